Background: an optimization exercise with open tools, aiming at a short achievable clock period and few clock cycles per item. Do not read the settings as production practice. At most, simulation tests tie the RTL to the original design; equivalence was not proved. The runs stand in the order in which they began. Some may have run side by side, so a run need not build on the results above it, and the first need not be the original design. Some runs may be left out. An edit can pass the tests and still lose a function that they never use. No functional check of the RTL was part of runs 1 to 4. Power figures rest on the tool's default switching activity, not on a simulated workload.

[flow/run.sh]
#!/bin/bash
# synth_recipe.tcl (not shown) runs the flow's synth.tcl, then flattens the netlist and writes it again
# the make line also repeats each setting of config.mk as NAME=value (left out here)
make -C /OpenROAD-flow-scripts/flow DESIGN_CONFIG=/design/flow/config.mk WORK_HOME=/design/flow/orfs CLKGATE_MAP_FILE= SYNTH_SCRIPT=/design/flow/synth_recipe.tcl finish
[flow/config.mk]
export PLATFORM = sky130hd
export DESIGN_NAME = snappy_deframer
export DESIGN_NICKNAME = snappy_deframer
export VERILOG_FILES = /design/flow/design.v
export SDC_FILE = /design/flow/constraint.sdc
export NUM_CORES = 4
export LEC_CHECK = 0
export CAP_MARGIN = 20
export CORE_MARGIN = 2
export CORE_UTILIZATION = 40
export SLEW_MARGIN = 20
[flow/constraint.sdc]
create_clock -name core_clock -period 15.0 [get_ports {clk}]
set_input_delay 3.0000 -clock core_clock [delete_from_list [all_inputs] [get_ports {clk}]]
set_output_delay 3.0000 -clock core_clock [all_outputs]
set_load 0.01 [all_outputs]
[flow/design.v]
module snappy_deframer (
    input  wire        clk,
    input  wire        rst,             
    input  wire        cfg_crc_check,   
    input  wire        in_valid,
    output wire        in_ready,
    input  wire [31:0] in_data,         
    input  wire [2:0]  in_cnt,          
    input  wire        in_last,         
    output reg         out_valid,
    input  wire        out_ready,
    output reg  [31:0] out_data,
    output reg  [2:0]  out_cnt,
    output reg         out_last,        
    output reg         out_cmp,         
    output reg  [31:0] out_stored,      
    output reg  [31:0] out_crc,         
    output reg         done,
    output reg         err,
    output reg  [3:0]  err_code,
    output reg  [31:0] err_pos,
    output reg  [8:0]  err_info
);
    localparam PH_HDR  = 3'd0;    
    localparam PH_SID  = 3'd1;    
    localparam PH_CSUM = 3'd2;    
    localparam PH_DATA = 3'd3;    
    localparam PH_SKIP = 3'd4;    
    localparam E_MALFORMED = 4'h1;
    localparam E_UNSUP     = 4'h2;
    localparam E_SHORT     = 4'h6;
    localparam E_TOOLARGE  = 4'h7;
    localparam E_TRUNC     = 4'h8;
    localparam E_CHECKSUM  = 4'h9;
    localparam [31:0] CRC_POLY = 32'h82F63B78;
    localparam [31:0] CRC_MASK = 32'ha282ead8;
    reg [31:0] wdata;
    reg [2:0]  wcnt;
    reg        wlast;
    reg [2:0]  ph;
    reg [2:0]  idx;           
    reg [7:0]  kind;
    reg [15:0] len_lo;        
    reg [23:0] rem;           
    reg [31:0] pos;           
    reg [31:0] frame_pos;     
    reg        ident_seen;
    reg        sid_bad;
    reg [31:0] stored;
    reg [31:0] crc;
    wire fin  = done | err;
    wire step = (wcnt != 3'd0) && !fin && (!out_valid || out_ready);
    wire [7:0] b = wdata[7:0];
    wire eos = (wcnt == 3'd1) && wlast;    
    assign in_ready = !fin && ((wcnt == 3'd0) || ((wcnt == 3'd1) && step));
    reg [31:0] crc_next;
    integer k;
    always @* begin
        crc_next = crc ^ {24'd0, b};
        for (k = 0; k < 8; k = k + 1)
            crc_next = crc_next[0] ? ((crc_next >> 1) ^ CRC_POLY) : (crc_next >> 1);
    end
    wire [31:0] crc_fin_data  = ~crc_next;
    wire [31:0] masked_data   = {crc_fin_data[14:0], crc_fin_data[31:15]} + CRC_MASK;
    wire [31:0] masked_empty  = CRC_MASK;    
    wire [23:0] hdr_len  = {b, len_lo};
    wire        k_sid    = (kind == 8'hff);
    wire        k_cmp    = (kind == 8'h00);
    wire        k_unc    = (kind == 8'h01);
    wire        k_unsup  = (kind >= 8'h02) && (kind <= 8'h7f);
    wire        k_data   = k_cmp | k_unc;
    reg [7:0] magic;
    always @* begin
        case (idx)
            3'd0: magic = 8'h73;   
            3'd1: magic = 8'h4e;   
            3'd2: magic = 8'h61;   
            3'd3: magic = 8'h50;   
            3'd4: magic = 8'h70;   
            default: magic = 8'h59;   
        endcase
    end
    wire [31:0] cur_frame_pos = (ph == PH_HDR && idx == 3'd0) ? pos : frame_pos;
    reg [2:0]  ph_n;
    reg [2:0]  idx_n;
    reg [23:0] rem_n;
    reg        ident_n;
    reg        sid_bad_n;
    reg        raise;
    reg [3:0]  raise_code;
    reg [8:0]  raise_info;
    reg        emit;
    reg        emit_last;
    reg        emit_empty;
    reg        crc_bad;
    always @* begin
        ph_n       = ph;
        idx_n      = idx;
        rem_n      = rem;
        ident_n    = ident_seen;
        sid_bad_n  = sid_bad;
        raise      = 1'b0;
        raise_code = 4'h0;
        raise_info = 9'h000;
        emit       = 1'b0;
        emit_last  = 1'b0;
        emit_empty = 1'b0;
        crc_bad    = 1'b0;
        case (ph)
            PH_HDR: begin
                idx_n = idx + 3'd1;
                if (idx == 3'd3) begin
                    idx_n = 3'd0;
                    if (!ident_seen && !k_sid) begin
                        raise = 1'b1; raise_code = E_MALFORMED; raise_info = {1'b1, kind};
                    end else if (k_sid && hdr_len != 24'd6) begin
                        raise = 1'b1; raise_code = E_MALFORMED; raise_info = 9'h1ff;
                    end else if (k_unsup) begin
                        raise = 1'b1; raise_code = E_UNSUP; raise_info = {1'b1, kind};
                    end else if (k_data && hdr_len < 24'd4) begin
                        raise = 1'b1; raise_code = E_SHORT; raise_info = {1'b1, kind};
                    end else if (hdr_len > 24'd65532) begin
                        raise = 1'b1; raise_code = E_TOOLARGE; raise_info = {1'b1, kind};
                    end else if (k_sid) begin
                        ph_n = PH_SID; sid_bad_n = 1'b0;
                    end else if (k_data) begin
                        ph_n = PH_CSUM; rem_n = hdr_len - 24'd4;
                    end else if (hdr_len != 24'd0) begin
                        ph_n = PH_SKIP; rem_n = hdr_len;
                    end
                end
            end
            PH_SID: begin
                idx_n = idx + 3'd1;
                if (b != magic) sid_bad_n = 1'b1;
                if (idx == 3'd5) begin
                    idx_n = 3'd0;
                    ph_n  = PH_HDR;
                    if (sid_bad || b != magic) begin
                        raise = 1'b1; raise_code = E_MALFORMED; raise_info = 9'h1ff;
                    end else begin
                        ident_n = 1'b1;
                    end
                end
            end
            PH_CSUM: begin
                idx_n = idx + 3'd1;
                if (idx == 3'd3) begin
                    idx_n = 3'd0;
                    if (rem == 24'd0) begin
                        ph_n       = PH_HDR;
                        emit       = 1'b1;
                        emit_last  = 1'b1;
                        emit_empty = 1'b1;
                        crc_bad    = k_unc && cfg_crc_check && ({b, stored[31:8]} != masked_empty);
                    end else begin
                        ph_n = PH_DATA;
                    end
                end
            end
            PH_DATA: begin
                emit  = 1'b1;
                rem_n = rem - 24'd1;
                if (rem == 24'd1) begin
                    ph_n      = PH_HDR;
                    emit_last = 1'b1;
                    crc_bad   = k_unc && cfg_crc_check && (stored != masked_data);
                end
            end
            default: begin   
                rem_n = rem - 24'd1;
                if (rem == 24'd1) ph_n = PH_HDR;
            end
        endcase
        if (crc_bad) begin
            raise = 1'b1; raise_code = E_CHECKSUM; raise_info = {1'b1, kind};
        end
        if (!raise && eos && !(ph_n == PH_HDR && idx_n == 3'd0)) begin
            raise      = 1'b1;
            raise_code = E_TRUNC;
            raise_info = (ph == PH_HDR && idx != 3'd3) ? 9'h000 : {1'b1, kind};
        end
    end
    always @(posedge clk) begin
        if (rst) begin
            wcnt       <= 3'd0;
            wlast      <= 1'b0;
            ph         <= PH_HDR;
            idx        <= 3'd0;
            pos        <= 32'd0;
            ident_seen <= 1'b0;
            out_valid  <= 1'b0;
            done       <= 1'b0;
            err        <= 1'b0;
        end else begin
            if (out_valid && out_ready)
                out_valid <= 1'b0;
            if (in_valid && in_ready) begin
                wdata <= in_data;
                wcnt  <= in_cnt;
                wlast <= in_last;
            end else if (step) begin
                wdata <= {8'd0, wdata[31:8]};
                wcnt  <= wcnt - 3'd1;
            end
            if (step) begin
                ph         <= ph_n;
                idx        <= idx_n;
                rem        <= rem_n;
                ident_seen <= ident_n;
                sid_bad    <= sid_bad_n;
                pos        <= pos + 32'd1;
                if (ph == PH_HDR) begin
                    case (idx)
                        3'd0: begin kind <= b; frame_pos <= pos; end
                        3'd1: len_lo[7:0]  <= b;
                        3'd2: len_lo[15:8] <= b;
                        default: ;
                    endcase
                end
                if (ph == PH_CSUM) begin
                    stored <= {b, stored[31:8]};
                    crc    <= 32'hffffffff;
                end
                if (ph == PH_DATA)
                    crc <= crc_next;
                if (emit) begin
                    out_valid  <= 1'b1;
                    out_data   <= {24'd0, b};
                    out_cnt    <= emit_empty ? 3'd0 : 3'd1;
                    out_last   <= emit_last;
                    out_cmp    <= k_cmp;
                    out_stored <= (ph == PH_CSUM) ? {b, stored[31:8]} : stored;
                    out_crc    <= emit_empty ? masked_empty : masked_data;
                end
                if (raise) begin
                    err      <= 1'b1;
                    err_code <= raise_code;
                    err_pos  <= cur_frame_pos;
                    err_info <= raise_info;
                end else if (eos) begin
                    done <= 1'b1;
                end
            end
        end
    end
endmodule
==> results of run 1 <==
==> state kept, by name (all words and copies together) (netlist names), 16 cells and up <==
name        count
crc            32
err_pos        32
frame_pos      32
out_crc        32
out_stored     32
pos            32
stored         32
wdata          32
rem            24
len_lo         16
==> worst max-delay path by stage <==
stage                          from           endpoint  slack, ps  depth (start not counted)
after floorplan           out_ready  out_cmp$_DFFE_PP_       6510                          6
after global placement    out_ready           in_ready       7440                          6
after detailed placement  out_ready           in_ready       7440                          6
after CTS                 out_ready           in_ready       7440                          6
after global routing      out_ready           in_ready       7310                          6
final                     out_ready           in_ready       7450                          6
==> per-stage QoR <==
stage,instances,utilization (%),area (µm²)
global placement,2385,45.5,21200
finish,2457,48.3,22500
detailed placement,2386,45.6,21200
CTS,2457,48.3,22500
floorplan,1672,-,19000
global route,2457,48.3,22500
==> critical path, cell delays in order <==
cell and delay [ps]:
clkdlybuf4s50_1 480, nand2b_1 130, a21oi_1 70, nor3_1 140, buf_4 180, clkdlybuf4s50_1 550
==> cell families after synthesis <==
| kind of cell | Yosys count |
|---|---|
| mux | 74 |
| buf+inv | 119 |
| other cells | 1 |
| xor+xnor | 233 |
| fa+ha+maj | 17 |
| simple gates | 643 |
| flops | 343 |
| compound gates | 217 |
==> cell type report <==
| cell class | count | area, µm² |
|---|---|---|
| Sequential cell | 343 | 9840 |
| Inverter | 26 | 97.6 |
| Tap cell | 607 | 759 |
| Clock buffer | 53 | 1060 |
| Fill cell | 4187 | 24100 |
| Clock inverter | 18 | 215 |
| Multi-Input combinational cell | 1210 | 8610 |
| Timing Repair Buffer | 200 | 1910 |
==> layer usage <==
metal	share of wire, %	up-vias	GRT usage, %
met5	0	-	0
met4	3.5	0	8.23
met3	7.1	88	4.06
met2	47	456	33.4
met1	42	6550	26.4
li1	-	6324	-
==> cell usage after synthesis (4+ instances only) <==
library cell / n / area [µm²]
a2111oi_0: 8 / 70.1
a211oi_1: 13 / 97.6
a21oi_1: 55 / 275
a311oi_1: 5 / 43.8
a31oi_1: 6 / 37.5
and2_1: 17 / 106
and3_1: 29 / 181
and4_1: 7 / 61.3
and4b_1: 5 / 50.1
buf_2: 5 / 25.0
buf_4: 32 / 240
clkbuf_1: 52 / 195
dfxtp_1: 46 / 921
edfxtp_1: 297 / 8920
ha_1: 17 / 213
inv_1: 26 / 97.6
mux2_2: 64 / 721
mux2i_1: 10 / 100
nand2_1: 220 / 826
nand2b_1: 16 / 100
nand3_1: 52 / 260
nand4_1: 30 / 188
nand4b_1: 6 / 52.6
nor2_1: 142 / 533
nor2b_1: 9 / 56.3
nor3_1: 34 / 170
nor4_1: 27 / 169
o2111a_1: 5 / 56.3
o2111ai_1: 5 / 43.8
o211ai_1: 11 / 82.6
o21a_1: 5 / 37.5
o21ai_0: 52 / 260
o31ai_1: 7 / 52.6
or2_2: 11 / 68.8
or3_1: 14 / 87.6
or4_1: 8 / 60.1
xnor2_1: 110 / 963
xnor2_2: 5 / 81.3
xnor2_4: 6 / 165
xnor3_1: 34 / 766
xnor3_2: 4 / 95.1
xor2_1: 67 / 587
xor3_1: 4 / 95.1
==> flow_metrics.env, run 1 <==
export IMPL_synth_comb_area_leader="simple AND/OR/NAND/NOR gates"
export IMPL_r2r_start="wdata[2]$_DFFE_PP_"
export IMPL_synth_compound_area_share_pct=7.87
export IMPL_vias=13400
export IMPL_port_buffers=164
export IMPL_core_um2=46600
export IMPL_synthMuxAreaShare_pct=4.35
export IMPL_dr_pass1_iters=5
export IMPL_rr_worst_depth=17
export IMPL_die_x_um=221
export IMPL_cts_hold_buf=0
export IMPL_synth_distinct_cells=85
export IMPL_fin_crit_sh_pct=50.3
export IMPL_diodes=0
export IMPL_gr_total_overflow=0
export IMPL_grt_usage_pct=20.4
export IMPL_hold_end="frame_pos[31]$_DFFE_PP_"
export IMPL_die_area_um2=48900
export IMPL_grt_pass1_wl_mm=77.9
export IMPL_syn_inst=1647
export IMPL_min_from="pos[31]$_SDFFE_PP0P_"
export IMPL_path_clk_slew_ps=60
export IMPL_place_congestion=0.911
export IMPL_cts_root_buf="clkbuf_16"
export IMPL_cts_resized=0
export IMPL_status="complete, no violations"
export IMPL_end_kind="output port"
export IMPL_ys_seq_elements=343
export IMPL_r2r_slack_ps=8650
export IMPL_mostFrequentLayoutCell="edfxtp_1"
export IMPL_area_growth_pct=19.2
export IMPL_max_clock_freq_mhz=132
export IMPL_cts_path_max_buffers=3
export IMPL_ios=191
export IMPL_cts_tree="built"
export IMPL_numCtsBuffers=39
export IMPL_period_needed_ps=7550
export IMPL_setup_viol=0
export IMPL_initial_core_util_pct=40.5
export IMPL_synth_edff_count=297
export IMPL_syn_area_um2=18900
export IMPL_antenna_found_initial=1
export IMPL_yosysWarnings=1
export IMPL_clkSinkCount=343
export IMPL_wl_per_cell_um=20.7
export IMPL_initialDrtViolationCount=1034
export IMPL_arrival_ps=4550
export IMPL_synth_seq_area_share_pct=52.1
export IMPL_startpoint_type="input port"
export IMPL_grt_pass1_vias=13200
export IMPL_maxCapViolations=0
export IMPL_synth_simple_area_share_pct=16.5
export IMPL_synth_main_ff_cell="edfxtp_1"
export IMPL_crit_required_ps=12000
export IMPL_htreeDepth=2
export IMPL_finClkSkew_ps=24.2
export IMPL_hold_class="flop to flop"
export IMPL_rows=79
export IMPL_post_cts_buffers=0
export IMPL_wirelength_mm=50.9
export IMPL_synthAdderAreaFrac_pct=1.13
export IMPL_drc=0
export IMPL_final_hold_violation_count=0
export IMPL_slew_viol_final=0
export IMPL_rsz0062_at_grt="false"
export IMPL_slew_headroom_pct=29.9
export IMPL_hpwl_mm=35.9
export IMPL_die_h_um=221
export IMPL_worstMarginPinSlew_ps=1040
export IMPL_grt_max_degree=64
export IMPL_whs_path_depth=0
export IMPL_layout_common_cells="edfxtp_1, nand2_1, clkdlybuf4s50_1"
export IMPL_clk_latency_ps=570
export IMPL_holdWs_ps=495
export IMPL_worstReg2RegEnd="err_pos[27]$_DFFE_PP_"
export IMPL_pre_cts_ws_ps=7440
export IMPL_cp_max_fo=11
export IMPL_syn_area_per_cell_um2=11.5
export IMPL_setup_tns_ps=0
export IMPL_async_flop_share_pct=0
export IMPL_layout_drive_gt1_share_pct=11.5
export IMPL_worstSetupPathType="input port to output port"
export IMPL_layout_setup_ws_ps=7450
export IMPL_nets=1878
export IMPL_synth_xor_xnor_area_share_pct=14.9
export IMPL_viasPerCell=5.46
export IMPL_drtAntennaViolNets=0
Power of run 1 is not shown: the default activity estimate is doubtful for this run.
==> run 2: changes to the inputs <==
==> flow/design.v (replaced) <==
module snappy_deframer (
    input  wire        clk,
    input  wire        rst,             
    input  wire        cfg_crc_check,   
    input  wire        in_valid,
    output wire        in_ready,
    input  wire [31:0] in_data,         
    input  wire [2:0]  in_cnt,          
    input  wire        in_last,         
    output reg         out_valid,
    input  wire        out_ready,
    output reg  [31:0] out_data,
    output reg  [2:0]  out_cnt,
    output reg         out_last,        
    output reg         out_cmp,         
    output reg  [31:0] out_stored,      
    output reg  [31:0] out_crc,         
    output reg         done,
    output reg         err,
    output reg  [3:0]  err_code,
    output reg  [31:0] err_pos,
    output reg  [8:0]  err_info
);
    localparam E_MALFORMED = 4'h1;
    localparam E_UNSUP     = 4'h2;
    localparam E_SHORT     = 4'h6;
    localparam E_TOOLARGE  = 4'h7;
    localparam E_TRUNC     = 4'h8;
    localparam E_CHECKSUM  = 4'h9;
    localparam [31:0] CRC_POLY = 32'h82F63B78;
    localparam [31:0] CRC_MASK = 32'ha282ead8;
    localparam [47:0] MAGIC    = 48'h59_70_50_61_4e_73;    
    localparam FD = 16;           
    localparam FA = 4;            
    localparam FTH = 4;           
    localparam FW = 32 + 3 + 1 + 1 + 32 + 32;
    function [31:0] crc_bytes;
        input [31:0] c;
        input [31:0] d;
        input [2:0]  n;
        integer i, j;
        reg [31:0] x;
        begin
            x = c;
            for (i = 0; i < 4; i = i + 1)
                if (i < n) begin
                    x = x ^ {24'd0, d[8*i +: 8]};
                    for (j = 0; j < 8; j = j + 1)
                        x = x[0] ? ((x >> 1) ^ CRC_POLY) : (x >> 1);
                end
            crc_bytes = x;
        end
    endfunction
    reg        in_rdy;
    reg        last_acc;      
    reg        i_v;
    reg [31:0] i_data;
    reg [2:0]  i_cnt;
    reg        i_last;
    assign in_ready = in_rdy;
    wire acc = in_valid & in_rdy;
    always @(posedge clk) begin
        i_data <= in_data;
        i_cnt  <= in_cnt;
        i_last <= in_last;
        if (rst) i_v <= 1'b0;
        else     i_v <= acc;
    end
    reg [23:0] lo;            
    reg [1:0]  lo_n;          
    reg        lo_fl;         
    reg        r_v;
    reg [31:0] r_data;
    reg [2:0]  r_cnt;
    reg        r_last;
    reg [55:0] cmb;
    always @* begin
        case (lo_n)
            2'd0: cmb = {24'd0, i_data};
            2'd1: cmb = {16'd0, i_data, lo[7:0]};
            2'd2: cmb = {8'd0, i_data, lo[15:0]};
            default: cmb = {i_data, lo};
        endcase
    end
    wire [2:0] tot = {1'b0, lo_n} + i_cnt;
    wire       tot4 = (tot >= 3'd4);
    always @(posedge clk) begin
        if (rst) begin
            r_v   <= 1'b0;
            lo_n  <= 2'd0;
            lo_fl <= 1'b0;
        end else begin
            r_v <= 1'b0;
            if (i_v) begin
                if (tot4) begin
                    r_v    <= 1'b1;
                    r_data <= cmb[31:0];
                    r_cnt  <= 3'd4;
                    r_last <= i_last && (tot == 3'd4);
                    lo     <= cmb[55:32];
                    lo_n   <= tot[1:0];
                    lo_fl  <= i_last && (tot != 3'd4);
                end else if (i_last) begin
                    r_v    <= 1'b1;
                    r_data <= cmb[31:0];
                    r_cnt  <= tot;
                    r_last <= 1'b1;
                    lo_n   <= 2'd0;
                end else begin
                    lo     <= cmb[23:0];
                    lo_n   <= tot[1:0];
                end
            end else if (lo_fl) begin
                r_v    <= 1'b1;
                r_data <= {8'd0, lo};
                r_cnt  <= {1'b0, lo_n};
                r_last <= 1'b1;
                lo_n   <= 2'd0;
                lo_fl  <= 1'b0;
            end
        end
    end
    reg signed [17:0] pD;
    reg [31:0] pw;            
    reg [31:0] pw2;           
    reg [3:0]  pP;            
    reg [7:0]  pkind;         
    reg        pfirst;        
    wire       p_cont = !pD[17] && (pD != 18'sd0);
    wire [55:0] win7 = {r_data, pw[31:8]};    
    reg  [31:0] p_hdr;
    always @* begin
        case (pD[1:0])
            2'b01:   p_hdr = win7[31:0];      
            2'b10:   p_hdr = win7[39:8];      
            2'b11:   p_hdr = win7[47:16];     
            default: p_hdr = win7[55:24];     
        endcase
    end
    wire signed [17:0] p_Dn = p_cont ? (pD - 18'sd4)
                                     : ($signed({2'b00, p_hdr[23:8]}) + pD);
    reg        q_v;
    reg [31:0] q_data, q_pw, q_pw2, q_hdr;
    reg signed [17:0] q_D, q_Dn;
    reg [3:0]  q_P;
    reg [7:0]  q_kind;
    reg        q_first;
    reg [2:0]  q_cnt;
    reg        q_last;
    always @(posedge clk) begin
        if (rst) begin
            pD     <= 18'sd0;
            pP     <= 4'd0;
            pkind  <= 8'd0;
            pfirst <= 1'b1;
            q_v    <= 1'b0;
        end else begin
            q_v <= r_v;
            if (r_v) begin
                pD     <= p_Dn;
                pw     <= r_data;
                pw2    <= pw;
                pP     <= p_cont ? ((pP >= 4'd4) ? 4'd8 : pP + 4'd4) : {2'b00, -pD[1:0]};
                if (!p_cont) pkind <= p_hdr[7:0];
                pfirst <= pfirst & p_cont;
            end
        end
        q_data  <= r_data;
        q_pw    <= pw;
        q_pw2   <= pw2;
        q_hdr   <= p_hdr;
        q_D     <= pD;
        q_Dn    <= p_Dn;
        q_P     <= pP;
        q_kind  <= pkind;
        q_first <= pfirst;
        q_cnt   <= r_cnt;
        q_last  <= r_last;
    end
    reg [31:0] wpos;          
    reg [31:0] fpos;          
    reg [31:0] stq;           
    wire       cont  = !q_D[17] && (q_D != 18'sd0);
    wire       dge5  = cont && (q_D > 18'sd4);
    wire [2:0] dlo   = q_D[2:0];
    wire       isdat = (q_kind[7:1] == 7'd0);
    wire       iscmp = (q_kind == 8'h00);
    wire       isunc = (q_kind == 8'h01);
    wire       issid = (q_kind == 8'hff);
    wire [2:0] ba    = (q_P >= 4'd4) ? 3'd0 : (3'd4 - q_P[2:0]);
    wire [2:0] dcap  = dge5 ? 3'd4 : dlo;
    wire [2:0] bb    = (dcap > q_cnt) ? q_cnt : dcap;
    wire       fe    = cont && !dge5;                   
    wire       fev   = fe && (dlo <= q_cnt);            
    wire       bany  = (bb > ba);
    wire [2:0] nb    = (cont && isdat && bany) ? (bb - ba) : 3'd0;
    wire       beat  = cont && isdat && (bany || fev);
    wire       cstart = cont && isdat && (q_P <= 4'd4);
    wire [31:0] bdata = q_data >> {ba, 3'b000};
    wire        csum_done = cont && isdat && (q_P <= 4'd3) && ({1'b0, 2'd3 - q_P[1:0]} < q_cnt);
    wire [63:0] win8 = {q_data, q_pw};                   
    wire [31:0] st_new = win8 >> {(3'd4 - q_P[2:0]), 3'b000};
    wire [31:0] st_cur = csum_done ? st_new : stq;
    wire [95:0] win12 = {q_data, q_pw, q_pw2};          
    wire [47:0] sid6  = win12 >> {(dlo + 3'd2), 3'b000};
    wire        sid_err = fev && issid && (sid6 != MAGIC);
    wire [1:0]  hend  = q_D[1:0] + 2'd3;                
    wire        hcomp = !cont && ({1'b0, hend} < q_cnt);
    wire [7:0]  hk    = q_hdr[7:0];
    wire [23:0] hl    = q_hdr[31:8];
    reg         hdr_bad;
    reg  [3:0]  hdr_code;
    reg  [8:0]  hdr_info;
    always @* begin
        hdr_bad  = 1'b1;
        hdr_code = E_MALFORMED;
        hdr_info = {1'b1, hk};
        if (q_first && hk != 8'hff) begin
            hdr_code = E_MALFORMED;
        end else if (hk == 8'hff && hl != 24'd6) begin
            hdr_code = E_MALFORMED; hdr_info = 9'h1ff;
        end else if (hk >= 8'h02 && hk <= 8'h7f) begin
            hdr_code = E_UNSUP;
        end else if (hk <= 8'h01 && hl < 24'd4) begin
            hdr_code = E_SHORT;
        end else if (hl > 24'd65532) begin
            hdr_code = E_TOOLARGE;
        end else begin
            hdr_bad = 1'b0;
        end
    end
    wire        hdr_err = hcomp && hdr_bad;
    wire [31:0] pos_d  = wpos + {{14{q_D[17]}}, q_D};    
    wire signed [18:0] dn4 = {q_Dn[17], q_Dn} + 19'sd4;   
    wire [31:0] pos_n  = wpos + {29'd0, dn4[2:0]};
    reg        bnd;           
    reg [8:0]  tr_info;
    reg [31:0] tr_pos;
    always @* begin
        bnd     = 1'b0;
        tr_info = 9'h000;
        tr_pos  = pos_d;
        if (cont) begin
            if (dge5 || dlo > q_cnt) begin
                tr_info = {1'b1, q_kind};
                tr_pos  = fpos;
            end else if (dlo == q_cnt) begin
                bnd = 1'b1;
            end
        end else if (hcomp) begin
            if (dn4 > $signed({16'd0, q_cnt})) begin
                tr_info = {1'b1, hk};
            end else if (dn4 < $signed({16'd0, q_cnt})) begin
                tr_pos = pos_n;
            end else begin
                bnd = 1'b1;
            end
        end
    end
    reg        x_v, x_beat, x_last, x_cmp, x_start, x_chk, x_eb, x_done;
    reg [31:0] x_data, x_stored, x_fpos, x_epos;
    reg [2:0]  x_n;
    reg [3:0]  x_ecode;
    reg [8:0]  x_einfo;
    always @(posedge clk) begin
        if (rst) begin
            wpos <= 32'd0;
            x_v  <= 1'b0;
        end else begin
            x_v <= q_v;
            if (q_v) begin
                wpos <= wpos + 32'd4;
                if (hcomp) fpos <= pos_d;
                if (csum_done) stq <= st_new;
            end
        end
        x_beat   <= beat;
        x_data   <= bdata;
        x_n      <= nb;
        x_last   <= fev;
        x_cmp    <= iscmp;
        x_stored <= st_cur;
        x_start  <= cstart;
        x_chk    <= fev && isunc && cfg_crc_check;
        x_fpos   <= fpos;
        x_eb     <= sid_err || hdr_err || (q_last && !bnd);
        x_done   <= q_last && bnd && !sid_err && !hdr_err;
        if (sid_err) begin
            x_ecode <= E_MALFORMED; x_einfo <= 9'h1ff; x_epos <= fpos;
        end else if (hdr_err) begin
            x_ecode <= hdr_code; x_einfo <= hdr_info; x_epos <= pos_d;
        end else begin
            x_ecode <= E_TRUNC; x_einfo <= tr_info; x_epos <= tr_pos;
        end
    end
    reg        c_v, c_beat, c_last, c_cmp, c_start, c_chk, c_eb, c_done;
    reg [31:0] c_data, c_stored, c_fpos, c_epos, c_x;
    reg [2:0]  c_n;
    reg [3:0]  c_ecode;
    reg [8:0]  c_einfo;
    always @(posedge clk) begin
        if (rst) c_v <= 1'b0;
        else     c_v <= x_v;
        c_x      <= crc_bytes(x_start ? 32'hffffffff : 32'd0, x_data, x_n);
        c_beat   <= x_beat;
        c_data   <= x_data;
        c_n      <= x_n;
        c_last   <= x_last;
        c_cmp    <= x_cmp;
        c_stored <= x_stored;
        c_start  <= x_start;
        c_chk    <= x_chk;
        c_fpos   <= x_fpos;
        c_eb     <= x_eb;
        c_done   <= x_done;
        c_ecode  <= x_ecode;
        c_einfo  <= x_einfo;
        c_epos   <= x_epos;
    end
    reg [31:0] crc;
    reg [31:0] crc_keep;
    always @* begin
        case (c_n)
            3'd1:    crc_keep = crc_bytes(crc, 32'd0, 3'd1);
            3'd2:    crc_keep = crc_bytes(crc, 32'd0, 3'd2);
            3'd3:    crc_keep = crc_bytes(crc, 32'd0, 3'd3);
            3'd4:    crc_keep = crc_bytes(crc, 32'd0, 3'd4);
            default: crc_keep = crc;
        endcase
    end
    reg        m_v, m_beat, m_last, m_cmp, m_chk, m_eb, m_done;
    reg [31:0] m_data, m_stored, m_fpos, m_epos;
    reg [2:0]  m_n;
    reg [3:0]  m_ecode;
    reg [8:0]  m_einfo;
    always @(posedge clk) begin
        if (rst) m_v <= 1'b0;
        else     m_v <= c_v;
        if (c_v) crc <= (c_start ? 32'd0 : crc_keep) ^ c_x;
        m_beat   <= c_beat;
        m_data   <= c_data;
        m_n      <= c_n;
        m_last   <= c_last;
        m_cmp    <= c_cmp;
        m_stored <= c_stored;
        m_chk    <= c_chk;
        m_fpos   <= c_fpos;
        m_eb     <= c_eb;
        m_done   <= c_done;
        m_ecode  <= c_ecode;
        m_einfo  <= c_einfo;
        m_epos   <= c_epos;
    end
    wire [31:0] crc_fin = ~crc;
    wire [31:0] masked  = {crc_fin[14:0], crc_fin[31:15]} + CRC_MASK;
    reg        f_v, f_beat, f_last, f_cmp, f_chk, f_eb, f_done;
    reg [31:0] f_data, f_stored, f_fpos, f_epos, f_crc;
    reg [2:0]  f_n;
    reg [3:0]  f_ecode;
    reg [8:0]  f_einfo;
    always @(posedge clk) begin
        if (rst) f_v <= 1'b0;
        else     f_v <= m_v;
        f_crc    <= masked;
        f_beat   <= m_beat;
        f_data   <= m_data;
        f_n      <= m_n;
        f_last   <= m_last;
        f_cmp    <= m_cmp;
        f_stored <= m_stored;
        f_chk    <= m_chk;
        f_fpos   <= m_fpos;
        f_eb     <= m_eb;
        f_done   <= m_done;
        f_ecode  <= m_ecode;
        f_einfo  <= m_einfo;
        f_epos   <= m_epos;
    end
    wire fin  = err | done;
    wire push = f_v && f_beat && !fin;
    wire [FW-1:0] pdata = {f_data, f_n, f_last, f_cmp, f_stored, f_crc};
    always @(posedge clk) begin
        if (rst) begin
            done <= 1'b0;
            err  <= 1'b0;
        end else if (f_v && !fin) begin
            if (f_chk && (f_crc != f_stored)) begin
                err      <= 1'b1;
                err_code <= E_CHECKSUM;
                err_info <= 9'h101;
                err_pos  <= f_fpos;
            end else if (f_eb) begin
                err      <= 1'b1;
                err_code <= f_ecode;
                err_info <= f_einfo;
                err_pos  <= f_epos;
            end else if (f_done) begin
                done <= 1'b1;
            end
        end
    end
    reg [FW-1:0] fmem [0:FD-1];
    reg [FA-1:0] wp, rp;
    wire [FA-1:0] used = wp - rp;
    wire fne  = (wp != rp);
    wire take = !out_valid || out_ready;
    always @(posedge clk) begin
        if (push) fmem[wp] <= pdata;
    end
    always @(posedge clk) begin
        if (rst) begin
            wp        <= {FA{1'b0}};
            rp        <= {FA{1'b0}};
            out_valid <= 1'b0;
        end else begin
            if (push) wp <= wp + 1'b1;
            if (take) begin
                out_valid <= fne || push;
                if (fne || push) rp <= rp + 1'b1;
            end
        end
        if (take)
            {out_data, out_cnt, out_last, out_cmp, out_stored, out_crc} <= fne ? fmem[rp] : pdata;
    end
    always @(posedge clk) begin
        if (rst) begin
            in_rdy   <= 1'b1;
            last_acc <= 1'b0;
        end else begin
            if (acc && in_last) last_acc <= 1'b1;
            in_rdy <= !fin && !last_acc && !(acc && in_last) && (used <= FTH);
        end
    end
endmodule
==> run 2 against run 1 <==
  * Synthesized cell count increased to 4.3 times the previous value
  * Setup slack improved by 210 ps
  * Sequential share of layout area increased by 16 points
  * Register-to-register slack got worse by 990 ps
  * Worst hold slack got worse by 240 ps
  * Critical path depth increased by 14
  * Cell count increased to 4.6 times the previous value
  * Sequential cell count increased by 2610
  * Maximum frequency increased by 2.8%
  * Still clean
==> flow_metrics.env, run 2 <==
export IMPL_finClkSkew_ps=86.4
export IMPL_regMostFlops="fmem"
export IMPL_grt_pass1_vias=63200
export IMPL_async_flop_share_pct=0
export IMPL_vias=62100
export IMPL_hpwl_mm=183
export IMPL_die_x_um=542
export IMPL_rsz0062_at_grt="false"
export IMPL_syn_area_um2=116000
export IMPL_synth_top_cell_area_share_pct=51.4
export IMPL_cts_resized=0
export IMPL_slew_headroom_pct=25.1
export IMPL_yosys_top_cells_area="edfxtp_1, dfxtp_1, mux4_2"
export IMPL_cts_root_buf="clkbuf_16"
export IMPL_post_cts_buffers=0
export IMPL_die_area_um2=294000
export IMPL_crit_buf_inv=1
export IMPL_synth_largest_area_cell="edfxtp_1"
export IMPL_layout_common_cells="edfxtp_1, dfxtp_1, mux4_2"
export IMPL_grt_max_degree=162
export IMPL_nets=7460
export IMPL_seqCellArea_um2=79000
export IMPL_port_buffers=190
export IMPL_max_clock_freq_mhz=136
export IMPL_dr_pass1_iters=6
export IMPL_drtAntennaViolNets=0
export IMPL_yosysWarnings=1
export IMPL_arrival_ps=8110
export IMPL_ys_seq_elements=2953
export IMPL_layout_drive_gt1_share_pct=19.2
export IMPL_numCtsBuffers=312
export IMPL_die_h_um=542
export IMPL_path_delay_family="XOR/XNOR gates"
export IMPL_multiInputGateArea_um2=35300
export IMPL_post_route_util_pct=46.1
export IMPL_synth_cells_most_frequent="edfxtp_1, dfxtp_1, mux4_2"
export IMPL_slew_viol_final=0
export IMPL_fin_crit_sh_pct=49.0
export IMPL_initialDrtViolationCount=5928
export IMPL_synth_main_ff_cell="edfxtp_1"
export IMPL_final_hold_violation_count=0
export IMPL_initial_core_util_pct=40.2
export IMPL_core_um2=288000
export IMPL_setup_tns_ps=0
export IMPL_clk_latency_ps=920
export IMPL_synth_distinct_cells=89
export IMPL_slowest_delay_ps=770
export IMPL_rows=197
export IMPL_syn_inst=7068
export IMPL_crit_required_ps=15760
export IMPL_mostFrequentLayoutCell="edfxtp_1"
export IMPL_grt_pass1_wl_mm=440
export IMPL_viasPerCell=5.45
export IMPL_syn_area_per_cell_um2=16.4
export IMPL_synth_most_common_cell="edfxtp_1"
export IMPL_synth_seq_area_share_pct=68.1
export IMPL_gr_total_overflow=0
export IMPL_maxCapViolations=0
export IMPL_crit_chain="buf_4 > or3_1 > nor2_1 > a21oi_1 > xnor2_1 > xnor3_1 > xnor3_1 > mux2i_4 > xor2_2 > xnor3_1 > xor3_1 > mux2i_2 > xnor2_2 > xor3_2 > xor2_4 > xor2_2 > xnor2_1 > xnor2_1 > nand2_1 > o21ai_1"
export IMPL_status="complete, no violations"
export IMPL_place_congestion=0.879
export IMPL_cts_path_max_buffers=4
export IMPL_htreeDepth=5
export IMPL_area_growth_pct=14.7
export IMPL_largest_register_ffs=1616
export IMPL_antenna_found_initial=12
export IMPL_startpoint_type="flop"
export IMPL_ios=191
export IMPL_synth_edff_count=1982
export IMPL_setup_viol=0
export IMPL_worstMarginPinSlew_ps=1120
export IMPL_period_needed_ps=7340
export IMPL_wl_per_cell_um=26.5
export IMPL_cp_max_fo=55
export IMPL_grt_usage_pct=20.2
export IMPL_worstSetupPathType="flop to flop"
export IMPL_fill_cells=24400
export IMPL_drc=0
export IMPL_clkSinkCount=2953
export IMPL_hold_class="flop to flop"
export IMPL_cts_hold_buf=0
export IMPL_path_clk_slew_ps=60
export IMPL_wirelength_mm=301
export IMPL_end_kind="flop"
export IMPL_cts_tree="built"
export IMPL_cpMaxStageDelayCell="nor2_1"
run 2: layout make-up:
cell class	instances	share of cell area, %
inverters	127	0.359
flip-flops and latches	2953	59.4
diodes	4	0.00753
clock inverters	153	1.24
well taps	3781	3.56
clock buffers	423	6.72
multi-input cells	3640	26.6
repair buffers	299	2.13
run 2: kinds of logic after synthesis:
kind of cell    after synthesis  synth area share, %
fa+ha+maj                    86                0.955
mux                         852                 13.4
buf+inv                     475                 1.57
flops                      2953                 68.1
compound gates              794                 4.35
xor+xnor                    851                 7.41
simple gates               1057                 4.14
run 2: path summary, 6_finish.rpt:
check,start,to,slack (ps),depth (start not counted)
worst max register to register,x_n[2]$_SDFF_PN0_,c_x[10]$_DFF_P_,7660,20
worst max-delay path,x_n[2]$_SDFF_PN0_,c_x[10]$_DFF_P_,7660,20
worst min-delay path,m_data[23]$_DFF_P_,f_data[23]$_DFF_P_,250,0
worst min register to register,m_data[23]$_DFF_P_,f_data[23]$_DFF_P_,250,0
run 2: per-layer routing:
| layer | routed length [µm] | vias to the layer above | GRT usage [%] |
|---|---|---|---|
| met1 | 132000 | 32200 | 28.3 |
| met5 | 0 | - | 0 |
| met2 | 145000 | 2051 | 33.1 |
| li1 | - | 27400 | - |
| met4 | 7690 | 0 | 5.56 |
| met3 | 16600 | 418 | 2.62 |
run 2: stage by stage:
step	instances	worst slack (ps)	hold slack [ps]	instance area, µm²
5_1_grt	11400	7140	264	133000
2_1_floorplan	7068	6360	310	116000
4_1_cts	11400	7610	240	133000
3_5_place_dp	10800	7640	312	122000
3_3_place_gp	10800	7730	310	122000
6_report	11400	7660	252	133000
Power of run 2 is left out: the tool's default activity adds up to more than one toggle a clock period on the data nets, which glitch-free logic cannot reach.
==> run 3: changes to the inputs <==
--- a/flow/design.v
+++ b/flow/design.v
@@ -53,2 +53,14 @@
     endfunction
+    function [31:0] crc_init;
+        input [2:0] n;
+        begin
+            case (n)
+                3'd1:    crc_init = crc_bytes(32'hffffffff, 32'd0, 3'd1);
+                3'd2:    crc_init = crc_bytes(32'hffffffff, 32'd0, 3'd2);
+                3'd3:    crc_init = crc_bytes(32'hffffffff, 32'd0, 3'd3);
+                3'd4:    crc_init = crc_bytes(32'hffffffff, 32'd0, 3'd4);
+                default: crc_init = 32'hffffffff;
+            endcase
+        end
+    endfunction
     reg        in_rdy;
@@ -199,2 +211,11 @@
     wire [31:0] bdata = q_data >> {ba, 3'b000};
+    wire [3:0]  bmask;
+    genvar gi;
+    generate
+        for (gi = 0; gi < 4; gi = gi + 1) begin : g_bm
+            assign bmask[gi] = (gi >= ba) && (gi < bb);
+        end
+    endgenerate
+    wire [31:0] bmasked = q_data & {{8{bmask[3]}}, {8{bmask[2]}}, {8{bmask[1]}}, {8{bmask[0]}}};
+    wire [31:0] bhigh   = bmasked << {(3'd4 - bb), 3'b000};
     wire        csum_done = cont && isdat && (q_P <= 4'd3) && ({1'b0, 2'd3 - q_P[1:0]} < q_cnt);
@@ -260,2 +281,3 @@
     reg        x_v, x_beat, x_last, x_cmp, x_start, x_chk, x_eb, x_done;
+    reg [31:0] x_high;
     reg [31:0] x_data, x_stored, x_fpos, x_epos;
@@ -278,2 +300,3 @@
         x_data   <= bdata;
+        x_high   <= (cont && isdat) ? bhigh : 32'd0;
         x_n      <= nb;
@@ -303,3 +326,3 @@
         else     c_v <= x_v;
-        c_x      <= crc_bytes(x_start ? 32'hffffffff : 32'd0, x_data, x_n);
+        c_x      <= crc_bytes(32'd0, x_high, 3'd4) ^ (x_start ? crc_init(x_n) : 32'd0);
         c_beat   <= x_beat;
==> flow/flow/run.sh (new file) <==
#!/bin/bash
# Standard ORFS layout, with timing repair asked to leave a setup margin so
# that the optimiser works towards a shorter period than the 15 ns clock
# (the SDC and clock are unchanged).
set -euo pipefail
export SETUP_SLACK_MARGIN=10.8
bash standard.sh > standard.log 2>&1
==> flow/standard.sh (new file) <==
#!/bin/bash
# synth_recipe.tcl (not shown) runs the flow's synth.tcl, then flattens the netlist and writes it again
# the make line also repeats each setting of config.mk as NAME=value (left out here)
make -C /OpenROAD-flow-scripts/flow DESIGN_CONFIG=/design/flow/config.mk WORK_HOME=/design/flow/orfs CLKGATE_MAP_FILE= SYNTH_SCRIPT=/design/flow/synth_recipe.tcl "${@:-finish}"
removed: flow/run.sh
==> run 3 against run 2 <==
  * Via count is 4.0% higher
  * Register-to-register slack better by 2600 ps
  * Critical path depth is 5 lower
  * Critical endpoint is now crc[12]$_DFFE_PP_
  * Worst hold slack better by 34 ps
  * Sequential share of layout area is 2.1 points lower
  * Cell count is 3.9% higher
  * Sequential cell count is 32 higher
  * Maximum frequency is 53% higher
  * Count of clock-buffer cells in the layout is 12 lower
  * Area after synthesis is 0.60% higher
  * Highest routed layer unchanged
  * Non-clock buffer count is 332 higher
  * First-iteration DRC count is 13% higher
==> flow_metrics.env, run 3 <==
export IMPL_synth_compound_area_share_pct=4.28
export IMPL_slowest_delay_ps=520
export IMPL_numCtsBuffers=307
export IMPL_r2r_start="crc[12]$_DFFE_PP_"
export IMPL_final_hold_violation_count=0
export IMPL_fin_crit_sh_pct=31.9
export IMPL_status="complete, no violations"
export IMPL_viasPerCell=5.46
export IMPL_cts_hold_buf=0
export IMPL_cp_max_fo=4
export IMPL_rsz0062_at_grt="true"
export IMPL_mostFrequentLayoutCell="edfxtp_1"
export IMPL_layout_drive_gt1_share_pct=28.1
export IMPL_die_h_um=544
export IMPL_worstMarginPinSlew_ps=1130
export IMPL_die_x_um=544
export IMPL_setup_tns_ps=0
export IMPL_whs_path_depth=0
export IMPL_largest_register_ffs=1616
export IMPL_critical_path_depth=15
export IMPL_place_congestion=0.928
export IMPL_wirelength_mm=313
export IMPL_nets=7793
export IMPL_slew_headroom_pct=24.8
export IMPL_max_clock_freq_mhz=209
export IMPL_drc=0
export IMPL_initialDrtViolationCount=6727
export IMPL_hold_class="flop to flop"
export IMPL_grt_pass1_vias=65400
export IMPL_yosysWarnings=1
export IMPL_path_clk_slew_ps=60
export IMPL_htreeDepth=5
export IMPL_synth_edff_count=1982
export IMPL_setup_viol=0
export IMPL_synth_comb_area_leader="multiplexers"
export IMPL_syn_inst=7087
export IMPL_wl_per_cell_um=26.5
export IMPL_r2r_slack_ps=10210
export IMPL_finClkSkew_ps=81.9
export IMPL_antenna_found_initial=15
export IMPL_met3_length_mm=21.0
export IMPL_clkSinkCount=2985
export IMPL_synth_main_ff_cell="edfxtp_1"
export IMPL_startpoint_type="flop"
export IMPL_wl_met1_mm=137
export IMPL_ys_seq_elements=2985
export IMPL_ios=191
export IMPL_cts_root_buf="clkbuf_16"
export IMPL_hpwl_mm=180
export IMPL_vias=64600
export IMPL_gr_total_overflow=0
export IMPL_area_growth_pct=19.3
export IMPL_rows=198
export IMPL_wl_met2_mm=148
export IMPL_end_kind="flop"
export IMPL_cpMaxStageDelayCell="xnor3_2"
export IMPL_port_buffers=190
export IMPL_highest_signal_layer="met4"
export IMPL_worstSetupPathType="flop to flop"
export IMPL_synth_cells_most_frequent="edfxtp_1, dfxtp_1, mux4_2"
export IMPL_grt_usage_pct=20.9
export IMPL_syn_area_per_cell_um2=16.4
export IMPL_drtAntennaViolNets=0
export IMPL_path_delay_family="XOR/XNOR gates"
export IMPL_regMostFlops="fmem"
export IMPL_cts_path_max_buffers=4
export IMPL_async_flop_share_pct=0
export IMPL_synth_largest_area_cell="edfxtp_1"
export IMPL_period_needed_ps=4790
export IMPL_synthMuxAreaShare_pct=12.9
export IMPL_yosys_top_cells_area="edfxtp_1, dfxtp_1, mux4_2"
export IMPL_die_area_um2=296000
export IMPL_synth_seq_area_share_pct=68.3
export IMPL_rr_worst_depth=15
export IMPL_layout_setup_ws_ps=10210
export IMPL_grt_max_degree=158
export IMPL_core_um2=290000
export IMPL_pre_cts_ws_ps=9030
export IMPL_hold_end="m_fpos[7]$_DFF_P_"
export IMPL_slew_viol_final=0
export IMPL_layout_common_cells="edfxtp_1, dfxtp_1, mux4_2"
export IMPL_synthAdderAreaFrac_pct=0.960
export IMPL_crit_required_ps=15610
export IMPL_min_from="c_fpos[7]$_DFF_P_"
export IMPL_clk_latency_ps=930
export IMPL_cts_tree="built"
export IMPL_synth_simple_area_share_pct=4.41
export IMPL_crit_chain="xor3_1 > xnor3_2 > xnor3_2 > xnor3_2 > xor2_4 > buf_4 > xor2_4 > buf_4 > buf_4 > xnor2_2 > a21oi_1 > a22oi_1 > o22ai_1 > or3_1 > xnor2_1"
export IMPL_initial_core_util_pct=40.1
export IMPL_dr_pass1_iters=10
export IMPL_holdWs_ps=286
export IMPL_synth_top_cell_area_share_pct=51.1
export IMPL_arrival_ps=5400
export IMPL_synth_distinct_cells=82
export IMPL_synth_most_common_cell="edfxtp_1"
export IMPL_synth_xor_xnor_area_share_pct=7.56
export IMPL_syn_area_um2=117000
export IMPL_worstReg2RegEnd="crc[12]$_DFFE_PP_"
export IMPL_grt_pass1_wl_mm=455
export IMPL_crit_buf_inv=3
export IMPL_maxCapViolations=0
[run 3: changes by cell type in the layout (fill, tap and decap cells not counted), sizes merged, moves of 17 or more]
cell	delta
a221o	+17
mux2i	-44
xor2	-23
buf	+482
and2	+19
o22ai	-20
nor2	+36
dfxtp	+32
clkdlybuf4s50	-150
o21ai	-45
nand2	-67
[run 3: area by class of cell]
type	count	area, µm²
clock inverters	155	1590
fillers	24400	151000
multi-input cells	3616	38400
inverters	124	477
clock buffers	411	8540
diodes	1	2.50
well taps	3900	4880
repair buffers	631	5430
flip-flops and latches	2985	79700
[run 3: stage by stage]
stage | cells | cell area [µm²] | utilization [%]
3_3_place_gp | 10900 | 124000 | 42.7
5_1_grt | 11800 | 139000 | 47.9
2_1_floorplan | 7087 | 118000 | -
6_report | 11800 | 139000 | 47.9
3_5_place_dp | 10900 | 124000 | 42.7
4_1_cts | 11700 | 137000 | 47.2
[run 3: timing repair]
item | CTS | global route
endpoints found under the setup margin | 670 | 476
resized for setup | 844 | 192
gates cloned | 2 | 1
pin swaps | 128 | 133
setup buffers | 231 | 114
[run 3: worst max-delay path by stage]
stage	start	endpoint
global placement	crc[1]$_DFFE_PP_	crc[20]$_DFFE_PP_
global route	crc[2]$_DFFE_PP_	crc[20]$_DFFE_PP_
floorplan	done$_SDFFE_PP0P_	fmem[12][0]$_DFFE_PP_
finish	crc[12]$_DFFE_PP_	crc[12]$_DFFE_PP_
detailed placement	crc[1]$_DFFE_PP_	crc[20]$_DFFE_PP_
CTS	crc[1]$_DFFE_PP_	crc[12]$_DFFE_PP_
[run 3: logic make-up after synthesis]
kind of cell             count (synthesis)
buffers and inverters                  488
flip-flops                            2985
XOR/XNOR                               851
AO/OA/AOI/OAI                          766
multiplexers                           803
adder cells (fa/ha/maj)                 87
AND/OR/NAND/NOR                       1107
[run 3: per-layer routing]
metal	vias to the layer above	global-route usage [%]
li1	28100	-
met1	33700	29.9
met2	2401	33.4
met3	437	3.21
met4	0	4.95
met5	-	0
Power of run 3 is not shown: the default activity estimate is doubtful for this run.
==> run 4: changes to the inputs <==
==> flow/run.sh (new file) <==
#!/bin/bash
# synth_recipe.tcl (not shown) runs the flow's synth.tcl, then flattens the netlist and writes it again
# the make line also repeats each setting of config.mk as NAME=value (left out here)
make -C /OpenROAD-flow-scripts/flow DESIGN_CONFIG=/design/flow/config.mk WORK_HOME=/design/flow/orfs CLKGATE_MAP_FILE= SYNTH_SCRIPT=/design/flow/synth_recipe.tcl finish
removed: flow/flow/run.sh
removed: flow/standard.sh
==> run 4 against run 3 <==
  * Largest cell class unchanged
  * Via count is 2.9% lower
  * Cell area is 4.2% lower
  * Synthesized cell count stayed put
  * Utilization is 2.0 points lower
  * Routed wire length is 2.2% lower
  * Critical endpoint is now crc[14]$_DFFE_PP_
  * Setup slack worse by 1700 ps
==> flow_metrics.env, run 4 <==
export IMPL_crit_buf_inv=0
export IMPL_place_congestion=0.931
export IMPL_syn_area_per_cell_um2=16.4
export IMPL_area_growth_pct=14.3
export IMPL_path_clk_slew_ps=60
export IMPL_rsz0062_at_grt="false"
export IMPL_largest_register_ffs=1616
export IMPL_grt_usage_pct=20.3
export IMPL_die_h_um=544
export IMPL_port_buffers=190
export IMPL_synth_top_cell_area_share_pct=51.1
export IMPL_dr_pass1_iters=9
export IMPL_mostFrequentLayoutCell="edfxtp_1"
export IMPL_slowest_delay_ps=990
export IMPL_clk_latency_ps=920
export IMPL_grtUsageMet2_pct=32.6
export IMPL_slew_viol_final=0
export IMPL_cts_resized=0
export IMPL_period_needed_ps=6530
export IMPL_layout_common_cells="edfxtp_1, dfxtp_1, mux4_2"
export IMPL_initialDrtViolationCount=6977
export IMPL_setup_viol=0
export IMPL_grt_pass1_vias=62400
export IMPL_vias=62700
export IMPL_viasPerCell=5.45
export IMPL_synth_cells_most_frequent="edfxtp_1, dfxtp_1, mux4_2"
export IMPL_path_delay_family="XOR/XNOR gates"
export IMPL_grtUsageMet3_pct=2.88
export IMPL_drc=0
export IMPL_startpoint_type="flop"
export IMPL_worstMarginPinSlew_ps=1110
export IMPL_cpMaxStageDelayCell="edfxtp_1"
export IMPL_hold_class="flop to flop"
export IMPL_die_area_um2=296000
export IMPL_cp_max_fo=19
export IMPL_crit_chain="xnor2_1 > xor2_1 > xnor2_1 > xnor3_1 > xor2_2 > xor3_2 > xor2_2 > xor2_2 > xor2_1 > xnor2_1 > xnor2_1 > a221oi_1 > a21oi_1 > nor3_1 > xor2_1"
export IMPL_busiest_layer="met2"
export IMPL_synth_distinct_cells=82
export IMPL_end_kind="flop"
export IMPL_syn_inst=7087
export IMPL_crit_required_ps=15630
export IMPL_ys_seq_elements=2985
export IMPL_max_clock_freq_mhz=153
export IMPL_core_um2=290000
export IMPL_cts_root_buf="clkbuf_16"
export IMPL_final_hold_violation_count=0
export IMPL_wl_per_cell_um=26.6
export IMPL_rows=198
export IMPL_synth_seq_area_share_pct=68.3
export IMPL_hpwl_mm=190
export IMPL_finClkSkew_ps=49.4
export IMPL_worstSetupPathType="flop to flop"
export IMPL_async_flop_share_pct=0
export IMPL_cts_tree="built"
export IMPL_arrival_ps=7160
export IMPL_synth_edff_count=1982
export IMPL_synth_largest_area_cell="edfxtp_1"
export IMPL_nets=7475
export IMPL_maxCapViolations=0
export IMPL_ios=191
export IMPL_grt_max_degree=140
export IMPL_htreeDepth=5
export IMPL_synth_main_ff_cell="edfxtp_1"
export IMPL_fin_crit_sh_pct=43.5
export IMPL_regMostFlops="fmem"
export IMPL_syn_area_um2=117000
export IMPL_die_x_um=544
export IMPL_slew_headroom_pct=26.2
export IMPL_yosysWarnings=1
export IMPL_grt_pass1_wl_mm=441
export IMPL_fill_cells=25000
export IMPL_layout_drive_gt1_share_pct=18.9
export IMPL_r2r_slack_ps=8470
export IMPL_post_cts_buffers=0
export IMPL_cts_hold_buf=0
export IMPL_status="complete, no violations"
export IMPL_gr_total_overflow=0
export IMPL_wirelength_mm=306
export IMPL_drtAntennaViolNets=0
export IMPL_initial_core_util_pct=40.1
export IMPL_cts_path_max_buffers=4
export IMPL_setup_tns_ps=0
export IMPL_numCtsBuffers=310
export IMPL_antenna_found_initial=19
export IMPL_synth_most_common_cell="edfxtp_1"
export IMPL_grt_met1_usage_pct=29.1
export IMPL_yosys_top_cells_area="edfxtp_1, dfxtp_1, mux4_2"
export IMPL_clkSinkCount=2985
export IMPL_cp_common_cell="xnor2_1"
==> run 4: changes by cell type in the layout (fill, tap and decap cells not counted), moves of 77 or more <==
cell / previous run / this run
buf_4: 323 / 119
clkdlybuf4s50_1: 39 / 189
xnor2_1: 370 / 512
buf_2: 136 / 0
buf_6: 84 / 0
xnor2_2: 108 / 31
==> run 4: stage by stage <==
stage | utilization (%) | worst slack, ps | hold WS (ps) | std cells | instance area, µm²
detailed placement | 42.4 | 8590 | 312 | 10900 | 123000
CTS | 45.9 | 8560 | 314 | 11500 | 133000
global route | 45.9 | 8180 | 308 | 11500 | 133000
global placement | 42.4 | 8730 | 310 | 10900 | 123000
floorplan | - | 6360 | 310 | 7087 | 117000
finish | 45.9 | 8470 | 310 | 11500 | 133000
==> run 4: final cells by class <==
type | instances | area [µm²] | area share (%)
inverter | 124 | 465 | 0.349
sequential | 2985 | 79600 | 59.8
clock buffer | 437 | 8810 | 6.62
clock inverter | 132 | 1180 | 0.889
tap | 3900 | 4880 | 3.66
timing repair buffer | 312 | 2870 | 2.15
multi-input combinational | 3614 | 35400 | 26.5
antenna | 12 | 30.0 | 0.0225
==> run 4: kinds of logic after synthesis <==
kind of cell             share of synthesized area [%]
buffers and inverters                             1.61
XOR/XNOR                                          7.56
multiplexers                                      12.9
adder cells (fa/ha/maj)                          0.960
flip-flops                                        68.3
AND/OR/NAND/NOR                                   4.41
AO/OA/AOI/OAI                                     4.28
==> run 4: final timing paths <==
path	start	endpoint	cells after the start
setup / recovery	crc[2]$_DFFE_PP_	crc[14]$_DFFE_PP_	15
hold / removal	m_epos[14]$_DFF_P_	f_epos[14]$_DFF_P_	0
setup reg to reg	crc[2]$_DFFE_PP_	crc[14]$_DFFE_PP_	15
hold reg to reg	m_epos[14]$_DFF_P_	f_epos[14]$_DFF_P_	0
==> run 4: routing by layer <==
layer / routed length [µm] / share of wire (%)
met1: 133000 / 44
met2: 144000 / 47
met3: 20900 / 6.8
met4: 7800 / 2.5
met5: 27 / 0.0088
Power of run 4 is not shown: the default activity estimate is doubtful for this run.
==> run 5: changes to the inputs <==
--- a/flow/design.v
+++ b/flow/design.v
@@ -29,3 +29,2 @@
     localparam E_CHECKSUM  = 4'h9;
-    localparam [31:0] CRC_POLY = 32'h82F63B78;
     localparam [31:0] CRC_MASK = 32'ha282ead8;
@@ -34,22 +33,227 @@
     localparam FA = 4;            
-    localparam FTH = 4;           
+    localparam FTH = 3;           
     localparam FW = 32 + 3 + 1 + 1 + 32 + 32;
-    function [31:0] crc_bytes;
-        input [31:0] c;
+    function [31:0] crc_loop;
+        input [31:0] t;
+        begin
+            crc_loop[0] = t[31];
+            crc_loop[1] = t[0];
+            crc_loop[2] = t[1];
+            crc_loop[3] = t[2];
+            crc_loop[4] = t[3];
+            crc_loop[5] = t[4];
+            crc_loop[6] = t[5] ^ t[31];
+            crc_loop[7] = t[6];
+            crc_loop[8] = t[7] ^ t[31];
+            crc_loop[9] = t[8] ^ t[31];
+            crc_loop[10] = t[9] ^ t[31];
+            crc_loop[11] = t[10] ^ t[31];
+            crc_loop[12] = t[11];
+            crc_loop[13] = t[12] ^ t[31];
+            crc_loop[14] = t[13] ^ t[31];
+            crc_loop[15] = t[14];
+            crc_loop[16] = t[15];
+            crc_loop[17] = t[16];
+            crc_loop[18] = t[17] ^ t[31];
+            crc_loop[19] = t[18] ^ t[31];
+            crc_loop[20] = t[19] ^ t[31];
+            crc_loop[21] = t[20];
+            crc_loop[22] = t[21] ^ t[31];
+            crc_loop[23] = t[22] ^ t[31];
+            crc_loop[24] = t[23];
+            crc_loop[25] = t[24] ^ t[31];
+            crc_loop[26] = t[25] ^ t[31];
+            crc_loop[27] = t[26] ^ t[31];
+            crc_loop[28] = t[27] ^ t[31];
+            crc_loop[29] = t[28];
+            crc_loop[30] = t[29];
+            crc_loop[31] = t[30];
+        end
+    endfunction
+    function [31:0] crc_in;
         input [31:0] d;
-        input [2:0]  n;
-        integer i, j;
-        reg [31:0] x;
         begin
-            x = c;
-            for (i = 0; i < 4; i = i + 1)
-                if (i < n) begin
-                    x = x ^ {24'd0, d[8*i +: 8]};
-                    for (j = 0; j < 8; j = j + 1)
-                        x = x[0] ? ((x >> 1) ^ CRC_POLY) : (x >> 1);
-                end
-            crc_bytes = x;
+            crc_in[0] = d[1] ^ d[3] ^ d[5] ^ d[8] ^ d[14] ^ d[15] ^ d[16] ^ d[22] ^ d[27] ^ d[28] ^ d[30];
+            crc_in[1] = d[0] ^ d[1] ^ d[2] ^ d[4] ^ d[5] ^ d[7] ^ d[9] ^ d[10] ^ d[11] ^ d[13] ^ d[14] ^ d[17] ^ d[21] ^ d[26] ^ d[28] ^ d[30] ^ d[31];
+            crc_in[2] = d[1] ^ d[3] ^ d[5] ^ d[6] ^ d[7] ^ d[8] ^ d[9] ^ d[11] ^ d[13] ^ d[14] ^ d[15] ^ d[16] ^ d[17] ^ d[18] ^ d[25] ^ d[26] ^ d[27] ^ d[28] ^ d[29] ^ d[31];
+            crc_in[3] = d[1] ^ d[2] ^ d[8] ^ d[10] ^ d[11] ^ d[14] ^ d[15] ^ d[17] ^ d[18] ^ d[19] ^ d[20] ^ d[21] ^ d[22] ^ d[25] ^ d[30] ^ d[31];
+            crc_in[4] = d[3] ^ d[4] ^ d[7] ^ d[9] ^ d[10] ^ d[11] ^ d[14] ^ d[15] ^ d[18] ^ d[21] ^ d[22] ^ d[23] ^ d[26] ^ d[27] ^ d[28] ^ d[31];
+            crc_in[5] = d[2] ^ d[3] ^ d[4] ^ d[5] ^ d[7] ^ d[8] ^ d[9] ^ d[10] ^ d[13] ^ d[14] ^ d[16] ^ d[17] ^ d[19] ^ d[20] ^ d[21] ^ d[22] ^ d[23] ^ d[24] ^ d[25] ^ d[29] ^ d[31];
+            crc_in[6] = d[1] ^ d[2] ^ d[4] ^ d[5] ^ d[7] ^ d[8] ^ d[10] ^ d[12] ^ d[14] ^ d[15] ^ d[18] ^ d[19] ^ d[22] ^ d[25] ^ d[26] ^ d[29] ^ d[30];
+            crc_in[7] = d[3] ^ d[4] ^ d[5] ^ d[8] ^ d[9] ^ d[10] ^ d[11] ^ d[12] ^ d[16] ^ d[17] ^ d[19] ^ d[23] ^ d[24] ^ d[27] ^ d[28] ^ d[29] ^ d[31];
+            crc_in[8] = d[1] ^ d[3] ^ d[6] ^ d[8] ^ d[9] ^ d[10] ^ d[11] ^ d[12] ^ d[15] ^ d[17] ^ d[18] ^ d[19] ^ d[20] ^ d[24] ^ d[26] ^ d[29] ^ d[30];
+            crc_in[9] = d[2] ^ d[3] ^ d[6] ^ d[7] ^ d[8] ^ d[10] ^ d[11] ^ d[14] ^ d[15] ^ d[19] ^ d[20] ^ d[21] ^ d[23] ^ d[25] ^ d[26] ^ d[28];
+            crc_in[10] = d[2] ^ d[3] ^ d[5] ^ d[9] ^ d[10] ^ d[17] ^ d[19] ^ d[21] ^ d[24] ^ d[25];
+            crc_in[11] = d[2] ^ d[5] ^ d[7] ^ d[9] ^ d[11] ^ d[14] ^ d[15] ^ d[16] ^ d[18] ^ d[19] ^ d[20] ^ d[23] ^ d[24];
+            crc_in[12] = d[1] ^ d[3] ^ d[5] ^ d[6] ^ d[7] ^ d[9] ^ d[12] ^ d[13] ^ d[15] ^ d[16] ^ d[18] ^ d[20] ^ d[22] ^ d[25] ^ d[27] ^ d[28] ^ d[29] ^ d[30];
+            crc_in[13] = d[1] ^ d[2] ^ d[4] ^ d[5] ^ d[7] ^ d[8] ^ d[11] ^ d[12] ^ d[14] ^ d[15] ^ d[16] ^ d[18] ^ d[20] ^ d[21] ^ d[23] ^ d[24] ^ d[26] ^ d[27] ^ d[28] ^ d[31];
+            crc_in[14] = d[5] ^ d[6] ^ d[7] ^ d[8] ^ d[9] ^ d[10] ^ d[14] ^ d[15] ^ d[16] ^ d[18] ^ d[19] ^ d[20] ^ d[21] ^ d[22] ^ d[23] ^ d[24] ^ d[25] ^ d[27] ^ d[29] ^ d[31];
+            crc_in[15] = d[6] ^ d[7] ^ d[9] ^ d[10] ^ d[11] ^ d[12] ^ d[13] ^ d[14] ^ d[17] ^ d[18] ^ d[19] ^ d[21] ^ d[22] ^ d[23] ^ d[24] ^ d[26] ^ d[30] ^ d[31];
+            crc_in[16] = d[4] ^ d[6] ^ d[7] ^ d[10] ^ d[11] ^ d[14] ^ d[15] ^ d[18] ^ d[25] ^ d[27] ^ d[28] ^ d[29] ^ d[30];
+            crc_in[17] = d[2] ^ d[4] ^ d[7] ^ d[8] ^ d[10] ^ d[11] ^ d[12] ^ d[17] ^ d[20] ^ d[24] ^ d[26] ^ d[29] ^ d[30];
+            crc_in[18] = d[1] ^ d[3] ^ d[4] ^ d[6] ^ d[9] ^ d[11] ^ d[12] ^ d[13] ^ d[18] ^ d[19] ^ d[21] ^ d[22] ^ d[23] ^ d[27] ^ d[28] ^ d[29] ^ d[31];
+            crc_in[19] = d[1] ^ d[2] ^ d[3] ^ d[4] ^ d[5] ^ d[6] ^ d[12] ^ d[13] ^ d[16] ^ d[17] ^ d[18] ^ d[21] ^ d[26] ^ d[27] ^ d[29];
+            crc_in[20] = d[4] ^ d[6] ^ d[8] ^ d[9] ^ d[10] ^ d[15] ^ d[16] ^ d[17] ^ d[19] ^ d[24] ^ d[25] ^ d[27] ^ d[28] ^ d[30];
+            crc_in[21] = d[3] ^ d[8] ^ d[10] ^ d[11] ^ d[12] ^ d[13] ^ d[16] ^ d[17] ^ d[20] ^ d[24] ^ d[25] ^ d[27] ^ d[29];
+            crc_in[22] = d[1] ^ d[2] ^ d[8] ^ d[10] ^ d[12] ^ d[16] ^ d[17] ^ d[19] ^ d[20] ^ d[21] ^ d[22] ^ d[23] ^ d[24] ^ d[26] ^ d[29] ^ d[30] ^ d[31];
+            crc_in[23] = d[1] ^ d[2] ^ d[3] ^ d[9] ^ d[10] ^ d[12] ^ d[13] ^ d[14] ^ d[16] ^ d[17] ^ d[19] ^ d[20] ^ d[24] ^ d[25] ^ d[26] ^ d[27] ^ d[28] ^ d[29];
+            crc_in[24] = d[1] ^ d[5] ^ d[6] ^ d[12] ^ d[19] ^ d[20] ^ d[22] ^ d[26] ^ d[28] ^ d[29] ^ d[30] ^ d[31];
+            crc_in[25] = d[1] ^ d[2] ^ d[3] ^ d[6] ^ d[8] ^ d[9] ^ d[10] ^ d[11] ^ d[13] ^ d[14] ^ d[16] ^ d[18] ^ d[19] ^ d[20] ^ d[21] ^ d[25] ^ d[27] ^ d[29] ^ d[31];
+            crc_in[26] = d[3] ^ d[6] ^ d[7] ^ d[11] ^ d[13] ^ d[14] ^ d[15] ^ d[18] ^ d[21] ^ d[23] ^ d[24] ^ d[27] ^ d[28] ^ d[29] ^ d[30];
+            crc_in[27] = d[2] ^ d[3] ^ d[7] ^ d[11] ^ d[13] ^ d[14] ^ d[15] ^ d[17] ^ d[18] ^ d[19] ^ d[22] ^ d[23] ^ d[24] ^ d[25] ^ d[28] ^ d[29] ^ d[30];
+            crc_in[28] = d[1] ^ d[2] ^ d[5] ^ d[11] ^ d[12] ^ d[13] ^ d[14] ^ d[15] ^ d[17] ^ d[18] ^ d[19] ^ d[20] ^ d[21] ^ d[22] ^ d[24] ^ d[26] ^ d[27] ^ d[28] ^ d[29] ^ d[30] ^ d[31];
+            crc_in[29] = d[1] ^ d[10] ^ d[12] ^ d[13] ^ d[17] ^ d[18] ^ d[19] ^ d[20] ^ d[23] ^ d[24] ^ d[26] ^ d[27] ^ d[28] ^ d[29] ^ d[30] ^ d[31];
+            crc_in[30] = d[4] ^ d[6] ^ d[11] ^ d[16] ^ d[17] ^ d[19] ^ d[23] ^ d[24] ^ d[26] ^ d[29] ^ d[30];
+            crc_in[31] = d[1] ^ d[3] ^ d[4] ^ d[5] ^ d[6] ^ d[13] ^ d[14] ^ d[15] ^ d[17] ^ d[18] ^ d[19] ^ d[20] ^ d[23] ^ d[24] ^ d[25] ^ d[26];
+        end
+    endfunction
+    function [31:0] crc_out0;
+        input [31:0] t;
+        begin
+            crc_out0[0] = t[0] ^ t[2] ^ t[5] ^ t[8] ^ t[10] ^ t[11] ^ t[15] ^ t[17] ^ t[21] ^ t[22] ^ t[24] ^ t[25] ^ t[26] ^ t[27] ^ t[31];
+            crc_out0[1] = t[2] ^ t[4] ^ t[6] ^ t[8] ^ t[10] ^ t[11] ^ t[13] ^ t[15] ^ t[16] ^ t[17] ^ t[18] ^ t[21] ^ t[22] ^ t[23] ^ t[24] ^ t[26] ^ t[29] ^ t[30] ^ t[31];
+            crc_out0[2] = t[2] ^ t[4] ^ t[5] ^ t[6] ^ t[7] ^ t[9] ^ t[11] ^ t[12] ^ t[18] ^ t[20] ^ t[24] ^ t[25] ^ t[26] ^ t[27] ^ t[29] ^ t[31];
+            crc_out0[3] = t[1] ^ t[4] ^ t[5] ^ t[6] ^ t[8] ^ t[9] ^ t[10] ^ t[11] ^ t[13] ^ t[14] ^ t[15] ^ t[17] ^ t[19] ^ t[20] ^ t[23] ^ t[25] ^ t[27] ^ t[31];
+            crc_out0[4] = t[1] ^ t[3] ^ t[4] ^ t[5] ^ t[7] ^ t[9] ^ t[11] ^ t[14] ^ t[15] ^ t[17] ^ t[18] ^ t[19] ^ t[22] ^ t[26] ^ t[28] ^ t[29] ^ t[30] ^ t[31];
+            crc_out0[5] = t[1] ^ t[2] ^ t[3] ^ t[4] ^ t[5] ^ t[7] ^ t[9] ^ t[10] ^ t[11] ^ t[13] ^ t[14] ^ t[17] ^ t[19] ^ t[20] ^ t[23] ^ t[24] ^ t[28] ^ t[29] ^ t[31];
+            crc_out0[6] = t[4] ^ t[8] ^ t[14] ^ t[15] ^ t[20] ^ t[21] ^ t[22] ^ t[23] ^ t[24] ^ t[27];
+            crc_out0[7] = t[1] ^ t[4] ^ t[5] ^ t[6] ^ t[8] ^ t[9] ^ t[13] ^ t[14] ^ t[18] ^ t[20] ^ t[25] ^ t[27] ^ t[29] ^ t[30];
+            crc_out0[8] = t[2] ^ t[4] ^ t[5] ^ t[7] ^ t[9] ^ t[10] ^ t[12] ^ t[14] ^ t[16] ^ t[24] ^ t[25] ^ t[26] ^ t[27] ^ t[31];
+            crc_out0[9] = t[1] ^ t[5] ^ t[6] ^ t[7] ^ t[9] ^ t[16] ^ t[18] ^ t[19] ^ t[20] ^ t[21] ^ t[22] ^ t[24] ^ t[26] ^ t[29];
+            crc_out0[10] = t[2] ^ t[3] ^ t[4] ^ t[5] ^ t[10] ^ t[11] ^ t[12] ^ t[13] ^ t[14] ^ t[15] ^ t[16] ^ t[17] ^ t[19] ^ t[20] ^ t[22] ^ t[23] ^ t[24] ^ t[28] ^ t[31];
+            crc_out0[11] = t[1] ^ t[2] ^ t[4] ^ t[7] ^ t[9] ^ t[12] ^ t[14] ^ t[16] ^ t[19] ^ t[20] ^ t[21] ^ t[22] ^ t[24] ^ t[25] ^ t[28];
+            crc_out0[12] = t[2] ^ t[3] ^ t[5] ^ t[8] ^ t[9] ^ t[10] ^ t[12] ^ t[13] ^ t[14] ^ t[18] ^ t[19] ^ t[21] ^ t[23] ^ t[25] ^ t[28] ^ t[29] ^ t[31];
+            crc_out0[13] = t[1] ^ t[2] ^ t[5] ^ t[9] ^ t[11] ^ t[13] ^ t[15] ^ t[16] ^ t[17] ^ t[18] ^ t[19] ^ t[20] ^ t[23] ^ t[27] ^ t[29] ^ t[30];
+            crc_out0[14] = t[2] ^ t[3] ^ t[5] ^ t[6] ^ t[8] ^ t[13] ^ t[14] ^ t[16] ^ t[20] ^ t[21] ^ t[22] ^ t[24] ^ t[27] ^ t[29] ^ t[30];
+            crc_out0[15] = t[1] ^ t[3] ^ t[5] ^ t[6] ^ t[7] ^ t[8] ^ t[9] ^ t[13] ^ t[14] ^ t[15] ^ t[16] ^ t[18] ^ t[21] ^ t[22] ^ t[25] ^ t[26];
+            crc_out0[16] = t[1] ^ t[3] ^ t[5] ^ t[6] ^ t[7] ^ t[11] ^ t[12] ^ t[15] ^ t[17] ^ t[18] ^ t[22] ^ t[23] ^ t[24] ^ t[25] ^ t[26] ^ t[28] ^ t[30] ^ t[31];
+            crc_out0[17] = t[5] ^ t[6] ^ t[8] ^ t[13] ^ t[14] ^ t[15] ^ t[16] ^ t[18] ^ t[20] ^ t[21] ^ t[24] ^ t[25] ^ t[26] ^ t[27] ^ t[30] ^ t[31];
+            crc_out0[18] = t[1] ^ t[2] ^ t[4] ^ t[6] ^ t[7] ^ t[8] ^ t[9] ^ t[13] ^ t[16] ^ t[22] ^ t[23] ^ t[24] ^ t[25] ^ t[27] ^ t[29] ^ t[31];
+            crc_out0[19] = t[2] ^ t[4] ^ t[6] ^ t[9] ^ t[12] ^ t[13] ^ t[14] ^ t[15] ^ t[16] ^ t[17] ^ t[19] ^ t[20] ^ t[24] ^ t[25] ^ t[26] ^ t[27] ^ t[28] ^ t[30];
+            crc_out0[20] = t[2] ^ t[3] ^ t[7] ^ t[11] ^ t[15] ^ t[17] ^ t[18] ^ t[20] ^ t[22] ^ t[24] ^ t[26] ^ t[27] ^ t[28] ^ t[29] ^ t[30] ^ t[31];
+            crc_out0[21] = t[2] ^ t[3] ^ t[8] ^ t[12] ^ t[13] ^ t[15] ^ t[20] ^ t[23] ^ t[25] ^ t[27] ^ t[30];
+            crc_out0[22] = t[1] ^ t[3] ^ t[5] ^ t[6] ^ t[9] ^ t[10] ^ t[11] ^ t[13] ^ t[14] ^ t[18] ^ t[21] ^ t[23] ^ t[26] ^ t[28];
+            crc_out0[23] = t[8] ^ t[9] ^ t[10] ^ t[15] ^ t[18] ^ t[19] ^ t[24] ^ t[26] ^ t[28] ^ t[29];
+            crc_out0[24] = t[1] ^ t[2] ^ t[3] ^ t[5] ^ t[8] ^ t[9] ^ t[10] ^ t[15] ^ t[18] ^ t[19] ^ t[22] ^ t[23] ^ t[25] ^ t[26] ^ t[30];
+            crc_out0[25] = t[4] ^ t[5] ^ t[6] ^ t[7] ^ t[9] ^ t[14] ^ t[22] ^ t[23] ^ t[26] ^ t[27] ^ t[28] ^ t[29];
+            crc_out0[26] = t[1] ^ t[5] ^ t[8] ^ t[10] ^ t[12] ^ t[13] ^ t[14] ^ t[15] ^ t[16] ^ t[17] ^ t[19] ^ t[21] ^ t[22] ^ t[24] ^ t[26] ^ t[27] ^ t[29] ^ t[30] ^ t[31];
+            crc_out0[27] = t[1] ^ t[2] ^ t[6] ^ t[8] ^ t[10] ^ t[12] ^ t[14] ^ t[17] ^ t[18] ^ t[19] ^ t[20] ^ t[21] ^ t[25] ^ t[28] ^ t[30];
+            crc_out0[28] = t[1] ^ t[3] ^ t[4] ^ t[5] ^ t[6] ^ t[8] ^ t[9] ^ t[10] ^ t[12] ^ t[14] ^ t[15] ^ t[16] ^ t[17] ^ t[18] ^ t[21] ^ t[23] ^ t[27] ^ t[29] ^ t[31];
+            crc_out0[29] = t[3] ^ t[4] ^ t[5] ^ t[6] ^ t[7] ^ t[8] ^ t[9] ^ t[11] ^ t[13] ^ t[15] ^ t[16] ^ t[18] ^ t[19] ^ t[23] ^ t[28] ^ t[31];
+            crc_out0[30] = t[1] ^ t[2] ^ t[4] ^ t[10] ^ t[11] ^ t[15] ^ t[16] ^ t[19] ^ t[24] ^ t[25] ^ t[26] ^ t[31];
+            crc_out0[31] = t[1] ^ t[4] ^ t[6] ^ t[7] ^ t[10] ^ t[13] ^ t[14] ^ t[24] ^ t[25] ^ t[27];
+        end
+    endfunction
+    function [31:0] crc_out1;
+        input [31:0] t;
+        begin
+            crc_out1[0] = t[3] ^ t[4] ^ t[5] ^ t[8] ^ t[9] ^ t[11] ^ t[16] ^ t[18] ^ t[22] ^ t[23] ^ t[24] ^ t[30] ^ t[31];
+            crc_out1[1] = t[1] ^ t[5] ^ t[9] ^ t[10] ^ t[13] ^ t[22] ^ t[23] ^ t[24] ^ t[25] ^ t[26] ^ t[28] ^ t[29];
+            crc_out1[2] = t[1] ^ t[5] ^ t[8] ^ t[10] ^ t[12] ^ t[13] ^ t[14] ^ t[15] ^ t[16] ^ t[17] ^ t[19] ^ t[21] ^ t[22] ^ t[24] ^ t[26] ^ t[27] ^ t[29] ^ t[30] ^ t[31];
+            crc_out1[3] = t[1] ^ t[2] ^ t[6] ^ t[8] ^ t[10] ^ t[12] ^ t[14] ^ t[17] ^ t[18] ^ t[19] ^ t[20] ^ t[21] ^ t[25] ^ t[28] ^ t[30];
+            crc_out1[4] = t[1] ^ t[6] ^ t[10] ^ t[11] ^ t[12] ^ t[14] ^ t[15] ^ t[17] ^ t[21] ^ t[22] ^ t[24] ^ t[27] ^ t[29] ^ t[30];
+            crc_out1[5] = t[1] ^ t[5] ^ t[6] ^ t[7] ^ t[9] ^ t[10] ^ t[15] ^ t[19] ^ t[23] ^ t[25] ^ t[26] ^ t[29] ^ t[30];
+            crc_out1[6] = t[1] ^ t[2] ^ t[3] ^ t[5] ^ t[10] ^ t[12] ^ t[14] ^ t[16] ^ t[17] ^ t[18] ^ t[21] ^ t[22] ^ t[26] ^ t[27] ^ t[28] ^ t[31];
+            crc_out1[7] = t[2] ^ t[3] ^ t[5] ^ t[7] ^ t[8] ^ t[11] ^ t[13] ^ t[14] ^ t[15] ^ t[20] ^ t[22] ^ t[25] ^ t[30];
+            crc_out1[8] = t[0] ^ t[3] ^ t[4] ^ t[10] ^ t[11] ^ t[12] ^ t[14] ^ t[15] ^ t[20] ^ t[22] ^ t[24] ^ t[25] ^ t[26] ^ t[27] ^ t[29] ^ t[31];
+            crc_out1[9] = t[1] ^ t[3] ^ t[7] ^ t[9] ^ t[11] ^ t[12] ^ t[13] ^ t[14] ^ t[16] ^ t[18] ^ t[19] ^ t[20] ^ t[22] ^ t[24] ^ t[25] ^ t[29] ^ t[31];
+            crc_out1[10] = t[2] ^ t[3] ^ t[4] ^ t[5] ^ t[9] ^ t[12] ^ t[15] ^ t[18] ^ t[19] ^ t[26] ^ t[28] ^ t[29] ^ t[31];
+            crc_out1[11] = t[2] ^ t[4] ^ t[5] ^ t[11] ^ t[13] ^ t[15] ^ t[17] ^ t[20] ^ t[26] ^ t[29] ^ t[30] ^ t[31];
+            crc_out1[12] = t[1] ^ t[3] ^ t[4] ^ t[6] ^ t[7] ^ t[9] ^ t[13] ^ t[17] ^ t[19] ^ t[20] ^ t[22] ^ t[25] ^ t[26] ^ t[28] ^ t[31];
+            crc_out1[13] = t[2] ^ t[3] ^ t[4] ^ t[6] ^ t[8] ^ t[11] ^ t[13] ^ t[16] ^ t[17] ^ t[18] ^ t[19] ^ t[24] ^ t[28] ^ t[29];
+            crc_out1[14] = t[3] ^ t[4] ^ t[5] ^ t[6] ^ t[8] ^ t[18] ^ t[20] ^ t[21] ^ t[23] ^ t[24] ^ t[29];
+            crc_out1[15] = t[1] ^ t[3] ^ t[4] ^ t[6] ^ t[7] ^ t[9] ^ t[14] ^ t[15] ^ t[16] ^ t[18] ^ t[24] ^ t[26] ^ t[28] ^ t[29] ^ t[30] ^ t[31];
+            crc_out1[16] = t[1] ^ t[2] ^ t[3] ^ t[5] ^ t[6] ^ t[8] ^ t[11] ^ t[14] ^ t[15] ^ t[17] ^ t[19] ^ t[20] ^ t[21] ^ t[22] ^ t[23] ^ t[26] ^ t[28];
+            crc_out1[17] = t[2] ^ t[4] ^ t[5] ^ t[6] ^ t[7] ^ t[8] ^ t[9] ^ t[10] ^ t[11] ^ t[14] ^ t[16] ^ t[19] ^ t[21] ^ t[22] ^ t[26] ^ t[30];
+            crc_out1[18] = t[4] ^ t[7] ^ t[8] ^ t[9] ^ t[10] ^ t[16] ^ t[18] ^ t[19] ^ t[20] ^ t[21] ^ t[24] ^ t[25] ^ t[26] ^ t[27] ^ t[29] ^ t[30] ^ t[31];
+            crc_out1[19] = t[4] ^ t[5] ^ t[7] ^ t[10] ^ t[11] ^ t[12] ^ t[13] ^ t[19] ^ t[20] ^ t[21] ^ t[22] ^ t[23] ^ t[24] ^ t[27] ^ t[28] ^ t[29] ^ t[30] ^ t[31];
+            crc_out1[20] = t[3] ^ t[5] ^ t[6] ^ t[7] ^ t[10] ^ t[11] ^ t[14] ^ t[17] ^ t[18] ^ t[19] ^ t[26] ^ t[29] ^ t[30] ^ t[31];
+            crc_out1[21] = t[3] ^ t[5] ^ t[7] ^ t[8] ^ t[10] ^ t[13] ^ t[14] ^ t[16] ^ t[17] ^ t[18] ^ t[19] ^ t[24] ^ t[26] ^ t[27] ^ t[28];
+            crc_out1[22] = t[1] ^ t[3] ^ t[6] ^ t[9] ^ t[10] ^ t[11] ^ t[14] ^ t[15] ^ t[16] ^ t[18] ^ t[19] ^ t[21] ^ t[22] ^ t[23] ^ t[24] ^ t[26] ^ t[29] ^ t[30];
+            crc_out1[23] = t[4] ^ t[6] ^ t[8] ^ t[9] ^ t[10] ^ t[14] ^ t[16] ^ t[21] ^ t[24] ^ t[26] ^ t[29];
+            crc_out1[24] = t[1] ^ t[3] ^ t[4] ^ t[5] ^ t[6] ^ t[9] ^ t[12] ^ t[13] ^ t[17] ^ t[20] ^ t[24] ^ t[27] ^ t[31];
+            crc_out1[25] = t[3] ^ t[4] ^ t[7] ^ t[11] ^ t[12] ^ t[14] ^ t[17] ^ t[18] ^ t[19] ^ t[24] ^ t[25] ^ t[29] ^ t[30];
+            crc_out1[26] = t[1] ^ t[3] ^ t[4] ^ t[6] ^ t[7] ^ t[12] ^ t[15] ^ t[16] ^ t[17] ^ t[19] ^ t[20] ^ t[21] ^ t[22] ^ t[25] ^ t[26] ^ t[29] ^ t[30] ^ t[31];
+            crc_out1[27] = t[2] ^ t[5] ^ t[7] ^ t[8] ^ t[12] ^ t[13] ^ t[14] ^ t[17] ^ t[18] ^ t[22] ^ t[23] ^ t[24] ^ t[26] ^ t[31];
+            crc_out1[28] = t[3] ^ t[5] ^ t[6] ^ t[7] ^ t[8] ^ t[11] ^ t[13] ^ t[14] ^ t[15] ^ t[17] ^ t[18] ^ t[19] ^ t[20] ^ t[26] ^ t[29] ^ t[31];
+            crc_out1[29] = t[1] ^ t[2] ^ t[4] ^ t[5] ^ t[6] ^ t[8] ^ t[9] ^ t[10] ^ t[13] ^ t[15] ^ t[17] ^ t[19] ^ t[21] ^ t[26];
+            crc_out1[30] = t[2] ^ t[4] ^ t[6] ^ t[7] ^ t[8] ^ t[12] ^ t[14] ^ t[17] ^ t[19] ^ t[28] ^ t[29];
+            crc_out1[31] = t[1] ^ t[3] ^ t[5] ^ t[11] ^ t[14] ^ t[16] ^ t[23] ^ t[25] ^ t[26] ^ t[27] ^ t[29] ^ t[31];
+        end
+    endfunction
+    function [31:0] crc_out2;
+        input [31:0] t;
+        begin
+            crc_out2[0] = t[1] ^ t[2] ^ t[3] ^ t[5] ^ t[7] ^ t[8] ^ t[9] ^ t[13] ^ t[14] ^ t[19] ^ t[20] ^ t[24] ^ t[27] ^ t[28] ^ t[29] ^ t[31];
+            crc_out2[1] = t[1] ^ t[4] ^ t[5] ^ t[7] ^ t[12] ^ t[16] ^ t[17] ^ t[18] ^ t[19] ^ t[23] ^ t[24] ^ t[26] ^ t[27] ^ t[30] ^ t[31];
+            crc_out2[2] = t[1] ^ t[3] ^ t[4] ^ t[6] ^ t[7] ^ t[12] ^ t[15] ^ t[16] ^ t[17] ^ t[19] ^ t[20] ^ t[21] ^ t[22] ^ t[25] ^ t[26] ^ t[29] ^ t[30] ^ t[31];
+            crc_out2[3] = t[2] ^ t[5] ^ t[7] ^ t[8] ^ t[12] ^ t[13] ^ t[14] ^ t[17] ^ t[18] ^ t[22] ^ t[23] ^ t[24] ^ t[26] ^ t[31];
+            crc_out2[4] = t[1] ^ t[2] ^ t[6] ^ t[9] ^ t[11] ^ t[15] ^ t[17] ^ t[18] ^ t[24] ^ t[26] ^ t[27] ^ t[28];
+            crc_out2[5] = t[1] ^ t[3] ^ t[5] ^ t[6] ^ t[10] ^ t[12] ^ t[14] ^ t[15] ^ t[16] ^ t[18] ^ t[19] ^ t[20] ^ t[21] ^ t[23] ^ t[28] ^ t[29] ^ t[30];
+            crc_out2[6] = t[1] ^ t[4] ^ t[9] ^ t[12] ^ t[13] ^ t[15] ^ t[17] ^ t[18] ^ t[21] ^ t[22] ^ t[23] ^ t[25] ^ t[29] ^ t[31];
+            crc_out2[7] = t[3] ^ t[6] ^ t[9] ^ t[11] ^ t[12] ^ t[14] ^ t[15] ^ t[16] ^ t[17] ^ t[19] ^ t[21] ^ t[23] ^ t[24] ^ t[27] ^ t[28] ^ t[29] ^ t[31];
+            crc_out2[8] = t[2] ^ t[3] ^ t[4] ^ t[8] ^ t[9] ^ t[12] ^ t[16] ^ t[19] ^ t[21] ^ t[22] ^ t[23] ^ t[24] ^ t[25] ^ t[27] ^ t[30] ^ t[31];
+            crc_out2[9] = t[2] ^ t[3] ^ t[5] ^ t[6] ^ t[9] ^ t[11] ^ t[13] ^ t[14] ^ t[15] ^ t[16] ^ t[20] ^ t[22] ^ t[24] ^ t[26] ^ t[27] ^ t[30];
+            crc_out2[10] = t[4] ^ t[6] ^ t[7] ^ t[11] ^ t[13] ^ t[14] ^ t[15] ^ t[18] ^ t[26] ^ t[27] ^ t[31];
+            crc_out2[11] = t[1] ^ t[2] ^ t[3] ^ t[6] ^ t[9] ^ t[15] ^ t[16] ^ t[18] ^ t[20] ^ t[21] ^ t[22] ^ t[24] ^ t[25] ^ t[26] ^ t[30];
+            crc_out2[12] = t[1] ^ t[3] ^ t[4] ^ t[13] ^ t[14] ^ t[15] ^ t[17] ^ t[18] ^ t[21] ^ t[22] ^ t[24] ^ t[27] ^ t[29];
+            crc_out2[13] = t[2] ^ t[3] ^ t[6] ^ t[10] ^ t[12] ^ t[13] ^ t[14] ^ t[18] ^ t[19] ^ t[22] ^ t[24] ^ t[26] ^ t[27] ^ t[29] ^ t[31];
+            crc_out2[14] = t[2] ^ t[3] ^ t[4] ^ t[6] ^ t[8] ^ t[12] ^ t[13] ^ t[15] ^ t[17] ^ t[18] ^ t[19] ^ t[20] ^ t[21];
+            crc_out2[15] = t[1] ^ t[6] ^ t[7] ^ t[9] ^ t[10] ^ t[11] ^ t[13] ^ t[14] ^ t[15] ^ t[17] ^ t[22] ^ t[27] ^ t[28] ^ t[30] ^ t[31];
+            crc_out2[16] = t[0] ^ t[4] ^ t[5] ^ t[6] ^ t[8] ^ t[10] ^ t[11] ^ t[14] ^ t[15] ^ t[19] ^ t[20] ^ t[21] ^ t[22] ^ t[25] ^ t[26] ^ t[28] ^ t[29] ^ t[30] ^ t[31];
+            crc_out2[17] = t[1] ^ t[3] ^ t[4] ^ t[7] ^ t[8] ^ t[10] ^ t[11] ^ t[17] ^ t[18] ^ t[19] ^ t[21] ^ t[27] ^ t[29];
+            crc_out2[18] = t[3] ^ t[4] ^ t[6] ^ t[7] ^ t[9] ^ t[10] ^ t[11] ^ t[13] ^ t[14] ^ t[15] ^ t[17] ^ t[19] ^ t[21] ^ t[24] ^ t[26] ^ t[27] ^ t[28] ^ t[31];
+            crc_out2[19] = t[5] ^ t[7] ^ t[8] ^ t[10] ^ t[13] ^ t[14] ^ t[18] ^ t[21] ^ t[25] ^ t[27];
+            crc_out2[20] = t[2] ^ t[3] ^ t[6] ^ t[8] ^ t[9] ^ t[11] ^ t[12] ^ t[13] ^ t[15] ^ t[16] ^ t[18] ^ t[21] ^ t[24] ^ t[25] ^ t[29];
+            crc_out2[21] = t[1] ^ t[2] ^ t[5] ^ t[7] ^ t[8] ^ t[9] ^ t[13] ^ t[14] ^ t[15] ^ t[16] ^ t[17] ^ t[19] ^ t[21] ^ t[24] ^ t[26] ^ t[30];
+            crc_out2[22] = t[3] ^ t[5] ^ t[9] ^ t[11] ^ t[13] ^ t[14] ^ t[15] ^ t[16] ^ t[17] ^ t[19] ^ t[20] ^ t[21] ^ t[22] ^ t[23] ^ t[26] ^ t[28] ^ t[29] ^ t[30];
+            crc_out2[23] = t[1] ^ t[7] ^ t[8] ^ t[9] ^ t[10] ^ t[11] ^ t[13] ^ t[14] ^ t[16] ^ t[18] ^ t[19] ^ t[20] ^ t[22] ^ t[23] ^ t[24] ^ t[25] ^ t[26] ^ t[30] ^ t[31];
+            crc_out2[24] = t[1] ^ t[2] ^ t[3] ^ t[5] ^ t[7] ^ t[8] ^ t[10] ^ t[11] ^ t[13] ^ t[15] ^ t[20] ^ t[21] ^ t[22] ^ t[23] ^ t[24] ^ t[25] ^ t[26] ^ t[28] ^ t[29];
+            crc_out2[25] = t[1] ^ t[2] ^ t[3] ^ t[5] ^ t[9] ^ t[10] ^ t[11] ^ t[14] ^ t[17] ^ t[18] ^ t[19] ^ t[22] ^ t[23] ^ t[28] ^ t[30] ^ t[31];
+            crc_out2[26] = t[2] ^ t[4] ^ t[5] ^ t[6] ^ t[7] ^ t[8] ^ t[9] ^ t[15] ^ t[16] ^ t[18] ^ t[19] ^ t[21] ^ t[24] ^ t[25] ^ t[27] ^ t[28] ^ t[29];
+            crc_out2[27] = t[2] ^ t[3] ^ t[5] ^ t[6] ^ t[7] ^ t[9] ^ t[14] ^ t[16] ^ t[17] ^ t[18] ^ t[19] ^ t[23] ^ t[24] ^ t[29];
+            crc_out2[28] = t[1] ^ t[4] ^ t[6] ^ t[8] ^ t[9] ^ t[11] ^ t[15] ^ t[17] ^ t[19] ^ t[22] ^ t[23] ^ t[26] ^ t[27] ^ t[28] ^ t[29];
+            crc_out2[29] = t[2] ^ t[7] ^ t[9] ^ t[11] ^ t[13] ^ t[15] ^ t[19] ^ t[21] ^ t[22] ^ t[25];
+            crc_out2[30] = t[2] ^ t[3] ^ t[4] ^ t[6] ^ t[9] ^ t[10] ^ t[11] ^ t[12] ^ t[13] ^ t[19] ^ t[20] ^ t[21] ^ t[22] ^ t[24] ^ t[25] ^ t[26] ^ t[27] ^ t[28] ^ t[30];
+            crc_out2[31] = t[2] ^ t[3] ^ t[11] ^ t[13] ^ t[15] ^ t[17] ^ t[19] ^ t[23] ^ t[24] ^ t[25] ^ t[26] ^ t[27] ^ t[31];
+        end
+    endfunction
+    function [31:0] crc_out3;
+        input [31:0] t;
+        begin
+            crc_out3[0] = t[1] ^ t[4] ^ t[5] ^ t[6] ^ t[7] ^ t[8] ^ t[9] ^ t[12] ^ t[15] ^ t[19] ^ t[23] ^ t[27] ^ t[29] ^ t[30];
+            crc_out3[1] = t[1] ^ t[5] ^ t[9] ^ t[10] ^ t[13] ^ t[14] ^ t[15] ^ t[18] ^ t[22] ^ t[24] ^ t[25] ^ t[26] ^ t[27] ^ t[28] ^ t[30];
+            crc_out3[2] = t[2] ^ t[4] ^ t[5] ^ t[6] ^ t[7] ^ t[8] ^ t[9] ^ t[15] ^ t[16] ^ t[18] ^ t[19] ^ t[21] ^ t[24] ^ t[25] ^ t[27] ^ t[28] ^ t[29];
+            crc_out3[3] = t[2] ^ t[3] ^ t[5] ^ t[6] ^ t[7] ^ t[9] ^ t[14] ^ t[16] ^ t[17] ^ t[18] ^ t[19] ^ t[23] ^ t[24] ^ t[29];
+            crc_out3[4] = t[5] ^ t[7] ^ t[11] ^ t[12] ^ t[17] ^ t[22] ^ t[26] ^ t[28] ^ t[30];
+            crc_out3[5] = t[2] ^ t[4] ^ t[6] ^ t[8] ^ t[9] ^ t[10] ^ t[11] ^ t[12] ^ t[14] ^ t[15] ^ t[18] ^ t[21] ^ t[23] ^ t[24] ^ t[26] ^ t[28] ^ t[29];
+            crc_out3[6] = t[3] ^ t[4] ^ t[5] ^ t[6] ^ t[11] ^ t[14] ^ t[15] ^ t[16] ^ t[19] ^ t[20] ^ t[23] ^ t[24] ^ t[25] ^ t[28] ^ t[30];
+            crc_out3[7] = t[2] ^ t[6] ^ t[7] ^ t[10] ^ t[11] ^ t[12] ^ t[18] ^ t[21] ^ t[22] ^ t[23] ^ t[25] ^ t[29] ^ t[31];
+            crc_out3[8] = t[1] ^ t[2] ^ t[6] ^ t[7] ^ t[8] ^ t[9] ^ t[10] ^ t[11] ^ t[14] ^ t[15] ^ t[18] ^ t[20] ^ t[21] ^ t[30] ^ t[31];
+            crc_out3[9] = t[1] ^ t[2] ^ t[3] ^ t[7] ^ t[8] ^ t[9] ^ t[13] ^ t[14] ^ t[16] ^ t[17] ^ t[18] ^ t[24] ^ t[31];
+            crc_out3[10] = t[2] ^ t[3] ^ t[5] ^ t[6] ^ t[11] ^ t[12] ^ t[13] ^ t[15] ^ t[17] ^ t[21] ^ t[22] ^ t[23] ^ t[24] ^ t[28] ^ t[31];
+            crc_out3[11] = t[2] ^ t[4] ^ t[5] ^ t[6] ^ t[7] ^ t[8] ^ t[9] ^ t[13] ^ t[15] ^ t[16] ^ t[17] ^ t[18] ^ t[19] ^ t[20] ^ t[21] ^ t[22] ^ t[23] ^ t[24] ^ t[25] ^ t[26] ^ t[27];
+            crc_out3[12] = t[3] ^ t[4] ^ t[5] ^ t[6] ^ t[10] ^ t[13] ^ t[14] ^ t[15] ^ t[17] ^ t[18] ^ t[20] ^ t[21] ^ t[23] ^ t[24] ^ t[26] ^ t[27] ^ t[28] ^ t[29] ^ t[31];
+            crc_out3[13] = t[2] ^ t[4] ^ t[6] ^ t[9] ^ t[10] ^ t[11] ^ t[12] ^ t[13] ^ t[14] ^ t[15] ^ t[17] ^ t[18] ^ t[22] ^ t[23] ^ t[25] ^ t[27] ^ t[31];
+            crc_out3[14] = t[2] ^ t[3] ^ t[5] ^ t[6] ^ t[7] ^ t[8] ^ t[10] ^ t[11] ^ t[14] ^ t[15] ^ t[16] ^ t[17] ^ t[18] ^ t[19] ^ t[21] ^ t[24] ^ t[25] ^ t[26] ^ t[27] ^ t[28];
+            crc_out3[15] = t[1] ^ t[3] ^ t[5] ^ t[7] ^ t[8] ^ t[11] ^ t[13] ^ t[14] ^ t[16] ^ t[18] ^ t[19] ^ t[20] ^ t[22] ^ t[24] ^ t[29] ^ t[31];
+            crc_out3[16] = t[1] ^ t[2] ^ t[8] ^ t[9] ^ t[10] ^ t[11] ^ t[14] ^ t[15] ^ t[16] ^ t[17] ^ t[20] ^ t[21] ^ t[22] ^ t[24] ^ t[26] ^ t[27] ^ t[28] ^ t[29];
+            crc_out3[17] = t[1] ^ t[3] ^ t[4] ^ t[6] ^ t[8] ^ t[13] ^ t[17] ^ t[18] ^ t[20] ^ t[21] ^ t[22] ^ t[23] ^ t[24] ^ t[26] ^ t[27] ^ t[28] ^ t[30] ^ t[31];
+            crc_out3[18] = t[3] ^ t[5] ^ t[7] ^ t[10] ^ t[13] ^ t[14] ^ t[17] ^ t[18] ^ t[20] ^ t[22] ^ t[24] ^ t[26] ^ t[31];
+            crc_out3[19] = t[1] ^ t[3] ^ t[6] ^ t[8] ^ t[9] ^ t[11] ^ t[14] ^ t[15] ^ t[16] ^ t[17] ^ t[21] ^ t[25] ^ t[29] ^ t[31];
+            crc_out3[20] = t[2] ^ t[3] ^ t[4] ^ t[7] ^ t[8] ^ t[9] ^ t[12] ^ t[16] ^ t[18] ^ t[19] ^ t[20] ^ t[21] ^ t[22] ^ t[23] ^ t[24] ^ t[26] ^ t[27] ^ t[28] ^ t[31];
+            crc_out3[21] = t[1] ^ t[3] ^ t[5] ^ t[7] ^ t[9] ^ t[10] ^ t[11] ^ t[15] ^ t[18] ^ t[19] ^ t[21] ^ t[22] ^ t[23] ^ t[28] ^ t[30];
+            crc_out3[22] = t[1] ^ t[4] ^ t[5] ^ t[8] ^ t[10] ^ t[11] ^ t[16] ^ t[17] ^ t[18] ^ t[20] ^ t[21] ^ t[23] ^ t[25] ^ t[27] ^ t[29];
+            crc_out3[23] = t[4] ^ t[5] ^ t[8] ^ t[11] ^ t[12] ^ t[13] ^ t[16] ^ t[25] ^ t[27] ^ t[29] ^ t[30] ^ t[31];
+            crc_out3[24] = t[0] ^ t[5] ^ t[6] ^ t[8] ^ t[10] ^ t[11] ^ t[13] ^ t[14] ^ t[15] ^ t[17] ^ t[18] ^ t[25] ^ t[26] ^ t[31];
+            crc_out3[25] = t[1] ^ t[5] ^ t[7] ^ t[8] ^ t[9] ^ t[10] ^ t[12] ^ t[13] ^ t[20] ^ t[21] ^ t[22] ^ t[23] ^ t[24] ^ t[31];
+            crc_out3[26] = t[3] ^ t[5] ^ t[6] ^ t[7] ^ t[8] ^ t[10] ^ t[12] ^ t[13] ^ t[19] ^ t[21] ^ t[25] ^ t[26] ^ t[27] ^ t[28] ^ t[30];
+            crc_out3[27] = t[2] ^ t[5] ^ t[6] ^ t[7] ^ t[9] ^ t[10] ^ t[11] ^ t[12] ^ t[14] ^ t[15] ^ t[16] ^ t[18] ^ t[20] ^ t[21] ^ t[24] ^ t[26] ^ t[28];
+            crc_out3[28] = t[1] ^ t[2] ^ t[3] ^ t[4] ^ t[5] ^ t[8] ^ t[9] ^ t[10] ^ t[11] ^ t[15] ^ t[19] ^ t[20] ^ t[22] ^ t[25] ^ t[26] ^ t[28] ^ t[29] ^ t[30] ^ t[31];
+            crc_out3[29] = t[1] ^ t[2] ^ t[3] ^ t[4] ^ t[7] ^ t[8] ^ t[10] ^ t[11] ^ t[12] ^ t[15] ^ t[17] ^ t[18] ^ t[19] ^ t[20] ^ t[21] ^ t[25] ^ t[26] ^ t[28] ^ t[29] ^ t[31];
+            crc_out3[30] = t[1] ^ t[3] ^ t[5] ^ t[8] ^ t[9] ^ t[10] ^ t[12] ^ t[13] ^ t[14] ^ t[15] ^ t[16] ^ t[17] ^ t[22] ^ t[23] ^ t[27] ^ t[28] ^ t[31];
+            crc_out3[31] = t[1] ^ t[3] ^ t[8] ^ t[10] ^ t[11] ^ t[13] ^ t[14] ^ t[16] ^ t[17] ^ t[18] ^ t[19] ^ t[20] ^ t[21] ^ t[25] ^ t[27] ^ t[30];
         end
     endfunction
-    function [31:0] crc_init;
+    function [31:0] crc_kinit;
         input [2:0] n;
@@ -57,7 +261,7 @@
             case (n)
-                3'd1:    crc_init = crc_bytes(32'hffffffff, 32'd0, 3'd1);
-                3'd2:    crc_init = crc_bytes(32'hffffffff, 32'd0, 3'd2);
-                3'd3:    crc_init = crc_bytes(32'hffffffff, 32'd0, 3'd3);
-                3'd4:    crc_init = crc_bytes(32'hffffffff, 32'd0, 3'd4);
-                default: crc_init = 32'hffffffff;
+                3'd1: crc_kinit = 32'hccc2433c;
+                3'd2: crc_kinit = 32'h340d996a;
+                3'd3: crc_kinit = 32'h3273fd4c;
+                3'd4: crc_kinit = 32'h5e6f09e3;
+                default: crc_kinit = 32'ha059b351;
             endcase
@@ -151,4 +355,4 @@
     end
-    wire signed [17:0] p_Dn = p_cont ? (pD - 18'sd4)
-                                     : ($signed({2'b00, p_hdr[23:8]}) + pD);
+    wire signed [17:0] p_len = {2'b00, p_hdr[23:8]};
+    wire signed [17:0] p_Dn = p_cont ? (pD - 18'sd4) : (p_len + pD);
     reg        q_v;
@@ -220,2 +424,4 @@
     wire [31:0] bhigh   = bmasked << {(3'd4 - bb), 3'b000};
+    wire [31:0] cdata   = (cont && isdat) ? (cstart ? bhigh : bmasked) : 32'd0;
+    wire [1:0]  ctail   = (fev && !cstart) ? (3'd4 - dlo) : 2'd0;
     wire        csum_done = cont && isdat && (q_P <= 4'd3) && ({1'b0, 2'd3 - q_P[1:0]} < q_cnt);
@@ -256,2 +462,3 @@
     wire [31:0] pos_n  = wpos + {29'd0, dn4[2:0]};
+    wire signed [18:0] cnt19 = {16'd0, q_cnt};
     reg        bnd;           
@@ -271,5 +478,5 @@
         end else if (hcomp) begin
-            if (dn4 > $signed({16'd0, q_cnt})) begin
+            if (dn4 > cnt19) begin
                 tr_info = {1'b1, hk};
-            end else if (dn4 < $signed({16'd0, q_cnt})) begin
+            end else if (dn4 < cnt19) begin
                 tr_pos = pos_n;
@@ -281,3 +488,4 @@
     reg        x_v, x_beat, x_last, x_cmp, x_start, x_chk, x_eb, x_done;
-    reg [31:0] x_high;
+    reg [31:0] x_cd;
+    reg [1:0]  x_tail;
     reg [31:0] x_data, x_stored, x_fpos, x_epos;
@@ -300,3 +508,4 @@
         x_data   <= bdata;
-        x_high   <= (cont && isdat) ? bhigh : 32'd0;
+        x_cd     <= cdata;
+        x_tail   <= ctail;
         x_n      <= nb;
@@ -320,2 +529,3 @@
     reg [31:0] c_data, c_stored, c_fpos, c_epos, c_x;
+    reg [1:0]  c_tail;
     reg [2:0]  c_n;
@@ -326,3 +536,4 @@
         else     c_v <= x_v;
-        c_x      <= crc_bytes(32'd0, x_high, 3'd4) ^ (x_start ? crc_init(x_n) : 32'd0);
+        c_x      <= crc_in(x_cd) ^ (x_start ? crc_kinit(x_n) : 32'd0);
+        c_tail   <= x_tail;
         c_beat   <= x_beat;
@@ -342,13 +553,3 @@
     end
-    reg [31:0] crc;
-    reg [31:0] crc_keep;
-    always @* begin
-        case (c_n)
-            3'd1:    crc_keep = crc_bytes(crc, 32'd0, 3'd1);
-            3'd2:    crc_keep = crc_bytes(crc, 32'd0, 3'd2);
-            3'd3:    crc_keep = crc_bytes(crc, 32'd0, 3'd3);
-            3'd4:    crc_keep = crc_bytes(crc, 32'd0, 3'd4);
-            default: crc_keep = crc;
-        endcase
-    end
+    reg [31:0] crct;
     reg        m_v, m_beat, m_last, m_cmp, m_chk, m_eb, m_done;
@@ -356,2 +557,3 @@
     reg [2:0]  m_n;
+    reg [1:0]  m_tail;
     reg [3:0]  m_ecode;
@@ -361,3 +563,4 @@
         else     m_v <= c_v;
-        if (c_v) crc <= (c_start ? 32'd0 : crc_keep) ^ c_x;
+        if (c_v && (c_start || c_n != 3'd0))
+            crct <= c_start ? c_x : (crc_loop(crct) ^ c_x);
         m_beat   <= c_beat;
@@ -365,2 +568,3 @@
         m_n      <= c_n;
+        m_tail   <= c_tail;
         m_last   <= c_last;
@@ -376,2 +580,34 @@
     end
+    reg [31:0] crc_s;
+    always @* begin
+        case (m_tail)
+            2'd1:    crc_s = crc_out1(crct);
+            2'd2:    crc_s = crc_out2(crct);
+            2'd3:    crc_s = crc_out3(crct);
+            default: crc_s = crc_out0(crct);
+        endcase
+    end
+    reg        s_v, s_beat, s_last, s_cmp, s_chk, s_eb, s_done;
+    reg [31:0] s_data, s_stored, s_fpos, s_epos, crc;
+    reg [2:0]  s_n;
+    reg [3:0]  s_ecode;
+    reg [8:0]  s_einfo;
+    always @(posedge clk) begin
+        if (rst) s_v <= 1'b0;
+        else     s_v <= m_v;
+        crc      <= crc_s;
+        s_beat   <= m_beat;
+        s_data   <= m_data;
+        s_n      <= m_n;
+        s_last   <= m_last;
+        s_cmp    <= m_cmp;
+        s_stored <= m_stored;
+        s_chk    <= m_chk;
+        s_fpos   <= m_fpos;
+        s_eb     <= m_eb;
+        s_done   <= m_done;
+        s_ecode  <= m_ecode;
+        s_einfo  <= m_einfo;
+        s_epos   <= m_epos;
+    end
     wire [31:0] crc_fin = ~crc;
@@ -385,17 +621,17 @@
         if (rst) f_v <= 1'b0;
-        else     f_v <= m_v;
+        else     f_v <= s_v;
         f_crc    <= masked;
-        f_beat   <= m_beat;
-        f_data   <= m_data;
-        f_n      <= m_n;
-        f_last   <= m_last;
-        f_cmp    <= m_cmp;
-        f_stored <= m_stored;
-        f_chk    <= m_chk;
-        f_fpos   <= m_fpos;
-        f_eb     <= m_eb;
-        f_done   <= m_done;
-        f_ecode  <= m_ecode;
-        f_einfo  <= m_einfo;
-        f_epos   <= m_epos;
+        f_beat   <= s_beat;
+        f_data   <= s_data;
+        f_n      <= s_n;
+        f_last   <= s_last;
+        f_cmp    <= s_cmp;
+        f_stored <= s_stored;
+        f_chk    <= s_chk;
+        f_fpos   <= s_fpos;
+        f_eb     <= s_eb;
+        f_done   <= s_done;
+        f_ecode  <= s_ecode;
+        f_einfo  <= s_einfo;
+        f_epos   <= s_epos;
     end
==> flow/flow/run.sh (new file) <==
#!/bin/bash
# Standard ORFS layout, with timing repair asked to leave a setup margin so
# that the optimiser works towards a shorter period than the 15 ns clock
# (the SDC and clock are unchanged).
set -euo pipefail
export SETUP_SLACK_MARGIN=10.8
bash standard.sh > standard.log 2>&1
==> flow/standard.sh (new file) <==
#!/bin/bash
# synth_recipe.tcl (not shown) runs the flow's synth.tcl, then flattens the netlist and writes it again
# the make line also repeats each setting of config.mk as NAME=value (left out here)
make -C /OpenROAD-flow-scripts/flow DESIGN_CONFIG=/design/flow/config.mk WORK_HOME=/design/flow/orfs CLKGATE_MAP_FILE= SYNTH_SCRIPT=/design/flow/synth_recipe.tcl "${@:-finish}"
removed: flow/run.sh
==> run 5 against run 4 <==
  * Die area rose by 6.2%
  * Area after synthesis increased by 6.2%
  * Largest cell class unchanged
  * Non-clock buffer count grew 44
  * Sequential share of layout area is 0.85 points lower
  * Count of clock-buffer cells in the layout shrank 14
  * Critical endpoint is now out_crc[28]
==> flow_metrics.env, run 5 <==
export IMPL_ys_seq_elements=3174
export IMPL_drtAntennaViolNets=0
export IMPL_crit_chain="buf_2"
export IMPL_cts_path_max_buffers=4
export IMPL_final_cells=12400
export IMPL_drc=0
export IMPL_worstMarginPinSlew_ps=1270
export IMPL_port_buffers=190
export IMPL_layout_common_cells="edfxtp_1, dfxtp_1, xnor2_1"
export IMPL_status="complete, no violations"
export IMPL_fin_crit_sh_pct=30.6
export IMPL_yosysWarnings=1
export IMPL_syn_inst=7712
export IMPL_wl_met1_mm=149
export IMPL_die_h_um=560
export IMPL_max_clock_freq_mhz=218
export IMPL_fill_cells=26700
export IMPL_final_hold_violation_count=0
export IMPL_rsz0062_at_grt="true"
export IMPL_post_route_util_pct=45.9
export IMPL_nets=8128
export IMPL_wl_met2_mm=157
export IMPL_grt_max_degree=133
export IMPL_initialDrtViolationCount=7470
export IMPL_rows=204
export IMPL_gr_total_overflow=0
export IMPL_arrival_ps=1590
export IMPL_crit_buf_inv=1
export IMPL_design_area_um2=142000
export IMPL_maxCapViolations=0
export IMPL_largest_register_ffs=1616
export IMPL_holdWs_ps=250
export IMPL_htreeDepth=5
export IMPL_slew_headroom_pct=14.5
export IMPL_highest_signal_layer="met5"
export IMPL_path_delay_family="flip-flops"
export IMPL_worstSetupPathType="flop to output port"
export IMPL_viasPerCell=5.48
export IMPL_die_x_um=560
export IMPL_met3_length_mm=20.6
export IMPL_startpoint_type="flop"
export IMPL_peakVddDrop_uv=160
export IMPL_seqCellArea_um2=83400
export IMPL_crit_required_ps=12000
export IMPL_hold_class="flop to flop"
export IMPL_setup_tns_ps=0
export IMPL_antenna_found_initial=17
export IMPL_multiInputGateArea_um2=38900
export IMPL_cp_max_fo=1
export IMPL_cpMaxStageDelayCell="edfxtp_1"
export IMPL_synth_seq_area_share_pct=67.3
export IMPL_syn_area_um2=124000
export IMPL_syn_area_per_cell_um2=16.1
export IMPL_layout_setup_ws_ps=10410
export IMPL_setup_viol=0
export IMPL_synth_cells_most_frequent="edfxtp_1, dfxtp_1, xnor2_1"
export IMPL_ios=191
export IMPL_area_growth_pct=14.4
export IMPL_hpwl_mm=203
export IMPL_synth_main_ff_cell="edfxtp_1"
export IMPL_regMostFlops="fmem"
export IMPL_synth_top_cell_area_share_pct=48.1
export IMPL_wl_per_cell_um=27.1
export IMPL_cts_hold_buf=0
export IMPL_cts_root_buf="clkbuf_16"
export IMPL_end_kind="output port"
export IMPL_dp_cells=11800
export IMPL_async_flop_share_pct=0
export IMPL_numCtsBuffers=319
export IMPL_synth_largest_area_cell="edfxtp_1"
export IMPL_period_needed_ps=4590
export IMPL_slowest_delay_ps=510
export IMPL_dr_pass1_iters=9
export IMPL_vias=67900
export IMPL_wirelength_mm=336
export IMPL_layout_drive_gt1_share_pct=20.6
export IMPL_synth_distinct_cells=105
export IMPL_grt_usage_pct=20.9
export IMPL_p_leak_nw=47.8
export IMPL_mostFrequentLayoutCell="edfxtp_1"
export IMPL_placed_area_um2=131000
export IMPL_power_mw=23.8
export IMPL_pre_cts_ws_ps=9050
export IMPL_grt_pass1_vias=68000
export IMPL_yosys_top_cells_area="edfxtp_1, dfxtp_1, mux4_2"
export IMPL_place_congestion=0.942
export IMPL_die_area_um2=314000
export IMPL_initial_core_util_pct=40.2
export IMPL_grt_pass1_wl_mm=485
export IMPL_clkSinkCount=3174
export IMPL_synth_edff_count=1982
export IMPL_clk_latency_ps=920
export IMPL_cts_tree="built"
export IMPL_core_um2=308000
export IMPL_finClkSkew_ps=111
export IMPL_slew_viol_final=0
export IMPL_synth_most_common_cell="edfxtp_1"
export IMPL_power_density_nw_per_um2=168
export IMPL_path_clk_slew_ps=70
[run 5: cell count changes after synthesis, moves of 30 or more]
cell / delta
dfxtp_1: +189
a21oi_1: -42
xor2_1: +119
nand2_1: +30
xnor2_1: +365
buf_2: +40
nor2_1: -110
[run 5: path summary, 6_finish.rpt]
path / from / endpoint / slack (ps) / cells past startpoint
worst max-delay path: out_crc[28]$_DFFE_PP_ / out_crc[28] / 10410 / 1
worst min-delay path: m_data[30]$_DFF_P_ / s_data[30]$_DFF_P_ / 250 / 0
worst max register to register: pD[1]$_SDFFE_PP0P_ / pD[14]$_SDFFE_PP0P_ / 11010 / 16
worst min register to register: m_data[30]$_DFF_P_ / s_data[30]$_DFF_P_ / 250 / 0
[run 5: layout make-up]
class,count,share of cell area (%)
Timing Repair Buffer,356,2.03
Multi-Input combinational cell,4018,27.5
Antenna cell,1,0.00177
Clock buffer,423,6.37
Sequential cell,3174,58.9
Tap cell,4120,3.64
Inverter,127,0.342
Clock inverter,164,1.22
[run 5: timing repair]
action | 4_1_cts | 5_1_grt
setup endpoints to repair | 312 | 269
gates cloned | 2 | 0
hold endpoints to repair | 0 | 0
setup buffers | 12 | 8
resized for setup | 689 | 36
pin swaps | 8 | 10
[run 5: kinds of logic (layout without fill, tap and decap cells)]
group / Yosys count / after routing / share of synthesized area [%]
xor+xnor: 1250 / 1250 / 9.07
buf+inv: 522 / 1070 / 1.67
fa+ha+maj: 91 / 91 / 0.944
mux: 839 / 839 / 12.5
simple gates: 1079 / 1081 / 4.29
flops: 3174 / 3174 / 67.3
other cells: 0 / 1 / 0
compound gates: 757 / 757 / 4.23
[run 5: per-layer routing]
metal	up-vias	global-route usage, %
met5	-	0
met4	8	5.70
met3	566	2.76
met2	2550	33.4
met1	35300	30.0
li1	29500	-
[run 5: report_power, final]
group	total (mW)	switching, mW	internal (mW)	leakage (nW)
clock network	8.07	3.37	4.70	5.28
registers	11.6	0.955	10.6	28.1
logic	4.16	2.25	1.91	14.4
Testbench counts for the RTL of run 5, summed over its fixed seeds: cycles 70,724, bytes 280,481.
==> run 6: changes to the inputs <==
--- a/flow/design.v
+++ b/flow/design.v
@@ -365,2 +365,8 @@
     reg        q_last;
+    reg        q_cont, q_dge5, q_fev, q_hcomp;
+    reg        q_isdat, q_iscmp, q_isunc, q_issid;
+    reg [2:0]  q_ba, q_bb;
+    wire       p_dge5 = p_cont && (pD > 18'sd4);
+    wire [2:0] p_dcap = p_dge5 ? 3'd4 : pD[2:0];
+    wire [1:0] p_hend = pD[1:0] + 2'd3;
     always @(posedge clk) begin
@@ -394,2 +400,12 @@
         q_last  <= r_last;
+        q_cont  <= p_cont;
+        q_dge5  <= p_dge5;
+        q_fev   <= p_cont && !p_dge5 && (pD[2:0] <= r_cnt);
+        q_hcomp <= !p_cont && ({1'b0, p_hend} < r_cnt);
+        q_isdat <= (pkind[7:1] == 7'd0);
+        q_iscmp <= (pkind == 8'h00);
+        q_isunc <= (pkind == 8'h01);
+        q_issid <= (pkind == 8'hff);
+        q_ba    <= (pP >= 4'd4) ? 3'd0 : (3'd4 - pP[2:0]);
+        q_bb    <= (p_dcap > r_cnt) ? r_cnt : p_dcap;
     end
@@ -398,14 +414,12 @@
     reg [31:0] stq;           
-    wire       cont  = !q_D[17] && (q_D != 18'sd0);
-    wire       dge5  = cont && (q_D > 18'sd4);
+    wire       cont  = q_cont;
+    wire       dge5  = q_dge5;
     wire [2:0] dlo   = q_D[2:0];
-    wire       isdat = (q_kind[7:1] == 7'd0);
-    wire       iscmp = (q_kind == 8'h00);
-    wire       isunc = (q_kind == 8'h01);
-    wire       issid = (q_kind == 8'hff);
-    wire [2:0] ba    = (q_P >= 4'd4) ? 3'd0 : (3'd4 - q_P[2:0]);
-    wire [2:0] dcap  = dge5 ? 3'd4 : dlo;
-    wire [2:0] bb    = (dcap > q_cnt) ? q_cnt : dcap;
-    wire       fe    = cont && !dge5;                   
-    wire       fev   = fe && (dlo <= q_cnt);            
+    wire       isdat = q_isdat;
+    wire       iscmp = q_iscmp;
+    wire       isunc = q_isunc;
+    wire       issid = q_issid;
+    wire [2:0] ba    = q_ba;
+    wire [2:0] bb    = q_bb;
+    wire       fev   = q_fev;                           
     wire       bany  = (bb > ba);
@@ -433,4 +447,3 @@
     wire        sid_err = fev && issid && (sid6 != MAGIC);
-    wire [1:0]  hend  = q_D[1:0] + 2'd3;                
-    wire        hcomp = !cont && ({1'b0, hend} < q_cnt);
+    wire        hcomp = q_hcomp;                       
     wire [7:0]  hk    = q_hdr[7:0];
@@ -637,3 +650,7 @@
     end
-    wire fin  = err | done;
+    reg        st_done, st_err;
+    reg [3:0]  st_code;
+    reg [31:0] st_pos;
+    reg [8:0]  st_info;
+    wire fin  = st_err | st_done;
     wire push = f_v && f_beat && !fin;
@@ -642,17 +659,17 @@
         if (rst) begin
-            done <= 1'b0;
-            err  <= 1'b0;
+            st_done <= 1'b0;
+            st_err  <= 1'b0;
         end else if (f_v && !fin) begin
             if (f_chk && (f_crc != f_stored)) begin
-                err      <= 1'b1;
-                err_code <= E_CHECKSUM;
-                err_info <= 9'h101;
-                err_pos  <= f_fpos;
+                st_err  <= 1'b1;
+                st_code <= E_CHECKSUM;
+                st_info <= 9'h101;
+                st_pos  <= f_fpos;
             end else if (f_eb) begin
-                err      <= 1'b1;
-                err_code <= f_ecode;
-                err_info <= f_einfo;
-                err_pos  <= f_epos;
+                st_err  <= 1'b1;
+                st_code <= f_ecode;
+                st_info <= f_einfo;
+                st_pos  <= f_epos;
             end else if (f_done) begin
-                done <= 1'b1;
+                st_done <= 1'b1;
             end
@@ -660,2 +677,14 @@
     end
+    always @(posedge clk) begin
+        if (rst) begin
+            done <= 1'b0;
+            err  <= 1'b0;
+        end else begin
+            done <= st_done;
+            err  <= st_err;
+        end
+        err_code <= st_code;
+        err_pos  <= st_pos;
+        err_info <= st_info;
+    end
     reg [FW-1:0] fmem [0:FD-1];
@@ -668,2 +697,4 @@
     end
+    wire [FW-1:0] head_nx = fne ? fmem[rp] : pdata;
+    reg  [FW-1:0] head_n;         
     always @(posedge clk) begin
@@ -675,9 +706,7 @@
             if (push) wp <= wp + 1'b1;
-            if (take) begin
-                out_valid <= fne || push;
-                if (fne || push) rp <= rp + 1'b1;
-            end
+            if (take && (fne || push)) rp <= rp + 1'b1;
+            out_valid <= !take || fne || push;
         end
-        if (take)
-            {out_data, out_cnt, out_last, out_cmp, out_stored, out_crc} <= fne ? fmem[rp] : pdata;
+        {out_data, out_cnt, out_last, out_cmp, out_stored, out_crc} <= take ? head_nx : ~head_n;
+        if (take) head_n <= ~head_nx;
     end
--- a/flow/flow/run.sh
+++ b/flow/flow/run.sh
@@ -5,3 +5,3 @@
 set -euo pipefail
-export SETUP_SLACK_MARGIN=10.8
+export SETUP_SLACK_MARGIN=11.2
 bash standard.sh > standard.log 2>&1
--- a/flow/config.mk
+++ b/flow/config.mk
@@ -9,3 +9,4 @@
 export CORE_MARGIN = 2
-export CORE_UTILIZATION = 40
+export CORE_UTILIZATION = 55
+export PLACE_DENSITY = 0.65
 export SLEW_MARGIN = 20
==> run 6 against run 5 <==
  * First-iteration DRC count shrank 1.3%
  * Area after synthesis grew 3.2%
  * Sequential power is essentially flat
  * Combinational power shrank 34%
  * Setup slack gained 120 ps
  * Critical path type unchanged
==> flow_metrics.env, run 6 <==
export IMPL_status="complete, no violations"
export IMPL_syn_area_per_cell_um2=16.0
export IMPL_p_leak_nw=51.2
export IMPL_drtAntennaViolNets=0
export IMPL_initialDrtViolationCount=7373
export IMPL_port_buffers=190
export IMPL_largestRegisters="fmem x1616, head_n x101"
export IMPL_grt_pass1_wl_mm=484
export IMPL_grt_pass1_vias=70200
export IMPL_rows=176
export IMPL_ys_seq_elements=3336
export IMPL_vias=69800
export IMPL_maxCapViolations=0
export IMPL_synth_cells_most_frequent="edfxtp_1, dfxtp_1, xnor2_1"
export IMPL_cp_max_fo=1
export IMPL_clk_latency_ps=970
export IMPL_wl_per_cell_um=28.7
export IMPL_async_flop_share_pct=0
export IMPL_placed_area_um2=134000
export IMPL_crit_buf_inv=1
export IMPL_clkSinkCount=3336
export IMPL_worstMarginPinSlew_ps=1190
export IMPL_rsz0062_at_grt="true"
export IMPL_peakVddDrop_uv=128
export IMPL_period_needed_ps=4470
export IMPL_seqCellArea_um2=86900
export IMPL_max_clock_freq_mhz=224
export IMPL_setup_viol=0
export IMPL_synth_main_ff_cell="edfxtp_1"
export IMPL_synth_edff_count=1982
export IMPL_grt_usage_pct=28.0
export IMPL_finClkSkew_ps=89.4
export IMPL_synth_largest_area_cell="edfxtp_1"
export IMPL_design_area_um2=146000
export IMPL_final_hold_violation_count=0
export IMPL_power_density_nw_per_um2=157
export IMPL_grt_max_degree=143
export IMPL_largest_register_ffs=1616
export IMPL_core_um2=230000
export IMPL_nets=8480
export IMPL_path_clk_slew_ps=60
export IMPL_cpMaxStageDelayCell="dfxtp_4"
export IMPL_place_congestion=0.957
export IMPL_htreeDepth=5
export IMPL_regMostFlops="fmem"
export IMPL_setup_tns_ps=0
export IMPL_crit_chain="buf_6"
export IMPL_yosys_top_cells_area="edfxtp_1, dfxtp_1, mux4_2"
export IMPL_r2r_slack_ps=11240
export IMPL_ios=191
export IMPL_numCtsBuffers=341
export IMPL_arrival_ps=1470
export IMPL_slew_headroom_pct=20.4
export IMPL_die_area_um2=236000
export IMPL_dr_pass1_iters=6
export IMPL_gr_total_overflow=0
export IMPL_pre_cts_ws_ps=8580
export IMPL_startpoint_type="flop"
export IMPL_die_x_um=486
export IMPL_wirelength_mm=334
export IMPL_dp_cells=11000
export IMPL_layout_drive_gt1_share_pct=20.5
export IMPL_mostFrequentLayoutCell="edfxtp_1"
export IMPL_layout_common_cells="edfxtp_1, dfxtp_1, xnor2_1"
export IMPL_fill_cells=16500
export IMPL_crit_required_ps=12000
export IMPL_worstSetupPathType="flop to output port"
export IMPL_path_delay_family="flip-flops"
export IMPL_cts_tree="built"
export IMPL_syn_area_um2=128000
export IMPL_fin_crit_sh_pct=29.8
export IMPL_hold_class="flop to flop"
export IMPL_synth_top_cell_area_share_pct=46.6
export IMPL_slowest_delay_ps=400
export IMPL_synth_distinct_cells=92
export IMPL_cts_hold_buf=0
export IMPL_initial_core_util_pct=55.4
export IMPL_cts_path_max_buffers=4
export IMPL_post_route_util_pct=63.4
export IMPL_layout_setup_ws_ps=10530
export IMPL_hpwl_mm=195
export IMPL_viasPerCell=6.00
export IMPL_cts_root_buf="clkbuf_16"
export IMPL_area_growth_pct=14.4
export IMPL_syn_inst=8006
export IMPL_multiInputGateArea_um2=39700
export IMPL_drc=0
export IMPL_antenna_found_initial=13
export IMPL_synth_most_common_cell="edfxtp_1"
export IMPL_synth_seq_area_share_pct=67.8
export IMPL_slew_viol_final=0
export IMPL_yosysWarnings=1
export IMPL_die_h_um=486
export IMPL_end_kind="output port"
export IMPL_final_cells=11600
run 6: power by group:
| part | internal (mW) | switching [mW] |
|---|---|---|
| registers | 11.0 | 0.912 |
| clock network | 4.97 | 3.38 |
| logic | 1.23 | 1.51 |
run 6: what timing repair did:
item | in CTS | in global routing
gates cloned | 9 | 6
setup buffers | 36 | 22
resized for setup | 863 | 87
hold endpoints to repair | 0 | 0
pin swaps | 13 | 29
setup endpoints to repair | 648 | 255
run 6: logic make-up after synthesis:
| family | count (synthesis) | share of synthesized area (%) |
|---|---|---|
| compound gates | 749 | 4.06 |
| simple gates | 1064 | 3.98 |
| xor+xnor | 1265 | 8.68 |
| mux | 952 | 12.9 |
| fa+ha+maj | 95 | 0.954 |
| buf+inv | 545 | 1.64 |
| flops | 3336 | 67.8 |
run 6: layout make-up:
| cell class | instances | area share (%) |
|---|---|---|
| inverter | 130 | 0.343 |
| antenna | 2 | 0.00342 |
| sequential | 3336 | 59.4 |
| timing repair inverter | 1 | 0.00342 |
| clock buffer | 478 | 6.76 |
| tap | 3026 | 2.59 |
| multi-input combinational | 4128 | 27.2 |
| timing repair buffer | 406 | 2.84 |
| clock inverter | 130 | 0.884 |
run 6: path summary, 6_finish.rpt:
path	start	end	depth (start not counted)
min	s_stored[4]$_DFF_P_	f_stored[4]$_DFF_P_	0
max reg2reg	pD[1]$_SDFFE_PP0P_	pD[17]$_SDFFE_PP0P_	15
min reg2reg	s_stored[4]$_DFF_P_	f_stored[4]$_DFF_P_	0
max	out_crc[3]$_DFF_P_	out_crc[3]	1
run 6: per-layer routing:
metal / routed length [µm] / global-route usage [%] / share of wire, % / vias to the layer above
met5: 36 / 0 / 0.011 / -
met4: 11500 / 9.39 / 3.4 / 6
met3: 23100 / 4.09 / 6.9 / 658
met2: 161000 / 45.9 / 48 / 2892
met1: 138000 / 38.8 / 41 / 35700
li1: - / - / - / 30600
run 6: through the flow:
stage	power (mW)	hold slack [ps]
2_1_floorplan	13.4	310
3_3_place_gp	14.7	309
3_5_place_dp	14.7	312
4_1_cts	23.1	246
5_1_grt	23.8	264
6_report	23.0	254
Testbench counts for the RTL of run 6, summed over its fixed seeds: cycles 70,740, bytes 280,481.
==> run 7: changes to the inputs <==
--- a/flow/design.v
+++ b/flow/design.v
@@ -34,3 +34,7 @@
     localparam FTH = 3;           
-    localparam FW = 32 + 3 + 1 + 1 + 32 + 32;
+    localparam FW = 32 + 3 + 1 + 1;
+    localparam MD = 8;
+    localparam MA = 3;
+    localparam MTH = 0;
+    localparam MW = 32 + 32;
     function [31:0] crc_loop;
@@ -656,3 +660,5 @@
     wire push = f_v && f_beat && !fin;
-    wire [FW-1:0] pdata = {f_data, f_n, f_last, f_cmp, f_stored, f_crc};
+    wire [FW-1:0] pdata = {f_data, f_n, f_last, f_cmp};
+    wire [MW-1:0] pmeta = {f_stored, f_crc};
+    wire mpush = push && f_last;
     always @(posedge clk) begin
@@ -709,5 +715,26 @@
         end
-        {out_data, out_cnt, out_last, out_cmp, out_stored, out_crc} <= take ? head_nx : ~head_n;
+        {out_data, out_cnt, out_last, out_cmp} <= take ? head_nx : ~head_n;
         if (take) head_n <= ~head_nx;
     end
+    reg [MW-1:0] mmem [0:MD-1];
+    reg [MA-1:0] mwp, mrp;
+    wire [MA-1:0] mused = mwp - mrp;
+    wire mfne = (mwp != mrp);
+    wire [MW-1:0] meta_nx = mfne ? mmem[mrp] : pmeta;
+    reg  [MW-1:0] meta_n;
+    wire head_last = head_nx[1];
+    always @(posedge clk) begin
+        if (mpush) mmem[mwp] <= pmeta;
+    end
+    always @(posedge clk) begin
+        if (rst) begin
+            mwp <= {MA{1'b0}};
+            mrp <= {MA{1'b0}};
+        end else begin
+            if (mpush) mwp <= mwp + 1'b1;
+            if (take && (fne || push) && head_last) mrp <= mrp + 1'b1;
+        end
+        {out_stored, out_crc} <= take ? meta_nx : ~meta_n;
+        if (take) meta_n <= ~meta_nx;
+    end
     always @(posedge clk) begin
@@ -718,3 +745,3 @@
             if (acc && in_last) last_acc <= 1'b1;
-            in_rdy <= !fin && !last_acc && !(acc && in_last) && (used <= FTH);
+            in_rdy <= !fin && !last_acc && !(acc && in_last) && (used <= FTH) && (mused <= MTH);
         end
--- a/flow/config.mk
+++ b/flow/config.mk
@@ -10,2 +10,4 @@
 export CORE_UTILIZATION = 55
+export CTS_CLUSTER_DIAMETER = 80
+export CTS_CLUSTER_SIZE = 30
 export PLACE_DENSITY = 0.65
==> run 7 against run 6 <==
  * Count of clock-buffer cells in the layout fell by 303
  * Area after synthesis shrank 14%
  * Critical path depth stayed put
  * Via count fell by 13%
  * Critical path type unchanged
  * Largest cell class unchanged
  * Highest routed layer unchanged
==> flow_metrics.env, run 7 <==
export IMPL_synth_main_ff_cell="edfxtp_1"
export IMPL_holdWs_ps=301
export IMPL_cts_root_buf="clkbuf_16"
export IMPL_rr_worst_depth=10
export IMPL_regMostFlops="fmem"
export IMPL_htreeDepth=3
export IMPL_crit_buf_inv=1
export IMPL_largestRegisters="fmem x592, mmem x512, meta_n x64"
export IMPL_drc=0
export IMPL_max_clock_freq_mhz=231
export IMPL_worstSetupPathType="flop to output port"
export IMPL_ios=191
export IMPL_crit_chain="buf_6"
export IMPL_antenna_found_initial=9
export IMPL_synth_largest_area_cell="edfxtp_1"
export IMPL_path_clk_slew_ps=110
export IMPL_cts_tree="built"
export IMPL_final_hold_violation_count=0
export IMPL_vias=60700
export IMPL_syn_inst=7483
export IMPL_startpoint_type="flop"
export IMPL_gr_total_overflow=0
export IMPL_grt_pass1_wl_mm=406
export IMPL_slowest_delay_ps=380
export IMPL_nets=7708
export IMPL_multiInputGateArea_um2=36600
export IMPL_grt_usage_pct=27.0
export IMPL_die_x_um=450
export IMPL_core_um2=197000
export IMPL_synth_cells_most_frequent="edfxtp_1, dfxtp_1, xnor2_1"
export IMPL_slew_headroom_pct=22.6
export IMPL_hold_class="flop to flop"
export IMPL_clkSinkCount=2833
export IMPL_layout_common_cells="edfxtp_1, dfxtp_1, xnor2_1"
export IMPL_drtAntennaViolNets=0
export IMPL_synth_most_common_cell="edfxtp_1"
export IMPL_crit_required_ps=12000
export IMPL_die_h_um=450
export IMPL_syn_area_um2=109000
export IMPL_wirelength_mm=278
export IMPL_slew_viol_final=0
export IMPL_syn_area_per_cell_um2=14.6
export IMPL_dr_pass1_iters=8
export IMPL_initialDrtViolationCount=6091
export IMPL_period_needed_ps=4330
export IMPL_area_growth_pct=9.03
export IMPL_layout_drive_gt1_share_pct=15.4
export IMPL_end_kind="output port"
export IMPL_fill_cells=15300
export IMPL_synth_seq_area_share_pct=65.3
export IMPL_post_route_util_pct=60.4
export IMPL_finClkSkew_ps=49.3
export IMPL_rsz0062_at_grt="true"
export IMPL_synth_top_cell_area_share_pct=40.4
export IMPL_place_congestion=0.952
export IMPL_setup_tns_ps=0
export IMPL_status="complete, no violations"
export IMPL_power_density_nw_per_um2=141
export IMPL_p_leak_nw=41.2
export IMPL_cp_max_fo=2
export IMPL_setup_viol=0
export IMPL_grt_pass1_vias=59700
export IMPL_numCtsBuffers=118
export IMPL_critical_path_depth=1
export IMPL_largest_register_ffs=592
export IMPL_wl_per_cell_um=26.9
export IMPL_path_delay_family="flip-flops"
export IMPL_seqCellArea_um2=71600
export IMPL_port_buffers=190
export IMPL_async_flop_share_pct=0
export IMPL_maxCapViolations=0
export IMPL_rows=163
export IMPL_fin_crit_sh_pct=28.8
export IMPL_synth_edff_count=1470
export IMPL_mostFrequentLayoutCell="edfxtp_1"
export IMPL_hpwl_mm=177
export IMPL_cpMaxStageDelayCell="dfxtp_4"
export IMPL_initial_core_util_pct=55.4
export IMPL_peakVddDrop_uv=132
export IMPL_arrival_ps=1330
export IMPL_grt_max_degree=96
export IMPL_yosys_top_cells_area="edfxtp_1, dfxtp_1, xnor2_1"
export IMPL_cts_path_max_buffers=3
export IMPL_worstMarginPinSlew_ps=1150
export IMPL_synth_distinct_cells=99
export IMPL_viasPerCell=5.89
export IMPL_cts_hold_buf=0
export IMPL_whs_path_depth=0
export IMPL_die_area_um2=202000
export IMPL_yosysWarnings=1
export IMPL_clk_latency_ps=820
export IMPL_ys_seq_elements=2833
[run 7: what timing repair did]
action	CTS	global route
setup buffers	14	8
endpoints found under the hold margin	0	0
setup endpoints to repair	803	598
resized for setup	771	111
pin swaps	11	16
cloned	13	4
[run 7: final cells by class]
class	instances	share of cell area, %
well taps	2640	2.77
diodes	2	0.00420
multi-input cells	4129	30.7
repair buffers	358	2.82
flip-flops and latches	2833	60.0
clock buffers	175	2.77
clock inverters	48	0.550
inverters	128	0.410
[run 7: per-stage QoR]
| step | worst slack, ps | area, µm² | power, mW | cells |
|---|---|---|---|---|
| 4_1_cts | 10610 | 119000 | 16.9 | 10300 |
| 2_1_floorplan | 10270 | 110000 | 11.7 | 7483 |
| 6_report | 10670 | 119000 | 16.8 | 10300 |
| 5_1_grt | 10610 | 119000 | 17.5 | 10300 |
| 3_3_place_gp | 9260 | 114000 | 12.8 | 10000 |
| 3_5_place_dp | 9190 | 114000 | 12.9 | 10000 |
[run 7: metal layers]
| layer | part of all wire [%] | global-route usage [%] | routed length [µm] |
|---|---|---|---|
| met3 | 6.0 | 3.46 | 16700 |
| met5 | 0.0047 | 0 | 13 |
| met1 | 44 | 38.8 | 121000 |
| met4 | 3.3 | 7.83 | 9100 |
| met2 | 47 | 43.5 | 130000 |
[run 7: cells by family (layout without fill, tap and decap cells)]
group | Yosys count | count (layout) | share of synthesized area (%)
buffers and inverters | 528 | 709 | 1.92
adders and majority gates | 99 | 99 | 1.16
and+or+nand+nor | 1160 | 1167 | 4.96
other | 0 | 2 | 0
muxes | 761 | 761 | 11.1
AOI/OAI and AO/OA | 852 | 852 | 5.21
xor gates and xnor gates | 1250 | 1250 | 10.3
DFF | 2833 | 2833 | 65.3
[run 7: final timing paths]
| kind | slack (ps) | endpoint | start |
|---|---|---|---|
| min | 300 | m_stored[23]$_DFF_P_ | c_stored[23]$_DFF_P_ |
| max reg2reg | 11290 | x_epos[30]$_DFF_P_ | q_data[1]$_DFF_P_ |
| min reg2reg | 300 | m_stored[23]$_DFF_P_ | c_stored[23]$_DFF_P_ |
| max | 10670 | out_valid | out_valid$_SDFF_PP0_ |
[run 7: report_power, final]
| part | total [mW] | switching (mW) | internal, mW |
|---|---|---|---|
| combinational | 2.70 | 1.49 | 1.21 |
| sequential | 10.0 | 0.716 | 9.29 |
| clock | 4.06 | 2.41 | 1.66 |
| total | 16.8 | 4.62 | 12.2 |
Testbench counts for the RTL of run 7, summed over its fixed seeds: cycles 70,740, bytes 280,481.
==> run 8: changes to the inputs <==
==> flow/flow/run.sh (replaced) <==
#!/bin/bash
# Standard ORFS layout, with timing repair asked to leave a setup margin so
# that the optimiser works towards a shorter period than the 15 ns clock
# (the SDC and clock are unchanged), and the flip-flops that drive output
# ports placed beside their port buffers after global placement.
set -euo pipefail
export SETUP_SLACK_MARGIN=11.2
export POST_GLOBAL_PLACE_TCL="$PWD/flow/post_gp.tcl"
bash standard.sh > standard.log 2>&1
==> flow/flow/post_gp.tcl (new file) <==
# After global placement: put each flip-flop that only drives an output
# port's buffer right beside that buffer (which sits at the port), so the
# flip-flop's output wire is short. Detailed placement legalizes them.
set block [ord::get_db_block]
set moved 0
foreach bterm [$block getBTerms] {
  if {[$bterm getIoType] != "OUTPUT"} { continue }
  set net [$bterm getNet]
  if {$net == "NULL"} { continue }
  set buf ""
  foreach it [$net getITerms] {
    if {[$it isOutputSignal]} { set buf [$it getInst] }
  }
  if {$buf == ""} { continue }
  set innet ""
  foreach it [$buf getITerms] {
    if {[$it isInputSignal]} { set innet [$it getNet] }
  }
  if {$innet == "" || $innet == "NULL"} { continue }
  set its [$innet getITerms]
  if {[llength $its] != 2 || [llength [$innet getBTerms]] != 0} { continue }
  set ff ""
  foreach it $its {
    if {[$it isOutputSignal]} { set ff [$it getInst] }
  }
  if {$ff == ""} { continue }
  set m [[$ff getMaster] getName]
  if {![string match "*df*" $m]} { continue }
  set loc [$buf getLocation]
  $ff setLocation [lindex $loc 0] [lindex $loc 1]
  incr moved
}
puts "post_gp: moved $moved output flip-flops next to their port buffers"
==> run 8 against run 7 <==
  * Still clean on timing, DRC and antenna
  * Clock power grew 1%
  * Cell area up 0.12%
  * Via count down 0.11%
  * Utilization grew 0.075 points
  * Maximum frequency shrank 0.13%
  * Sequential power is essentially flat
  * Non-clock buffer count rose by 6
  * Worst hold slack worse by 1.7 ps
  * Register-to-register slack lost 140 ps
  * First-iteration DRC count is 0.66% higher
  * Critical path type unchanged
  * Largest cell class unchanged
==> flow_metrics.env, run 8 <==
export IMPL_htreeDepth=3
export IMPL_wirelength_mm=277
export IMPL_cts_tree="built"
export IMPL_yosysWarnings=1
export IMPL_regMostFlops="fmem"
export IMPL_mostFrequentLayoutCell="edfxtp_1"
export IMPL_peakVddDrop_uv=134
export IMPL_post_route_util_pct=60.5
export IMPL_grt_usage_pct=27.0
export IMPL_nets=7715
export IMPL_power_density_nw_per_um2=141
export IMPL_largest_register_ffs=592
export IMPL_largestRegisters="fmem x592, mmem x512, meta_n x64"
export IMPL_syn_area_um2=109000
export IMPL_rr_worst_depth=10
export IMPL_setup_tns_ps=0
export IMPL_synth_most_common_cell="edfxtp_1"
export IMPL_dp_cells=10000
export IMPL_slew_headroom_pct=21.2
export IMPL_worstMarginPinSlew_ps=1180
export IMPL_clk_latency_ps=830
export IMPL_synth_cells_most_frequent="edfxtp_1, dfxtp_1, xnor2_1"
export IMPL_ys_seq_elements=2833
export IMPL_seqCellArea_um2=71600
export IMPL_wl_per_cell_um=26.8
export IMPL_design_area_um2=119000
export IMPL_multiInputGateArea_um2=36600
export IMPL_min_from="m_stored[13]$_DFF_P_"
export IMPL_drtAntennaViolNets=0
export IMPL_period_needed_ps=4330
export IMPL_slowest_delay_ps=380
export IMPL_clkSinkCount=2833
export IMPL_status="complete, no violations"
export IMPL_area_growth_pct=9.17
export IMPL_hold_end="s_stored[13]$_DFF_P_"
export IMPL_maxCapViolations=0
export IMPL_async_flop_share_pct=0
export IMPL_r2r_start="q_data[1]$_DFF_P_"
export IMPL_ios=191
export IMPL_synth_main_ff_cell="edfxtp_1"
export IMPL_worstReg2RegEnd="x_epos[30]$_DFF_P_"
export IMPL_antenna_found_initial=7
export IMPL_final_hold_violation_count=0
export IMPL_crit_required_ps=12000
export IMPL_path_clk_slew_ps=110
export IMPL_cp_max_fo=2
export IMPL_placed_area_um2=114000
export IMPL_hold_class="flop to flop"
export IMPL_max_clock_freq_mhz=231
export IMPL_gr_total_overflow=0
export IMPL_hpwl_mm=177
export IMPL_crit_buf_inv=1
export IMPL_r2r_slack_ps=11150
export IMPL_syn_inst=7483
export IMPL_fin_crit_sh_pct=28.9
export IMPL_core_um2=197000
export IMPL_synth_top_cell_area_share_pct=40.4
export IMPL_crit_chain="buf_6"
export IMPL_die_area_um2=202000
export IMPL_rsz0062_at_grt="true"
export IMPL_final_cells=10300
export IMPL_finClkSkew_ps=54.9
export IMPL_arrival_ps=1330
export IMPL_yosys_top_cells_area="edfxtp_1, dfxtp_1, xnor2_1"
export IMPL_startpoint_type="flop"
export IMPL_syn_area_per_cell_um2=14.6
export IMPL_layout_common_cells="edfxtp_1, dfxtp_1, xnor2_1"
export IMPL_cts_root_buf="clkbuf_16"
export IMPL_drc=0
export IMPL_die_h_um=450
export IMPL_whs_path_depth=0
export IMPL_vias=60700
export IMPL_synth_largest_area_cell="edfxtp_1"
export IMPL_initialDrtViolationCount=6131
export IMPL_die_x_um=450
export IMPL_grt_max_degree=96
export IMPL_worstSetupPathType="flop to output port"
export IMPL_synth_distinct_cells=99
export IMPL_viasPerCell=5.88
export IMPL_p_leak_nw=41.3
export IMPL_layout_drive_gt1_share_pct=15.3
export IMPL_cts_path_max_buffers=3
export IMPL_fill_cells=15200
export IMPL_grt_pass1_wl_mm=405
export IMPL_rows=163
export IMPL_initial_core_util_pct=55.4
export IMPL_end_kind="output port"
export IMPL_grt_pass1_vias=59500
export IMPL_numCtsBuffers=119
export IMPL_setup_viol=0
export IMPL_startpoint="out_valid$_SDFF_PP0_"
export IMPL_port_buffers=190
export IMPL_slew_viol_final=0
export IMPL_cpMaxStageDelayCell="dfxtp_4"
export IMPL_synth_seq_area_share_pct=65.3
export IMPL_dr_pass1_iters=10
export IMPL_path_delay_family="flip-flops"
export IMPL_synth_edff_count=1470
-- run 8: cell counts after synthesis --
Identical to the previous run, type by type.
-- run 8: kinds of logic (layout without fill, tap and decap cells) --
group | count (synthesis) | count (layout) | synth area share, %
buf+inv | 528 | 719 | 1.92
simple gates | 1160 | 1167 | 4.96
compound gates | 852 | 852 | 5.21
other cells | 0 | 1 | 0
flops | 2833 | 2833 | 65.3
fa+ha+maj | 99 | 99 | 1.16
xor+xnor | 1250 | 1250 | 10.3
mux | 761 | 761 | 11.1
-- run 8: final cells by class --
type | count | area share (%)
clock inverter | 49 | 0.636
inverter | 128 | 0.411
multi-input combinational | 4129 | 30.7
tap | 2640 | 2.77
sequential | 2833 | 59.9
timing repair buffer | 364 | 2.77
clock buffer | 178 | 2.82
antenna | 1 | 0.00210
-- run 8: timing repair --
action                     in CTS  in global routing
resized for setup             732                134
setup buffers                  14                 14
cloned                         12                  4
setup endpoints to repair     804                611
hold buffers                    0                  0
pin swaps                      11                 29
-- run 8: through the flow --
step	power, mW	worst slack (ps)	hold WS (ps)
floorplan	11.7	10270	310
global placement	12.8	9260	310
detailed placement	12.9	9180	312
CTS	16.9	10600	297
global route	17.5	10600	302
finish	16.8	10670	299
-- run 8: how the worst max path moves through the flow --
stage	to	cells past startpoint	slack, ps
after floorplan	r_cnt[0]$_DFFE_PP_	3	10270
after global placement	meta_n[61]$_DFFE_PN_	4	9260
after detailed placement	out_stored[25]$_DFF_P_	5	9180
after CTS	out_valid	1	10600
after global routing	out_valid	1	10600
final	out_valid	1	10670
-- run 8: power by group --
part           total [mW]  internal [mW]  switching (mW)
Sequential           10.0           9.29           0.708
Clock                4.12           1.71            2.42
Combinational        2.71           1.21            1.50
Total                16.8           12.2            4.62
-- run 8: routing by layer --
metal	up-vias	global-route usage [%]	routed length, µm
li1	27300	-	-
met4	4	7.35	8420
met5	-	0	21
met1	30900	38.9	122000
met2	2028	43.5	131000
met3	420	3.39	16300
==> run 9: changes to the inputs <==
--- a/flow/design.v
+++ b/flow/design.v
@@ -273,3 +273,4 @@
     endfunction
-    reg        in_rdy;
+    reg        in_rdy;        
+    reg        in_rdy_n;      
     reg        last_acc;      
@@ -280,3 +281,3 @@
     assign in_ready = in_rdy;
-    wire acc = in_valid & in_rdy;
+    wire acc = in_valid & !in_rdy_n;
     always @(posedge clk) begin
@@ -699,3 +700,4 @@
     wire fne  = (wp != rp);
-    wire take = !out_valid || out_ready;
+    reg  ov_n;                    
+    wire take = ov_n || out_ready;
     always @(posedge clk) begin
@@ -710,2 +712,3 @@
             out_valid <= 1'b0;
+            ov_n      <= 1'b1;
         end else begin
@@ -714,2 +717,3 @@
             out_valid <= !take || fne || push;
+            ov_n      <= take && !fne && !push;
         end
@@ -742,2 +746,3 @@
             in_rdy   <= 1'b1;
+            in_rdy_n <= 1'b0;
             last_acc <= 1'b0;
@@ -745,3 +750,4 @@
             if (acc && in_last) last_acc <= 1'b1;
-            in_rdy <= !fin && !last_acc && !(acc && in_last) && (used <= FTH) && (mused <= MTH);
+            in_rdy   <= !fin && !last_acc && !(acc && in_last) && (used <= FTH) && (mused <= MTH);
+            in_rdy_n <= fin || last_acc || (acc && in_last) || (used > FTH) || (mused > MTH);
         end
==> run 9 against run 8 <==
  * Sequential cell count is 2 higher
  * Synthesized cell count is 0.83% lower
  * Via count is 0.78% lower
  * Cell count is 0.56% lower
  * Cell area is 0.73% lower
  * First-iteration DRC count is 0.96% higher
  * Non-clock buffer count is 2 lower
  * Critical endpoint is now err
  * Largest cell class unchanged
==> flow_metrics.env, run 9 <==
export IMPL_status="complete, no violations"
export IMPL_sequentialPowerShare_pct=58.5
export IMPL_synth_main_ff_cell="edfxtp_1"
export IMPL_die_x_um=449
export IMPL_rows=163
export IMPL_syn_inst=7421
export IMPL_syn_area_per_cell_um2=14.6
export IMPL_holdWs_ps=317
export IMPL_p_clk_share_pct=23.6
export IMPL_hold_class="flop to flop"
export IMPL_cts_path_max_buffers=3
export IMPL_arrival_ps=1300
export IMPL_p_leak_nw=41.3
export IMPL_cts_hold_buf=0
export IMPL_layout_drive_gt1_share_pct=14.9
export IMPL_vias=60200
export IMPL_rsz0062_at_grt="true"
export IMPL_wl_per_cell_um=26.4
export IMPL_hpwl_mm=175
export IMPL_initial_core_util_pct=55.2
export IMPL_cpMaxStageDelayCell="dfxtp_2"
export IMPL_viasPerCell=5.86
export IMPL_grt_pass1_wl_mm=400
export IMPL_synth_cells_most_frequent="edfxtp_1, dfxtp_1, xnor2_1"
export IMPL_diodes=0
export IMPL_initialDrtViolationCount=6190
export IMPL_drtAntennaViolNets=0
export IMPL_path_clk_slew_ps=110
export IMPL_largestRegisters="fmem x592, mmem x512, meta_n x64"
export IMPL_numCtsBuffers=118
export IMPL_worstSetupPathType="flop to output port"
export IMPL_slew_viol_final=0
export IMPL_rr_worst_depth=7
export IMPL_layout_common_cells="edfxtp_1, dfxtp_1, xnor2_1"
export IMPL_slowest_delay_ps=340
export IMPL_peakVddDrop_uv=127
export IMPL_fin_crit_sh_pct=28.7
export IMPL_antenna_found_initial=6
export IMPL_finClkSkew_ps=62.8
export IMPL_cp_max_fo=1
export IMPL_cts_root_buf="clkbuf_16"
export IMPL_syn_area_um2=109000
export IMPL_wl_met2_mm=127
export IMPL_nets=7660
export IMPL_critical_path_depth=1
export IMPL_max_clock_freq_mhz=232
export IMPL_grt_usage_pct=26.6
export IMPL_setup_tns_ps=0
export IMPL_switchingPower_mw=4.80
export IMPL_wirelength_mm=271
export IMPL_ios=191
export IMPL_synth_seq_area_share_pct=65.8
export IMPL_end_kind="output port"
export IMPL_synth_largest_area_cell="edfxtp_1"
export IMPL_p_sw_share_pct=27.8
export IMPL_final_hold_violation_count=0
export IMPL_htreeDepth=3
export IMPL_combPwrFrac_pct=17.9
export IMPL_die_area_um2=201000
export IMPL_port_buffers=190
export IMPL_synth_distinct_cells=92
export IMPL_met3_length_mm=17.1
export IMPL_mostFrequentLayoutCell="edfxtp_1"
export IMPL_synth_top_cell_area_share_pct=40.6
export IMPL_grt_pass1_vias=59000
export IMPL_yosys_top_cells_area="edfxtp_1, dfxtp_1, xnor2_1"
export IMPL_grt_max_degree=96
export IMPL_p_int_mw=12.4
export IMPL_wl_met1_mm=119
export IMPL_gr_total_overflow=0
export IMPL_design_area_um2=119000
export IMPL_cts_tree="built"
export IMPL_clkSinkCount=2835
export IMPL_power_density_nw_per_um2=145
export IMPL_async_flop_share_pct=0
export IMPL_clk_latency_ps=830
export IMPL_maxCapViolations=0
export IMPL_synth_edff_count=1470
export IMPL_highest_signal_layer="met5"
export IMPL_dr_pass1_iters=8
export IMPL_crit_required_ps=12000
export IMPL_period_needed_ps=4300
export IMPL_largest_register_ffs=592
export IMPL_regMostFlops="fmem"
export IMPL_ys_seq_elements=2835
export IMPL_synth_most_common_cell="edfxtp_1"
export IMPL_setup_viol=0
export IMPL_placed_area_um2=114000
export IMPL_drc=0
export IMPL_area_growth_pct=9.08
export IMPL_slew_headroom_pct=23.6
export IMPL_crit_buf_inv=1
export IMPL_worstMarginPinSlew_ps=1140
export IMPL_whs_path_depth=0
export IMPL_yosysWarnings=1
export IMPL_crit_chain="buf_6"
export IMPL_core_um2=197000
export IMPL_die_h_um=449
export IMPL_post_route_util_pct=60.2
export IMPL_startpoint_type="flop"
export IMPL_path_delay_family="flip-flops"
-- run 9: cell count changes in the layout (fill, tap and decap cells not counted), sizes merged, moves of 8 or more --
cell | previous run | this run
and2 | 44 | 55
xor2 | 298 | 318
inv | 148 | 156
o2bb2ai | 1 | 17
a21oi | 244 | 219
a22oi | 48 | 71
nor3 | 89 | 73
o21ai | 165 | 151
nand2b | 42 | 50
a21o | 20 | 29
nand2 | 298 | 277
xnor2 | 942 | 930
a222oi | 47 | 37
-- run 9: cells by family after synthesis --
group	share of synthesized area (%)
AOI/OAI and AO/OA	5.12
buffers and inverters	1.87
muxes	11.0
adders and majority gates	1.17
xor gates and xnor gates	10.1
and+or+nand+nor	4.96
DFF	65.8
-- run 9: path summary, 6_finish.rpt --
path                        endpoint          startpoint  slack (ps)
hold / removal    m_data[18]$_DFF_P_  c_data[18]$_DFF_P_         320
hold reg to reg   m_data[18]$_DFF_P_  c_data[18]$_DFF_P_         320
setup reg to reg     crc[28]$_DFF_P_   crct[3]$_DFFE_PP_       11210
setup / recovery                 err      err$_SDFF_PP0_       10700
-- run 9: stage by stage --
stage / power (mW) / setup slack (ps) / instances
final: 17.2 / 10700 / 10300
after global routing: 18.0 / 10650 / 10300
after CTS: 17.3 / 10620 / 10300
after detailed placement: 13.3 / 8980 / 10000
after global placement: 13.2 / 9200 / 10000
after floorplan: 12.1 / 10200 / 7421
-- run 9: area by class of cell --
type	instances	area [µm²]
inverters	135	523
fillers	15000	78300
repair buffers	362	3310
well taps	2640	3300
multi-input cells	4068	35800
clock inverters	46	607
flip-flops and latches	2835	71600
clock buffers	178	3350
-- run 9: power groups by stage --
stage | Combinational, mW | Clock (mW) | Sequential (mW)
floorplan | 2.14 | 0 | 9.92
global placement | 2.99 | 0 | 10.2
detailed placement | 3.04 | 0 | 10.3
CTS | 3.03 | 4.17 | 10.1
global route | 3.34 | 4.45 | 10.2
finish | 3.08 | 4.07 | 10.1
-- run 9: repair_timing --
action / 4_1_cts / 5_1_grt
setup buffers: 14 / 8
setup endpoints to repair: 669 / 306
cloned: 7 / 3
pin swaps: 8 / 22
gates resized for setup: 732 / 125
-- run 9: per-layer routing --
layer / vias to the layer above / global-route usage, %
met1: 30500 / 38.4
met4: 2 / 7.42
met5: - / 0
met2: 2183 / 42.6
li1: 27100 / -
met3: 428 / 3.39
Testbench counts for the RTL of run 9, summed over its fixed seeds: cycles 70,740, bytes 280,481.
==> run 10: changes to the inputs <==
--- a/flow/design.v
+++ b/flow/design.v
@@ -416,3 +416,4 @@
     end
-    reg [31:0] wpos;          
+    reg [29:0] wq;            
+    reg [29:0] wqm1;          
     reg [31:0] fpos;          
@@ -477,5 +478,5 @@
     wire        hdr_err = hcomp && hdr_bad;
-    wire [31:0] pos_d  = wpos + {{14{q_D[17]}}, q_D};    
+    wire [31:0] pos_d  = {(q_D[17] ? wqm1 : wq), q_D[1:0]};
     wire signed [18:0] dn4 = {q_Dn[17], q_Dn} + 19'sd4;   
-    wire [31:0] pos_n  = wpos + {29'd0, dn4[2:0]};
+    wire [31:0] pos_n  = {wq, dn4[1:0]};                
     wire signed [18:0] cnt19 = {16'd0, q_cnt};
@@ -514,3 +515,4 @@
         if (rst) begin
-            wpos <= 32'd0;
+            wq   <= 30'd0;
+            wqm1 <= {30{1'b1}};
             x_v  <= 1'b0;
@@ -519,3 +521,4 @@
             if (q_v) begin
-                wpos <= wpos + 32'd4;
+                wq   <= wq + 30'd1;
+                wqm1 <= wq;
                 if (hcomp) fpos <= pos_d;
@@ -571,3 +574,6 @@
     end
-    reg [31:0] crct;
+    reg [31:0] crct;          
+    reg [31:0] crct_n;        
+    wire        crc_en  = c_v && (c_start || c_n != 3'd0);
+    wire [31:0] crct_nx = c_start ? c_x : (crc_loop(crct) ^ c_x);
     reg        m_v, m_beat, m_last, m_cmp, m_chk, m_eb, m_done;
@@ -581,4 +587,4 @@
         else     m_v <= c_v;
-        if (c_v && (c_start || c_n != 3'd0))
-            crct <= c_start ? c_x : (crc_loop(crct) ^ c_x);
+        crct <= crc_en ? crct_nx : ~crct_n;
+        if (crc_en) crct_n <= ~crct_nx;
         m_beat   <= c_beat;
--- a/flow/flow/run.sh
+++ b/flow/flow/run.sh
@@ -6,3 +6,3 @@
 set -euo pipefail
-export SETUP_SLACK_MARGIN=11.2
+export SETUP_SLACK_MARGIN=11.4
 export POST_GLOBAL_PLACE_TCL="$PWD/flow/post_gp.tcl"
--- a/flow/config.mk
+++ b/flow/config.mk
@@ -9,6 +9,6 @@
 export CORE_MARGIN = 2
-export CORE_UTILIZATION = 55
+export CORE_UTILIZATION = 68
 export CTS_CLUSTER_DIAMETER = 80
 export CTS_CLUSTER_SIZE = 30
-export PLACE_DENSITY = 0.65
+export PLACE_DENSITY = 0.78
 export SLEW_MARGIN = 20
==> run 10 against run 9 <==
  * Still clean on timing, DRC and antenna
  * Via count up 3.6%
  * Sequential share of layout area up 0.16 points
  * Non-clock buffer count up 37
  * Sequential cell count up 48
  * Utilization up 14 points
  * Routed wire length up 1.7%
  * Worst hold slack worse by 8.6 ps
  * Critical path depth unchanged
  * Maximum frequency up 0.81%
  * Cell count down 4.0%
  * Critical path type unchanged
  * Largest cell class unchanged
  * Largest power group unchanged
==> flow_metrics.env, run 10 <==
export IMPL_clk_latency_ps=810
export IMPL_vias=62400
export IMPL_syn_area_per_cell_um2=14.7
export IMPL_finClkSkew_ps=63.5
export IMPL_startpoint="out_stored[9]$_DFF_P_"
export IMPL_setup_viol=0
export IMPL_grt_pass1_wl_mm=402
export IMPL_min_from="s_epos[30]$_DFF_P_"
export IMPL_maxCapViolations=0
export IMPL_startpoint_type="flop"
export IMPL_crit_chain="buf_6"
export IMPL_slew_viol_final=0
export IMPL_slowest_delay_ps=360
export IMPL_synth_xor_xnor_area_share_pct=9.73
export IMPL_synth_main_ff_cell="edfxtp_1"
export IMPL_syn_area_um2=110000
export IMPL_synth_comb_area_leader="multiplexers"
export IMPL_synth_largest_area_cell="edfxtp_1"
export IMPL_clkSinkCount=2883
export IMPL_synthAdderAreaFrac_pct=0.781
export IMPL_initial_core_util_pct=68.5
export IMPL_hpwl_mm=171
export IMPL_synth_edff_count=1470
export IMPL_die_x_um=407
export IMPL_p_leak_nw=41.7
export IMPL_nets=7698
export IMPL_largestRegisters="fmem x592, mmem x512, meta_n x64"
export IMPL_synthMuxAreaShare_pct=11.7
export IMPL_peakVddDrop_uv=145
export IMPL_setup_tns_ps=0
export IMPL_die_area_um2=165000
export IMPL_core_um2=161000
export IMPL_cts_hold_buf=0
export IMPL_hold_class="flop to flop"
export IMPL_antenna_found_initial=3
export IMPL_dr_pass1_iters=9
export IMPL_syn_inst=7496
export IMPL_ios=191
export IMPL_synth_seq_area_share_pct=65.7
export IMPL_r2r_start="pD[1]$_SDFFE_PP0P_"
export IMPL_die_h_um=407
export IMPL_cp_max_fo=1
export IMPL_cts_root_buf="clkbuf_16"
export IMPL_synth_top_cell_area_share_pct=40.1
export IMPL_largest_register_ffs=592
export IMPL_synth_most_common_cell="edfxtp_1"
export IMPL_area_growth_pct=8.81
export IMPL_power_density_nw_per_um2=151
export IMPL_end_kind="output port"
export IMPL_grt_usage_pct=32.9
export IMPL_path_delay_family="flip-flops"
export IMPL_yosys_top_cells_area="edfxtp_1, dfxtp_1, mux4_2"
export IMPL_regMostFlops="fmem"
export IMPL_synth_compound_area_share_pct=5.12
export IMPL_grt_pass1_vias=61100
export IMPL_numCtsBuffers=113
export IMPL_layout_common_cells="edfxtp_1, dfxtp_1, xnor2_1"
export IMPL_crit_buf_inv=1
export IMPL_rows=147
export IMPL_crit_required_ps=12000
export IMPL_synth_distinct_cells=87
export IMPL_synth_cells_most_frequent="edfxtp_1, dfxtp_1, xnor2_1"
export IMPL_wirelength_mm=276
export IMPL_grt_max_degree=90
export IMPL_worstMarginPinSlew_ps=1120
export IMPL_max_clock_freq_mhz=234
export IMPL_post_route_util_pct=74.6
export IMPL_layout_drive_gt1_share_pct=16.1
export IMPL_arrival_ps=1270
export IMPL_ys_seq_elements=2883
export IMPL_async_flop_share_pct=0
export IMPL_worstSetupPathType="flop to output port"
export IMPL_port_buffers=190
export IMPL_final_hold_violation_count=0
export IMPL_cpMaxStageDelayCell="dfxtp_1"
export IMPL_wl_per_cell_um=28.0
export IMPL_synth_simple_area_share_pct=4.92
export IMPL_drtAntennaViolNets=0
export IMPL_path_clk_slew_ps=110
export IMPL_fin_crit_sh_pct=28.4
export IMPL_rsz0062_at_grt="true"
export IMPL_slew_headroom_pct=25.1
export IMPL_initialDrtViolationCount=7414
export IMPL_drc=0
export IMPL_mostFrequentLayoutCell="edfxtp_1"
export IMPL_period_needed_ps=4270
export IMPL_viasPerCell=6.33
export IMPL_gr_total_overflow=0
export IMPL_cts_path_max_buffers=3
export IMPL_htreeDepth=3
export IMPL_yosysWarnings=1
export IMPL_status="complete, no violations"
export IMPL_cts_tree="built"
-- run 10: cells by family after synthesis --
logic type | count (synthesis)
buf+inv | 571
xor+xnor | 1178
flops | 2883
mux | 832
simple gates | 1149
compound gates | 816
fa+ha+maj | 67
-- run 10: through the flow --
stage / hold slack [ps] / power (mW) / instance area [µm²] / setup slack (ps) / cells
global route: 319 / 18.8 / 120000 / 10680 / 9848
detailed placement: 312 / 14.2 / 115000 / 8930 / 9555
floorplan: 310 / 12.8 / 111000 / 10170 / 7496
finish: 308 / 18.1 / 120000 / 10730 / 9849
global placement: 310 / 14.0 / 114000 / 8970 / 9555
CTS: 304 / 18.0 / 119000 / 10690 / 9811
-- run 10: final cells by class --
cell class,instances,area (µm²)
multi-input cells,4051,36400
clock buffers,182,3190
clock inverters,31,390
fillers,9735,40900
inverters,142,544
diodes,1,2.50
repair buffers,399,4060
flip-flops and latches,2883,72600
well taps,2160,2700
-- run 10: worst paths after layout --
check / depth (start not counted) / endpoint / slack (ps)
min reg2reg: 0 / f_epos[30]$_DFF_P_ / 310
max: 1 / out_stored[9] / 10730
max reg2reg: 14 / pD[16]$_SDFFE_PP0P_ / 11340
min: 0 / f_epos[30]$_DFF_P_ / 310
-- run 10: layer usage --
| metal | vias up | GRT usage, % | share of wire (%) |
|---|---|---|---|
| met5 | - | 0 | 0.0029 |
| met4 | 2 | 11.0 | 3.8 |
| met3 | 560 | 4.25 | 8.2 |
| met2 | 3120 | 54.4 | 49 |
| met1 | 31300 | 45.7 | 39 |
| li1 | 27300 | - | - |
-- run 10: what timing repair did --
action | in CTS | in global routing
gates resized for setup | 846 | 147
setup buffers | 27 | 29
endpoints found under the setup margin | 976 | 624
pin swaps | 13 | 29
gates cloned | 16 | 8
-- run 10: where the power goes --
| part | switching, mW | internal [mW] |
|---|---|---|
| combinational | 2.08 | 1.68 |
| clock | 2.33 | 1.54 |
| sequential | 0.859 | 9.60 |
Testbench counts for the RTL of run 10, summed over its fixed seeds: cycles 70,740, bytes 280,481.
==> run 11: changes to the inputs <==
--- a/flow/design.v
+++ b/flow/design.v
@@ -276,15 +276,8 @@
     reg        last_acc;      
-    reg        i_v;
-    reg [31:0] i_data;
-    reg [2:0]  i_cnt;
-    reg        i_last;
+    wire        i_v    = acc;
+    wire [31:0] i_data = in_data;
+    wire [2:0]  i_cnt  = in_cnt;
+    wire        i_last = in_last;
     assign in_ready = in_rdy;
     wire acc = in_valid & !in_rdy_n;
-    always @(posedge clk) begin
-        i_data <= in_data;
-        i_cnt  <= in_cnt;
-        i_last <= in_last;
-        if (rst) i_v <= 1'b0;
-        else     i_v <= acc;
-    end
     reg [23:0] lo;            
@@ -548,32 +541,7 @@
     end
-    reg        c_v, c_beat, c_last, c_cmp, c_start, c_chk, c_eb, c_done;
-    reg [31:0] c_data, c_stored, c_fpos, c_epos, c_x;
-    reg [1:0]  c_tail;
-    reg [2:0]  c_n;
-    reg [3:0]  c_ecode;
-    reg [8:0]  c_einfo;
-    always @(posedge clk) begin
-        if (rst) c_v <= 1'b0;
-        else     c_v <= x_v;
-        c_x      <= crc_in(x_cd) ^ (x_start ? crc_kinit(x_n) : 32'd0);
-        c_tail   <= x_tail;
-        c_beat   <= x_beat;
-        c_data   <= x_data;
-        c_n      <= x_n;
-        c_last   <= x_last;
-        c_cmp    <= x_cmp;
-        c_stored <= x_stored;
-        c_start  <= x_start;
-        c_chk    <= x_chk;
-        c_fpos   <= x_fpos;
-        c_eb     <= x_eb;
-        c_done   <= x_done;
-        c_ecode  <= x_ecode;
-        c_einfo  <= x_einfo;
-        c_epos   <= x_epos;
-    end
     reg [31:0] crct;          
     reg [31:0] crct_n;        
-    wire        crc_en  = c_v && (c_start || c_n != 3'd0);
-    wire [31:0] crct_nx = c_start ? c_x : (crc_loop(crct) ^ c_x);
+    wire [31:0] crc_u   = crc_in(x_cd) ^ (x_start ? crc_kinit(x_n) : 32'd0);
+    wire        crc_en  = x_v && (x_start || x_n != 3'd0);
+    wire [31:0] crct_nx = x_start ? crc_u : (crc_loop(crct) ^ crc_u);
     reg        m_v, m_beat, m_last, m_cmp, m_chk, m_eb, m_done;
@@ -586,19 +554,19 @@
         if (rst) m_v <= 1'b0;
-        else     m_v <= c_v;
+        else     m_v <= x_v;
         crct <= crc_en ? crct_nx : ~crct_n;
         if (crc_en) crct_n <= ~crct_nx;
-        m_beat   <= c_beat;
-        m_data   <= c_data;
-        m_n      <= c_n;
-        m_tail   <= c_tail;
-        m_last   <= c_last;
-        m_cmp    <= c_cmp;
-        m_stored <= c_stored;
-        m_chk    <= c_chk;
-        m_fpos   <= c_fpos;
-        m_eb     <= c_eb;
-        m_done   <= c_done;
-        m_ecode  <= c_ecode;
-        m_einfo  <= c_einfo;
-        m_epos   <= c_epos;
+        m_beat   <= x_beat;
+        m_data   <= x_data;
+        m_n      <= x_n;
+        m_tail   <= x_tail;
+        m_last   <= x_last;
+        m_cmp    <= x_cmp;
+        m_stored <= x_stored;
+        m_chk    <= x_chk;
+        m_fpos   <= x_fpos;
+        m_eb     <= x_eb;
+        m_done   <= x_done;
+        m_ecode  <= x_ecode;
+        m_einfo  <= x_einfo;
+        m_epos   <= x_epos;
     end
@@ -661,7 +629,7 @@
     end
-    reg        st_done, st_err;
-    reg [3:0]  st_code;
-    reg [31:0] st_pos;
-    reg [8:0]  st_info;
-    wire fin  = st_err | st_done;
+    reg        st_done_n, st_err_n;
+    reg [3:0]  st_code_n;
+    reg [31:0] st_pos_n;
+    reg [8:0]  st_info_n;
+    wire fin  = !st_err_n | !st_done_n;
     wire push = f_v && f_beat && !fin;
@@ -670,19 +638,25 @@
     wire mpush = push && f_last;
-    always @(posedge clk) begin
-        if (rst) begin
-            st_done <= 1'b0;
-            st_err  <= 1'b0;
-        end else if (f_v && !fin) begin
+    reg        nx_done, nx_err;
+    reg [3:0]  nx_code;
+    reg [31:0] nx_pos;
+    reg [8:0]  nx_info;
+    always @* begin
+        nx_done = !st_done_n;
+        nx_err  = !st_err_n;
+        nx_code = ~st_code_n;
+        nx_pos  = ~st_pos_n;
+        nx_info = ~st_info_n;
+        if (f_v && !fin) begin
             if (f_chk && (f_crc != f_stored)) begin
-                st_err  <= 1'b1;
-                st_code <= E_CHECKSUM;
-                st_info <= 9'h101;
-                st_pos  <= f_fpos;
+                nx_err  = 1'b1;
+                nx_code = E_CHECKSUM;
+                nx_info = 9'h101;
+                nx_pos  = f_fpos;
             end else if (f_eb) begin
-                st_err  <= 1'b1;
-                st_code <= f_ecode;
-                st_info <= f_einfo;
-                st_pos  <= f_epos;
+                nx_err  = 1'b1;
+                nx_code = f_ecode;
+                nx_info = f_einfo;
+                nx_pos  = f_epos;
             end else if (f_done) begin
-                st_done <= 1'b1;
+                nx_done = 1'b1;
             end
@@ -692,11 +666,18 @@
         if (rst) begin
-            done <= 1'b0;
-            err  <= 1'b0;
+            st_done_n <= 1'b1;
+            st_err_n  <= 1'b1;
+            done      <= 1'b0;
+            err       <= 1'b0;
         end else begin
-            done <= st_done;
-            err  <= st_err;
+            st_done_n <= !nx_done;
+            st_err_n  <= !nx_err;
+            done      <= nx_done;
+            err       <= nx_err;
         end
-        err_code <= st_code;
-        err_pos  <= st_pos;
-        err_info <= st_info;
+        st_code_n <= ~nx_code;
+        st_pos_n  <= ~nx_pos;
+        st_info_n <= ~nx_info;
+        err_code  <= nx_code;
+        err_pos   <= nx_pos;
+        err_info  <= nx_info;
     end
--- a/flow/flow/run.sh
+++ b/flow/flow/run.sh
@@ -6,3 +6,3 @@
 set -euo pipefail
-export SETUP_SLACK_MARGIN=11.4
+export SETUP_SLACK_MARGIN=11.2
 export POST_GLOBAL_PLACE_TCL="$PWD/flow/post_gp.tcl"
--- a/flow/config.mk
+++ b/flow/config.mk
@@ -9,6 +9,6 @@
 export CORE_MARGIN = 2
-export CORE_UTILIZATION = 68
+export CORE_UTILIZATION = 55
 export CTS_CLUSTER_DIAMETER = 80
 export CTS_CLUSTER_SIZE = 30
-export PLACE_DENSITY = 0.78
+export PLACE_DENSITY = 0.65
 export SLEW_MARGIN = 20
==> run 11 against run 10 <==
  * Largest power group unchanged
  * Routed wire length is 2.9% lower
  * Still clean
  * Global-route usage is 5.7 points lower
  * Utilization is 14 points lower
  * First-iteration DRC count is 23% lower
  * Cell area is 3.6% lower
  * Worst hold slack worse by 12 ps
  * Power is 20% higher
  * Critical path type unchanged
  * Setup slack worse by 15 ps
  * Clock skew is 3.1 ps higher
  * Sequential power is 4% lower
==> flow_metrics.env, run 11 <==
export IMPL_status="complete, no violations"
export IMPL_wl_per_cell_um=26.8
export IMPL_gr_total_overflow=0
export IMPL_crit_required_ps=12000
export IMPL_ys_seq_elements=2660
export IMPL_hpwl_mm=166
export IMPL_critical_path_depth=1
export IMPL_r2r_slack_ps=11200
export IMPL_ios=191
export IMPL_antenna_found_initial=6
export IMPL_end_kind="output port"
export IMPL_synth_most_common_cell="edfxtp_1"
export IMPL_p_leak_nw=40.2
export IMPL_wl_met1_mm=115
export IMPL_core_um2=190000
export IMPL_viasPerCell=5.97
export IMPL_grt_usage_pct=27.2
export IMPL_diodes=0
export IMPL_synth_seq_area_share_pct=64.2
export IMPL_crit_chain="buf_2"
export IMPL_drtAntennaViolNets=0
export IMPL_path_delay_family="flip-flops"
export IMPL_holdWs_ps=296
export IMPL_port_buffers=190
export IMPL_met3_length_mm=16.8
export IMPL_highest_signal_layer="met5"
export IMPL_dp_cells=9687
export IMPL_synth_simple_area_share_pct=4.62
export IMPL_dr_pass1_iters=10
export IMPL_clk_latency_ps=820
export IMPL_yosysWarnings=1
export IMPL_cts_root_buf="clkbuf_16"
export IMPL_die_area_um2=195000
export IMPL_synth_main_ff_cell="edfxtp_1"
export IMPL_r2r_start="pD[1]$_SDFFE_PP0P_"
export IMPL_synth_compound_area_share_pct=5.84
export IMPL_crit_path_end="out_cmp"
export IMPL_crit_buf_inv=1
export IMPL_final_hold_violation_count=0
export IMPL_arrival_ps=1280
export IMPL_syn_inst=7278
export IMPL_synthAdderAreaFrac_pct=0.819
export IMPL_synth_comb_area_leader="multiplexers"
export IMPL_worstMarginPinSlew_ps=1130
export IMPL_synthMuxAreaShare_pct=12.3
export IMPL_worstSetupPathType="flop to output port"
export IMPL_slowest_delay_ps=330
export IMPL_peakVddDrop_uv=159
export IMPL_synth_xor_xnor_area_share_pct=9.98
export IMPL_setup_viol=0
export IMPL_layout_common_cells="edfxtp_1, dfxtp_1, xnor2_1"
export IMPL_rows=160
export IMPL_startpoint="out_cmp$_DFF_P_"
export IMPL_nets=7480
export IMPL_layout_setup_ws_ps=10720
export IMPL_final_cells=9983
export IMPL_hold_class="flop to flop"
export IMPL_rsz0062_at_grt="true"
export IMPL_yosys_top_cells_area="edfxtp_1, dfxtp_1, mux4_2"
export IMPL_cpMaxStageDelayCell="dfxtp_1"
export IMPL_cts_hold_buf=0
export IMPL_startpoint_type="flop"
export IMPL_wirelength_mm=268
export IMPL_period_needed_ps=4280
export IMPL_pre_cts_ws_ps=8960
export IMPL_mostFrequentLayoutCell="edfxtp_1"
export IMPL_maxCapViolations=0
export IMPL_htreeDepth=3
export IMPL_grt_pass1_wl_mm=393
export IMPL_area_growth_pct=9.97
export IMPL_clkSinkCount=2660
export IMPL_cts_tree="built"
export IMPL_initial_core_util_pct=55.3
export IMPL_die_h_um=441
export IMPL_max_clock_freq_mhz=234
export IMPL_largestRegisters="fmem x592, mmem x512, meta_n x64"
export IMPL_initialDrtViolationCount=5714
export IMPL_vias=59600
export IMPL_die_x_um=441
export IMPL_grt_pass1_vias=58300
export IMPL_fin_crit_sh_pct=28.5
export IMPL_synth_edff_count=1425
export IMPL_path_clk_slew_ps=110
export IMPL_drc=0
export IMPL_fill_cells=14500
export IMPL_numCtsBuffers=114
export IMPL_design_area_um2=116000
export IMPL_worstReg2RegEnd="pD[12]$_SDFFE_PP0P_"
export IMPL_syn_area_per_cell_um2=14.4
export IMPL_regMostFlops="fmem"
export IMPL_synth_largest_area_cell="edfxtp_1"
export IMPL_largest_register_ffs=592
export IMPL_synth_cells_most_frequent="edfxtp_1, dfxtp_1, xnor2_1"
export IMPL_async_flop_share_pct=0
export IMPL_slew_headroom_pct=24.4
export IMPL_layout_drive_gt1_share_pct=16.6
export IMPL_setup_tns_ps=0
export IMPL_placed_area_um2=110000
export IMPL_power_density_nw_per_um2=187
export IMPL_synth_distinct_cells=94
export IMPL_wl_met2_mm=127
export IMPL_syn_area_um2=105000
export IMPL_cts_path_max_buffers=3
export IMPL_synth_top_cell_area_share_pct=40.7
export IMPL_grt_max_degree=111
export IMPL_cp_max_fo=1
export IMPL_slew_viol_final=0
export IMPL_rr_worst_depth=15
export IMPL_finClkSkew_ps=66.6
## run 11: changes by cell type after synthesis, moves of 21 or more
cell and change:
a22o_1 +29, xnor2_1 -67, o31ai_2 -28, inv_1 +21
nand2_1 -71, xor2_1 +60, a211o_1 +30, a22oi_1 +37
nor2_1 +31, edfxtp_1 -45, o2111a_1 -27, dfxtp_1 -178
o22ai_1 +63
## run 11: per-stage QoR
step	utilization [%]	total power, mW
2_1_floorplan	-	15.1
3_3_place_gp	57.9	17.6
3_5_place_dp	57.9	17.6
4_1_cts	60.3	21.5
5_1_grt	60.8	22.6
6_report	60.8	21.7
## run 11: worst reg2reg max path: cells and delay by family (launching register included)
kind	cells	cell delay, ps
AOI/OAI and AO/OA	9	2030
buffers and inverters	2	260
muxes	1	210
adders and majority gates	3	800
DFF	1	370
## run 11: worst min path at each step
stage                       start            endpoint  slack, ps  cells past startpoint
6_report       s_einfo[1]$_DFF_P_  f_einfo[1]$_DFF_P_        300                      0
5_1_grt        m_fpos[14]$_DFF_P_  s_fpos[14]$_DFF_P_        300                      0
4_1_cts        s_fpos[12]$_DFF_P_  f_fpos[12]$_DFF_P_        290                      0
3_5_place_dp   s_epos[14]$_DFF_P_  f_epos[14]$_DFF_P_        310                      0
3_3_place_gp   m_epos[21]$_DFF_P_  s_epos[21]$_DFF_P_        310                      0
2_1_floorplan      s_beat$_DFF_P_      f_beat$_DFF_P_        310                      0
## run 11: timing repair
item	CTS	global route
setup endpoints to repair	680	583
resized for setup	784	178
cloned	20	10
endpoints found under the hold margin	0	0
pin swaps	19	24
setup buffers	27	23
## run 11: layout make-up
type / instances / area [µm²] / share of cell area (%)
clock inverters: 56 / 782 / 0.677
multi-input cells: 4039 / 36300 / 31.4
clock buffers: 160 / 3170 / 2.74
repair buffers: 394 / 3900 / 3.38
well taps: 2511 / 3140 / 2.72
inverters: 163 / 617 / 0.534
flip-flops and latches: 2660 / 67700 / 58.6
## run 11: logic make-up (layout without fill, tap and decap cells)
| kind of cell | Yosys count | count (layout) |
|---|---|---|
| flip-flops | 2660 | 2660 |
| adder cells (fa/ha/maj) | 67 | 67 |
| XOR/XNOR | 1164 | 1167 |
| AO/OA/AOI/OAI | 920 | 920 |
| buffers and inverters | 590 | 773 |
| multiplexers | 833 | 833 |
| AND/OR/NAND/NOR | 1044 | 1052 |
## run 11: routing by layer
metal	GRT usage [%]	vias up
met5	0	-
met4	8.00	2
met3	3.21	454
met2	43.9	2161
met1	39.0	30200
li1	-	26700
## run 11: power breakdown
part / switching, mW / internal (mW) / total (mW)
Clock: 2.32 / 1.64 / 3.95
Sequential: 0.947 / 9.13 / 10.1
Combinational: 4.32 / 3.31 / 7.63
Total: 7.58 / 14.1 / 21.7
Testbench counts for the RTL of run 11, summed over its fixed seeds: cycles 70,604, bytes 280,481.
==> run 12: changes to the inputs <==
--- a/flow/flow/run.sh
+++ b/flow/flow/run.sh
@@ -6,3 +6,3 @@
 set -euo pipefail
-export SETUP_SLACK_MARGIN=11.2
+export SETUP_SLACK_MARGIN=11.4
 export POST_GLOBAL_PLACE_TCL="$PWD/flow/post_gp.tcl"
--- a/flow/config.mk
+++ b/flow/config.mk
@@ -9,6 +9,6 @@
 export CORE_MARGIN = 2
-export CORE_UTILIZATION = 55
+export CORE_UTILIZATION = 68
 export CTS_CLUSTER_DIAMETER = 80
 export CTS_CLUSTER_SIZE = 30
-export PLACE_DENSITY = 0.65
+export PLACE_DENSITY = 0.78
 export SLEW_MARGIN = 20
==> run 12 against run 11 <==
  * Non-clock buffer count rose by 19
  * Via count rose by 4.2%
  * Setup slack improved by 40 ps
  * Count of clock-buffer cells in the layout rose by 2
  * Cell count fell by 4.5%
  * Still clean on timing, DRC and antenna
  * First-iteration DRC count rose by 31%
  * Sequential cell count did not move
==> flow_metrics.env, run 12 <==
export IMPL_setup_tns_ps=0
export IMPL_arrival_ps=1240
export IMPL_whs_path_depth=0
export IMPL_grt_usage_pct=34.4
export IMPL_drc=0
export IMPL_final_hold_violation_count=0
export IMPL_crit_buf_inv=1
export IMPL_nets=7503
export IMPL_crit_required_ps=12000
export IMPL_layout_common_cells="edfxtp_1, dfxtp_1, xnor2_1"
export IMPL_fin_crit_sh_pct=28.3
export IMPL_synth_most_common_cell="edfxtp_1"
export IMPL_viasPerCell=6.52
export IMPL_hold_class="flop to flop"
export IMPL_synth_xor_xnor_area_share_pct=9.98
export IMPL_finClkSkew_ps=94.5
export IMPL_worstMarginPinSlew_ps=1400
export IMPL_initial_core_util_pct=68.4
export IMPL_rsz0062_at_grt="true"
export IMPL_async_flop_share_pct=0
export IMPL_gr_total_overflow=0
export IMPL_cts_path_max_buffers=3
export IMPL_period_needed_ps=4240
export IMPL_worstSetupPathType="flop to output port"
export IMPL_syn_inst=7278
export IMPL_antenna_found_initial=5
export IMPL_numCtsBuffers=110
export IMPL_htreeDepth=3
export IMPL_die_h_um=397
export IMPL_cts_tree="built"
export IMPL_cp_max_fo=1
export IMPL_mostFrequentLayoutCell="edfxtp_1"
export IMPL_synthMuxAreaShare_pct=12.3
export IMPL_synth_cells_most_frequent="edfxtp_1, dfxtp_1, xnor2_1"
export IMPL_cpMaxStageDelayCell="dfxtp_1"
export IMPL_synth_top_cell_area_share_pct=40.7
export IMPL_synth_edff_count=1425
export IMPL_end_kind="output port"
export IMPL_yosys_top_cells_area="edfxtp_1, dfxtp_1, mux4_2"
export IMPL_r2r_slack_ps=11150
export IMPL_clkSinkCount=2660
export IMPL_regMostFlops="fmem"
export IMPL_dr_pass1_iters=8
export IMPL_layout_drive_gt1_share_pct=17.4
export IMPL_largestRegisters="fmem x592, mmem x512, meta_n x64"
export IMPL_status="complete, no violations"
export IMPL_min_from="s_epos[0]$_DFF_P_"
export IMPL_post_route_util_pct=75.0
export IMPL_hold_end="f_epos[0]$_DFF_P_"
export IMPL_grt_pass1_vias=61100
export IMPL_crit_chain="buf_2"
export IMPL_port_buffers=190
export IMPL_ys_seq_elements=2660
export IMPL_wirelength_mm=276
export IMPL_area_growth_pct=9.73
export IMPL_synth_simple_area_share_pct=4.62
export IMPL_die_x_um=397
export IMPL_cts_hold_buf=0
export IMPL_synth_distinct_cells=94
export IMPL_worstReg2RegEnd="pD[12]$_SDFFE_PP0P_"
export IMPL_syn_area_per_cell_um2=14.4
export IMPL_slowest_delay_ps=330
export IMPL_clk_latency_ps=790
export IMPL_rr_worst_depth=15
export IMPL_yosysWarnings=1
export IMPL_wl_per_cell_um=29.0
export IMPL_path_delay_family="flip-flops"
export IMPL_p_leak_nw=40.3
export IMPL_slew_headroom_pct=6.23
export IMPL_maxCapViolations=0
export IMPL_rows=144
export IMPL_synth_largest_area_cell="edfxtp_1"
export IMPL_synth_seq_area_share_pct=64.2
export IMPL_cts_root_buf="clkbuf_16"
export IMPL_startpoint_type="flop"
export IMPL_synth_comb_area_leader="multiplexers"
export IMPL_hpwl_mm=168
export IMPL_core_um2=154000
export IMPL_largest_register_ffs=592
export IMPL_slew_viol_final=0
export IMPL_setup_viol=0
export IMPL_max_clock_freq_mhz=236
export IMPL_peakVddDrop_uv=211
export IMPL_drtAntennaViolNets=0
export IMPL_synth_compound_area_share_pct=5.84
export IMPL_synth_main_ff_cell="edfxtp_1"
export IMPL_grt_pass1_wl_mm=402
export IMPL_grt_max_degree=93
export IMPL_power_density_nw_per_um2=189
export IMPL_die_area_um2=158000
export IMPL_syn_area_um2=105000
export IMPL_ios=191
export IMPL_r2r_start="pD[1]$_SDFFE_PP0P_"
export IMPL_synthAdderAreaFrac_pct=0.819
export IMPL_initialDrtViolationCount=7485
export IMPL_fill_cells=9172
export IMPL_path_clk_slew_ps=110
export IMPL_vias=62100
==> run 12: cell counts after synthesis <==
Identical to the previous run, type by type.
==> run 12: what timing repair did <==
item	CTS	global route
setup buffers	47	23
hold endpoints to repair	0	0
gates cloned	30	6
pin swaps	32	35
resized for setup	886	148
endpoints found under the setup margin	841	803
==> run 12: report_power, final <==
group | switching [mW] | leakage, nW | internal, mW | total (mW)
Combinational | 4.49 | 15.2 | 3.37 | 7.86
Sequential | 0.970 | 23.3 | 9.13 | 10.1
Clock | 2.25 | 1.76 | 1.54 | 3.79
Total | 7.71 | 40.3 | 14.0 | 21.7
==> run 12: final cells by class <==
cell class	count	area [µm²]	share of cell area, %
sequential	2660	67700	58.7
antenna	4	10.0	0.00868
timing repair buffer	413	4130	3.58
tap	2044	2560	2.22
clock inverter	38	557	0.483
clock buffer	162	3080	2.67
inverter	163	619	0.537
multi-input combinational	4047	36700	31.8
==> run 12: per-stage QoR <==
stage / hold slack, ps / std cells / total power, mW / instance area, µm² / setup slack (ps)
finish: 296 / 9531 / 21.7 / 115000 / 10760
global route: 302 / 9527 / 22.6 / 115000 / 10720
CTS: 297 / 9498 / 21.5 / 114000 / 10710
detailed placement: 312 / 9221 / 17.7 / 110000 / 8820
global placement: 310 / 9221 / 17.5 / 109000 / 9020
floorplan: 310 / 7278 / 15.1 / 106000 / 9890
==> run 12: kinds of logic (layout without fill, tap and decap cells) <==
group / count (synthesis) / in the layout
AOI/OAI and AO/OA: 920 / 921
xor gates and xnor gates: 1164 / 1167
adders and majority gates: 67 / 67
buffers and inverters: 590 / 776
DFF: 2660 / 2660
muxes: 833 / 833
other: 0 / 4
and+or+nand+nor: 1044 / 1059
==> run 12: worst max path at each step <==
stage	depth (start not counted)	startpoint	to	slack, ps
after floorplan	5	in_cnt[0]	r_cnt[0]$_DFFE_PP_	9890
after global placement	4	out_ready	meta_n[55]$_DFFE_PN_	9020
after detailed placement	5	out_ready	out_stored[24]$_DFF_P_	8820
after CTS	1	out_stored[12]$_DFF_P_	out_stored[12]	10710
after global routing	1	out_stored[13]$_DFF_P_	out_stored[13]	10720
final	1	out_stored[13]$_DFF_P_	out_stored[13]	10760
==> run 12: layer usage <==
metal	GRT usage (%)	share of wire [%]
met2	56.1	48
met1	47.6	39
met4	12.1	4.3
met3	5.26	9.1
met5	0	0.0065
==> run 13: changes to the inputs <==
--- a/flow/design.v
+++ b/flow/design.v
@@ -581,26 +581,3 @@
     end
-    reg        s_v, s_beat, s_last, s_cmp, s_chk, s_eb, s_done;
-    reg [31:0] s_data, s_stored, s_fpos, s_epos, crc;
-    reg [2:0]  s_n;
-    reg [3:0]  s_ecode;
-    reg [8:0]  s_einfo;
-    always @(posedge clk) begin
-        if (rst) s_v <= 1'b0;
-        else     s_v <= m_v;
-        crc      <= crc_s;
-        s_beat   <= m_beat;
-        s_data   <= m_data;
-        s_n      <= m_n;
-        s_last   <= m_last;
-        s_cmp    <= m_cmp;
-        s_stored <= m_stored;
-        s_chk    <= m_chk;
-        s_fpos   <= m_fpos;
-        s_eb     <= m_eb;
-        s_done   <= m_done;
-        s_ecode  <= m_ecode;
-        s_einfo  <= m_einfo;
-        s_epos   <= m_epos;
-    end
-    wire [31:0] crc_fin = ~crc;
+    wire [31:0] crc_fin = ~crc_s;
     wire [31:0] masked  = {crc_fin[14:0], crc_fin[31:15]} + CRC_MASK;
@@ -613,17 +590,17 @@
         if (rst) f_v <= 1'b0;
-        else     f_v <= s_v;
+        else     f_v <= m_v;
         f_crc    <= masked;
-        f_beat   <= s_beat;
-        f_data   <= s_data;
-        f_n      <= s_n;
-        f_last   <= s_last;
-        f_cmp    <= s_cmp;
-        f_stored <= s_stored;
-        f_chk    <= s_chk;
-        f_fpos   <= s_fpos;
-        f_eb     <= s_eb;
-        f_done   <= s_done;
-        f_ecode  <= s_ecode;
-        f_einfo  <= s_einfo;
-        f_epos   <= s_epos;
+        f_beat   <= m_beat;
+        f_data   <= m_data;
+        f_n      <= m_n;
+        f_last   <= m_last;
+        f_cmp    <= m_cmp;
+        f_stored <= m_stored;
+        f_chk    <= m_chk;
+        f_fpos   <= m_fpos;
+        f_eb     <= m_eb;
+        f_done   <= m_done;
+        f_ecode  <= m_ecode;
+        f_einfo  <= m_einfo;
+        f_epos   <= m_epos;
     end
==> run 13 against run 12 <==
  * Still clean on timing, DRC and antenna
  * Critical path depth did not move
  * Power increased by 7.5%
  * Sequential share of layout area decreased by 3.8 points
  * Via count rose by 0.10%
  * Worst hold slack got worse by 9.5 ps
  * Area after synthesis shrank 3.1%
  * Non-clock buffer count up 246
  * Cell area is 1.2% higher
  * Sequential cell count decreased by 183
  * Critical path type unchanged
  * Largest cell class unchanged
  * Largest power group is now combinational cells
  * Highest routed layer unchanged
==> flow_metrics.env, run 13 <==
export IMPL_grt_usage_pct=36.6
export IMPL_clk_latency_ps=770
export IMPL_setup_viol=0
export IMPL_layout_common_cells="edfxtp_1, dfxtp_1, xnor2_1"
export IMPL_synth_distinct_cells=95
export IMPL_cts_path_max_buffers=3
export IMPL_period_needed_ps=4240
export IMPL_p_leak_nw=41.0
export IMPL_sequentialPowerShare_pct=40.3
export IMPL_syn_area_um2=102000
export IMPL_crit_chain="buf_6"
export IMPL_finClkSkew_ps=74.4
export IMPL_max_clock_freq_mhz=236
export IMPL_regMostFlops="fmem"
export IMPL_ios=191
export IMPL_synth_edff_count=1425
export IMPL_layout_drive_gt1_share_pct=24.6
export IMPL_die_h_um=391
export IMPL_largest_register_ffs=592
export IMPL_cp_max_fo=1
export IMPL_synth_seq_area_share_pct=62.7
export IMPL_htreeDepth=3
export IMPL_slew_headroom_pct=22.9
export IMPL_wl_per_cell_um=30.3
export IMPL_p_clk_share_pct=15.3
export IMPL_mostFrequentLayoutCell="edfxtp_1"
export IMPL_maxCapViolations=0
export IMPL_wirelength_mm=284
export IMPL_synth_cells_most_frequent="edfxtp_1, dfxtp_1, xnor2_1"
export IMPL_initial_core_util_pct=68.7
export IMPL_synth_most_common_cell="edfxtp_1"
export IMPL_grt_pass1_vias=60600
export IMPL_initialDrtViolationCount=7786
export IMPL_area_growth_pct=14.7
export IMPL_antenna_found_initial=8
export IMPL_post_route_util_pct=78.8
export IMPL_port_buffers=190
export IMPL_combPwrFrac_pct=44.4
export IMPL_p_int_mw=14.8
export IMPL_end_kind="output port"
export IMPL_drtAntennaViolNets=0
export IMPL_slowest_delay_ps=360
export IMPL_grt_max_degree=125
export IMPL_synth_main_ff_cell="edfxtp_1"
export IMPL_async_flop_share_pct=0
export IMPL_yosysWarnings=1
export IMPL_path_clk_slew_ps=110
export IMPL_gr_total_overflow=0
export IMPL_synth_top_cell_area_share_pct=42.0
export IMPL_slew_viol_final=0
export IMPL_rows=141
export IMPL_nets=7487
export IMPL_core_um2=148000
export IMPL_syn_inst=7019
export IMPL_drc=0
export IMPL_startpoint_type="flop"
export IMPL_cts_hold_buf=0
export IMPL_clkSinkCount=2477
export IMPL_crit_required_ps=12000
export IMPL_rsz0062_at_grt="true"
export IMPL_path_delay_family="flip-flops"
export IMPL_hold_class="flop to flop"
export IMPL_worstMarginPinSlew_ps=1150
export IMPL_die_area_um2=153000
export IMPL_cts_root_buf="clkbuf_16"
export IMPL_yosys_top_cells_area="edfxtp_1, dfxtp_1, mux4_2"
export IMPL_switchingPower_mw=8.61
export IMPL_cpMaxStageDelayCell="dfxtp_2"
export IMPL_setup_tns_ps=0
export IMPL_ys_seq_elements=2477
export IMPL_vias=62200
export IMPL_arrival_ps=1240
export IMPL_numCtsBuffers=103
export IMPL_hpwl_mm=169
export IMPL_dr_pass1_iters=11
export IMPL_final_hold_violation_count=0
export IMPL_synth_largest_area_cell="edfxtp_1"
export IMPL_fin_crit_sh_pct=28.3
export IMPL_die_x_um=391
export IMPL_worstSetupPathType="flop to output port"
export IMPL_largestRegisters="fmem x592, mmem x512, meta_n x64"
export IMPL_crit_buf_inv=1
export IMPL_p_sw_share_pct=36.8
export IMPL_viasPerCell=6.62
export IMPL_power_density_nw_per_um2=200
export IMPL_syn_area_per_cell_um2=14.5
export IMPL_r2r_slack_ps=10880
export IMPL_peakVddDrop_uv=233
export IMPL_grt_pass1_wl_mm=407
export IMPL_status="complete, no violations"
export IMPL_cts_tree="built"
-- run 13: cell types whose count changed after synthesis, moves of 26 or more --
cell / previous run / this run
nand2b_1: 11 / 48
xnor3_1: 9 / 68
a21oi_1: 192 / 224
mux2i_1: 393 / 361
xnor2_1: 808 / 758
o22ai_1: 67 / 34
xor2_1: 329 / 259
dfxtp_1: 1235 / 1052
o211ai_1: 42 / 68
a22oi_1: 83 / 38
-- run 13: cells by family (layout without fill, tap and decap cells) --
kind of cell	after synthesis	count (layout)	synth area share [%]
flops	2477	2477	62.7
xor+xnor	1134	1137	11.3
simple gates	1088	1093	4.99
compound gates	888	888	5.74
mux	784	784	12.1
buf+inv	581	1019	2.30
fa+ha+maj	67	67	0.846
other cells	0	1	0
-- run 13: power groups by stage --
stage | registers [mW] | logic, mW | clock network (mW)
after floorplan | 9.15 | 6.39 | 0
after global placement | 9.48 | 8.84 | 0
after detailed placement | 9.54 | 8.93 | 0
after CTS | 9.40 | 9.76 | 3.60
after global routing | 9.52 | 10.9 | 3.82
final | 9.43 | 10.4 | 3.58
-- run 13: path summary, 6_finish.rpt --
check	start	end	depth (start not counted)
max	out_data[13]$_DFF_P_	out_data[13]	1
max reg2reg	pD[1]$_SDFFE_PP0P_	pD[14]$_SDFFE_PP0P_	21
min	x_fpos[10]$_DFF_P_	m_fpos[10]$_DFF_P_	0
min reg2reg	x_fpos[10]$_DFF_P_	m_fpos[10]$_DFF_P_	0
-- run 13: layout make-up --
type | instances | area, µm²
Antenna cell | 1 | 2.50
Clock buffer | 155 | 2970
Clock inverter | 36 | 504
Fill cell | 8112 | 31400
Inverter | 165 | 664
Multi-Input combinational cell | 3969 | 39000
Sequential cell | 2477 | 64100
Tap cell | 1930 | 2410
Timing Repair Buffer | 659 | 7110
Timing Repair inverter | 4 | 57.6
-- run 13: per-layer routing --
metal	global-route usage (%)	routed length, µm	up-vias
met2	58.9	135000	4045
met4	14.1	13700	6
met5	0	34	-
met1	50.2	106000	30900
met3	6.49	30100	785
li1	-	-	26400
-- run 13: timing repair --
action	CTS	global route
gates resized for setup	1085	403
cloned	31	7
endpoints found under the setup margin	925	675
pin swaps	108	108
setup buffers	206	117
-- run 13: through the flow --
stage / cells / instance area [µm²] / worst slack [ps] / hold WS (ps) / total power, mW
5_1_grt: 9395 / 117000 / 10720 / 291 / 24.2
3_5_place_dp: 8842 / 106000 / 9150 / 312 / 18.5
4_1_cts: 9270 / 114000 / 10710 / 294 / 22.8
3_3_place_gp: 8842 / 106000 / 9200 / 310 / 18.3
6_report: 9396 / 117000 / 10760 / 287 / 23.4
2_1_floorplan: 7019 / 103000 / 9890 / 310 / 15.5
Testbench counts for the RTL of run 13, summed over its fixed seeds: cycles 70,544, bytes 280,481.

re-timing with driven ports:
Ports are ideal in the flow. The routed layouts listed here were re-timed in OpenROAD.
Step 1 (the two cells are an assumption about what drives the block):
set clk [get_ports {clk}]
set_driving_cell -lib_cell sky130_fd_sc_hd__clkbuf_16 $clk
set_driving_cell -lib_cell sky130_fd_sc_hd__buf_2 [delete_from_list [all_inputs] $clk]
Step 2 adds t to the input delays and takes it off the output delays; t is the mean of the earliest and latest rising clock arrival at the registers after step 1. Input paths then give back, and output paths get back, about the clock's delay inside the block.
a / b / c = ideal ports / drivers / drivers and shift; a / b = the first two.
run | t, ns | setup slack, ns | slew at the worst register clock pin (ns)
run 1 | 0.611 | 7.449 / 7.427 / 7.427 | 0.06 / 0.06
run 2 | 0.972 | 7.655 / 7.655 / 7.655 | 0.07 / 0.07
run 3 | 0.986 | 10.212 / 10.212 / 10.008 | 0.08 / 0.08
run 4 | 0.988 | 8.471 / 8.471 / 8.471 | 0.07 / 0.07
run 5 | 0.962 | 10.408 / 10.307 / 9.950 | 0.07 / 0.07
run 6 | 1.013 | 10.526 / 10.434 / 10.363 | 0.07 / 0.07
run 7 | 0.883 | 10.674 / 10.589 / 10.398 | 0.11 / 0.11
run 8 | 0.889 | 10.668 / 10.586 / 10.364 | 0.11 / 0.11
run 9 | 0.886 | 10.699 / 10.610 / 10.433 | 0.11 / 0.11
run 10 | 0.859 | 10.733 / 10.647 / 10.502 | 0.12 / 0.12
run 11 | 0.891 | 10.718 / 10.623 / 10.114 | 0.12 / 0.12
run 12 | 0.828 | 10.758 / 10.674 / 10.128 | 0.12 / 0.12
run 13 | 0.820 | 10.761 / 10.678 / 10.015 | 0.12 / 0.12
After both steps setup and hold are still met in every run listed. The setup slack of run 13, which loses most, moves by -0.083 ns with the drivers and by -0.746 ns with both steps.
